Context: an optimization exercise on an open-source flow, tuned for small area, a short achievable clock period and few clock cycles per item. The choices shown serve that exercise and are no tape-out recipe.
RTL that was checked went through simulation tests only; none was proved equivalent to the original.
Order is by start time. A run may have started before the one above it ended, and the first run may already hold edits.
Not every run is shown, and edits may drop behaviour that the tests do not exercise.
No functional check of the RTL was part of runs 1, 3, 6, 8 and 9.
Power is estimated from default activity; no workload was simulated.

[design/flow/design.v]
module lcg_step (
    input  wire        clk,
    input  wire        rst,       
    input  wire        start,     
    input  wire [63:0] a,
    input  wire [63:0] c,
    input  wire [63:0] m,         
    input  wire [63:0] s,
    output wire        ready,
    output reg         done,
    output wire [63:0] result
);
    localparam [1:0] IDLE = 2'd0,
                     MUL  = 2'd1,
                     ADD  = 2'd2,
                     DIV  = 2'd3;
    reg  [1:0]   state;
    reg  [6:0]   cnt;
    reg  [63:0]  ra, rc, rm;
    reg  [127:0] prod;        
    reg  [127:0] num;         
    reg  [64:0]  rem;         
    assign ready  = (state == IDLE);
    assign result = rem[63:0];
    wire [64:0] mul_sum = {1'b0, prod[127:64]} + (prod[0] ? {1'b0, ra} : 65'd0);
    wire [64:0] rem_sh  = {rem[63:0], num[127]};
    wire [65:0] rem_sub = {1'b0, rem_sh} - {2'b00, rm};
    wire        fits    = !rem_sub[65];
    always @(posedge clk) begin
        if (rst) begin
            state <= IDLE;
            done  <= 1'b0;
            cnt   <= 7'd0;
        end else begin
            done <= 1'b0;
            case (state)
                IDLE: begin
                    if (start) begin
                        ra    <= a;
                        rc    <= c;
                        rm    <= m;
                        prod  <= {64'd0, s};
                        cnt   <= 7'd0;
                        state <= MUL;
                    end
                end
                MUL: begin
                    prod <= {mul_sum, prod[63:1]};
                    cnt  <= cnt + 7'd1;
                    if (cnt == 7'd63)
                        state <= ADD;
                end
                ADD: begin
                    num   <= prod + {64'd0, rc};
                    rem   <= 65'd0;
                    cnt   <= 7'd0;
                    state <= DIV;
                end
                DIV: begin
                    rem <= fits ? rem_sub[64:0] : rem_sh;
                    num <= {num[126:0], 1'b0};
                    cnt <= cnt + 7'd1;
                    if (cnt == 7'd127) begin
                        state <= IDLE;
                        done  <= 1'b1;
                    end
                end
            endcase
        end
    end
endmodule
[design/flow/run.sh]
#!/bin/bash
# synth_recipe.tcl (not shown) runs the flow's synth.tcl, then flattens the netlist and writes it again
# the make line also repeats each setting of config.mk as NAME=value (left out here)
make -C /OpenROAD-flow-scripts/flow DESIGN_CONFIG=/design/flow/config.mk WORK_HOME=/design/flow/orfs CLKGATE_MAP_FILE= SYNTH_SCRIPT=/design/flow/synth_recipe.tcl finish
[design/flow/config.mk]
export PLATFORM = sky130hd
export DESIGN_NAME = lcg_step
export DESIGN_NICKNAME = lcg_step
export VERILOG_FILES = /design/flow/design.v
export SDC_FILE = /design/flow/constraint.sdc
export NUM_CORES = 4
export LEC_CHECK = 0
export CAP_MARGIN = 20
export CORE_MARGIN = 2
export CORE_UTILIZATION = 40
export SLEW_MARGIN = 20
[design/flow/constraint.sdc]
create_clock -name core_clock -period 10.0 [get_ports {clk}]
set_input_delay 2.0000 -clock core_clock [delete_from_list [all_inputs] [get_ports {clk}]]
set_output_delay 2.0000 -clock core_clock [all_outputs]
set_load 0.01 [all_outputs]
==> results by group, run 1 <==
Floorplan
  • I/O pins: roughly 330
  • Initial Util: 0.405
  • Core area: between 80,000 and 90,000 um^2
  • DIE AREA: around 84,000 um^2
  • Die Y: roughly 290 um
  • FP Rows: 104
  • Die W: slightly below 300 um

Yosys
  • Post-Synthesis Mean Instance Area: slightly above 10 um^2
  • Post-synth ARST share: 0
  • Post-Syn Nets: 3,700
  • Register area share after synthesis: 0.476
  • Yosys reg bits: 522
  • Cell count after synthesis: 3,240
  • Main flop type after synthesis: edfxtp_1
  • Mapped Area: between 30,000 and 40,000 um^2
  • EDFF count, synth: approximately 510
  • Synth cell types: 88
  • Ys Warns: 1

Clocking
  • Post_cts resized: 0
  • Root buf cell: clkbuf_16
  • Clock Sinks: ~520
  • Clock Path Buffers: 3
  • Skew-Pair Late Insertion Delay: 0.59 ns
  • Setup Fix Bufs, Post-CTS: 0
  • CTS tree: built
  • Hold_buf cts: 0
  • Clock-pin slew on the worst setup and hold paths: ~0.060 ns
  • CTS buffer count: 66
  • CTS H-Tree Depth: 3

Critical path
  • Critical path buffer and inverter count: 1
  • Most frequent CP cell: nor2_1
  • FF-to-FF End: prod[124]
  • Startpoint Class: register
  • Cell family with most CP delay: compound AO/OA/AOI/OAI gates
  • CP max stage cell: a2111oi_0
  • RR Startpoint: prod[0]
  • Reg2Reg Setup Slack: between 5 and 6 ns
  • Worst Setup End Kind: register
  • WS Path Type: register to register
  • CP max FO: 60
  • Reg2Reg Depth: 13
  • Worst stage delay on the critical path: ~1.1 ns
  • CP cell instances: buf_4 > and2_1 > ha_1 > nand3_1 > nor2_1 > o32ai_1 > a2111oi_2 > o211ai_1 > a2111oi_0 > nor2_1 > nor4_1 > o21ai_0 > nor3b_1
  • Worst endpoint required time: about 10 ns
  • Critical Path AT: approximately 5.3 ns

Timing
  • Min Tclk post-route: between 4 and 5 ns
  • Rel. slew slack: 0.147
  • Worst Max-Slew Pin Slew: 1.25 ns
  • Final Setup Violations: 0
  • Period utilization: 0.494
  • Final hold vios: 0
  • Setup repair after global routing missed its margin: false
  • Slew Viols, Final: 0
  • Total negative slack: 0 ns
  • Worst clock skew: ~0.025 ns
  • FMAX: 202 MHz

Finish
  • Share of cells above drive strength 1: 0.0696
  • Layout fillers: roughly 7,500
  • Fin area: between 30,000 and 40,000 um^2
  • Nets: ~4,000
  • Area delta synth->final: 19.3%

Drt
  • WL final: 90,400 um
  • Initial DRC count: about 1,900
  • Wirelength per Cell: about 20 um
  • DR vias: roughly 26,000
  • Drt first pass iters: 5
  • Final ANT Viol Nets: 0
  • Vias per std cell: around 5.6
  • Drt drc: 0

Global routing
  • Met3 Usage GRT: 0.0341
  • Gr busiest metal: met2
  • Met2 usage: 0.342
  • First-pass GRT wire length: 142,000 um
  • Initial antenna violation count: 4
  • Vias in the first global route: about 25,000
  • GRT Total Usage: 0.211
  • Pin count of the biggest net entering global routing: roughly 210
  • Total gr overflow: 0
  • M1 GR Usage: 0.288

Place
  • DP HPWL: approximately 66,000 um
  • Gpl congestion: 0.885
  • Dpl cell area: 37,000 um^2
  • Number of port buffers: around 320

Job
  • # Max-Cap Violations: 0

Pwr
  • Overall Power: between 9 and 10 mW
  • Peak supply drop: around 0.26 mV
  • Leakage: roughly 14 nW
  • Power density over cell area: roughly 240 nW/um^2

Worst hold path
  • Hold path depth: 2
  • Hold Startpoint: cnt[5]
  • Hold Path Sink: cnt[5]
  • Hold Path Class: register to register

Run status
  • Outcome: finished clean
## area by class of cell
cell class,count,area (um^2),area share
Sequential cell,522,15600,0.399
Antenna cell,2,5.00,0.000128
Timing Repair Buffer,343,3420,0.0876
Tap cell,1060,1330,0.0339
Multi-Input combinational cell,2454,16200,0.415
Clock inverter,29,302,0.00772
Inverter,121,454,0.0116
Clock buffer,82,1780,0.0457
## metal layers
| metal | vias to the layer above | routed length, um | share of wire |
|---|---|---|---|
| li1 | 12500 | - | - |
| met1 | 12300 | 41800 | 0.46 |
| met2 | 690 | 41400 | 0.46 |
| met3 | 137 | 4670 | 0.052 |
| met4 | 2 | 2580 | 0.028 |
| met5 | - | 13 | 0.00014 |
## cell usage after synthesis, types with 81 or more instances
master / instances / share of area
nand4_1: 83 / 0.016
clkbuf_1: 114 / 0.013
a21o_1: 103 / 0.024
xnor2_1: 139 / 0.037
ha_1: 198 / 0.076
xor2_1: 94 / 0.025
edfxtp_1: 512 / 0.47
mux2_2: 81 / 0.028
inv_1: 121 / 0.014
nor2_1: 199 / 0.023
nand2_1: 384 / 0.044
a21oi_1: 269 / 0.041
and2_1: 83 / 0.016
o21ai_0: 197 / 0.030
## state kept, by name (all words and copies together), names as in the netlist
name and flops:
num 128, rm 64, cnt 7, state 2
rc 64, rem 64, done 1, prod 128
ra 64
## how the worst max path moves through the flow
stage | startpoint | to | slack (ns) | depth (start not counted)
2_1_floorplan | rst | prod[0] | 1.86 | 2
3_3_place_gp | prod[0] | prod[124] | 5.23 | 13
3_5_place_dp | prod[0] | prod[124] | 5.23 | 13
4_1_cts | prod[0] | prod[124] | 5.23 | 13
5_1_grt | prod[0] | prod[124] | 4.78 | 13
6_report | prod[0] | prod[124] | 5.06 | 13
## cells in the final DEF (no fill, tap or decap), types with 49 or more instances in the layout
cell             synthesis  final
a21o_1                 103    103
a21oi_1                269    268
and2_1                  83     83
clkbuf_16                0     68
clkdlybuf4s50_1          0    324
edfxtp_1               512    512
ha_1                   198    196
inv_1                  121    120
mux2_2                  81     81
nand2_1                384    384
nand3_1                 73     73
nand4_1                 83     83
nor2_1                 199    198
nor3_1                  66     66
o21ai_0                197    197
o21ai_1                 49     49
xnor2_1                139    139
xor2_1                  94     94
## power breakdown
part           internal [mW]  switching (mW)  total, mW
Sequential              3.06           0.273       3.33
Clock                   1.41           0.939       2.35
Combinational           1.49            2.26       3.75
## per-stage QoR
stage | utilization | hold slack, ns | std cells | setup WS (ns)
floorplan | - | 0.447 | 3240 | 1.86
global placement | 0.458 | 0.488 | 4500 | 5.23
detailed placement | 0.458 | 0.503 | 4500 | 5.23
CTS | 0.483 | 0.512 | 4611 | 5.23
global route | 0.483 | 0.550 | 4613 | 4.78
finish | 0.483 | 0.510 | 4613 | 5.06
## worst register-to-register path: stages (launching register included)
cell and delay (ns):
edfxtp_1 0.42, buf_4 0.29, and2_1 0.28, ha_1 0.35
nand3_1 0.09, nor2_1 0.13, o32ai_1 0.20, a2111oi_2 0.67
o211ai_1 0.25, a2111oi_0 1.12, nor2_1 0.22, nor4_1 0.38
o21ai_0 0.15, nor3b_1 0.15
## logic make-up after synthesis
| kind of cell | share of synthesized area |
|---|---|
| simple gates | 0.153 |
| compound gates | 0.169 |
| flops | 0.476 |
| buf+inv | 0.0313 |
| xor+xnor | 0.0623 |
| fa+ha+maj | 0.0775 |
| mux | 0.0306 |
==> run 2: changes to the inputs <==
==> design/flow/design.v (replaced) <==
module lcg_step (
    input  wire        clk,
    input  wire        rst,       
    input  wire        start,     
    input  wire [63:0] a,
    input  wire [63:0] c,
    input  wire [63:0] m,         
    input  wire [63:0] s,
    output wire        ready,
    output reg         done,
    output wire [63:0] result
);
    localparam [1:0] IDLE = 2'd0,
                     MUL  = 2'd1,
                     DIV  = 2'd2;
    reg  [1:0]   state;
    reg  [7:0]   cnt;
    reg  [63:0]  x;           
    reg  [63:0]  rm;
    reg  [65:0]  ph;          
    reg  [65:0]  pl;          
    reg          pb;          
    assign ready  = (state == IDLE);
    assign result = x;
    wire        b0 = pl[0], b1 = pl[1];
    wire        neg  = b1 & ~(b0 & pb);
    wire        one  = b0 ^ pb;
    wire        two  = (b1 & ~b0 & ~pb) | (~b1 & b0 & pb);
    wire [66:0] pp0  = one ? {3'b000, x} : two ? {2'b00, x, 1'b0} : 67'd0;
    wire [66:0] pp   = neg ? ~pp0 : pp0;
    wire [66:0] msum = {ph[65], ph} + pp + {66'd0, neg};
    wire [127:0] y = {ph[61:0], pl};
    wire [64:0] rsh  = {x, y[127]};
    wire [65:0] rsub = {1'b0, rsh} - {2'b00, rm};
    wire        fits = !rsub[65];
    wire        skip = (x < {8'd0, rm[63:8]}) && (cnt <= 8'd120);
    wire [7:0]  cinc = skip ? 8'd8 : 8'd1;
    wire [7:0]  cnxt = cnt + cinc;
    always @(posedge clk) begin
        if (rst) begin
            state <= IDLE;
            done  <= 1'b0;
        end else begin
            done <= 1'b0;
            case (state)
                IDLE: begin
                    if (start) state <= MUL;
                    cnt <= 8'd0;
                end
                MUL: begin
                    cnt <= cnt + 8'd1;
                    if (cnt == 8'd32) begin
                        state <= DIV;
                        cnt   <= 8'd0;
                    end
                end
                DIV: begin
                    cnt <= cnxt;
                    if (cnxt[7]) begin
                        state <= IDLE;
                        done  <= 1'b1;
                    end
                end
                default: state <= IDLE;
            endcase
        end
    end
    always @(posedge clk) begin
        case (state)
            IDLE: begin
                x  <= a;
                rm <= m;
                ph <= {2'b00, c};
                pl <= {2'b00, s};
                pb <= 1'b0;
            end
            MUL: begin
                ph <= {msum[66], msum[66:2]};
                pl <= {msum[1:0], pl[65:2]};
                pb <= pl[1];
                if (cnt == 8'd32) x <= 64'd0;
            end
            DIV: begin
                if (skip) begin
                    x <= {x[55:0], y[127:120]};
                    {ph[61:0], pl} <= {y[119:0], 8'd0};
                end else begin
                    x <= fits ? rsub[63:0] : rsh[63:0];
                    {ph[61:0], pl} <= {y[126:0], 1'b0};
                end
            end
            default: ;
        endcase
    end
endmodule
==> results by group, run 2 <==
Finish
  • Most frequent cells in the layout: 324 x clkdlybuf4s50_1, 283 x nand2_1, 268 x edfxtp_1, 263 x a21oi_1, 211 x nor2_1
  • Nets: around 3,400
  • Fin area: between 20,000 and 30,000 um^2
  • Largest regs: pl x66, ph x65
  • Number of flip-flops in the largest register: between 60 and 70
  • Final std cells w/o fill: approximately 3,700
  • Share of cells above drive strength 1: 0.0477
  • Area delta synth->final: 19.8%
  • Biggest register: pl
  • Commonest non-fill, non-tap cell in the layout: clkdlybuf4s50_1

Floorplan
  • Core area: roughly 60,000 um^2
  • I/O pins: 325
  • FP Rows: 90
  • Die W: between 200 and 300 um
  • Die Y: 251 um
  • Initial Util: 0.405
  • DIE AREA: approximately 63,000 um^2

Drt
  • Drt first pass iters: 6
  • Drt drc: 0
  • Final ANT Viol Nets: 0
  • DR vias: around 24,000
  • WL final: ~95,000 um
  • Initial DRC count: roughly 2,500
  • Wirelength per Cell: around 25 um
  • Vias per std cell: between 6 and 7

Yosys
  • Post-Syn Nets: around 3,200
  • Mapped Area: around 24,000 um^2
  • Synth area leaders: edfxtp_1 33%, ha_1 9.9%, a21oi_1 5.4%, xnor2_1 4.8%, nand2_1 4.4%
  • Top cell type's share of synthesized area: 0.329
  • Top cells by count, synth: 284 x nand2_1, 268 x edfxtp_1, 264 x a21oi_1, 212 x nor2_1, 194 x ha_1
  • Yosys top cell by area: edfxtp_1
  • Yosys reg bits: 271
  • Register area share after synthesis: 0.332
  • Main flop type after synthesis: edfxtp_1
  • Cell count after synthesis: 2,735
  • Post-Synthesis Mean Instance Area: around 8.9 um^2
  • Top-count cell post-synth: nand2_1
  • Post-synth ARST share: 0
  • Ys Warns: 1
  • Synth cell types: 98
  • EDFF count, synth: about 270

Timing
  • Final hold vios: 0
  • Setup WS post-layout: around 4 ns
  • Worst clock skew: ~0.035 ns
  • Worst Max-Slew Pin Slew: around 1.2 ns
  • Rel. slew slack: 0.207
  • FMAX: 170 MHz
  • Total negative slack: 0 ns
  • Min Tclk post-route: 5.89 ns
  • Final Setup Violations: 0
  • Setup repair after global routing missed its margin: false
  • Slew Viols, Final: 0
  • Hold Slack: between 0.5 and 0.6 ns
  • Period utilization: 0.589

Job
  • # Max-Cap Violations: 0

Clocking
  • Post_cts resized: 0
  • Skew-Pair Late Insertion Delay: roughly 0.58 ns
  • CTS tree: built
  • Clock-pin slew on the worst setup and hold paths: ~0.060 ns
  • Clock Path Buffers: 3
  • CTS buffer count: 36
  • Setup Fix Bufs, Post-CTS: 0
  • Hold_buf cts: 0
  • CTS H-Tree Depth: 2
  • Clock Sinks: around 270
  • Root buf cell: clkbuf_16

Global routing
  • Vias in the first global route: between 20,000 and 25,000
  • First-pass GRT wire length: roughly 140,000 um
  • Initial antenna violation count: 1
  • Pin count of the biggest net entering global routing: 107
  • Total gr overflow: 0
  • GRT Total Usage: 0.289

Critical path
  • FF-to-FF End: ph[43]
  • Reg2Reg Setup Slack: ~4.1 ns
  • RR Startpoint: pl[0]
  • Reg2Reg Depth: 17
  • Critical Path AT: 6.17 ns
  • Critical path buffer and inverter count: 2
  • Worst Setup End Kind: register
  • WS Path Type: register to register
  • Startpoint Class: register
  • CP max stage cell: buf_4
  • CP cell instances: ha_2 > buf_4 > a21oi_4 > buf_4 > a22oi_1 > xnor2_1 > ha_1 > a41o_1 > a31oi_1 > o211ai_1 > a21oi_1 > o21ai_0 > a31oi_1 > o21ai_0 > xor2_1 > a31oi_1 > o21ai_0
  • Worst endpoint required time: 10.28 ns
  • Cell family with most CP delay: compound AO/OA/AOI/OAI gates
  • CP max FO: 66
  • Worst stage delay on the critical path: around 0.48 ns

Pwr
  • Net Sw Power: between 5 and 6 mW
  • Power density over cell area: roughly 350 nW/um^2
  • Net Sw Frac: 0.501
  • Comb pwr share: 0.650
  • Internal power: just over 5 mW
  • Peak supply drop: between 0.1 and 0.15 mV
  • Clk pwr share: 0.133
  • Sequential share of power: 0.217
  • Leakage: ~12 nW

Place
  • Post-place setup slack: approximately 4.2 ns
  • Number of port buffers: ~320
  • Cell count after placement: roughly 3,700
  • DP HPWL: 70,800 um
  • Dpl cell area: around 28,000 um^2
  • Gpl congestion: 0.982

Worst hold path
  • Hold Startpoint: state[0]
  • Hold Path Class: register to register
  • Hold Path Sink: state[0]
  • Hold path depth: 2

Run status
  • Outcome: finished clean
## run 2: logic make-up (layout without fill, tap and decap cells)
| family | after synthesis | after routing | share of synthesized area |
|---|---|---|---|
| AO/OA/AOI/OAI | 982 | 982 | 0.282 |
| XOR/XNOR | 189 | 189 | 0.0677 |
| adder cells (fa/ha/maj) | 196 | 196 | 0.101 |
| buffers and inverters | 289 | 513 | 0.0486 |
| flip-flops | 271 | 271 | 0.332 |
| multiplexers | 75 | 75 | 0.0327 |
| other | 0 | 1 | 0 |
| AND/OR/NAND/NOR | 733 | 733 | 0.137 |
## run 2: per-stage QoR
stage | utilization | total power [mW]
after global placement | 0.466 | 8.64
after CTS | 0.485 | 10.1
after global routing | 0.485 | 10.8
after floorplan | - | 6.69
after detailed placement | 0.466 | 8.66
final | 0.485 | 10.2
## run 2: how the worst max path moves through the flow
| stage | slack, ns | depth (start not counted) | endpoint | start |
|---|---|---|---|---|
| 3_3_place_gp | 4.26 | 17 | ph[43] | pl[0] |
| 2_1_floorplan | 5.45 | 18 | ph[62] | pl[0] |
| 6_report | 4.11 | 17 | ph[43] | pl[0] |
| 5_1_grt | 3.82 | 17 | ph[43] | pl[0] |
| 4_1_cts | 4.22 | 17 | ph[43] | pl[0] |
| 3_5_place_dp | 4.23 | 17 | ph[43] | pl[0] |
## run 2: cell type report
class	instances	area (um^2)
Sequential cell	271	8110
Fill cell	5824	31100
Timing Repair Buffer	344	3390
Antenna cell	1	2.50
Inverter	103	395
Tap cell	782	978
Clock buffer	44	973
Multi-Input combinational cell	2175	15200
Clock inverter	22	215
## run 2: tightest hold or removal path: stages, from the launching register on
cell     delay [ns]
dfxtp_1        0.35
a21oi_1        0.14
nor3_1         0.06
## run 2: layer usage
layer | routed length (um) | track usage | share of wire | vias to the layer above
li1 | - | - | - | 10800
met1 | 42200 | 0.407 | 0.45 | 11500
met2 | 41400 | 0.445 | 0.44 | 1098
met3 | 7620 | 0.0447 | 0.080 | 166
met4 | 3480 | 0.107 | 0.037 | 0
met5 | 0 | 0 | 0 | -
## run 2: power groups by stage
stage / clock network (mW) / logic, mW / registers (mW)
after floorplan: 0 / 4.73 / 1.96
after global placement: 0 / 6.44 / 2.20
after detailed placement: 0 / 6.46 / 2.20
after CTS: 1.37 / 6.50 / 2.18
after global routing: 1.40 / 7.18 / 2.23
final: 1.35 / 6.62 / 2.20
Testbench counts for the RTL of run 2, summed over its fixed seeds: cycles 54,895, steps 512.
==> run 3: changes to the inputs <==
==> design/flow/design.v (replaced) <==
module lcg_step (
    input  wire        clk,
    input  wire        rst,       
    input  wire        start,     
    input  wire [63:0] a,
    input  wire [63:0] c,
    input  wire [63:0] m,         
    input  wire [63:0] s,
    output wire        ready,
    output reg         done,
    output wire [63:0] result
);
    localparam [2:0] IDLE = 3'd0,
                     MUL  = 3'd1,
                     DIV  = 3'd2,
                     FIN1 = 3'd3,
                     FIN2 = 3'd4,
                     SHR  = 3'd5;
    localparam [67:0] NEG2K = 68'hd5555555555555554;    
    reg  [2:0]   state;
    reg  [6:0]   cnt;
    reg          first;
    reg  [7:0]   j;           
    reg  [64:0]  ra;          
    reg  [64:0]  rm;          
    reg  [67:0]  ws, wc;      
    reg  [67:0]  pl;          
    reg          pb;          
    reg          cf;          
    assign ready  = (state == IDLE);
    assign result = ra[63:0];
    function [66:0] booth_pp;    
        input [2:0]  b;
        input [63:0] x;
        reg one, two, neg;
        reg [65:0] sel;
        begin
            one = b[1] ^ b[0];
            two = (b[2] & ~b[1] & ~b[0]) | (~b[2] & b[1] & b[0]);
            neg = b[2];
            sel = one ? {2'b00, x} : two ? {1'b0, x, 1'b0} : 66'd0;
            booth_pp = {~neg, sel ^ {66{neg}}};
        end
    endfunction
    wire [2:0]  bd0 = {pl[1], pl[0], pb};
    wire [2:0]  bd1 = {pl[3], pl[2], pl[1]};
    wire [66:0] pp0 = booth_pp(bd0, ra[63:0]);
    wire [66:0] pp1 = booth_pp(bd1, ra[63:0]);
    wire [68:0] m1s = ws[67:0] ^ wc[67:0] ^ {2'b00, pp0};
    wire [68:0] m1c = {(ws & wc) | (ws & {1'b0, pp0}) | (wc & {1'b0, pp0}), bd0[2]};
    wire [2:0]  lo1 = m1s[1:0] + m1c[1:0] + cf;
    wire [66:0] x2  = m1s[68:2];
    wire [66:0] y2  = m1c[68:2];
    wire [66:0] z2  = pp1;
    wire [66:0] m2s = x2 ^ y2 ^ z2;
    wire [67:0] m2c = {(x2 & y2) | (x2 & z2) | (y2 & z2), bd1[2]};
    wire [2:0]  lo2 = m2s[1:0] + m2c[1:0] + lo1[2];
    wire        hi = rm[64];
    function [1:0] qsel;         
        input [67:0] ys, yc;
        input        h;
        reg [3:0] e;
        begin
            e = h ? ys[67:64] + yc[67:64] : ys[66:63] + yc[66:63];
            qsel = {~e[3], e[3] & (e != 4'b1111)};
        end
    endfunction
    wire [67:0] d1ys = {ws[66:0], pl[67]};
    wire [67:0] d1yc = {wc[66:0], 1'b0};
    wire [1:0]  q1   = qsel(d1ys, d1yc, hi);
    wire [67:0] d1z  = first ? (NEG2K | {66'd0, cf, 1'b0}) :
                       q1[1] ? ~{3'b000, rm} : q1[0] ? {3'b000, rm} : 68'd0;
    wire        d1ci = ~first & q1[1];
    wire [67:0] d1s  = d1ys ^ d1yc ^ d1z;
    wire [67:0] d1c  = {((d1ys & d1yc) | (d1ys & d1z) | (d1yc & d1z)), d1ci} ;
    wire [67:0] d2ys = {d1s[66:0], pl[66]};
    wire [67:0] d2yc = {d1c[66:0], 1'b0};
    wire [1:0]  q2   = qsel(d2ys, d2yc, hi);
    wire [67:0] d2z  = q2[1] ? ~{3'b000, rm} : q2[0] ? {3'b000, rm} : 68'd0;
    wire [67:0] d2s  = d2ys ^ d2yc ^ d2z;
    wire [67:0] d2c  = {((d2ys & d2yc) | (d2ys & d2z) | (d2yc & d2z)), q2[1]};
    wire        wneg = ws[67];
    wire [67:0] fop  = (state == FIN1) ? wc : (wneg ? {3'b000, rm} : 68'd0);
    wire [67:0] fsum = ws + fop;
    always @(posedge clk) begin
        if (rst) begin
            state <= IDLE;
            done  <= 1'b0;
        end else begin
            done <= 1'b0;
            case (state)
                IDLE: if (start) state <= MUL;
                MUL:  if (cnt == 7'd16) state <= DIV;
                DIV:  if (!first && cnt == 7'd0) state <= FIN1;
                FIN1: state <= FIN2;
                FIN2: if (j == 8'd0) begin state <= IDLE; done <= 1'b1; end
                      else state <= SHR;
                SHR:  if (j == 8'd2 || j == 8'd8) begin state <= IDLE; done <= 1'b1; end
                default: state <= IDLE;
            endcase
        end
    end
    always @(posedge clk) begin
        case (state)
            IDLE: begin
                ra    <= {1'b0, a};
                rm    <= {1'b0, m};
                ws    <= {4'd0, c};
                wc    <= {2'b11, 66'd0};    
                pl    <= {4'd0, s};
                pb    <= 1'b0;
                cf    <= 1'b0;
                cnt   <= 7'd0;
                j     <= 8'd0;
            end
            MUL: begin
                ws  <= {1'b0, m2s[66:2]};
                wc  <= m2c[67:2];
                cf  <= lo2[2];
                pl  <= {lo2[1:0], lo1[1:0], pl[67:4]};
                pb  <= pl[3];
                if (rm[64:57] == 8'd0 && j <= 8'd56) begin
                    rm <= {rm[56:0], 8'd0};
                    j  <= j + 8'd8;
                end else if (rm[64:63] == 2'd0 && j <= 8'd62) begin
                    rm <= {rm[62:0], 2'd0};
                    j  <= j + 8'd2;
                end
                if (cnt == 7'd16) begin
                    cnt   <= 7'd0;
                    first <= 1'b1;
                end else
                    cnt <= cnt + 7'd1;
            end
            DIV: begin
                ws    <= d2s;
                wc    <= d2c;
                pl    <= {pl[65:0], 2'b00};
                first <= 1'b0;
                if (first)
                    cnt <= 7'd32 + {1'b0, j[6:1]};
                else
                    cnt <= cnt - 7'd1;
            end
            FIN1: begin
                ws <= fsum;
            end
            FIN2: begin
                ra <= fsum[64:0];
            end
            SHR: begin
                if (j >= 8'd8) begin
                    ra <= {8'd0, ra[64:8]};
                    j  <= j - 8'd8;
                end else begin
                    ra <= {2'd0, ra[64:2]};
                    j  <= j - 8'd2;
                end
            end
            default: ;
        endcase
    end
endmodule
==> results by group, run 3 <==
Critical path
  • Worst endpoint required time: just over 10 ns
  • Startpoint Class: register
  • Reg2Reg Setup Slack: about 2.6 ns
  • FF-to-FF End: ws[39]
  • WS Path Type: register to register
  • RR Startpoint: ws[64]
  • CP max FO: 42
  • Reg2Reg Depth: 22
  • Worst Setup End Kind: register
  • Critical Path AT: 7.78 ns

Timing
  • Min Tclk post-route: ~7.4 ns
  • Setup repair after global routing missed its margin: false
  • Period utilization: 0.742
  • Slew Viols, Final: 0
  • FMAX: ~130 MHz
  • Final Setup Violations: 0
  • Worst Max-Slew Pin Slew: 1.10 ns
  • Rel. slew slack: 0.267
  • Setup WS post-layout: 2.58 ns
  • Total negative slack: 0 ns
  • Final hold vios: 0
  • Worst clock skew: around 0.033 ns

Yosys
  • Top-count cell post-synth: nand2_1
  • Register area share after synthesis: 0.292
  • Synth area leaders: edfxtp_1 29%, fa_1 15%, nand2_1 6.1%, a21oi_1 5.3%, o21ai_0 5.3%
  • Synth cell types: 83
  • Top cells by count, synth: 593 x nand2_1, 443 x nor2_1, 401 x clkbuf_1, 387 x a21oi_1, 387 x o21ai_0
  • Cell count after synthesis: about 4,400
  • Post-synthesis compound-gate area fraction: 0.257
  • Post-Synthesis Mean Instance Area: 8.27 um^2
  • Top cell type's share of synthesized area: 0.290
  • EDFF count, synth: approximately 350
  • Yosys reg bits: around 360
  • XOR/XNOR Fraction of Synth Area: 0.0373
  • Yosys top cell by area: edfxtp_1
  • Adder-Cell Fraction of Synth Area: 0.181
  • Main flop type after synthesis: edfxtp_1
  • Largest family of logic cells by synthesized area: compound AO/OA/AOI/OAI gates
  • Ys Warns: 1
  • Simple-gate share of the synthesized area: 0.145
  • Post-Syn Nets: around 5,000
  • Post-synth ARST share: 0
  • Mapped Area: about 36,000 um^2
  • Post-synthesis mux area share: 0.00523

Floorplan
  • Initial Util: 0.404
  • FP Rows: 110
  • DIE AREA: approximately 93,000 um^2
  • Die W: between 300 and 400 um
  • Core area: between 90,000 and 100,000 um^2
  • I/O pins: ~330
  • Die Y: 305 um

Place
  • DP HPWL: about 110,000 um
  • Number of port buffers: approximately 320
  • Gpl congestion: slightly below 1
  • Dpl cell area: 39,600 um^2
  • Post-place setup slack: 2.62 ns
  • Cell count after placement: 5,439

Pwr
  • Overall Power: around 9.3 mW
  • Peak supply drop: 0.189 mV
  • Power density over cell area: 226 nW/um^2
  • Leakage: approximately 16 nW

Finish
  • Share of cells above drive strength 1: 0.0515
  • Fin area: ~41,000 um^2
  • Largest regs: pl x68, wc x68, ws x68
  • Commonest non-fill, non-tap cell in the layout: nand2_1
  • Nets: around 4,900
  • Area delta synth->final: 13.3%
  • Most frequent cells in the layout: 588 x nand2_1, 434 x nor2_1, 387 x o21ai_0, 384 x a21oi_1, 351 x edfxtp_1
  • Final std cells w/o fill: 5,529

Clocking
  • Post_cts resized: 0
  • CTS buffer count: between 40 and 50
  • Setup Fix Bufs, Post-CTS: 0
  • Clock Path Buffers: 3
  • Clock Sinks: 355
  • Hold_buf cts: 0
  • Clock-pin slew on the worst setup and hold paths: 0.06 ns
  • Skew-Pair Late Insertion Delay: between 0.6 and 0.7 ns
  • CTS H-Tree Depth: 2
  • Root buf cell: clkbuf_16
  • CTS tree: built

Worst hold path
  • Hold path depth: 2
  • Hold Path Class: register to register
  • Hold Startpoint: pl[27]
  • Hold Path Sink: pl[29]

Drt
  • WL final: 154,000 um
  • Vias per std cell: 6.30
  • DR vias: 34,800
  • Wirelength per Cell: about 28 um
  • Initial DRC count: roughly 4,500
  • Drt first pass iters: 8
  • Drt drc: 0
  • Final ANT Viol Nets: 0

Global routing
  • Vias in the first global route: between 30,000 and 40,000
  • Initial antenna violation count: 6
  • GRT Total Usage: 0.323
  • Pin count of the biggest net entering global routing: 86
  • Total gr overflow: 0
  • First-pass GRT wire length: around 230,000 um

Run status
  • Outcome: finished clean

Job
  • # Max-Cap Violations: 0
[run 3: cell count changes after synthesis, sizes merged, moves of 103 or more]
| cell | change |
|---|---|
| a22oi | +121 |
| o22ai | +164 |
| clkbuf | +284 |
| o21ai | +245 |
| fa | +269 |
| nand2 | +310 |
| ha | -103 |
| nor2 | +232 |
| a21oi | +119 |
[run 3: layout make-up]
type,instances,area [um^2]
Fill cell,8957,48800
Multi-Input combinational cell,3310,22900
Sequential cell,355,10600
Timing Repair Buffer,394,3810
Tap cell,1176,1470
Clock buffer,57,1230
Inverter,204,768
Clock inverter,31,353
Antenna cell,2,5.00
[run 3: kinds of logic (layout without fill, tap and decap cells)]
group	count (synthesis)	in the layout
DFF	355	355
adders and majority gates	362	362
muxes	18	18
and+or+nand+nor	1278	1278
other	0	2
AOI/OAI and AO/OA	1498	1498
xor gates and xnor gates	154	154
buffers and inverters	730	686
[run 3: worst max path at each step]
stage | start | endpoint | slack, ns
floorplan | state[1] | cnt[0] | 1.47
global placement | ws[64] | ws[39] | 2.71
detailed placement | ws[64] | ws[39] | 2.62
CTS | ws[64] | ws[41] | 2.60
global route | ws[64] | ws[39] | 2.21
finish | ws[64] | ws[39] | 2.58
[run 3: per-stage QoR]
| stage | hold WS (ns) | util |
|---|---|---|
| after floorplan | 0.522 | - |
| after global placement | 0.539 | 0.439 |
| after detailed placement | 0.554 | 0.440 |
| after CTS | 0.568 | 0.458 |
| after global routing | 0.588 | 0.458 |
| final | 0.564 | 0.458 |
[run 3: worst max-delay path, cell delays in order, from the launching register on]
cell,delay [ns]
edfxtp_1,0.48
ha_1,0.43
a21o_1,0.19
a21oi_1,0.17
xnor2_1,0.14
a21o_2,0.15
and3_2,0.57
buf_4,0.55
a211oi_1,0.17
fa_1,0.39
inv_1,0.16
ha_1,0.28
a21o_1,0.14
a21oi_1,0.15
xnor2_4,0.79
buf_4,0.80
inv_1,0.19
a21oi_1,0.32
mux2i_1,0.17
fa_1,0.60
a21oi_1,0.06
o22ai_1,0.16
a21oi_1,0.06
[run 3: layer usage]
metal  GRT usage  share of wire  vias up  wire [um]
met5           0        0.00024        -         37
met4      0.0863          0.026        4       4040
met3      0.0933           0.13      221      20200
met2       0.462           0.42     2194      64200
met1       0.473           0.43    17000      65900
li1            -              -    15400          -
[run 3: power breakdown]
group	total [mW]	switching (mW)	leakage, nW	internal (mW)
Sequential	2.35	0.365	3.80	1.99
Clock	1.82	0.779	0.760	1.04
Combinational	5.13	3.13	11.1	2.01
==> run 4: changes to the inputs <==
==> design/flow/design.v (replaced) <==
module lcg_step (
    input  wire        clk,
    input  wire        rst,       
    input  wire        start,     
    input  wire [63:0] a,
    input  wire [63:0] c,
    input  wire [63:0] m,         
    input  wire [63:0] s,
    output wire        ready,
    output reg         done,
    output wire [63:0] result
);
    localparam [2:0] IDLE = 3'd0,
                     MUL  = 3'd1,
                     DIV  = 3'd2,
                     FIN1 = 3'd3,
                     FIN2 = 3'd4,
                     SHR  = 3'd5;
    localparam [67:0] NEG2K = 68'hd5555555555555554;    
    reg  [2:0]   state;
    reg  [6:0]   cnt;
    reg          first;
    reg  [6:0]   j;           
    reg  [64:0]  ra;          
    reg  [64:0]  rm;          
    reg  [67:0]  ws, wc;      
    reg  [67:0]  pl;          
    reg          cf;          
    reg  [5:0]   bc;          
    reg  [1:0]   qr;          
    assign ready  = (state == IDLE);
    assign result = ra[63:0];
    function [2:0] booth_dec;    
        input [2:0] b;
        booth_dec = {b[2], (b[2] & ~b[1] & ~b[0]) | (~b[2] & b[1] & b[0]), b[1] ^ b[0]};
    endfunction
    function [66:0] booth_pp;    
        input [2:0]  d;
        input [63:0] x;
        reg [65:0] sel;
        begin
            sel = d[0] ? {2'b00, x} : d[1] ? {1'b0, x, 1'b0} : 66'd0;
            booth_pp = {~d[2], sel ^ {66{d[2]}}};
        end
    endfunction
    wire [66:0] pp0 = booth_pp(bc[2:0], ra[63:0]);
    wire [66:0] pp1 = booth_pp(bc[5:3], ra[63:0]);
    wire [68:0] m1s = ws[67:0] ^ wc[67:0] ^ {2'b00, pp0};
    wire [68:0] m1c = {(ws & wc) | (ws & {1'b0, pp0}) | (wc & {1'b0, pp0}), bc[2]};
    wire [2:0]  lo1 = m1s[1:0] + m1c[1:0] + cf;
    wire [66:0] x2  = m1s[68:2];
    wire [66:0] y2  = m1c[68:2];
    wire [66:0] z2  = pp1;
    wire [66:0] m2s = x2 ^ y2 ^ z2;
    wire [67:0] m2c = {(x2 & y2) | (x2 & z2) | (y2 & z2), bc[5]};
    wire [2:0]  lo2 = m2s[1:0] + m2c[1:0] + lo1[2];
    wire        hi = rm[64];
    wire [67:0] mp = {3'b000, rm};
    function [1:0] qsel;         
        input [67:0] ys, yc;
        input        h;
        reg [3:0] e;
        begin
            e = h ? ys[67:64] + yc[67:64] : ys[66:63] + yc[66:63];
            qsel = {~e[3], e[3] & (e != 4'b1111)};
        end
    endfunction
    function [67:0] csa_s;
        input [67:0] x, y, z;
        csa_s = x ^ y ^ z;
    endfunction
    function [67:0] csa_c;
        input [67:0] x, y, z;
        input        ci;
        csa_c = {(x[66:0] & y[66:0]) | (x[66:0] & z[66:0]) | (y[66:0] & z[66:0]), ci};
    endfunction
    wire [67:0] d1ys = {ws[66:0], pl[67]};
    wire [67:0] d1yc = {wc[66:0], 1'b0};
    wire [67:0] d1z  = first ? (NEG2K | {66'd0, cf, 1'b0}) :
                       qr[1] ? ~mp : qr[0] ? mp : 68'd0;
    wire [67:0] d1s  = csa_s(d1ys, d1yc, d1z);
    wire [67:0] d1c  = csa_c(d1ys, d1yc, d1z, ~first & qr[1]);
    wire [67:0] d2ys = {d1s[66:0], pl[66]};
    wire [67:0] d2yc = {d1c[66:0], 1'b0};
    wire [1:0]  q2   = qsel(d2ys, d2yc, hi);
    wire [67:0] d2z  = q2[1] ? ~mp : q2[0] ? mp : 68'd0;
    wire [67:0] d2s  = csa_s(d2ys, d2yc, d2z);
    wire [67:0] d2c  = csa_c(d2ys, d2yc, d2z, q2[1]);
    wire [1:0]  qn_s = qsel({csa_s(d2ys, d2yc, ~mp), 1'b0}, {csa_c(d2ys, d2yc, ~mp, 1'b1), 1'b0}, hi);
    wire [1:0]  qn_a = qsel({csa_s(d2ys, d2yc,  mp), 1'b0}, {csa_c(d2ys, d2yc,  mp, 1'b0), 1'b0}, hi);
    wire [1:0]  qn_z = qsel({csa_s(d2ys, d2yc, 68'd0), 1'b0}, {csa_c(d2ys, d2yc, 68'd0, 1'b0), 1'b0}, hi);
    wire [1:0]  qn   = q2[1] ? qn_s : q2[0] ? qn_a : qn_z;
    wire        wneg = ws[67];
    wire [67:0] fop  = (state == FIN1) ? wc : (wneg ? mp : 68'd0);
    wire [67:0] fsum = ws + fop;
    always @(posedge clk) begin
        if (rst) begin
            state <= IDLE;
            done  <= 1'b0;
        end else begin
            done <= 1'b0;
            case (state)
                IDLE: if (start) state <= MUL;
                MUL:  if (cnt == 7'd16) state <= DIV;
                DIV:  if (!first && cnt == 7'd0) state <= FIN1;
                FIN1: state <= FIN2;
                FIN2: if (j == 7'd0) begin state <= IDLE; done <= 1'b1; end
                      else state <= SHR;
                SHR:  if (j == 7'd2 || j == 7'd8) begin state <= IDLE; done <= 1'b1; end
                default: state <= IDLE;
            endcase
        end
    end
    always @(posedge clk) begin
        case (state)
            IDLE: begin
                ws <= {4'd0, c};
                wc <= {2'b11, 66'd0};       
                pl <= {4'd0, s};
            end
            MUL: begin
                ws <= {1'b0, m2s[66:2]};
                wc <= m2c[67:2];
                pl <= {lo2[1:0], lo1[1:0], pl[67:4]};
            end
            FIN1: begin
                ws <= fsum;
                wc <= d2c;
                pl <= {pl[65:0], 2'b00};
            end
            default: begin
                ws <= d2s;
                wc <= d2c;
                pl <= {pl[65:0], 2'b00};
            end
        endcase
        qr <= qn;
        cf <= lo2[2];
        bc <= {booth_dec(pl[7:5]), booth_dec(pl[5:3])};
        case (state)
            IDLE: begin
                ra    <= {1'b0, a};
                rm    <= {1'b0, m};
                cf    <= 1'b0;
                bc    <= {booth_dec(s[3:1]), booth_dec({s[1:0], 1'b0})};
                cnt   <= 7'd0;
                j     <= 7'd0;
            end
            MUL: begin
                if (rm[64:57] == 8'd0 && j <= 7'd56) begin
                    rm <= {rm[56:0], 8'd0};
                    j  <= j + 7'd8;
                end else if (rm[64:63] == 2'd0 && j <= 7'd62) begin
                    rm <= {rm[62:0], 2'd0};
                    j  <= j + 7'd2;
                end
                if (cnt == 7'd16) begin
                    cnt   <= 7'd0;
                    first <= 1'b1;
                end else
                    cnt <= cnt + 7'd1;
            end
            DIV: begin
                first <= 1'b0;
                if (first)
                    cnt <= 7'd32 + {1'b0, j[6:1]};
                else
                    cnt <= cnt - 7'd1;
            end
            FIN2: begin
                ra <= fsum[64:0];
            end
            SHR: begin
                if (j >= 7'd8) begin
                    ra <= {8'd0, ra[64:8]};
                    j  <= j - 7'd8;
                end else begin
                    ra <= {2'd0, ra[64:2]};
                    j  <= j - 7'd2;
                end
            end
            default: ;
        endcase
    end
endmodule
==> results by group, run 4 <==
Floorplan
  • Initial Util: 0.403
  • I/O pins: between 300 and 400
  • Die Y: 291 um
  • FP Rows: approximately 110
  • Core area: between 80,000 and 90,000 um^2
  • Die W: 291 um
  • DIE AREA: 84,600 um^2

Yosys
  • Top-count cell post-synth: nand2_1
  • Adder-Cell Fraction of Synth Area: 0.210
  • Post-synthesis mux area share: 0.0394
  • XOR/XNOR Fraction of Synth Area: 0.0620
  • Top cell type's share of synthesized area: 0.172
  • Top cells by count, synth: 571 x nand2_1, 468 x o21ai_0, 291 x inv_1, 283 x fa_1, 280 x a21oi_1
  • Main flop type after synthesis: dfxtp_1
  • Post-Syn Nets: between 4,000 and 5,000
  • Post-synthesis compound-gate area fraction: 0.220
  • EDFF count, synth: 144
  • Mapped Area: approximately 33,000 um^2
  • Ys Warns: 1
  • Post-Synthesis Mean Instance Area: between 8 and 9 um^2
  • Synth area leaders: fa_1 17%, dfxtp_1 13%, edfxtp_1 13%, o21ai_0 7.1%, nand2_1 6.5%
  • Simple-gate share of the synthesized area: 0.124
  • Yosys reg bits: around 360
  • Yosys top cell by area: fa_1
  • Cell count after synthesis: between 3,000 and 4,000
  • Largest family of logic cells by synthesized area: compound AO/OA/AOI/OAI gates
  • Register area share after synthesis: 0.263
  • Synth cell types: 77
  • Post-synth ARST share: 0

Critical path
  • CP max FO: 73
  • Critical Path AT: between 7 and 8 ns
  • Worst stage delay on the critical path: 0.77 ns
  • CP max stage cell: and2_2
  • WS Path Type: register to register
  • Worst endpoint required time: 10.44 ns
  • Worst Setup End Kind: register
  • CP cell instances: buf_4 > nand2b_1 > buf_4 > o21ai_0 > fa_1 > ha_1 > fa_1 > a31oi_1 > xor2_1 > nand2_1 > o21ai_4 > buf_4 > and2_2 > buf_4 > nand2_1 > o21ai_0 > fa_1 > a22oi_1 > nor2_1 > a21oi_1 > o221ai_1
  • Most frequent CP cell: buf_4
  • Startpoint Class: register

Drt
  • WL final: 135,000 um
  • Final ANT Viol Nets: 0
  • DR vias: 30,500
  • Vias per std cell: roughly 6
  • Drt first pass iters: 6
  • Wirelength per Cell: ~26 um
  • Drt drc: 0
  • Initial DRC count: 3,501

Timing
  • Rel. slew slack: 0.203
  • Final Setup Violations: 0
  • Min Tclk post-route: 6.95 ns
  • Final hold vios: 0
  • FMAX: roughly 140 MHz
  • Period utilization: 0.695
  • Slew Viols, Final: 0
  • Total negative slack: 0 ns
  • Worst clock skew: about 0.021 ns
  • Worst Max-Slew Pin Slew: 1.20 ns
  • Setup repair after global routing missed its margin: false

Clocking
  • Post_cts resized: 0
  • CTS tree: built
  • CTS H-Tree Depth: 2
  • Clock-pin slew on the worst setup and hold paths: 0.06 ns
  • Skew-Pair Late Insertion Delay: about 0.61 ns
  • Hold_buf cts: 0
  • Setup Fix Bufs, Post-CTS: 0
  • Clock Path Buffers: 3
  • Root buf cell: clkbuf_16
  • CTS buffer count: 45
  • Clock Sinks: about 360

Finish
  • Commonest non-fill, non-tap cell in the layout: nand2_1
  • Largest regs: pl x68, wc x68, ws x68
  • Share of cells above drive strength 1: 0.0413
  • Nets: between 4,000 and 5,000
  • Area delta synth->final: 15.3%
  • Most frequent cells in the layout: 565 x nand2_1, 468 x o21ai_0, 324 x clkdlybuf4s50_1, 288 x inv_1, 283 x fa_1

Place
  • Gpl congestion: 0.947
  • Number of port buffers: between 300 and 400
  • DP HPWL: ~100,000 um

Run status
  • Outcome: finished clean

Global routing
  • Initial antenna violation count: 8
  • Total gr overflow: 0
  • GRT Total Usage: 0.314
  • Vias in the first global route: roughly 30,000
  • Pin count of the biggest net entering global routing: around 130
  • First-pass GRT wire length: about 200,000 um

Job
  • # Max-Cap Violations: 0

Worst hold path
  • Hold Path Class: register to register
## run 4: changes by cell type after synthesis, sizes merged, moves of 116 or more
cell    delta
nor2     -255
xnor2    +131
dfxtp    +213
mux2i    +116
clkbuf   -165
edfxtp   -207
## run 4: path summary, 6_finish.rpt
kind	slack [ns]	startpoint	to	cells past startpoint
hold reg to reg	0.43	pl[0]	pl[2]	2
setup / recovery	3.05	qr[1]	ws[51]	21
setup reg to reg	3.05	qr[1]	ws[51]	21
hold / removal	0.43	pl[0]	pl[2]	2
## run 4: layout make-up
class / count / area [um^2]
repair buffers: 373 / 3620
clock inverters: 14 / 175
diodes: 8 / 20.0
inverters: 293 / 1100
flip-flops and latches: 361 / 8690
clock buffers: 70 / 1320
multi-input cells: 2909 / 21700
fillers: 7988 / 43800
well taps: 1070 / 1340
## run 4: through the flow
step | area [um^2] | instances | utilization | setup slack (ns) | hold WS [ns]
after CTS | 37900 | 5089 | 0.464 | 3.27 | 0.430
after global placement | 36400 | 5005 | 0.445 | 3.36 | 0.417
after global routing | 37900 | 5090 | 0.464 | 2.80 | 0.465
after floorplan | 32900 | 3919 | - | 4.86 | 0.401
final | 37900 | 5098 | 0.464 | 3.05 | 0.428
after detailed placement | 36400 | 5005 | 0.445 | 3.26 | 0.423
## run 4: kinds of logic after synthesis
logic type,count (synthesis)
AOI/OAI and AO/OA,1191
xor gates and xnor gates,233
adders and majority gates,382
buffers and inverters,649
DFF,361
muxes,129
and+or+nand+nor,974
## run 4: critical path, delay by kind of cell (launching register included)
family	cells	cell delay (ns)
buf+inv	4	2.17
simple gates	5	1.27
xor+xnor	1	0.20
flops	1	0.30
compound gates	7	1.03
fa+ha+maj	4	1.70
## run 4: layer usage
layer | track usage | wire length, um | up-vias
met5 | 0 | 27 | -
met4 | 0.129 | 6190 | 4
met3 | 0.102 | 17000 | 320
met2 | 0.464 | 56700 | 1871
met1 | 0.421 | 55000 | 14700
li1 | - | - | 13600
Testbench counts for the RTL of run 4, summed over its fixed seeds: cycles 33,025, steps 512.
Power of run 4 is not shown: the default activity estimate is doubtful for this run.
==> run 5: changes to the inputs <==
--- a/design/flow/config.mk
+++ b/design/flow/config.mk
@@ -7,2 +7,3 @@
 export LEC_CHECK = 0
+export ABC_CLOCK_PERIOD_IN_PS = 3000
 export CAP_MARGIN = 20
@@ -10,2 +11,3 @@
 export CORE_UTILIZATION = 40
+export SETUP_SLACK_MARGIN = 5
 export SLEW_MARGIN = 20
==> results by group, run 5 <==
Floorplan
  • Die Y: about 290 um
  • FP Rows: 105
  • Die W: roughly 290 um
  • Initial Util: 0.403
  • DIE AREA: approximately 85,000 um^2
  • I/O pins: between 300 and 400
  • Core area: around 82,000 um^2

Worst hold path
  • Hold Path Class: register to register
  • Hold Path Sink: pl[3]
  • Hold Startpoint: pl[1]
  • Hold path depth: 2

Yosys
  • Synth cell types: 77
  • Main flop type after synthesis: dfxtp_1
  • Yosys top cell by area: fa_1
  • Top cell type's share of synthesized area: 0.172
  • Post-Syn Nets: 4,560
  • Post-Synthesis Mean Instance Area: between 8 and 9 um^2
  • Post-synth ARST share: 0
  • Synth area leaders: fa_1 17%, dfxtp_1 13%, edfxtp_1 13%, o21ai_0 7.1%, nand2_1 6.5%
  • EDFF count, synth: roughly 140
  • Yosys reg bits: 361
  • Ys Warns: 1
  • Top cells by count, synth: 571 x nand2_1, 468 x o21ai_0, 291 x inv_1, 283 x fa_1, 280 x a21oi_1
  • Register area share after synthesis: 0.263
  • Mapped Area: approximately 33,000 um^2
  • Top-count cell post-synth: nand2_1
  • Cell count after synthesis: 3,919

Timing
  • Final hold vios: 0
  • FMAX: 205 MHz
  • Rel. slew slack: 0.249
  • Period utilization: 0.487
  • Slew Viols, Final: 0
  • Min Tclk post-route: 4.87 ns
  • Final Setup Violations: 0
  • Worst Max-Slew Pin Slew: approximately 1.1 ns
  • Setup repair after global routing missed its margin: true
  • Worst clock skew: roughly 0.022 ns
  • Total negative slack: 0 ns

Finish
  • Nets: about 4,700
  • Share of cells above drive strength 1: 0.0533
  • Largest regs: pl x68, wc x68, ws x68
  • Most frequent cells in the layout: 565 x nand2_1, 467 x o21ai_0, 324 x clkdlybuf4s50_1, 287 x inv_1, 281 x fa_1
  • Area delta synth->final: 17.4%
  • Commonest non-fill, non-tap cell in the layout: nand2_1
  • Layout fillers: 7,947

Drt
  • Vias per std cell: between 6 and 7
  • Drt drc: 0
  • Drt first pass iters: 6
  • WL final: between 100,000 and 150,000 um
  • Final ANT Viol Nets: 0
  • Initial DRC count: between 3,000 and 4,000
  • Wirelength per Cell: approximately 27 um
  • DR vias: just over 30,000

Clocking
  • Skew-Pair Late Insertion Delay: between 0.6 and 0.7 ns
  • CTS H-Tree Depth: 2
  • Clock-pin slew on the worst setup and hold paths: ~0.06 ns
  • Clock Sinks: between 300 and 400
  • Root buf cell: clkbuf_16
  • Clock Path Buffers: 3
  • Hold_buf cts: 0
  • CTS tree: built
  • CTS buffer count: 47

Global routing
  • Pin count of the biggest net entering global routing: 93
  • First-pass GRT wire length: a little over 200,000 um
  • Initial antenna violation count: 5
  • Vias in the first global route: slightly above 30,000
  • Total gr overflow: 0
  • GRT Total Usage: 0.320

Critical path
  • CP cell instances: nand2_8 > buf_8 > nand3_1 > o21ai_0 > ha_1 > nand4_1 > nor2_1 > nand2_1 > or3_1 > o2111ai_1 > a21oi_2 > a31oi_1 > a21oi_1 > xor2_1 > o21ai_0
  • FF-to-FF End: ra[58]
  • Worst Setup End Kind: register
  • CP max FO: between 70 and 80
  • Reg2Reg Setup Slack: around 5 ns
  • Worst stage delay on the critical path: a little under 0.7 ns
  • Critical Path AT: around 5.2 ns
  • Startpoint Class: register
  • Cell family with most CP delay: compound AO/OA/AOI/OAI gates
  • Worst endpoint required time: a little over 10 ns
  • RR Startpoint: state[1]
  • Most frequent CP cell: o21ai_0
  • CP max stage cell: a31oi_1
  • Reg2Reg Depth: 15
  • Critical path buffer and inverter count: 1
  • WS Path Type: register to register

Place
  • Number of port buffers: 324
  • DP HPWL: just under 100,000 um
  • Gpl congestion: 0.944

Job
  • # Max-Cap Violations: 0

Run status
  • Outcome: finished clean
run 5: cells by family after synthesis:
family	count (synthesis)	synth area share
AO/OA/AOI/OAI	1191	0.220
adder cells (fa/ha/maj)	382	0.210
AND/OR/NAND/NOR	974	0.124
XOR/XNOR	233	0.0620
buffers and inverters	649	0.0814
flip-flops	361	0.263
multiplexers	129	0.0394
run 5: per-layer routing:
layer  wire length [um]  vias up  GRT usage
met4               6220        6      0.120
met1              55600    14800      0.435
met2              58600     1920      0.479
met5                 44        -          0
met3              17700      332     0.0962
li1                   -    13700          -
run 5: area by class of cell:
type / count / area (um^2) / share of cell area
Tap cell: 1070 / 1340 / 0.0347
Multi-Input combinational cell: 2911 / 21800 / 0.564
Timing Repair Buffer: 398 / 4100 / 0.106
Clock inverter: 23 / 229 / 0.00593
Antenna cell: 2 / 5.00 / 0.000130
Sequential cell: 361 / 8690 / 0.225
Inverter: 293 / 1100 / 0.0285
Clock buffer: 65 / 1360 / 0.0352
run 5: repair_timing:
action                                  in CTS  in global routing
endpoints found under the setup margin     161                 78
resized for setup                           32                 19
pin swaps                                    2                  7
setup buffers                                8                 16
gates cloned                                 5                  1
run 5: stage by stage:
step | instances | instance area (um^2) | setup slack, ns | hold slack, ns | util
floorplan | 3919 | 32900 | 5.04 | 0.401 | -
global placement | 5002 | 36400 | 3.50 | 0.406 | 0.445
detailed placement | 5003 | 36400 | 3.39 | 0.413 | 0.446
CTS | 5104 | 38400 | 4.99 | 0.438 | 0.469
global route | 5121 | 38600 | 4.94 | 0.473 | 0.472
finish | 5123 | 38600 | 5.13 | 0.431 | 0.473
run 5: worst register-to-register path, cell delays in order (launching register included):
cell and delay [ns]:
dfxtp_4 0.68, nand2_8 0.27, buf_8 0.34, nand3_1 0.15, o21ai_0 0.10, ha_1 0.48, nand4_1 0.28, nor2_1 0.21
nand2_1 0.06, or3_1 0.32, o2111ai_1 0.25, a21oi_2 0.17, a31oi_1 0.69, a21oi_1 0.24, xor2_1 0.25, o21ai_0 0.12
run 5: worst max-delay path by stage:
stage	slack, ns	from	cells past startpoint	endpoint
6_report	5.13	state[1]	15	ra[58]
3_5_place_dp	3.39	qr[1]	22	ws[51]
3_3_place_gp	3.50	qr[1]	22	ws[51]
2_1_floorplan	5.04	qr[1]	21	ws[53]
4_1_cts	4.99	first	18	ws[51]
5_1_grt	4.94	qr[1]	22	ws[51]
Power of run 5 is not shown: the default activity estimate is doubtful for this run.
==> run 6: changes to the inputs <==
--- a/design/flow/design.v
+++ b/design/flow/design.v
@@ -18,3 +18,3 @@
                      SHR  = 3'd5;
-    localparam [67:0] NEG2K = 68'hd5555555555555554;    
+    localparam [67:0] NEG4K = 68'haaaaaaaaaaaaaaaa8;    
     reg  [2:0]   state;
@@ -23,3 +23,3 @@
     reg  [6:0]   j;           
-    reg  [64:0]  ra;          
+    reg  [63:0]  ra;          
     reg  [64:0]  rm;          
@@ -29,5 +29,6 @@
     reg  [5:0]   bc;          
-    reg  [1:0]   qr;          
-    assign ready  = (state == IDLE);
-    assign result = ra[63:0];
+    reg  [4:0]   qd;          
+    reg          rdy;
+    assign ready  = rdy;
+    assign result = ws[63:0];
     function [2:0] booth_dec;    
@@ -45,4 +46,4 @@
     endfunction
-    wire [66:0] pp0 = booth_pp(bc[2:0], ra[63:0]);
-    wire [66:0] pp1 = booth_pp(bc[5:3], ra[63:0]);
+    wire [66:0] pp0 = booth_pp(bc[2:0], ra);
+    wire [66:0] pp1 = booth_pp(bc[5:3], ra);
     wire [68:0] m1s = ws[67:0] ^ wc[67:0] ^ {2'b00, pp0};
@@ -58,9 +59,45 @@
     wire [67:0] mp = {3'b000, rm};
-    function [1:0] qsel;         
-        input [67:0] ys, yc;
-        input        h;
-        reg [3:0] e;
+    wire [67:0] m2 = {2'b00, rm, 1'b0};
+    wire [2:0]  dh = hi ? rm[63:61] : rm[62:60];    
+    function [6:0] add7;
+        input [6:0] a, b;
+        reg [6:0] p, g, cy;
+        reg       tt;
+        integer k, l, i;
         begin
-            e = h ? ys[67:64] + yc[67:64] : ys[66:63] + yc[66:63];
-            qsel = {~e[3], e[3] & (e != 4'b1111)};
+            p = a ^ b;
+            g = a & b;
+            for (k = 0; k < 7; k = k + 1) begin
+                cy[k] = 1'b0;
+                for (l = 0; l < k; l = l + 1) begin
+                    tt = g[l];
+                    for (i = l + 1; i < k; i = i + 1)
+                        tt = tt & p[i];
+                    cy[k] = cy[k] | tt;
+                end
+            end
+            add7 = p ^ cy;
+        end
+    endfunction
+    function [4:0] qsel;
+        input [6:0] n;
+        input [2:0] d;
+        reg signed [6:0] t2, t1, t0, tm;
+        reg g2, g1, g0, gm;
+        begin
+            case (d)
+                3'd0: begin t2 = 7'sd12; t1 = 7'sd4; t0 = -7'sd4; tm = -7'sd13; end
+                3'd1: begin t2 = 7'sd14; t1 = 7'sd4; t0 = -7'sd5; tm = -7'sd15; end
+                3'd2: begin t2 = 7'sd15; t1 = 7'sd4; t0 = -7'sd5; tm = -7'sd16; end
+                3'd3: begin t2 = 7'sd16; t1 = 7'sd5; t0 = -7'sd6; tm = -7'sd17; end
+                3'd4: begin t2 = 7'sd18; t1 = 7'sd6; t0 = -7'sd7; tm = -7'sd19; end
+                3'd5: begin t2 = 7'sd20; t1 = 7'sd6; t0 = -7'sd7; tm = -7'sd20; end
+                3'd6: begin t2 = 7'sd21; t1 = 7'sd7; t0 = -7'sd8; tm = -7'sd22; end
+                default: begin t2 = 7'sd23; t1 = 7'sd7; t0 = -7'sd8; tm = -7'sd24; end
+            endcase
+            g2 = $signed(n) >= t2;
+            g1 = $signed(n) >= t1;
+            g0 = $signed(n) >= t0;
+            gm = $signed(n) >= tm;
+            qsel = {g2, g1 & ~g2, gm & ~g0, ~gm, g0 & ~g1};
         end
@@ -76,21 +113,13 @@
     endfunction
-    wire [67:0] d1ys = {ws[66:0], pl[67]};
-    wire [67:0] d1yc = {wc[66:0], 1'b0};
-    wire [67:0] d1z  = first ? (NEG2K | {66'd0, cf, 1'b0}) :
-                       qr[1] ? ~mp : qr[0] ? mp : 68'd0;
-    wire [67:0] d1s  = csa_s(d1ys, d1yc, d1z);
-    wire [67:0] d1c  = csa_c(d1ys, d1yc, d1z, ~first & qr[1]);
-    wire [67:0] d2ys = {d1s[66:0], pl[66]};
-    wire [67:0] d2yc = {d1c[66:0], 1'b0};
-    wire [1:0]  q2   = qsel(d2ys, d2yc, hi);
-    wire [67:0] d2z  = q2[1] ? ~mp : q2[0] ? mp : 68'd0;
-    wire [67:0] d2s  = csa_s(d2ys, d2yc, d2z);
-    wire [67:0] d2c  = csa_c(d2ys, d2yc, d2z, q2[1]);
-    wire [1:0]  qn_s = qsel({csa_s(d2ys, d2yc, ~mp), 1'b0}, {csa_c(d2ys, d2yc, ~mp, 1'b1), 1'b0}, hi);
-    wire [1:0]  qn_a = qsel({csa_s(d2ys, d2yc,  mp), 1'b0}, {csa_c(d2ys, d2yc,  mp, 1'b0), 1'b0}, hi);
-    wire [1:0]  qn_z = qsel({csa_s(d2ys, d2yc, 68'd0), 1'b0}, {csa_c(d2ys, d2yc, 68'd0, 1'b0), 1'b0}, hi);
-    wire [1:0]  qn   = q2[1] ? qn_s : q2[0] ? qn_a : qn_z;
-    wire        wneg = ws[67];
-    wire [67:0] fop  = (state == FIN1) ? wc : (wneg ? mp : 68'd0);
-    wire [67:0] fsum = ws + fop;
+    wire [67:0] dys = {ws[65:0], pl[67:66]};
+    wire [67:0] dyc = {wc[65:0], 2'b00};
+    wire [67:0] dz  = first ? (NEG4K | {65'd0, cf, 2'b00}) :
+                      ({68{qd[4]}} & ~m2) | ({68{qd[3]}} & ~mp) |
+                      ({68{qd[2]}} &  mp) | ({68{qd[1]}} &  m2);
+    wire [67:0] d2s = csa_s(dys, dyc, dz);
+    wire [67:0] d2c = csa_c(dys, dyc, dz, ~first & (qd[4] | qd[3]));
+    wire [6:0]  nes = hi ? d2s[65:59] : d2s[64:58];
+    wire [6:0]  nec = hi ? d2c[65:59] : d2c[64:58];
+    wire [4:0]  qn  = qsel(add7(nes, nec), dh);
+    wire [67:0] fsum = ws + wc;
     always @(posedge clk) begin
@@ -99,6 +128,8 @@
             done  <= 1'b0;
+            rdy   <= 1'b1;
         end else begin
             done <= 1'b0;
+            rdy  <= 1'b0;
             case (state)
-                IDLE: if (start) state <= MUL;
+                IDLE: if (start) state <= MUL; else rdy <= 1'b1;
                 MUL:  if (cnt == 7'd16) state <= DIV;
@@ -106,5 +137,5 @@
                 FIN1: state <= FIN2;
-                FIN2: if (j == 7'd0) begin state <= IDLE; done <= 1'b1; end
+                FIN2: if (j == 7'd0) begin state <= IDLE; done <= 1'b1; rdy <= 1'b1; end
                       else state <= SHR;
-                SHR:  if (j == 7'd2 || j == 7'd8) begin state <= IDLE; done <= 1'b1; end
+                SHR:  if (j == 7'd2 || j == 7'd8) begin state <= IDLE; done <= 1'b1; rdy <= 1'b1; end
                 default: state <= IDLE;
@@ -127,2 +158,12 @@
                 ws <= fsum;
+                wc <= fsum[67] ? mp : 68'd0;
+                pl <= {pl[65:0], 2'b00};
+            end
+            FIN2: begin
+                ws <= fsum;
+                wc <= d2c;
+                pl <= {pl[65:0], 2'b00};
+            end
+            SHR: begin
+                ws <= (j >= 7'd8) ? {8'd0, ws[67:8]} : {2'd0, ws[67:2]};
                 wc <= d2c;
@@ -136,3 +177,3 @@
         endcase
-        qr <= qn;
+        qd <= qn;
         cf <= lo2[2];
@@ -141,3 +182,3 @@
             IDLE: begin
-                ra    <= {1'b0, a};
+                ra    <= a;
                 rm    <= {1'b0, m};
@@ -169,13 +210,5 @@
             end
-            FIN2: begin
-                ra <= fsum[64:0];
-            end
             SHR: begin
-                if (j >= 7'd8) begin
-                    ra <= {8'd0, ra[64:8]};
-                    j  <= j - 7'd8;
-                end else begin
-                    ra <= {2'd0, ra[64:2]};
-                    j  <= j - 7'd2;
-                end
+                if (j >= 7'd8) j <= j - 7'd8;
+                else           j <= j - 7'd2;
             end
==> design/flow/flow/run.sh (new file) <==
#!/bin/bash
# Standard ORFS layout (standard.sh: standard synthesis, floorplan,
# place, CTS, route, finish), with repair_timing asked to leave a larger
# setup margin so the achieved period shrinks. Clock, SDC and all other
# settings are the design's.
set -euo pipefail
bash standard.sh SETUP_SLACK_MARGIN=7 finish > standard.log 2>&1
==> design/flow/standard.sh (new file) <==
#!/bin/bash
# synth_recipe.tcl (not shown) runs the flow's synth.tcl, then flattens the netlist and writes it again
# the make line also repeats each setting of config.mk as NAME=value (left out here)
make -C /OpenROAD-flow-scripts/flow DESIGN_CONFIG=/design/flow/config.mk WORK_HOME=/design/flow/orfs CLKGATE_MAP_FILE= SYNTH_SCRIPT=/design/flow/synth_recipe.tcl "${@:-finish}"
--- a/design/flow/config.mk
+++ b/design/flow/config.mk
@@ -7,3 +7,2 @@
 export LEC_CHECK = 0
-export ABC_CLOCK_PERIOD_IN_PS = 3000
 export CAP_MARGIN = 20
@@ -11,3 +10,2 @@
 export CORE_UTILIZATION = 40
-export SETUP_SLACK_MARGIN = 5
 export SLEW_MARGIN = 20
removed: design/flow/run.sh
==> results by group, run 6 <==
Yosys
  • EDFF count, synth: roughly 140
  • Register area share after synthesis: 0.282
  • Cell count after synthesis: 3,583
  • Main flop type after synthesis: dfxtp_1
  • Synth area leaders: dfxtp_1 14%, edfxtp_1 14%, fa_1 13%, xnor2_1 5.4%, a21oi_1 5.3%
  • Ys Warns: 1
  • Post-Syn Nets: between 4,000 and 5,000
  • Yosys top cell by area: dfxtp_1
  • Post-synth ARST share: 0
  • Mapped Area: about 31,000 um^2
  • Top cells by count, synth: 361 x nand2_1, 324 x a21oi_1, 284 x o21ai_0, 276 x nor2_1, 240 x clkbuf_1
  • Top cell type's share of synthesized area: 0.143
  • Top-count cell post-synth: nand2_1
  • Synth cell types: 69
  • Post-Synthesis Mean Instance Area: about 8.6 um^2
  • Yosys reg bits: approximately 360

Drt
  • Final ANT Viol Nets: 0
  • Vias per std cell: 6.11
  • Drt drc: 0
  • WL final: approximately 140,000 um
  • DR vias: 30,400
  • Wirelength per Cell: approximately 28 um
  • Initial DRC count: about 3,400
  • Drt first pass iters: 5

Clocking
  • CTS buffer count: between 40 and 50
  • Hold_buf cts: 0
  • Skew-Pair Late Insertion Delay: 0.63 ns
  • Clock Sinks: 363
  • Clock-pin slew on the worst setup and hold paths: 0.06 ns
  • Root buf cell: clkbuf_16
  • CTS tree: built
  • CTS H-Tree Depth: 2
  • Clock Path Buffers: 3

Critical path
  • CP max FO: 8
  • Worst Setup End Kind: register
  • Worst endpoint required time: 10.49 ns
  • WS Path Type: register to register
  • Startpoint Class: register
  • Critical Path AT: about 4.2 ns

Pwr
  • Power density over cell area: around 330 nW/um^2
  • Peak supply drop: 0.170 mV
  • Leakage: between 15 and 20 nW
  • Overall Power: 13.5 mW

Global routing
  • Total gr overflow: 0
  • First-pass GRT wire length: 198,000 um
  • Initial antenna violation count: 3
  • GRT Total Usage: 0.341
  • Vias in the first global route: 29,800
  • Pin count of the biggest net entering global routing: between 100 and 150

Timing
  • Final hold vios: 0
  • Setup repair after global routing missed its margin: true
  • Min Tclk post-route: 3.75 ns
  • FMAX: roughly 270 MHz
  • Rel. slew slack: 0.280
  • Period utilization: 0.375
  • Total negative slack: 0 ns
  • Slew Viols, Final: 0
  • Hold Slack: 0.427 ns
  • Final Setup Violations: 0
  • Worst clock skew: 0.0345 ns
  • Worst Max-Slew Pin Slew: approximately 1.1 ns

Finish
  • Final std cells w/o fill: 4,977
  • Share of cells above drive strength 1: 0.235
  • Most frequent cells in the layout: 350 x nand2_1, 292 x a21oi_1, 259 x nor2_1, 258 x clkdlybuf4s50_1, 227 x o21ai_0
  • Commonest non-fill, non-tap cell in the layout: nand2_1
  • Nets: between 4,000 and 5,000
  • Largest regs: pl x68, wc x68, ws x68
  • Area delta synth->final: 34.3%
  • Post-Route Utilization: 0.544
  • Layout fillers: roughly 7,000

Floorplan
  • Die Y: around 280 um
  • I/O pins: about 330
  • DIE AREA: 79,300 um^2
  • Die W: 282 um
  • Core area: roughly 76,000 um^2
  • Initial Util: 0.405
  • FP Rows: around 100

Place
  • Number of port buffers: approximately 320
  • Cell count after placement: 4,633
  • DP HPWL: ~90,000 um
  • Gpl congestion: about 0.97

Worst hold path
  • Hold Path Class: register to register

Job
  • # Max-Cap Violations: 0

Run status
  • Outcome: finished clean
==> run 6: cell types whose count changed after synthesis, moves of 44 or more <==
cell,change
o22ai_1,-46
mux2_2,+56
nand3_1,-69
inv_1,-109
nor2_1,+87
nand2_1,-210
o21ai_0,-184
fa_1,-79
a211o_1,+52
a31oi_1,+52
nor3_1,+65
a21oi_1,+44
==> run 6: path summary, 6_finish.rpt <==
check / from / to / slack [ns] / cells past startpoint
max: ws[1] / wc[21] / 6.25 / 15
max reg2reg: ws[1] / wc[21] / 6.25 / 15
min: pl[2] / pl[4] / 0.43 / 2
min reg2reg: pl[2] / pl[4] / 0.43 / 2
==> run 6: cells by family after synthesis <==
| group | after synthesis | share of synthesized area |
|---|---|---|
| adder cells (fa/ha/maj) | 306 | 0.174 |
| AND/OR/NAND/NOR | 883 | 0.124 |
| XOR/XNOR | 217 | 0.0616 |
| multiplexers | 201 | 0.0676 |
| AO/OA/AOI/OAI | 1088 | 0.218 |
| flip-flops | 363 | 0.282 |
| buffers and inverters | 525 | 0.0731 |
==> run 6: repair_timing <==
item / 4_1_cts / 5_1_grt
resized for setup: 817 / 202
pin swaps: 239 / 309
cloned: 22 / 11
setup buffers: 152 / 71
setup endpoints to repair: 424 / 260
==> run 6: report_power, final <==
group / leakage [nW] / internal (mW) / total, mW / switching, mW
registers: 3.32 / 2.04 / 2.65 / 0.607
clock network: 0.835 / 1.14 / 1.92 / 0.778
logic: 12.2 / 4.02 / 8.96 / 4.93
total: 16.3 / 7.20 / 13.5 / 6.32
==> run 6: layout make-up <==
cell class | count | area (um^2) | area share
Antenna cell | 1 | 2.50 | 0.0000604
Clock buffer | 57 | 1280 | 0.0310
Clock inverter | 30 | 444 | 0.0107
Inverter | 185 | 738 | 0.0178
Multi-Input combinational cell | 2700 | 22000 | 0.531
Sequential cell | 363 | 8970 | 0.217
Tap cell | 1030 | 1290 | 0.0311
Timing Repair Buffer | 610 | 6690 | 0.162
Timing Repair inverter | 1 | 11.3 | 0.000272
==> run 6: routing by layer <==
| layer | vias up | share of wire | GRT usage |
|---|---|---|---|
| met5 | - | 0.00016 | 0 |
| met4 | 4 | 0.086 | 0.232 |
| met3 | 515 | 0.10 | 0.0643 |
| met2 | 1813 | 0.44 | 0.535 |
| met1 | 14800 | 0.37 | 0.425 |
| li1 | 13300 | - | - |
==> run 6: metrics by stage <==
step                      instance area, um^2  setup WS [ns]
after CTS                               39700           6.39
after floorplan                         31100           6.55
after detailed placement                34300           5.64
after global routing                    41400           6.19
final                                   41400           6.25
after global placement                  34300           5.70
==> run 6: critical path, stage by stage, from the launching register on <==
cell       delay, ns
dfxtp_4         0.36
ha_4            0.25
a21o_1          0.14
nand4_1         0.21
a211oi_4        0.38
o21ai_2         0.13
a21oi_2         0.25
o21ai_4         0.11
o21ai_4         0.22
a21oi_4         0.11
o41a_1          0.42
mux2i_4         0.26
buf_12          0.17
buf_12          0.13
clkbuf_16       0.17
a211o_1         0.29
==> run 7: changes to the inputs <==
--- a/design/flow/design.v
+++ b/design/flow/design.v
@@ -84,19 +84,20 @@
         input [2:0] d;
-        reg signed [6:0] t2, t1, t0, tm;
+        reg [6:0] u, t2, t1, t0, tm;    
         reg g2, g1, g0, gm;
         begin
-            case (d)
-                3'd0: begin t2 = 7'sd12; t1 = 7'sd4; t0 = -7'sd4; tm = -7'sd13; end
-                3'd1: begin t2 = 7'sd14; t1 = 7'sd4; t0 = -7'sd5; tm = -7'sd15; end
-                3'd2: begin t2 = 7'sd15; t1 = 7'sd4; t0 = -7'sd5; tm = -7'sd16; end
-                3'd3: begin t2 = 7'sd16; t1 = 7'sd5; t0 = -7'sd6; tm = -7'sd17; end
-                3'd4: begin t2 = 7'sd18; t1 = 7'sd6; t0 = -7'sd7; tm = -7'sd19; end
-                3'd5: begin t2 = 7'sd20; t1 = 7'sd6; t0 = -7'sd7; tm = -7'sd20; end
-                3'd6: begin t2 = 7'sd21; t1 = 7'sd7; t0 = -7'sd8; tm = -7'sd22; end
-                default: begin t2 = 7'sd23; t1 = 7'sd7; t0 = -7'sd8; tm = -7'sd24; end
+            u = {~n[6], n[5:0]};
+            case (d)    
+                3'd0: begin t2 = 7'd76; t1 = 7'd68; t0 = 7'd60; tm = 7'd51; end
+                3'd1: begin t2 = 7'd78; t1 = 7'd68; t0 = 7'd59; tm = 7'd49; end
+                3'd2: begin t2 = 7'd79; t1 = 7'd68; t0 = 7'd59; tm = 7'd48; end
+                3'd3: begin t2 = 7'd80; t1 = 7'd69; t0 = 7'd58; tm = 7'd47; end
+                3'd4: begin t2 = 7'd82; t1 = 7'd70; t0 = 7'd57; tm = 7'd45; end
+                3'd5: begin t2 = 7'd84; t1 = 7'd70; t0 = 7'd57; tm = 7'd44; end
+                3'd6: begin t2 = 7'd85; t1 = 7'd71; t0 = 7'd56; tm = 7'd42; end
+                default: begin t2 = 7'd87; t1 = 7'd71; t0 = 7'd56; tm = 7'd40; end
             endcase
-            g2 = $signed(n) >= t2;
-            g1 = $signed(n) >= t1;
-            g0 = $signed(n) >= t0;
-            gm = $signed(n) >= tm;
+            g2 = u >= t2;
+            g1 = u >= t1;
+            g0 = u >= t0;
+            gm = u >= tm;
             qsel = {g2, g1 & ~g2, gm & ~g0, ~gm, g0 & ~g1};
--- a/design/flow/flow/run.sh
+++ b/design/flow/flow/run.sh
@@ -6,2 +6,2 @@
 set -euo pipefail
-bash standard.sh SETUP_SLACK_MARGIN=7 finish > standard.log 2>&1
+bash standard.sh SETUP_SLACK_MARGIN=6 finish > standard.log 2>&1
==> results by group, run 7 <==
Place
  • Cell count after placement: roughly 5,000
  • Gpl congestion: between 0.9 and 1
  • Dpl cell area: 36,300 um^2
  • Number of port buffers: 324
  • DP HPWL: approximately 100,000 um

Global routing
  • Total gr overflow: 0
  • Initial antenna violation count: 2
  • First-pass GRT wire length: roughly 200,000 um
  • Pin count of the biggest net entering global routing: about 130
  • GRT Total Usage: 0.313
  • Vias in the first global route: ~30,000

Worst hold path
  • Hold Path Class: register to register

Yosys
  • Main flop type after synthesis: dfxtp_1
  • Yosys reg bits: about 360
  • Adder-Cell Fraction of Synth Area: 0.163
  • Post-synthesis compound-gate area fraction: 0.210
  • Post-Synthesis Mean Instance Area: ~8.6 um^2
  • EDFF count, synth: around 140
  • XOR/XNOR Fraction of Synth Area: 0.0541
  • Post-synth ARST share: 0
  • Register area share after synthesis: 0.265
  • Cell count after synthesis: 3,834
  • Post-Syn Nets: between 4,000 and 5,000
  • Synth cell types: 75
  • Ys Warns: 1
  • Top-count cell post-synth: nand2_1
  • Mapped Area: around 33,000 um^2
  • Largest family of logic cells by synthesized area: compound AO/OA/AOI/OAI gates
  • Synth area leaders: dfxtp_1 13%, edfxtp_1 13%, fa_1 12%, mux2i_1 6.1%, xnor2_1 4.8%
  • Post-synthesis mux area share: 0.0855
  • Top cells by count, synth: 350 x nand2_1, 300 x a21oi_1, 284 x o21ai_0, 283 x clkbuf_1, 243 x nor2_1
  • Yosys top cell by area: dfxtp_1
  • Top cell type's share of synthesized area: 0.134
  • Simple-gate share of the synthesized area: 0.150

Clocking
  • CTS tree: built
  • Root buf cell: clkbuf_16
  • Clock Sinks: about 360
  • CTS H-Tree Depth: 2
  • Skew-Pair Late Insertion Delay: between 0.6 and 0.7 ns
  • Hold_buf cts: 0
  • Clock-pin slew on the worst setup and hold paths: 0.06 ns
  • CTS buffer count: 48
  • Clock Path Buffers: 3

Timing
  • Final hold vios: 0
  • Final Setup Violations: 0
  • FMAX: between 200 and 300 MHz
  • Period utilization: 0.392
  • Min Tclk post-route: a little under 4 ns
  • Slew Viols, Final: 0
  • Setup repair after global routing missed its margin: true
  • Worst Max-Slew Pin Slew: roughly 1.1 ns
  • Worst clock skew: between 0.015 and 0.02 ns
  • Rel. slew slack: 0.295
  • Total negative slack: 0 ns

Finish
  • Nets: approximately 4,500
  • Most frequent cells in the layout: 345 x nand2_1, 324 x clkdlybuf4s50_1, 295 x a21oi_1, 282 x o21ai_0, 235 x nor2_1
  • Area delta synth->final: 17.5%
  • Share of cells above drive strength 1: 0.0701
  • Layout fillers: 8,045
  • ANT cells: 0
  • Commonest non-fill, non-tap cell in the layout: nand2_1
  • Area of the multi-input gates: around 22,000 um^2
  • Reg area: about 8700 um^2
  • Largest regs: pl x68, wc x68, ws x68
  • Final std cells w/o fill: roughly 5,000
  • Fin area: 38,600 um^2

Drt
  • Drt drc: 0
  • Initial DRC count: around 3,700
  • DR vias: ~31,000
  • Wirelength per Cell: 27.6 um
  • Final ANT Viol Nets: 0
  • Drt first pass iters: 6
  • WL final: ~140,000 um
  • Vias per std cell: a little over 6

Floorplan
  • Initial Util: 0.402
  • Die W: 291 um
  • I/O pins: approximately 330
  • DIE AREA: between 80,000 and 90,000 um^2
  • FP Rows: between 100 and 150
  • Die Y: 291 um
  • Core area: about 82,000 um^2

Critical path
  • Capture point of the worst path: ws[49]
  • Startpoint Class: register
  • Critical Path AT: around 4.4 ns
  • CP max FO: 4
  • Critical Path Source: ws[1]
  • Worst endpoint required time: about 11 ns
  • Reg2Reg Setup Slack: around 6 ns
  • RR Startpoint: ws[1]
  • Reg2Reg Depth: 12
  • FF-to-FF End: ws[49]
  • WS Path Type: register to register
  • Worst Setup End Kind: register

Pwr
  • Power density over cell area: between 300 and 400 nW/um^2
  • Peak supply drop: between 0.1 and 0.15 mV
  • Leakage: roughly 15 nW

Run status
  • Outcome: finished clean

Job
  • # Max-Cap Violations: 0
## run 7: cell types whose count changed after synthesis, sizes merged, moves of 24 or more
cell / delta
nand4: +62
nand3b: +60
or3: +60
mux2i: +59
o221ai: +59
or2: +54
a211o: -53
nor3: -49
clkbuf: +43
nor2: -34
a21oi: -24
## run 7: metal layers
metal,vias to the layer above,GRT usage,share of wire
met1,15100,0.391,0.38
met5,-,0,0
met3,362,0.0477,0.080
li1,13800,-,-
met2,1648,0.504,0.46
met4,0,0.204,0.077
## run 7: critical path, cell delays in order (launching register included)
cell and delay, ns:
dfxtp_1 0.40, ha_1 0.27, a211oi_1 0.41, o31ai_4 0.17, buf_4 0.18, a311o_1 0.27, o21ai_2 0.32, o41a_1 0.46
o2111ai_1 0.28, a31oi_1 0.39, o21ai_2 0.17, mux2_2 0.30, a211oi_1 0.21
## run 7: per-stage QoR
step / hold slack, ns / power, mW / worst slack [ns] / utilization
detailed placement: 0.422 / 9.91 / 4.99 / 0.445
finish: 0.430 / 12.2 / 6.08 / 0.473
CTS: 0.438 / 11.9 / 6.00 / 0.467
global route: 0.462 / 13.0 / 5.97 / 0.473
global placement: 0.408 / 9.91 / 5.03 / 0.444
floorplan: 0.401 / 7.29 / 6.04 / -
## run 7: what timing repair did
item | CTS | global route
pin swaps | 6 | 8
setup buffers | 8 | 7
gates cloned | 0 | 11
endpoints found under the setup margin | 90 | 82
resized for setup | 31 | 33
## run 7: where the power goes
group          switching (mW)  leakage [nW]  total (mW)  internal (mW)
registers               0.602          3.30        2.56           1.96
clock network           0.740         0.813        1.89           1.15
logic                    4.55          10.7        7.78           3.23
## run 7: kinds of logic (layout without fill, tap and decap cells)
group / count (synthesis) / after routing
XOR/XNOR: 203 / 203
buffers and inverters: 573 / 679
adder cells (fa/ha/maj): 306 / 306
AO/OA/AOI/OAI: 1093 / 1093
flip-flops: 363 / 363
AND/OR/NAND/NOR: 1024 / 1024
multiplexers: 272 / 272
## run 7: cell type report
type	instances	area share
Timing Repair Buffer	402	0.106
Inverter	190	0.0189
Tap cell	1070	0.0347
Multi-Input combinational cell	2898	0.571
Sequential cell	363	0.226
Clock buffer	62	0.0338
Clock inverter	25	0.00942
## run 7: how the worst min path moves through the flow
stage                      from     to  slack, ns  cells after the start
final                     pl[2]  pl[4]       0.43                      2
after global placement    pl[2]  pl[4]       0.41                      2
after CTS                 pl[2]  pl[4]       0.44                      2
after global routing      pl[2]  pl[4]       0.46                      2
after floorplan           pl[0]  pl[2]       0.40                      2
after detailed placement  pl[2]  pl[4]       0.42                      2
Testbench counts for the RTL of run 7, summed over its fixed seeds: cycles 33,025, steps 512.
==> run 8: changes to the inputs <==
--- a/design/flow/design.v
+++ b/design/flow/design.v
@@ -25,2 +25,3 @@
     reg  [64:0]  rm;          
+    reg  [64:56] rtn;         
     reg  [67:0]  ws, wc;      
@@ -30,2 +31,3 @@
     reg  [4:0]   qd;          
+    reg          fg;          
     reg          rdy;
@@ -60,3 +62,5 @@
     wire [67:0] m2 = {2'b00, rm, 1'b0};
-    wire [2:0]  dh = hi ? rm[63:61] : rm[62:60];    
+    wire [64:56] rt = ~rtn;
+    wire        ht = rt[64];
+    wire [2:0]  dh = ht ? rt[63:61] : rt[62:60];    
     function [6:0] add7;
@@ -121,6 +125,13 @@
     wire [67:0] d2c = csa_c(dys, dyc, dz, ~first & (qd[4] | qd[3]));
-    wire [6:0]  nes = hi ? d2s[65:59] : d2s[64:58];
-    wire [6:0]  nec = hi ? d2c[65:59] : d2c[64:58];
+    wire [67:0] mpt = {3'b000, rt, 56'd0};
+    wire [67:0] m2t = {2'b00, rt, 57'd0};
+    wire [67:0] dzt = first ? (NEG4K | {65'd0, cf, 2'b00}) :
+                      ({68{qd[4]}} & ~m2t) | ({68{qd[3]}} & ~mpt) |
+                      ({68{qd[2]}} &  mpt) | ({68{qd[1]}} &  m2t);
+    wire [67:0] t2s = csa_s(dys, dyc, dzt);
+    wire [67:0] t2c = csa_c(dys, dyc, dzt, 1'b0);
+    wire [6:0]  nes = ht ? t2s[65:59] : t2s[64:58];
+    wire [6:0]  nec = ht ? t2c[65:59] : t2c[64:58];
     wire [4:0]  qn  = qsel(add7(nes, nec), dh);
-    wire [67:0] fsum = ws + wc;
+    wire [67:0] fsum = ws + (wc & {68{fg}});
     always @(posedge clk) begin
@@ -159,3 +170,3 @@
                 ws <= fsum;
-                wc <= fsum[67] ? mp : 68'd0;
+                wc <= mp;
                 pl <= {pl[65:0], 2'b00};
@@ -179,2 +190,3 @@
         qd <= qn;
+        fg <= (state == FIN1) ? fsum[67] : 1'b1;
         cf <= lo2[2];
@@ -185,2 +197,3 @@
                 rm    <= {1'b0, m};
+                rtn   <= ~{1'b0, m[63:56]};
                 cf    <= 1'b0;
@@ -193,2 +206,3 @@
                     rm <= {rm[56:0], 8'd0};
+                    rtn <= ~rm[56:48];
                     j  <= j + 7'd8;
@@ -196,2 +210,3 @@
                     rm <= {rm[62:0], 2'd0};
+                    rtn <= ~rm[62:54];
                     j  <= j + 7'd2;
==> results by group, run 8 <==
Floorplan
  • I/O pins: around 330
  • Die W: roughly 290 um
  • Core area: ~79,000 um^2
  • FP Rows: about 100
  • Initial Util: 0.405
  • Die Y: around 290 um
  • DIE AREA: 82,200 um^2

Yosys
  • Yosys top cell by area: edfxtp_1
  • Largest family of logic cells by synthesized area: compound AO/OA/AOI/OAI gates
  • Top-count cell post-synth: a21oi_1
  • Top cell type's share of synthesized area: 0.143
  • Post-Synthesis Mean Instance Area: between 8 and 9 um^2
  • Main flop type after synthesis: dfxtp_1
  • Simple-gate share of the synthesized area: 0.105
  • Yosys reg bits: approximately 370
  • Cell count after synthesis: ~3,600
  • Post-Syn Nets: around 4,200
  • Top cells by count, synth: 366 x a21oi_1, 326 x o21ai_0, 263 x nand2_1, 240 x nor2_1
  • EDFF count, synth: ~150
  • Post-synthesis mux area share: 0.0902
  • Post-synthesis compound-gate area fraction: 0.221
  • Mapped Area: roughly 32,000 um^2
  • Synth area leaders: edfxtp_1 14%, dfxtp_1 14%, fa_1 13%, mux2i_1 6.5%, a21oi_1 5.7%
  • Post-synth ARST share: 0
  • XOR/XNOR Fraction of Synth Area: 0.0589
  • Adder-Cell Fraction of Synth Area: 0.173
  • Ys Warns: 1
  • Register area share after synthesis: 0.281
  • Synth cell types: roughly 80

Critical path
  • Capture point of the worst path: result[62]
  • Critical Path Source: ws[62]
  • FF-to-FF End: ws[65]
  • Startpoint Class: register
  • Cell family with most CP delay: flip-flops
  • RR Startpoint: fg
  • Cell depth of the worst setup path: 1
  • Reg2Reg Setup Slack: roughly 6.1 ns
  • Critical path buffer and inverter count: 1
  • Worst Setup End Kind: output pin
  • Worst endpoint required time: about 8 ns
  • CP max FO: 6
  • Critical Path AT: 1.94 ns
  • CP max stage cell: dfxtp_1
  • CP cell instances: clkdlybuf4s50_1
  • WS Path Type: register to output pin
  • Worst stage delay on the critical path: between 0.6 and 0.7 ns
  • Reg2Reg Depth: 12

Worst hold path
  • Hold Path Class: register to register

Global routing
  • First-pass GRT wire length: around 180,000 um
  • GRT Total Usage: 0.297
  • Total gr overflow: 0
  • Pin count of the biggest net entering global routing: 132
  • Vias in the first global route: roughly 28,000
  • Initial antenna violation count: 5

Clocking
  • Clock-pin slew on the worst setup and hold paths: roughly 0.06 ns
  • Clock Sinks: around 370
  • CTS buffer count: 47
  • CTS H-Tree Depth: 2
  • Skew-Pair Late Insertion Delay: 0.62 ns
  • Clock Path Buffers: 3
  • CTS tree: built
  • Root buf cell: clkbuf_16

Place
  • Gpl congestion: just over 0.9
  • DP HPWL: 91,300 um
  • Number of port buffers: about 320

Finish
  • Reg area: 9010 um^2
  • Share of cells above drive strength 1: 0.0675
  • Largest regs: pl x68, wc x68, ws x68
  • Layout fillers: ~7,600
  • Area delta synth->final: 16.2%
  • Nets: about 4,300
  • ANT cells: 0
  • Most frequent cells in the layout: 361 x a21oi_1, 324 x o21ai_0, 324 x clkdlybuf4s50_1, 259 x nand2_1, 233 x nor2_1
  • Commonest non-fill, non-tap cell in the layout: a21oi_1
  • Area of the multi-input gates: 20,900 um^2

Timing
  • Worst Max-Slew Pin Slew: around 1.2 ns
  • Period utilization: 0.394
  • Final Setup Violations: 0
  • Min Tclk post-route: 3.94 ns
  • Final hold vios: 0
  • Slew Viols, Final: 0
  • Hold Slack: between 0.4 and 0.5 ns
  • FMAX: around 250 MHz
  • Rel. slew slack: 0.226
  • Setup repair after global routing missed its margin: true
  • Worst clock skew: between 0.015 and 0.02 ns
  • Total negative slack: 0 ns

Run status
  • Outcome: finished clean

Drt
  • Initial DRC count: between 3,000 and 4,000
  • Final ANT Viol Nets: 0
  • DR vias: between 20,000 and 30,000
  • Wirelength per Cell: between 20 and 30 um
  • Uppermost layer routed: met5
  • Met3 Routed Length: roughly 16,000 um
  • Met1 Wirelength: 53,600 um
  • Vias per std cell: between 6 and 7
  • Drt first pass iters: 5
  • Met2 wire len: 51,400 um
  • Drt drc: 0
  • WL final: approximately 120,000 um

Job
  • # Max-Cap Violations: 0
[run 8: cell types whose count changed after synthesis, sizes merged, moves of 58 or more]
cell	change
and2	+68
nand4	-58
a21oi	+66
clkbuf	-61
nand3b	-63
nand2	-87
o22ai	+62
[run 8: worst min path at each step]
stage / endpoint / start / depth (start not counted)
floorplan: pl[2] / pl[0] / 2
global placement: pl[3] / pl[1] / 2
detailed placement: pl[2] / pl[0] / 2
CTS: pl[4] / pl[2] / 2
global route: pl[13] / pl[11] / 2
finish: pl[4] / pl[2] / 2
[run 8: cell type report]
| type | instances | area share |
|---|---|---|
| multi-input combinational | 2710 | 0.563 |
| sequential | 373 | 0.243 |
| timing repair buffer | 368 | 0.0991 |
| clock buffer | 67 | 0.0356 |
| tap | 1050 | 0.0354 |
| inverter | 195 | 0.0200 |
| clock inverter | 19 | 0.00455 |
| timing repair inverter | 1 | 0.000135 |
[run 8: metal layers]
metal  vias to the layer above  GRT usage
li1                      12900          -
met1                     14000      0.432
met2                      1654      0.425
met3                       225     0.0865
met4                        10     0.0806
met5                         -          0
[run 8: through the flow]
step | cell area (um^2) | utilization | cells | worst slack (ns)
2_1_floorplan | 32000 | - | 3619 | 6.17
3_3_place_gp | 35400 | 0.448 | 4689 | 5.41
3_5_place_dp | 35400 | 0.448 | 4689 | 5.35
4_1_cts | 37000 | 0.468 | 4778 | 5.93
5_1_grt | 37200 | 0.470 | 4783 | 5.93
6_report | 37200 | 0.470 | 4783 | 6.06
[run 8: cell families (layout without fill, tap and decap cells)]
group | Yosys count | count (layout)
AO/OA/AOI/OAI | 1162 | 1162
AND/OR/NAND/NOR | 738 | 738
buffers and inverters | 536 | 650
flip-flops | 373 | 373
adder cells (fa/ha/maj) | 316 | 316
multiplexers | 279 | 279
XOR/XNOR | 215 | 215
[run 8: repair_timing]
item | CTS | global route
resized for setup | 16 | 29
setup endpoints to repair | 23 | 20
setup buffers | 2 | 3
pin swaps | 0 | 6
hold buffers | 0 | 0
hold endpoints to repair | 0 | 0
gates cloned | 1 | 2
Power of run 8 is not shown: the default activity estimate is doubtful for this run.
==> run 9: changes to the inputs <==
--- a/design/flow/design.v
+++ b/design/flow/design.v
@@ -31,2 +31,3 @@
     reg  [4:0]   qd;          
+    reg  [4:0]   qdn;         
     reg          fg;          
@@ -34,3 +35,3 @@
     assign ready  = rdy;
-    assign result = ws[63:0];
+    assign result = pl[63:0];
     function [2:0] booth_dec;    
@@ -128,4 +129,4 @@
     wire [67:0] dzt = first ? (NEG4K | {65'd0, cf, 2'b00}) :
-                      ({68{qd[4]}} & ~m2t) | ({68{qd[3]}} & ~mpt) |
-                      ({68{qd[2]}} &  mpt) | ({68{qd[1]}} &  m2t);
+                      ({68{~qdn[4]}} & ~m2t) | ({68{~qdn[3]}} & ~mpt) |
+                      ({68{~qdn[2]}} &  mpt) | ({68{~qdn[1]}} &  m2t);
     wire [67:0] t2s = csa_s(dys, dyc, dzt);
@@ -174,10 +175,10 @@
             FIN2: begin
-                ws <= fsum;
+                ws <= d2s;
                 wc <= d2c;
-                pl <= {pl[65:0], 2'b00};
+                pl <= fsum;
             end
             SHR: begin
-                ws <= (j >= 7'd8) ? {8'd0, ws[67:8]} : {2'd0, ws[67:2]};
+                ws <= d2s;
                 wc <= d2c;
-                pl <= {pl[65:0], 2'b00};
+                pl <= (j >= 7'd8) ? {8'd0, pl[67:8]} : {2'd0, pl[67:2]};
             end
@@ -190,2 +191,3 @@
         qd <= qn;
+        qdn <= ~qn;
         fg <= (state == FIN1) ? fsum[67] : 1'b1;
==> results by group, run 9 <==
Finish
  • Final std cells w/o fill: 4,777
  • Nets: roughly 4,300
  • Area delta synth->final: 16.1%
  • Commonest non-fill, non-tap cell in the layout: clkdlybuf4s50_1
  • Largest regs: pl x68, wc x68, ws x68
  • Share of cells above drive strength 1: 0.0699
  • Layout fillers: 7,854
  • Post-Route Utilization: 0.468
  • Most frequent cells in the layout: 324 x clkdlybuf4s50_1, 280 x o21ai_0, 271 x nand2_1, 236 x nor2_1, 233 x a21oi_1
  • ANT cells: 0

Floorplan
  • FP Rows: about 100
  • Core area: 80,400 um^2
  • Die Y: a little under 300 um
  • Die W: just under 300 um
  • I/O pins: around 330
  • DIE AREA: approximately 83,000 um^2
  • Initial Util: 0.403

Drt
  • Final ANT Viol Nets: 0
  • Drt first pass iters: 6
  • DR vias: approximately 29,000
  • Wirelength per Cell: 26.3 um
  • WL final: around 130,000 um
  • Vias per std cell: roughly 6
  • Drt drc: 0
  • Initial DRC count: between 3,000 and 4,000

Yosys
  • Synth cell types: 80
  • Post-synthesis compound-gate area fraction: 0.223
  • Largest family of logic cells by synthesized area: compound AO/OA/AOI/OAI gates
  • Simple-gate share of the synthesized area: 0.105
  • Yosys top cell by area: edfxtp_1
  • Post-Syn Nets: 4,186
  • XOR/XNOR Fraction of Synth Area: 0.0592
  • Mapped Area: ~32,000 um^2
  • Synth area leaders: edfxtp_1 14%, dfxtp_1 14%, fa_1 13%, mux2i_1 6.3%, xnor2_1 5.2%
  • Post-synth ARST share: 0
  • Cell count after synthesis: between 3,000 and 4,000
  • EDFF count, synth: roughly 150
  • Top cells by count, synth: 281 x o21ai_0, 274 x nand2_1, 243 x nor2_1, 234 x a21oi_1, 231 x clkbuf_1
  • Register area share after synthesis: 0.280
  • Ys Warns: 1
  • Top cell type's share of synthesized area: 0.141
  • Post-synthesis mux area share: 0.0894
  • Yosys reg bits: between 300 and 400
  • Adder-Cell Fraction of Synth Area: 0.171
  • Post-Synthesis Mean Instance Area: approximately 9.0 um^2
  • Main flop type after synthesis: dfxtp_1
  • Top-count cell post-synth: o21ai_0

Critical path
  • CP max FO: 65
  • Worst stage delay on the critical path: around 0.74 ns
  • WS Path Type: register to register
  • Startpoint Class: register
  • Critical Path AT: 4.14 ns
  • Worst endpoint required time: ~10 ns
  • Worst Setup End Kind: register
  • Most frequent CP cell: buf_4
  • CP max stage cell: buf_4
  • CP cell instances: inv_1 > buf_4 > nand3_1 > buf_4 > o21ai_4 > buf_4

Clocking
  • CTS buffer count: 47
  • Root buf cell: clkbuf_16
  • Hold_buf cts: 0
  • CTS tree: built
  • Skew-Pair Late Insertion Delay: 0.61 ns
  • Clock-pin slew on the worst setup and hold paths: about 0.060 ns
  • Clock Sinks: between 300 and 400
  • CTS H-Tree Depth: 2
  • Clock Path Buffers: 3

Timing
  • Min Tclk post-route: 3.92 ns
  • Final Setup Violations: 0
  • Worst Max-Slew Pin Slew: approximately 1.2 ns
  • Rel. slew slack: 0.211
  • Slew Viols, Final: 0
  • Final hold vios: 0
  • FMAX: around 260 MHz
  • Worst clock skew: about 0.029 ns
  • Setup repair after global routing missed its margin: false
  • Total negative slack: 0 ns
  • Period utilization: 0.392

Global routing
  • GRT Total Usage: 0.297
  • First-pass GRT wire length: 186,000 um
  • Initial antenna violation count: 1
  • Pin count of the biggest net entering global routing: 95
  • Total gr overflow: 0
  • Vias in the first global route: 27,400

Pwr
  • Power density over cell area: about 280 nW/um^2
  • Leakage: around 14 nW
  • Peak supply drop: between 0.1 and 0.15 mV
  • Overall Power: 10.6 mW

Place
  • Cell count after placement: about 4,700
  • Number of port buffers: about 320
  • DP HPWL: 94,700 um
  • Gpl congestion: between 0.9 and 1

Worst hold path
  • Hold Path Class: register to register

Job
  • # Max-Cap Violations: 0

Run status
  • Outcome: finished clean
## run 9: cell count changes in the layout (fill, tap and decap cells not counted), sizes merged, moves of 18 or more
cell / delta
inv: +18
a21oi: -131
a2bb2oi: +49
a211oi: +19
o2bb2ai: -20
a221oi: +51
a21o: -38
o21ai: -42
## run 9: cell families (layout without fill, tap and decap cells)
kind of cell / count (synthesis) / after routing
XOR/XNOR: 219 / 219
adder cells (fa/ha/maj): 316 / 316
AND/OR/NAND/NOR: 763 / 763
multiplexers: 280 / 280
buffers and inverters: 559 / 665
AO/OA/AOI/OAI: 1097 / 1097
flip-flops: 377 / 377
## run 9: through the flow
stage,hold slack (ns),setup WS [ns],instance area (um^2)
2_1_floorplan,0.430,6.06,32400
3_5_place_dp,0.466,5.86,35800
5_1_grt,0.490,5.95,37600
3_3_place_gp,0.461,5.78,35800
6_report,0.468,6.08,37600
4_1_cts,0.468,6.01,37400
## run 9: worst max-delay path: cells and delay by family, from the launching register on
kind / cells / cell delay (ns)
buffers and inverters: 4 / 2.25
flip-flops: 1 / 0.52
AND/OR/NAND/NOR: 1 / 0.40
AO/OA/AOI/OAI: 1 / 0.22
## run 9: worst paths after layout
check | to | start | cells after the start | slack, ns
worst max-delay path | rm[14] | state[2] | 6 | 6.08
worst min register to register | pl[2] | pl[0] | 2 | 0.47
worst min-delay path | pl[2] | pl[0] | 2 | 0.47
worst max register to register | rm[14] | state[2] | 6 | 6.08
## run 9: area by class of cell
| cell class | count | area, um^2 | area share |
|---|---|---|---|
| Inverter | 209 | 790 | 0.0210 |
| Multi-Input combinational cell | 2675 | 21200 | 0.563 |
| Sequential cell | 377 | 9090 | 0.242 |
| Tap cell | 1060 | 1330 | 0.0352 |
| Clock buffer | 58 | 1260 | 0.0334 |
| Clock inverter | 22 | 327 | 0.00868 |
| Timing Repair Buffer | 376 | 3660 | 0.0973 |
## run 9: report_power, final
group,switching [mW],internal (mW)
sequential,0.516,1.94
clock,0.722,1.10
combinational,3.79,2.59
## run 9: metal layers
layer,share of wire,global-route usage,up-vias
li1,-,-,13000
met1,0.47,0.467,14000
met2,0.39,0.402,1517
met3,0.11,0.0727,142
met4,0.023,0.0659,2
met5,0.00010,0,-
## run 9: what timing repair did
action / CTS / global route
setup buffers: 0 / 13
gates resized for setup: 3 / 23
pin swaps: 0 / 3
endpoints found under the setup margin: 13 / 45
==> run 10: changes to the inputs <==
--- a/design/flow/design.v
+++ b/design/flow/design.v
@@ -30,2 +30,5 @@
     reg  [5:0]   bc;          
+    reg  [5:0]   bcn;         
+    reg          c_idle, c_mul, c_fin1, c_fin2, c_shr, c_dv;    
+    reg  [2:0]   nstate;
     reg  [4:0]   qd;          
@@ -49,4 +52,8 @@
     endfunction
-    wire [66:0] pp0 = booth_pp(bc[2:0], ra);
-    wire [66:0] pp1 = booth_pp(bc[5:3], ra);
+    wire [66:0] pp0l = booth_pp(bc[2:0], ra);
+    wire [66:0] pp0h = booth_pp(~bcn[2:0], ra);
+    wire [66:0] pp1l = booth_pp(bc[5:3], ra);
+    wire [66:0] pp1h = booth_pp(~bcn[5:3], ra);
+    wire [66:0] pp0 = {pp0h[66:34], pp0l[33:0]};
+    wire [66:0] pp1 = {pp1h[66:34], pp1l[33:0]};
     wire [68:0] m1s = ws[67:0] ^ wc[67:0] ^ {2'b00, pp0};
@@ -136,61 +143,43 @@
     wire [4:0]  qn  = qsel(add7(nes, nec), dh);
-    wire [67:0] fsum = ws + (wc & {68{fg}});
-    always @(posedge clk) begin
-        if (rst) begin
-            state <= IDLE;
-            done  <= 1'b0;
-            rdy   <= 1'b1;
-        end else begin
-            done <= 1'b0;
-            rdy  <= 1'b0;
-            case (state)
-                IDLE: if (start) state <= MUL; else rdy <= 1'b1;
-                MUL:  if (cnt == 7'd16) state <= DIV;
-                DIV:  if (!first && cnt == 7'd0) state <= FIN1;
-                FIN1: state <= FIN2;
-                FIN2: if (j == 7'd0) begin state <= IDLE; done <= 1'b1; rdy <= 1'b1; end
-                      else state <= SHR;
-                SHR:  if (j == 7'd2 || j == 7'd8) begin state <= IDLE; done <= 1'b1; rdy <= 1'b1; end
-                default: state <= IDLE;
-            endcase
-        end
+    wire [67:0] fsum = ws + wc;
+    always @(*) begin
+        nstate = state;
+        case (state)
+            IDLE: if (start) nstate = MUL;
+            MUL:  if (cnt == 7'd16) nstate = DIV;
+            DIV:  if (!first && cnt == 7'd0) nstate = FIN1;
+            FIN1: nstate = FIN2;
+            FIN2: nstate = (j == 7'd0) ? IDLE : SHR;
+            SHR:  if (j == 7'd2 || j == 7'd8) nstate = IDLE;
+            default: nstate = IDLE;
+        endcase
+        if (rst) nstate = IDLE;
     end
     always @(posedge clk) begin
-        case (state)
-            IDLE: begin
-                ws <= {4'd0, c};
-                wc <= {2'b11, 66'd0};       
-                pl <= {4'd0, s};
-            end
-            MUL: begin
-                ws <= {1'b0, m2s[66:2]};
-                wc <= m2c[67:2];
-                pl <= {lo2[1:0], lo1[1:0], pl[67:4]};
-            end
-            FIN1: begin
-                ws <= fsum;
-                wc <= mp;
-                pl <= {pl[65:0], 2'b00};
-            end
-            FIN2: begin
-                ws <= d2s;
-                wc <= d2c;
-                pl <= fsum;
-            end
-            SHR: begin
-                ws <= d2s;
-                wc <= d2c;
-                pl <= (j >= 7'd8) ? {8'd0, pl[67:8]} : {2'd0, pl[67:2]};
-            end
-            default: begin
-                ws <= d2s;
-                wc <= d2c;
-                pl <= {pl[65:0], 2'b00};
-            end
-        endcase
+        state  <= nstate;
+        c_idle <= nstate == IDLE;
+        c_mul  <= nstate == MUL;
+        c_fin1 <= nstate == FIN1;
+        c_fin2 <= nstate == FIN2;
+        c_shr  <= nstate == SHR;
+        c_dv   <= nstate == DIV;
+        rdy    <= nstate == IDLE;
+        done   <= !rst && (state == FIN2 || state == SHR) && nstate == IDLE;
+    end
+    always @(posedge clk) begin
+        ws <= ({68{c_idle}} & {4'd0, c}) | ({68{c_mul}} & {1'b0, m2s[66:2]}) |
+              ({68{c_fin1}} & fsum) | ({68{c_dv | c_fin2 | c_shr}} & d2s);
+        wc <= ({68{c_idle}} & {2'b11, 66'd0}) | ({68{c_mul}} & m2c[67:2]) |    
+              ({68{c_fin1}} & mp) | ({68{c_dv | c_fin2 | c_shr}} & d2c);
+        pl <= ({68{c_idle}} & {4'd0, s}) | ({68{c_mul}} & {lo2[1:0], lo1[1:0], pl[67:4]}) |
+              ({68{c_dv | c_fin1}} & {pl[65:0], 2'b00}) |
+              ({68{c_fin2 & fg}} & fsum) | ({68{c_fin2 & ~fg}} & ws) |
+              ({68{c_shr & j[6:3] != 4'd0}} & {8'd0, pl[67:8]}) |
+              ({68{c_shr & j[6:3] == 4'd0}} & {2'd0, pl[67:2]});
         qd <= qn;
         qdn <= ~qn;
-        fg <= (state == FIN1) ? fsum[67] : 1'b1;
+        fg <= fsum[67];
         cf <= lo2[2];
         bc <= {booth_dec(pl[7:5]), booth_dec(pl[5:3])};
+        bcn <= ~{booth_dec(pl[7:5]), booth_dec(pl[5:3])};
         case (state)
@@ -202,2 +191,3 @@
                 bc    <= {booth_dec(s[3:1]), booth_dec({s[1:0], 1'b0})};
+                bcn   <= ~{booth_dec(s[3:1]), booth_dec({s[1:0], 1'b0})};
                 cnt   <= 7'd0;
--- a/design/flow/flow/run.sh
+++ b/design/flow/flow/run.sh
@@ -6,2 +6,2 @@
 set -euo pipefail
-bash standard.sh SETUP_SLACK_MARGIN=6 finish > standard.log 2>&1
+bash standard.sh SETUP_SLACK_MARGIN=7.2 finish > standard.log 2>&1
==> results by group, run 10 <==
Global routing
  • Initial antenna violation count: 2
  • Pin count of the biggest net entering global routing: between 70 and 80
  • Vias in the first global route: about 28,000
  • GRT Total Usage: 0.306
  • Total gr overflow: 0
  • First-pass GRT wire length: about 190,000 um

Timing
  • FMAX: about 280 MHz
  • Period utilization: 0.359
  • Worst clock skew: between 0.02 and 0.03 ns
  • Setup WS post-layout: between 6 and 7 ns
  • Final Setup Violations: 0
  • Rel. slew slack: 0.221
  • Total negative slack: 0 ns
  • Worst Max-Slew Pin Slew: around 1.2 ns
  • Min Tclk post-route: around 3.6 ns
  • Setup repair after global routing missed its margin: true
  • Slew Viols, Final: 0
  • Final hold vios: 0

Critical path
  • CP max FO: 3
  • Startpoint Class: register
  • Critical Path AT: between 4 and 5 ns
  • FF-to-FF End: qdn[3]
  • Reg2Reg Setup Slack: approximately 6.4 ns
  • Worst endpoint required time: approximately 11 ns
  • RR Startpoint: rtn[59]
  • WS Path Type: register to register
  • CP cell instances: mux2i_1 > nor3_2 > fa_1 > mux2i_1 > ha_1 > ha_2 > o21a_1 > o21a_4 > o21a_4 > nor2_4 > ha_4 > a211oi_4 > o311a_1 > inv_1
  • Worst Setup End Kind: register
  • CP max stage cell: fa_1
  • Reg2Reg Depth: 14
  • Worst stage delay on the critical path: around 0.46 ns

Pwr
  • Comb pwr share: 0.587
  • Sequential share of power: 0.234
  • Net Sw Frac: 0.436
  • Peak supply drop: roughly 0.16 mV
  • Clk pwr share: 0.179
  • Leakage: between 15 and 20 nW
  • Net Sw Power: about 4.6 mW
  • Power density over cell area: 259 nW/um^2
  • Internal power: between 5 and 6 mW

Drt
  • Drt first pass iters: 8
  • DR vias: between 20,000 and 30,000
  • Drt drc: 0
  • Vias per std cell: just over 6
  • Wirelength per Cell: roughly 27 um
  • Initial DRC count: roughly 3,900
  • WL final: 129,000 um
  • Final ANT Viol Nets: 0

Finish
  • Reg area: a little under 10,000 um^2
  • Layout fillers: a little over 7,000
  • Nets: approximately 4,300
  • Share of cells above drive strength 1: 0.231
  • Most frequent cells in the layout: 420 x nand2_1, 255 x clkdlybuf4s50_1, 201 x fa_1, 191 x inv_1, 167 x buf_4
  • Fin area: approximately 40,000 um^2
  • Area of the multi-input gates: roughly 22,000 um^2
  • ANT cells: 0
  • Area delta synth->final: 28.8%
  • Commonest non-fill, non-tap cell in the layout: nand2_1
  • Largest regs: pl x68, wc x68, ws x68

Clocking
  • Root buf cell: clkbuf_16
  • CTS buffer count: 49
  • CTS H-Tree Depth: 2
  • Clock-pin slew on the worst setup and hold paths: about 0.06 ns
  • Clock Path Buffers: 3
  • CTS tree: built
  • Skew-Pair Late Insertion Delay: between 0.6 and 0.7 ns
  • Clock Sinks: between 300 and 400

Yosys
  • Top-count cell post-synth: nand2_1
  • Cell count after synthesis: between 3,000 and 4,000
  • Yosys reg bits: approximately 390
  • Post-Synthesis Mean Instance Area: 9.25 um^2
  • Mapped Area: roughly 32,000 um^2
  • Top cells by count, synth: 428 x nand2_1, 236 x dfxtp_1, 216 x clkbuf_1, 211 x fa_1, 198 x inv_1
  • Top cell type's share of synthesized area: 0.149
  • Synth area leaders: dfxtp_1 15%, edfxtp_1 14%, fa_1 13%, nand2_1 5.1%, mux2i_1 4.5%
  • Post-synth ARST share: 0
  • Ys Warns: 1
  • Yosys top cell by area: dfxtp_1
  • Main flop type after synthesis: dfxtp_1
  • Post-Syn Nets: between 3,000 and 4,000
  • Synth cell types: between 90 and 100
  • EDFF count, synth: 152
  • Register area share after synthesis: 0.293

Floorplan
  • Initial Util: 0.403
  • FP Rows: between 100 and 150
  • Die Y: ~290 um
  • Die W: between 200 and 300 um
  • DIE AREA: around 82,000 um^2
  • I/O pins: approximately 330
  • Core area: 78,700 um^2

Worst hold path
  • Hold path depth: 2
  • Hold Path Class: register to register
  • Hold Path Sink: pl[46]
  • Hold Startpoint: ws[46]

Run status
  • Outcome: finished clean

Job
  • # Max-Cap Violations: 0

Place
  • Number of port buffers: 324
  • Gpl congestion: around 0.94
  • DP HPWL: approximately 88,000 um
  • Dpl cell area: around 35,000 um^2
  • Post-place setup slack: approximately 6.1 ns
[run 10: cell types whose count changed after synthesis, moves of 62 or more]
cell,before,now
o22ai_1,84,9
a221oi_1,92,10
and2_1,73,9
o21ai_0,281,158
nor2b_1,14,78
a22oi_1,134,64
nand2_1,274,428
o221ai_1,15,88
mux2i_1,203,141
nor2_1,243,109
[run 10: power groups by stage]
stage               clock [mW]  combinational, mW  sequential [mW]
floorplan                    0               3.61             2.19
global placement             0               4.92             2.47
detailed placement           0               4.95             2.46
CTS                       1.91               5.56             2.43
global route              1.98               6.76             2.50
finish                    1.90               6.22             2.48
[run 10: what timing repair did]
action	CTS	global route
pin swaps	105	112
hold buffers	0	0
setup buffers	121	50
gates cloned	5	0
endpoints found under the setup margin	312	189
resized for setup	708	208
[run 10: cells by family after synthesis]
logic type,share of synthesized area
simple gates,0.124
fa+ha+maj,0.173
compound gates,0.213
xor+xnor,0.0597
mux,0.0669
buf+inv,0.0705
flops,0.293
[run 10: final cells by class]
type	count	share of cell area
sequential	388	0.236
clock buffer	61	0.0329
clock inverter	31	0.00784
inverter	200	0.0186
timing repair buffer	530	0.127
tap	1050	0.0322
multi-input combinational	2519	0.546
[run 10: worst max-delay path by stage]
stage	startpoint	endpoint	slack [ns]
2_1_floorplan	first	qdn[3]	6.62
3_3_place_gp	first	qdn[1]	6.13
3_5_place_dp	first	qdn[3]	6.09
4_1_cts	pl[5]	result[5]	6.46
5_1_grt	rtn[59]	qdn[3]	6.30
6_report	rtn[59]	qdn[3]	6.41
[run 10: critical path, delay by kind of cell, from the launching register on]
family	cells	cell delay (ns)
multiplexers	2	0.36
AO/OA/AOI/OAI	5	1.13
buffers and inverters	1	0.05
adder cells (fa/ha/maj)	4	1.14
AND/OR/NAND/NOR	2	0.34
flip-flops	1	0.43
[run 10: routing by layer]
| metal | GRT usage | routed length (um) | vias to the layer above |
|---|---|---|---|
| li1 | - | - | 12900 |
| met1 | 0.419 | 52700 | 14500 |
| met2 | 0.482 | 58400 | 1693 |
| met3 | 0.0667 | 13100 | 273 |
| met4 | 0.0950 | 4470 | 4 |
| met5 | 0 | 27 | - |
[run 10: stage by stage]
| stage | cells | hold WS, ns | util | power (mW) |
|---|---|---|---|---|
| after global placement | 4510 | 0.565 | 0.447 | 7.39 |
| after global routing | 4779 | 0.621 | 0.519 | 11.2 |
| after floorplan | 3427 | 0.492 | - | 5.81 |
| final | 4779 | 0.587 | 0.519 | 10.6 |
| after CTS | 4728 | 0.577 | 0.499 | 9.90 |
| after detailed placement | 4510 | 0.571 | 0.447 | 7.41 |
Testbench counts for the RTL of run 10, summed over its fixed seeds: cycles 33,025, steps 512.
==> run 11: changes to the inputs <==
--- a/design/flow/flow/run.sh
+++ b/design/flow/flow/run.sh
@@ -6,2 +6,2 @@
 set -euo pipefail
-bash standard.sh SETUP_SLACK_MARGIN=7.2 finish > standard.log 2>&1
+bash standard.sh SETUP_SLACK_MARGIN=6.6 finish > standard.log 2>&1
==> results by group, run 11 <==
Floorplan
  • Die W: roughly 290 um
  • I/O pins: around 330
  • DIE AREA: between 80,000 and 90,000 um^2
  • Die Y: 286 um
  • Initial Util: 0.403
  • Core area: just under 80,000 um^2
  • FP Rows: about 100

Job
  • # Max-Cap Violations: 0

Pwr
  • Peak supply drop: slightly below 0.2 mV
  • Power density over cell area: between 200 and 300 nW/um^2
  • Overall Power: approximately 9.7 mW
  • Leakage: 14.6 nW

Critical path
  • Most frequent CP cell: buf_6
  • Startpoint Class: register
  • Worst stage delay on the critical path: ~0.51 ns
  • CP max stage cell: fa_1
  • Worst endpoint required time: 10.49 ns
  • Critical Path AT: ~4.2 ns
  • CP cell instances: buf_6 > inv_4 > buf_12 > o21ai_2 > fa_1 > mux2i_1 > ha_1 > ha_2 > o21a_1 > buf_6 > nor3_4 > nor2_4 > ha_4 > o21ai_1 > nand2b_1 > a211oi_4 > o311a_1 > inv_1
  • CP max FO: 3
  • WS Path Type: register to register
  • Worst Setup End Kind: register

Worst hold path
  • Hold Path Class: register to register

Drt
  • Wirelength per Cell: approximately 27 um
  • DR vias: 28,200
  • Vias per std cell: about 6.1
  • Initial DRC count: around 3,300
  • Drt first pass iters: 9
  • WL final: ~120,000 um
  • Drt drc: 0
  • Final ANT Viol Nets: 0

Timing
  • Hold Slack: between 0.5 and 0.6 ns
  • Min Tclk post-route: between 3 and 4 ns
  • Worst clock skew: just over 0.03 ns
  • Slew Viols, Final: 0
  • FMAX: around 270 MHz
  • Rel. slew slack: 0.327
  • Period utilization: 0.366
  • Final Setup Violations: 0
  • Worst Max-Slew Pin Slew: approximately 1 ns
  • Final hold vios: 0
  • Setup repair after global routing missed its margin: true
  • Total negative slack: 0 ns

Clocking
  • Clock Path Buffers: 3
  • CTS buffer count: 49
  • Clock-pin slew on the worst setup and hold paths: ~0.06 ns
  • CTS tree: built
  • Skew-Pair Late Insertion Delay: 0.62 ns
  • Root buf cell: clkbuf_16
  • Clock Sinks: 388
  • CTS H-Tree Depth: 2

Place
  • DP HPWL: about 90,000 um
  • Number of port buffers: roughly 320
  • Gpl congestion: ~0.96

Yosys
  • Post-synth ARST share: 0
  • Main flop type after synthesis: dfxtp_1
  • Mapped Area: 31,700 um^2
  • Yosys reg bits: between 300 and 400
  • Cell count after synthesis: around 3,400
  • Top cell type's share of synthesized area: 0.149
  • Synth area leaders: dfxtp_1 15%, edfxtp_1 14%, fa_1 13%, nand2_1 5.1%, mux2i_1 4.5%
  • EDFF count, synth: 152
  • Top cells by count, synth: 428 x nand2_1, 236 x dfxtp_1, 216 x clkbuf_1, 211 x fa_1, 198 x inv_1
  • Top-count cell post-synth: nand2_1
  • Post-Synthesis Mean Instance Area: just over 9 um^2
  • Post-Syn Nets: roughly 4,000
  • Synth cell types: between 90 and 100
  • Register area share after synthesis: 0.293
  • Ys Warns: 1
  • Yosys top cell by area: dfxtp_1

Finish
  • Post-Route Utilization: 0.476
  • Area delta synth->final: 18.3%
  • Nets: around 4,000
  • Share of cells above drive strength 1: 0.113
  • Most frequent cells in the layout: 427 x nand2_1, 258 x clkdlybuf4s50_1, 207 x fa_1, 193 x inv_1, 186 x a21oi_1
  • Largest regs: pl x68, wc x68, ws x68
  • Commonest non-fill, non-tap cell in the layout: nand2_1

Global routing
  • First-pass GRT wire length: about 180,000 um
  • GRT Total Usage: 0.294
  • Initial antenna violation count: 4
  • Pin count of the biggest net entering global routing: between 70 and 80
  • Vias in the first global route: 27,700
  • Total gr overflow: 0

Run status
  • Outcome: finished clean
run 11: cell counts after synthesis:
No cell type changed its count.
run 11: layout make-up:
class / instances / area [um^2]
fill: 7562 / 41200
sequential: 388 / 9470
tap: 1050 / 1310
clock buffer: 65 / 1460
inverter: 200 / 757
timing repair buffer: 394 / 3830
clock inverter: 24 / 208
antenna: 1 / 2.50
multi-input combinational: 2516 / 20500
run 11: timing repair:
item                                    CTS  global route
pin swaps                                14            29
endpoints found under the hold margin     0             0
hold buffers                              0             0
cloned                                    3             0
endpoints found under the setup margin   76            20
resized for setup                       193            51
setup buffers                            15            15
run 11: cells by family (layout without fill, tap and decap cells):
kind of cell / Yosys count / in the layout / synth area share
other cells: 0 / 1 / 0
flops: 388 / 388 / 0.293
mux: 204 / 204 / 0.0669
compound gates: 925 / 925 / 0.213
buf+inv: 523 / 683 / 0.0705
xor+xnor: 216 / 216 / 0.0597
fa+ha+maj: 313 / 313 / 0.173
simple gates: 858 / 858 / 0.124
run 11: layer usage:
layer | wire (um) | track usage | vias up
met5 | 41 | 0 | -
met4 | 4660 | 0.107 | 6
met3 | 12200 | 0.0602 | 248
met2 | 55200 | 0.459 | 1514
met1 | 51000 | 0.404 | 13900
li1 | - | - | 12600
run 11: path summary, 6_finish.rpt:
| check | startpoint | endpoint | slack [ns] | cells after the start |
|---|---|---|---|---|
| worst max-delay path | first | qdn[3] | 6.34 | 18 |
| worst min-delay path | pl[35] | pl[27] | 0.56 | 1 |
| worst max register to register | first | qdn[3] | 6.34 | 18 |
| worst min register to register | pl[35] | pl[27] | 0.56 | 1 |
run 11: worst max-delay path, delay by kind of cell, from the launching register on:
family	cells	cell delay, ns
DFF	1	0.47
AOI/OAI and AO/OA	5	0.82
adders and majority gates	4	1.16
buffers and inverters	5	0.48
muxes	1	0.22
and+or+nand+nor	3	0.39
run 11: metrics by stage:
step | setup slack [ns] | area, um^2 | cells
2_1_floorplan | 6.57 | 31800 | 3427
3_3_place_gp | 5.63 | 35200 | 4514
3_5_place_dp | 5.60 | 35200 | 4514
4_1_cts | 6.32 | 37200 | 4621
5_1_grt | 6.17 | 37500 | 4637
6_report | 6.34 | 37500 | 4638
run 11: report_power, final:
group / switching [mW] / internal [mW] / total [mW]
Combinational: 3.00 / 2.34 / 5.35
Clock: 0.779 / 1.10 / 1.88
Sequential: 0.473 / 1.98 / 2.45
Total: 4.25 / 5.42 / 9.68
==> run 12: changes to the inputs <==
==> design/flow/flow/run.sh (replaced) <==
#!/bin/bash
# Standard ORFS layout (standard.sh: standard synthesis, floorplan,
# place, CTS, route, finish) with two changes to how it is made:
#  - repair_timing is asked to leave a larger setup margin, so the achieved
#    period shrinks (clock, SDC and constraints stay the design's);
#  - every input and output port still gets its own buffer, but a buf_2
#    rather than the default delay buffer.
# make's output is kept in standard.log; each ORFS step keeps its own log
# under orfs/logs.
set -euo pipefail
bash standard.sh SETUP_SLACK_MARGIN=6.6 \
    "BUFFER_PORTS_ARGS=-buffer_cell sky130_fd_sc_hd__buf_2" finish > standard.log 2>&1
--- a/design/flow/config.mk
+++ b/design/flow/config.mk
@@ -9,3 +9,3 @@
 export CORE_MARGIN = 2
-export CORE_UTILIZATION = 40
+export CORE_UTILIZATION = 55
 export SLEW_MARGIN = 20
==> results by group, run 12 <==
Critical path
  • Reg2Reg Setup Slack: slightly above 6 ns
  • Critical Path AT: between 4 and 5 ns
  • WS Path Type: register to register
  • Reg2Reg Depth: 16
  • Cell depth of the worst setup path: 16
  • Worst stage delay on the critical path: slightly below 0.5 ns
  • Critical path buffer and inverter count: 4
  • Most frequent CP cell: o21a_4
  • Startpoint Class: register
  • Cell family with most CP delay: compound AO/OA/AOI/OAI gates
  • CP max FO: 4
  • CP max stage cell: fa_1
  • Worst Setup End Kind: register
  • CP cell instances: bufinv_16 > buf_16 > o21ai_2 > fa_1 > mux2i_2 > ha_1 > ha_2 > o21a_1 > o21a_2 > o21a_4 > buf_6 > o21a_4 > nor2_4 > xor2_2 > o311a_1 > inv_1
  • Worst endpoint required time: around 11 ns

Yosys
  • Mapped Area: 31,700 um^2
  • Adder-Cell Fraction of Synth Area: 0.173
  • Yosys reg bits: around 390
  • Cell count after synthesis: between 3,000 and 4,000
  • Synth area leaders: dfxtp_1 15%, edfxtp_1 14%, fa_1 13%, nand2_1 5.1%, mux2i_1 4.5%
  • Simple-gate share of the synthesized area: 0.124
  • Post-synth ARST share: 0
  • Post-Syn Nets: roughly 4,000
  • Largest family of logic cells by synthesized area: compound AO/OA/AOI/OAI gates
  • Register area share after synthesis: 0.293
  • Synth cell types: 92
  • Post-Synthesis Mean Instance Area: ~9.3 um^2
  • Post-synthesis mux area share: 0.0669
  • Main flop type after synthesis: dfxtp_1
  • Post-synthesis compound-gate area fraction: 0.213
  • EDFF count, synth: 152
  • Top cell type's share of synthesized area: 0.149
  • Yosys top cell by area: dfxtp_1
  • Ys Warns: 1
  • Top cells by count, synth: 428 x nand2_1, 236 x dfxtp_1, 216 x clkbuf_1, 211 x fa_1, 198 x inv_1
  • XOR/XNOR Fraction of Synth Area: 0.0597
  • Top-count cell post-synth: nand2_1

Timing
  • Setup repair after global routing missed its margin: true
  • Period utilization: 0.378
  • Min Tclk post-route: 3.78 ns
  • FMAX: 265 MHz
  • Hold Slack: between 0.5 and 0.6 ns
  • Final Setup Violations: 0
  • Rel. slew slack: 0.277
  • Setup WS post-layout: 6.22 ns
  • Worst Max-Slew Pin Slew: approximately 1.1 ns
  • Worst clock skew: 0.0170 ns
  • Final hold vios: 0
  • Total negative slack: 0 ns
  • Slew Viols, Final: 0

Place
  • Gpl congestion: between 0.9 and 1
  • Number of port buffers: around 320
  • Cell count after placement: 4,231
  • Post-place setup slack: between 5 and 6 ns
  • DP HPWL: ~86,000 um

Floorplan
  • Die W: 244 um
  • DIE AREA: slightly below 60,000 um^2
  • FP Rows: 88
  • I/O pins: between 300 and 400
  • Die Y: about 240 um
  • Core area: 57,400 um^2
  • Initial Util: 0.553

Finish
  • Area delta synth->final: 11.9%
  • Area of the multi-input gates: between 20,000 and 25,000 um^2
  • Reg area: between 9000 and 10,000 um^2
  • Nets: 4,121
  • Most frequent cells in the layout: 428 x nand2_1, 324 x buf_2, 217 x dfxtp_1, 207 x fa_1, 193 x inv_1
  • Largest regs: pl x68, wc x68, ws x68
  • Commonest non-fill, non-tap cell in the layout: nand2_1
  • ANT cells: 0
  • Layout fillers: ~4,900
  • Final std cells w/o fill: 4,354
  • Share of cells above drive strength 1: 0.183

Drt
  • Wirelength per Cell: between 20 and 30 um
  • Final ANT Viol Nets: 0
  • Vias per std cell: between 6 and 7
  • DR vias: roughly 29,000
  • WL final: roughly 120,000 um
  • Drt drc: 0
  • Drt first pass iters: 9
  • Initial DRC count: roughly 3,600

Pwr
  • Clk pwr share: 0.192
  • Overall Power: between 9 and 10 mW
  • Peak supply drop: between 0.4 and 0.5 mV
  • Sequential share of power: 0.249
  • Comb pwr share: 0.559
  • Power density over cell area: approximately 270 nW/um^2
  • Leakage: about 15 nW
  • Net Sw Frac: 0.446
  • Internal power: 5.38 mW
  • Net Sw Power: 4.34 mW

Clocking
  • Clock-pin slew on the worst setup and hold paths: ~0.060 ns
  • Root buf cell: clkbuf_16
  • CTS buffer count: 48
  • Clock Path Buffers: 3
  • CTS tree: built
  • Hold_buf cts: 0
  • Clock Sinks: between 300 and 400
  • CTS H-Tree Depth: 2
  • Skew-Pair Late Insertion Delay: between 0.6 and 0.7 ns

Global routing
  • Total gr overflow: 0
  • Pin count of the biggest net entering global routing: ~80
  • Initial antenna violation count: 3
  • GRT Total Usage: 0.389
  • Vias in the first global route: 28,600
  • First-pass GRT wire length: between 150,000 and 200,000 um

Worst hold path
  • Hold path depth: 2
  • Hold Path Class: register to register

Job
  • # Max-Cap Violations: 0

Run status
  • Outcome: finished clean
## run 12: cell type report
cell class              count  share of cell area
multi-input cells        2516               0.577
flip-flops and latches    388               0.263
repair buffers            394              0.0648
clock buffers              62              0.0371
well taps                 765              0.0270
inverters                 200              0.0221
clock inverters            28             0.00924
repair inverters            1            0.000247
## run 12: metal layers
metal  wire length, um  part of all wire  global-route usage
met5                45           0.00038                   0
met1             47300              0.40               0.521
met4              4910             0.041               0.146
met2             53500              0.45               0.614
met3             12700              0.11              0.0888
## run 12: worst paths after layout
| path | from | end |
|---|---|---|
| worst max register to register | first | qdn[3] |
| worst max-delay path | first | qdn[3] |
| worst min register to register | pl[0] | pl[2] |
| worst min-delay path | pl[0] | pl[2] |
## run 12: power by group through the flow
stage               Clock [mW]  Combinational [mW]  Sequential (mW)
floorplan                    0                3.59             2.19
global placement             0                4.81             2.42
detailed placement           0                4.89             2.42
CTS                       1.88                5.06             2.39
global route              1.94                5.94             2.43
finish                    1.87                5.43             2.42
## run 12: what timing repair did
action / in CTS / in global routing
setup endpoints to repair: 15 / 22
gates resized for setup: 37 / 37
cloned: 4 / 0
setup buffers: 20 / 9
pin swaps: 12 / 24
## run 12: tightest hold or removal path: stages, from the launching register on
cell,delay [ns]
dfxtp_1,0.35
a22oi_1,0.09
o211ai_1,0.09
## run 12: kinds of logic (layout without fill, tap and decap cells)
family                   after synthesis  in the layout
AO/OA/AOI/OAI                        925            925
AND/OR/NAND/NOR                      858            858
buffers and inverters                523            685
flip-flops                           388            388
adder cells (fa/ha/maj)              313            313
XOR/XNOR                             216            216
multiplexers                         204            204
## run 12: stage by stage
stage | util | area, um^2
6_report | 0.618 | 35500
5_1_grt | 0.618 | 35500
4_1_cts | 0.614 | 35200
3_5_place_dp | 0.579 | 33200
3_3_place_gp | 0.579 | 33200
2_1_floorplan | - | 31800
==> run 13: changes to the inputs <==
--- a/design/flow/design.v
+++ b/design/flow/design.v
@@ -35,3 +35,2 @@
     reg  [4:0]   qdn;         
-    reg          fg;          
     reg          rdy;
@@ -150,3 +149,3 @@
             DIV:  if (!first && cnt == 7'd0) nstate = FIN1;
-            FIN1: nstate = FIN2;
+            FIN1: nstate = fsum[67] ? FIN2 : (j == 7'd0) ? IDLE : SHR;
             FIN2: nstate = (j == 7'd0) ? IDLE : SHR;
@@ -166,3 +165,3 @@
         rdy    <= nstate == IDLE;
-        done   <= !rst && (state == FIN2 || state == SHR) && nstate == IDLE;
+        done   <= !rst && (state == FIN1 || state == FIN2 || state == SHR) && nstate == IDLE;
     end
@@ -174,4 +173,3 @@
         pl <= ({68{c_idle}} & {4'd0, s}) | ({68{c_mul}} & {lo2[1:0], lo1[1:0], pl[67:4]}) |
-              ({68{c_dv | c_fin1}} & {pl[65:0], 2'b00}) |
-              ({68{c_fin2 & fg}} & fsum) | ({68{c_fin2 & ~fg}} & ws) |
+              ({68{c_dv}} & {pl[65:0], 2'b00}) | ({68{c_fin1 | c_fin2}} & fsum) |
               ({68{c_shr & j[6:3] != 4'd0}} & {8'd0, pl[67:8]}) |
@@ -180,3 +178,2 @@
         qdn <= ~qn;
-        fg <= fsum[67];
         cf <= lo2[2];
--- a/design/flow/config.mk
+++ b/design/flow/config.mk
@@ -9,3 +9,3 @@
 export CORE_MARGIN = 2
-export CORE_UTILIZATION = 55
+export CORE_UTILIZATION = 65
 export SLEW_MARGIN = 20
==> results by group, run 13 <==
Drt
  • Vias per std cell: 6.94
  • Drt drc: 0
  • DR vias: approximately 29,000
  • Final ANT Viol Nets: 0
  • Wirelength per Cell: approximately 27 um
  • Initial DRC count: between 4,000 and 5,000
  • Drt first pass iters: 11
  • WL final: between 100,000 and 150,000 um

Clocking
  • Clock Path Buffers: 3
  • CTS buffer count: between 40 and 50
  • Clock Sinks: 387
  • Skew-Pair Late Insertion Delay: ~0.60 ns
  • CTS tree: built
  • Root buf cell: clkbuf_16
  • Clock-pin slew on the worst setup and hold paths: around 0.06 ns
  • Hold_buf cts: 0
  • CTS H-Tree Depth: 2

Run status
  • Outcome: finished clean

Floorplan
  • Die Y: about 220 um
  • Initial Util: 0.660
  • I/O pins: between 300 and 400
  • Die W: 224 um
  • FP Rows: 80
  • Core area: between 40,000 and 50,000 um^2
  • DIE AREA: ~50,000 um^2

Global routing
  • Met2 usage: 0.624
  • First-pass GRT wire length: ~170,000 um
  • GRT Total Usage: 0.434
  • M1 GR Usage: 0.593
  • Met3 Usage GRT: 0.165
  • Initial antenna violation count: 3
  • Vias in the first global route: ~28,000
  • Total gr overflow: 0
  • Pin count of the biggest net entering global routing: approximately 110
  • Gr busiest metal: met2

Yosys
  • Top cell type's share of synthesized area: 0.149
  • Top-count cell post-synth: nand2_1
  • Synth area leaders: dfxtp_1 15%, edfxtp_1 14%, fa_1 13%, mux2i_1 6.2%, ha_1 4.0%
  • Post-Syn Nets: around 4,000
  • EDFF count, synth: ~150
  • Ys Warns: 1
  • Synth cell types: 87
  • Cell count after synthesis: approximately 3,400
  • Main flop type after synthesis: dfxtp_1
  • Post-synth ARST share: 0
  • Top cells by count, synth: 328 x nand2_1, 235 x dfxtp_1, 221 x o21ai_0, 211 x fa_1, 208 x clkbuf_1
  • Mapped Area: roughly 32,000 um^2
  • Register area share after synthesis: 0.294
  • Yosys top cell by area: dfxtp_1
  • Post-Synthesis Mean Instance Area: 9.32 um^2
  • Yosys reg bits: between 300 and 400

Critical path
  • Startpoint Class: register
  • Worst Setup End Kind: register
  • Worst endpoint required time: about 10 ns
  • Critical Path AT: roughly 4.1 ns
  • WS Path Type: register to register
  • CP max FO: 4

Pwr
  • Net Sw Frac: 0.448
  • Comb pwr share: 0.573
  • Overall Power: 10.0 mW
  • Sequential share of power: 0.236
  • Power density over cell area: around 280 nW/um^2
  • Leakage: 14.4 nW
  • Net Sw Power: 4.50 mW
  • Peak supply drop: 0.365 mV
  • Clk pwr share: 0.191
  • Internal power: between 5 and 6 mW

Finish
  • ANT cells: 0
  • Commonest non-fill, non-tap cell in the layout: nand2_1
  • Nets: about 4,100
  • Most frequent cells in the layout: 326 x nand2_1, 324 x buf_2, 214 x o21ai_0, 211 x dfxtp_1, 207 x fa_1
  • Layout fillers: roughly 3,500
  • Largest regs: pl x68, wc x68, ws x68
  • Final std cells w/o fill: ~4,200
  • Fin area: approximately 36,000 um^2
  • Post-Route Utilization: 0.743
  • Share of cells above drive strength 1: 0.193
  • Area delta synth->final: 12.7%

Job
  • # Max-Cap Violations: 0

Timing
  • Setup repair after global routing missed its margin: true
  • Period utilization: 0.357
  • Final hold vios: 0
  • Slew Viols, Final: 0
  • Min Tclk post-route: around 3.6 ns
  • Final Setup Violations: 0
  • Rel. slew slack: 0.193
  • Total negative slack: 0 ns
  • Worst clock skew: 0.0179 ns
  • FMAX: between 200 and 300 MHz
  • Setup WS post-layout: between 6 and 7 ns
  • Hold Slack: around 0.55 ns
  • Worst Max-Slew Pin Slew: around 1.2 ns

Place
  • Post-place setup slack: around 5.5 ns
  • DP HPWL: between 80,000 and 90,000 um
  • Cell count after placement: ~4,100
  • Number of port buffers: between 300 and 400
  • Gpl congestion: 1.03
  • Dpl cell area: roughly 33,000 um^2

Worst hold path
  • Hold Path Class: register to register
==> run 13: layer usage <==
layer | vias up | wire length (um)
met1 | 13900 | 42700
met5 | - | 23
met3 | 365 | 18100
met2 | 2323 | 46800
met4 | 4 | 4570
li1 | 12400 | -
==> run 13: cells by family after synthesis <==
| kind of cell | count (synthesis) | synth area share |
|---|---|---|
| AOI/OAI and AO/OA | 945 | 0.206 |
| and+or+nand+nor | 759 | 0.113 |
| buffers and inverters | 515 | 0.0696 |
| DFF | 387 | 0.294 |
| muxes | 261 | 0.0853 |
| adders and majority gates | 313 | 0.174 |
| xor gates and xnor gates | 209 | 0.0582 |
==> run 13: worst paths after layout <==
| kind | from | end | slack, ns | cells past startpoint |
|---|---|---|---|---|
| max | rtn[58] | qdn[1] | 6.43 | 15 |
| min reg2reg | pl[0] | pl[2] | 0.55 | 2 |
| min | pl[0] | pl[2] | 0.55 | 2 |
| max reg2reg | rtn[58] | qdn[1] | 6.43 | 15 |
==> run 13: worst max-delay path, stage by stage (launching register included) <==
cell,delay (ns)
edfxtp_1,0.43
mux2i_2,0.26
nor3_4,0.07
fa_1,0.56
mux2i_1,0.11
ha_1,0.35
ha_2,0.17
o21a_1,0.18
o21a_1,0.22
o21a_1,0.24
nor2_4,0.16
ha_1,0.25
nor2b_1,0.13
o21a_1,0.18
nor2_2,0.12
inv_1,0.04
==> run 13: final cells by class <==
class                           count  area [um^2]  share of cell area
Multi-Input combinational cell   2487        20700               0.582
Timing Repair Buffer              397         2300              0.0647
Inverter                          205          782              0.0220
Clock buffer                       54         1220              0.0343
Sequential cell                   387         9310               0.262
Tap cell                          615          769              0.0216
Clock inverter                     32          489              0.0138
==> run 13: repair_timing <==
action,in CTS,in global routing
setup endpoints to repair,65,54
setup buffers,23,15
pin swaps,22,21
cloned,2,1
gates resized for setup,59,73
==> run 13: power by group through the flow <==
stage / Sequential, mW / Clock, mW / Combinational [mW]
5_1_grt: 2.38 / 1.98 / 6.22
3_5_place_dp: 2.36 / 0 / 5.05
3_3_place_gp: 2.34 / 0 / 4.93
6_report: 2.37 / 1.92 / 5.75
4_1_cts: 2.32 / 1.92 / 5.42
2_1_floorplan: 2.17 / 0 / 3.60
Testbench counts for the RTL of run 13, summed over its fixed seeds: cycles 32,776, steps 512.
==> run 14: changes to the inputs <==
--- a/design/flow/config.mk
+++ b/design/flow/config.mk
@@ -9,3 +9,3 @@
 export CORE_MARGIN = 2
-export CORE_UTILIZATION = 65
+export CORE_UTILIZATION = 55
 export SLEW_MARGIN = 20
==> results by group, run 14 <==
Floorplan
  • Core area: 56,600 um^2
  • I/O pins: approximately 330
  • Initial Util: 0.558
  • Die W: 244 um
  • FP Rows: 87
  • DIE AREA: about 60,000 um^2
  • Die Y: between 200 and 250 um

Drt
  • Drt first pass iters: 10
  • Drt drc: 0
  • DR vias: 28,100
  • Wirelength per Cell: about 27 um
  • Vias per std cell: ~6.5
  • Initial DRC count: 3,266
  • Final ANT Viol Nets: 0
  • WL final: between 100,000 and 150,000 um

Yosys
  • Post-Syn Nets: between 3,000 and 4,000
  • Synth area leaders: dfxtp_1 15%, edfxtp_1 14%, fa_1 13%, mux2i_1 6.2%, ha_1 4.0%
  • Yosys reg bits: approximately 390
  • Post-Synthesis Mean Instance Area: roughly 9.3 um^2
  • Top-count cell post-synth: nand2_1
  • EDFF count, synth: between 150 and 200
  • Post-synth ARST share: 0
  • Yosys top cell by area: dfxtp_1
  • Cell count after synthesis: roughly 3,400
  • Top cells by count, synth: 328 x nand2_1, 235 x dfxtp_1, 221 x o21ai_0, 211 x fa_1, 208 x clkbuf_1
  • Top cell type's share of synthesized area: 0.149
  • Ys Warns: 1
  • Mapped Area: about 32,000 um^2
  • Synth cell types: slightly below 90
  • Register area share after synthesis: 0.294
  • Main flop type after synthesis: dfxtp_1

Timing
  • Slew Viols, Final: 0
  • Total negative slack: 0 ns
  • Final Setup Violations: 0
  • Setup WS post-layout: approximately 6.4 ns
  • FMAX: 277 MHz
  • Min Tclk post-route: between 3 and 4 ns
  • Final hold vios: 0
  • Rel. slew slack: 0.250
  • Setup repair after global routing missed its margin: true
  • Worst Max-Slew Pin Slew: 1.12 ns
  • Hold Slack: 0.553 ns
  • Worst clock skew: around 0.019 ns
  • Period utilization: 0.361

Global routing
  • Pin count of the biggest net entering global routing: between 100 and 150
  • First-pass GRT wire length: between 150,000 and 200,000 um
  • Total gr overflow: 0
  • Vias in the first global route: approximately 28,000
  • Initial antenna violation count: 3
  • GRT Total Usage: 0.377

Run status
  • Outcome: finished clean

Finish
  • Layout fillers: just under 5,000
  • Share of cells above drive strength 1: 0.187
  • Post-Route Utilization: 0.624
  • Area of the multi-input gates: between 20,000 and 25,000 um^2
  • Reg area: 9300 um^2
  • Most frequent cells in the layout: 325 x nand2_1, 324 x buf_2, 214 x dfxtp_1, 213 x o21ai_0, 209 x fa_1
  • Commonest non-fill, non-tap cell in the layout: nand2_1
  • Area delta synth->final: 11.9%
  • Nets: 4,079
  • Largest regs: pl x68, wc x68, ws x68

Pwr
  • Overall Power: between 9 and 10 mW
  • Peak supply drop: 0.228 mV
  • Power density over cell area: between 200 and 300 nW/um^2
  • Leakage: between 10 and 15 nW

Clocking
  • Clock Path Buffers: 3
  • Clock Sinks: 387
  • CTS H-Tree Depth: 2
  • Skew-Pair Late Insertion Delay: 0.61 ns
  • CTS tree: built
  • Hold_buf cts: 0
  • Root buf cell: clkbuf_16
  • Clock-pin slew on the worst setup and hold paths: 0.06 ns
  • CTS buffer count: 47

Worst hold path
  • Hold Path Class: register to register

Place
  • Number of port buffers: approximately 320
  • Post-place setup slack: 6.18 ns
  • Gpl congestion: ~1.0
  • DP HPWL: 85,400 um

Critical path
  • Worst stage delay on the critical path: 0.58 ns
  • Reg2Reg Setup Slack: 6.39 ns
  • Worst Setup End Kind: register
  • CP max stage cell: fa_1
  • CP cell instances: mux2i_1 > o21ai_1 > fa_1 > mux2i_1 > ha_1 > ha_2 > o21a_1 > o21a_4 > o21a_4 > nor2_4 > ha_1 > a211oi_2 > nand2b_4 > inv_1
  • Critical Path AT: between 4 and 5 ns
  • Startpoint Class: register
  • Cell family with most CP delay: adder cells
  • CP max FO: 3
  • WS Path Type: register to register
  • Critical path buffer and inverter count: 1
  • Worst endpoint required time: 10.49 ns

Job
  • # Max-Cap Violations: 0
-- run 14: cell counts after synthesis --
No cell type changed its count.
-- run 14: timing repair --
action                                  CTS  global route
endpoints found under the setup margin   33            58
gates resized for setup                  37            78
setup buffers                             8            11
pin swaps                                11            23
cloned                                    0             1
-- run 14: path summary, 6_finish.rpt --
path                              start     to  cells after the start
worst max-delay path            rtn[60]  qd[4]                     14
worst min-delay path              pl[1]  pl[3]                      2
worst max register to register  rtn[60]  qd[4]                     14
worst min register to register    pl[1]  pl[3]                      2
-- run 14: cells by family after synthesis --
family,count (synthesis),share of synthesized area
AO/OA/AOI/OAI,945,0.206
XOR/XNOR,209,0.0582
adder cells (fa/ha/maj),313,0.174
buffers and inverters,515,0.0696
flip-flops,387,0.294
multiplexers,261,0.0853
AND/OR/NAND/NOR,759,0.113
-- run 14: per-stage QoR --
step | std cells | cell area, um^2
CTS | 4287 | 34900
global route | 4299 | 35300
finish | 4304 | 35300
detailed placement | 4194 | 33100
global placement | 4194 | 33100
floorplan | 3389 | 31600
-- run 14: metal layers --
metal | GRT usage | vias to the layer above | wire (um)
li1 | - | 12400 | -
met1 | 0.546 | 13800 | 48600
met5 | 0.0106 | - | 82
met4 | 0.105 | 2 | 3130
met3 | 0.115 | 199 | 14700
met2 | 0.543 | 1694 | 48200
-- run 14: worst reg2reg max path: cells and delay by family, from the launching register on --
family | cells | cell delay, ns
multiplexers | 2 | 0.31
AND/OR/NAND/NOR | 2 | 0.29
adder cells (fa/ha/maj) | 4 | 1.34
flip-flops | 1 | 0.47
buffers and inverters | 1 | 0.03
AO/OA/AOI/OAI | 5 | 1.07
-- run 14: final cells by class --
type | count | share of cell area
Antenna cell | 5 | 0.000354
Clock inverter | 17 | 0.00368
Timing Repair Buffer | 379 | 0.0588
Sequential cell | 387 | 0.263
Multi-Input combinational cell | 2487 | 0.584
Tap cell | 756 | 0.0268
Inverter | 205 | 0.0221
Clock buffer | 68 | 0.0410
-- run 14: report_power, final --
group / total [mW] / internal [mW] / switching [mW]
Combinational: 5.67 / 2.31 / 3.36
Clock: 1.77 / 1.03 / 0.736
Sequential: 2.36 / 1.97 / 0.392
==> run 15: changes to the inputs <==
--- a/design/flow/flow/run.sh
+++ b/design/flow/flow/run.sh
@@ -11,2 +11,2 @@
 bash standard.sh SETUP_SLACK_MARGIN=6.6 \
-    "BUFFER_PORTS_ARGS=-buffer_cell sky130_fd_sc_hd__buf_2" finish > standard.log 2>&1
+    "BUFFER_PORTS_ARGS=-buffer_cell sky130_fd_sc_hd__buf_1" finish > standard.log 2>&1
==> results by group, run 15 <==
Drt
  • DR vias: around 28,000
  • Vias per std cell: approximately 6.5
  • Initial DRC count: 3,556
  • Final ANT Viol Nets: 0
  • Drt drc: 0
  • WL final: 116,000 um
  • Wirelength per Cell: between 20 and 30 um
  • Drt first pass iters: 9

Finish
  • Post-Route Utilization: 0.619
  • Final std cells w/o fill: 4,310
  • Commonest non-fill, non-tap cell in the layout: nand2_1
  • Largest regs: pl x68, wc x68, ws x68
  • Nets: 4,088
  • ANT cells: 0
  • Area delta synth->final: 11.0%
  • Layout fillers: slightly below 5,000
  • Most frequent cells in the layout: 326 x nand2_1, 324 x buf_1, 216 x dfxtp_1, 212 x o21ai_0, 208 x fa_1
  • Fin area: approximately 35,000 um^2
  • Share of cells above drive strength 1: 0.0940

Place
  • Dpl cell area: between 30,000 and 40,000 um^2
  • Number of port buffers: approximately 320
  • Post-place setup slack: 6.10 ns
  • DP HPWL: ~86,000 um
  • Gpl congestion: between 0.9 and 1
  • Cell count after placement: 4,193

Run status
  • Outcome: finished clean

Critical path
  • CP max stage cell: fa_1
  • WS Path Type: register to register
  • Critical Path AT: slightly above 4 ns
  • CP max FO: 3
  • Reg2Reg Setup Slack: ~6.4 ns
  • RR Startpoint: rtn[60]
  • Most frequent CP cell: o21a_1
  • Startpoint Class: register
  • Worst Setup End Kind: register
  • Critical Path Source: rtn[60]
  • Worst endpoint required time: approximately 10 ns
  • CP cell instances: mux2i_1 > o21ai_1 > fa_1 > mux2i_2 > ha_1 > ha_2 > o21a_1 > o21a_2 > o21a_4 > nor2_4 > ha_4 > nor2b_1 > o21a_1 > nor2_2 > inv_1
  • FF-to-FF End: qdn[1]
  • Worst stage delay on the critical path: 0.60 ns
  • Critical path buffer and inverter count: 1
  • Cell family with most CP delay: adder cells
  • Reg2Reg Depth: 15

Floorplan
  • Die W: roughly 240 um
  • FP Rows: 87
  • DIE AREA: slightly below 60,000 um^2
  • Die Y: roughly 240 um
  • Initial Util: 0.558
  • Core area: 56,600 um^2
  • I/O pins: between 300 and 400

Timing
  • Hold Slack: between 0.5 and 0.6 ns
  • Total negative slack: 0 ns
  • Min Tclk post-route: ~3.6 ns
  • Worst Max-Slew Pin Slew: 1.13 ns
  • FMAX: 280 MHz
  • Worst clock skew: 0.0202 ns
  • Period utilization: 0.357
  • Final Setup Violations: 0
  • Final hold vios: 0
  • Setup WS post-layout: 6.43 ns
  • Slew Viols, Final: 0
  • Setup repair after global routing missed its margin: true
  • Rel. slew slack: 0.239

Global routing
  • GRT Total Usage: 0.381
  • Total gr overflow: 0
  • First-pass GRT wire length: between 150,000 and 200,000 um
  • Pin count of the biggest net entering global routing: 107
  • Initial antenna violation count: 4
  • Vias in the first global route: ~27,000

Job
  • # Max-Cap Violations: 0

Yosys
  • Post-synth ARST share: 0
  • Yosys top cell by area: dfxtp_1
  • Top cell type's share of synthesized area: 0.149
  • Cell count after synthesis: 3,389
  • Synth area leaders: dfxtp_1 15%, edfxtp_1 14%, fa_1 13%, mux2i_1 6.2%, ha_1 4.0%
  • Synth cell types: 87
  • EDFF count, synth: ~150
  • Post-Synthesis Mean Instance Area: 9.32 um^2
  • Ys Warns: 1
  • Top cells by count, synth: 328 x nand2_1, 235 x dfxtp_1, 221 x o21ai_0, 211 x fa_1, 208 x clkbuf_1
  • Yosys reg bits: between 300 and 400
  • Main flop type after synthesis: dfxtp_1
  • Mapped Area: 31,600 um^2
  • Post-Syn Nets: between 3,000 and 4,000
  • Register area share after synthesis: 0.294
  • Top-count cell post-synth: nand2_1

Clocking
  • Clock Path Buffers: 3
  • CTS H-Tree Depth: 2
  • Skew-Pair Late Insertion Delay: about 0.6 ns
  • Root buf cell: clkbuf_16
  • CTS buffer count: 48
  • Hold_buf cts: 0
  • Clock Sinks: 387
  • Clock-pin slew on the worst setup and hold paths: about 0.06 ns
  • CTS tree: built

Worst hold path
  • Hold Path Sink: pl[2]
  • Hold Path Class: register to register
  • Hold path depth: 2
  • Hold Startpoint: pl[0]

Pwr
  • Overall Power: about 10 mW
  • Peak supply drop: 0.228 mV
  • Leakage: ~13 nW
  • Power density over cell area: roughly 290 nW/um^2
## run 15: cell counts after synthesis
Identical to the previous run, type by type.
## run 15: what timing repair did
action,in CTS,in global routing
pin swaps,13,30
endpoints found under the setup margin,89,67
setup buffers,19,8
resized for setup,42,75
gates cloned,1,1
## run 15: tightest hold or removal path, delay by kind of cell (launching register included)
family	cells	cell delay, ns
flops	1	0.35
compound gates	2	0.19
## run 15: layout make-up
class	instances	area, um^2	area share
multi-input combinational	2488	20700	0.590
clock inverter	19	230	0.00657
clock buffer	69	1370	0.0392
sequential	387	9300	0.266
inverter	205	783	0.0224
tap	756	946	0.0270
timing repair buffer	386	1740	0.0496
## run 15: metal layers
layer / vias to the layer above / global-route usage / routed length [um]
met5: - / 0 / 47
met4: 8 / 0.109 / 3380
met3: 222 / 0.124 / 15200
met2: 1692 / 0.550 / 48500
met1: 13800 / 0.546 / 48700
li1: 12400 / - / -
## run 15: logic make-up after synthesis
group	count (synthesis)	synth area share
buffers and inverters	515	0.0696
adders and majority gates	313	0.174
muxes	261	0.0853
and+or+nand+nor	759	0.113
DFF	387	0.294
xor gates and xnor gates	209	0.0582
AOI/OAI and AO/OA	945	0.206
## run 15: how the worst max path moves through the flow
stage	end	slack [ns]	depth (start not counted)
floorplan	qdn[1]	6.58	19
global placement	qdn[1]	6.20	15
detailed placement	qdn[3]	6.10	13
CTS	qdn[1]	6.49	15
global route	qdn[3]	6.28	16
finish	qdn[1]	6.43	15
## run 15: report_power, final
part	switching, mW	total [mW]	internal (mW)
clock network	0.747	1.83	1.08
logic	3.42	5.81	2.38
registers	0.395	2.36	1.97
total	4.57	10.0	5.43
==> run 16: changes to the inputs <==
--- a/design/flow/flow/run.sh
+++ b/design/flow/flow/run.sh
@@ -5,4 +5,4 @@
 #    period shrinks (clock, SDC and constraints stay the design's);
-#  - every input and output port still gets its own buffer, but a buf_2
-#    rather than the default delay buffer.
+#  - every input and output port still gets its own buffer, but a buf_1
+#    rather than the default delay buffer (repair may still resize it).
 # make's output is kept in standard.log; each ORFS step keeps its own log
==> results by group, run 16 <==
Run status
  • Outcome: finished clean

Critical path
  • CP cell instances: mux2i_1 > o21ai_1 > fa_1 > mux2i_2 > ha_1 > ha_2 > o21a_1 > o21a_2 > o21a_4 > nor2_4 > ha_4 > nor2b_1 > o21a_1 > nor2_2 > inv_1
  • Cell family with most CP delay: adder cells
  • Worst Setup End Kind: register
  • Worst endpoint required time: around 10 ns
  • Worst stage delay on the critical path: approximately 0.6 ns
  • CP max stage cell: fa_1
  • WS Path Type: register to register
  • Reg2Reg Setup Slack: between 6 and 7 ns
  • Reg2Reg Depth: 15
  • FF-to-FF End: qdn[1]
  • CP max FO: 3
  • RR Startpoint: rtn[60]
  • Most frequent CP cell: o21a_1
  • Startpoint Class: register
  • Critical Path AT: 4.06 ns
  • Critical path buffer and inverter count: 1

Floorplan
  • I/O pins: ~330
  • Die Y: roughly 240 um
  • Initial Util: 0.558
  • Core area: 56,600 um^2
  • Die W: roughly 240 um
  • FP Rows: 87
  • DIE AREA: 59,300 um^2

Drt
  • Final ANT Viol Nets: 0
  • Wirelength per Cell: roughly 27 um
  • DR vias: 28,200
  • Initial DRC count: approximately 3,600
  • WL final: 116,000 um
  • Drt drc: 0
  • Vias per std cell: 6.53
  • Drt first pass iters: 9

Clocking
  • Clock Sinks: just under 400
  • Hold_buf cts: 0
  • CTS buffer count: 48
  • Root buf cell: clkbuf_16
  • Skew-Pair Late Insertion Delay: 0.60 ns
  • CTS tree: built
  • Clock Path Buffers: 3
  • CTS H-Tree Depth: 2
  • Clock-pin slew on the worst setup and hold paths: ~0.06 ns

Timing
  • Total negative slack: 0 ns
  • Period utilization: 0.357
  • Final hold vios: 0
  • Worst Max-Slew Pin Slew: 1.13 ns
  • FMAX: roughly 280 MHz
  • Worst clock skew: 0.0202 ns
  • Slew Viols, Final: 0
  • Final Setup Violations: 0
  • Setup repair after global routing missed its margin: true
  • Min Tclk post-route: roughly 3.6 ns
  • Rel. slew slack: 0.239

Finish
  • Most frequent cells in the layout: 326 x nand2_1, 324 x buf_1, 216 x dfxtp_1, 212 x o21ai_0, 208 x fa_1
  • Final std cells w/o fill: between 4,000 and 5,000
  • Share of cells above drive strength 1: 0.0940
  • Largest regs: pl x68, wc x68, ws x68
  • ANT cells: 0
  • Commonest non-fill, non-tap cell in the layout: nand2_1
  • Nets: between 4,000 and 5,000
  • Area delta synth->final: 11.0%

Yosys
  • Top cell type's share of synthesized area: 0.149
  • Register area share after synthesis: 0.294
  • Yosys top cell by area: dfxtp_1
  • Cell count after synthesis: 3,389
  • Yosys reg bits: 387
  • Top cells by count, synth: 328 x nand2_1, 235 x dfxtp_1, 221 x o21ai_0, 211 x fa_1, 208 x clkbuf_1
  • Post-Synthesis Mean Instance Area: 9.32 um^2
  • Synth area leaders: dfxtp_1 15%, edfxtp_1 14%, fa_1 13%, mux2i_1 6.2%, ha_1 4.0%
  • Ys Warns: 1
  • Post-synth ARST share: 0
  • EDFF count, synth: between 150 and 200
  • Main flop type after synthesis: dfxtp_1
  • Synth cell types: 87
  • Post-Syn Nets: a little under 4,000
  • Mapped Area: 31,600 um^2
  • Top-count cell post-synth: nand2_1

Global routing
  • GRT Total Usage: 0.381
  • Pin count of the biggest net entering global routing: around 110
  • Total gr overflow: 0
  • Vias in the first global route: roughly 27,000
  • First-pass GRT wire length: approximately 170,000 um
  • Initial antenna violation count: 4

Pwr
  • Peak supply drop: 0.228 mV
  • Power density over cell area: 285 nW/um^2
  • Leakage: about 13 nW

Job
  • # Max-Cap Violations: 0

Worst hold path
  • Hold Path Class: register to register
  • Hold path depth: 2
  • Hold Startpoint: pl[0]
  • Hold Path Sink: pl[2]

Place
  • Cell count after placement: between 4,000 and 5,000
  • Number of port buffers: around 320
  • DP HPWL: 85,800 um
  • Gpl congestion: 0.997
==> run 16: cell counts in the layout (fill, tap and decap cells not counted) <==
Identical to the previous run, type by type.
==> run 16: area by class of cell <==
type | count | area [um^2]
fillers | 4946 | 21600
multi-input cells | 2488 | 20700
flip-flops and latches | 387 | 9300
repair buffers | 386 | 1740
clock buffers | 69 | 1370
well taps | 756 | 946
inverters | 205 | 783
clock inverters | 19 | 230
==> run 16: worst max path at each step <==
stage | startpoint | endpoint | cells after the start
3_5_place_dp | first | qdn[3] | 13
4_1_cts | rtn[58] | qdn[1] | 15
3_3_place_gp | first | qdn[1] | 15
5_1_grt | rtn[60] | qdn[3] | 16
2_1_floorplan | first | qdn[1] | 19
6_report | rtn[60] | qdn[1] | 15
==> run 16: cells by family after synthesis <==
group	synth area share
mux	0.0853
buf+inv	0.0696
compound gates	0.206
fa+ha+maj	0.174
flops	0.294
xor+xnor	0.0582
simple gates	0.113
==> run 16: routing by layer <==
layer | part of all wire | track usage | up-vias | wire length [um]
li1 | - | - | 12400 | -
met4 | 0.029 | 0.109 | 8 | 3380
met3 | 0.13 | 0.124 | 222 | 15200
met5 | 0.00041 | 0 | - | 47
met1 | 0.42 | 0.546 | 13800 | 48700
met2 | 0.42 | 0.550 | 1692 | 48500
==> run 16: power breakdown <==
part           internal, mW  leakage, nW  switching [mW]
Clock                  1.08        0.780           0.747
Sequential             1.97         3.54           0.395
Combinational          2.38         9.04            3.42
==> run 16: metrics by stage <==
step / hold slack, ns / setup WS (ns) / power [mW] / instance area (um^2) / utilization
detailed placement: 0.541 / 6.10 / 7.52 / 32700 / 0.577
finish: 0.576 / 6.43 / 10.0 / 35000 / 0.619
CTS: 0.569 / 6.49 / 9.63 / 34600 / 0.611
floorplan: 0.481 / 6.58 / 5.77 / 31600 / -
global route: 0.593 / 6.28 / 10.6 / 35000 / 0.619
global placement: 0.535 / 6.20 / 7.46 / 32700 / 0.577
==> run 16: worst reg2reg max path, cell delays in order (launching register included) <==
cell and delay [ns]:
edfxtp_1 0.47, mux2i_1 0.19, o21ai_1 0.12, fa_1 0.60, mux2i_2 0.10, ha_1 0.34
ha_2 0.18, o21a_1 0.18, o21a_2 0.24, o21a_4 0.22, nor2_4 0.17, ha_4 0.22
nor2b_1 0.12, o21a_1 0.18, nor2_2 0.10, inv_1 0.05
==> run 16: what timing repair did <==
| action | CTS | global route |
|---|---|---|
| gates cloned | 1 | 1 |
| endpoints found under the hold margin | 0 | 0 |
| pin swaps | 13 | 30 |
| resized for setup | 42 | 75 |
| endpoints found under the setup margin | 89 | 67 |
| setup buffers | 19 | 8 |
==> run 17: changes to the inputs <==
--- a/design/flow/config.mk
+++ b/design/flow/config.mk
@@ -10,2 +10,4 @@
 export CORE_UTILIZATION = 55
+export CTS_BUF_LIST = sky130_fd_sc_hd__clkbuf_8 sky130_fd_sc_hd__clkbuf_4
+export CTS_CLUSTER_SIZE = 30
 export SLEW_MARGIN = 20
==> results by group, run 17 <==
Clocking
  • CTS tree: built
  • CTS buffer count: between 70 and 80
  • CTS H-Tree Depth: 3
  • Clock-pin slew on the worst setup and hold paths: around 0.06 ns
  • Skew-Pair Late Insertion Delay: approximately 0.7 ns
  • Root buf cell: clkbuf_8
  • Clock Sinks: a little under 400
  • Clock Path Buffers: 3

Yosys
  • Top-count cell post-synth: nand2_1
  • Register area share after synthesis: 0.294
  • Yosys reg bits: 387
  • Mapped Area: 31,600 um^2
  • Synth area leaders: dfxtp_1 15%, edfxtp_1 14%, fa_1 13%, mux2i_1 6.2%, ha_1 4.0%
  • Top cells by count, synth: 328 x nand2_1, 235 x dfxtp_1, 221 x o21ai_0, 211 x fa_1, 208 x clkbuf_1
  • Adder-Cell Fraction of Synth Area: 0.174
  • EDFF count, synth: approximately 150
  • Synth cell types: 87
  • Post-synth ARST share: 0
  • Top cell type's share of synthesized area: 0.149
  • Post-synthesis compound-gate area fraction: 0.206
  • Ys Warns: 1
  • Post-synthesis mux area share: 0.0853
  • Post-Syn Nets: around 4,000
  • Simple-gate share of the synthesized area: 0.113
  • XOR/XNOR Fraction of Synth Area: 0.0582
  • Largest family of logic cells by synthesized area: compound AO/OA/AOI/OAI gates
  • Post-Synthesis Mean Instance Area: ~9.3 um^2
  • Yosys top cell by area: dfxtp_1
  • Cell count after synthesis: roughly 3,400
  • Main flop type after synthesis: dfxtp_1

Timing
  • Hold Slack: 0.564 ns
  • Slew Viols, Final: 0
  • Setup repair after global routing missed its margin: true
  • Worst clock skew: around 0.038 ns
  • Worst Max-Slew Pin Slew: 1.14 ns
  • FMAX: roughly 280 MHz
  • Final Setup Violations: 0
  • Rel. slew slack: 0.237
  • Setup WS post-layout: around 6.4 ns
  • Total negative slack: 0 ns
  • Min Tclk post-route: about 3.6 ns
  • Period utilization: 0.363
  • Final hold vios: 0

Place
  • Gpl congestion: 0.997
  • DP HPWL: roughly 86,000 um
  • Post-place setup slack: ~6.1 ns
  • Number of port buffers: around 320

Finish
  • Area delta synth->final: 10.8%
  • Commonest non-fill, non-tap cell in the layout: nand2_1
  • Largest regs: pl x68, wc x68, ws x68
  • Most frequent cells in the layout: 326 x nand2_1, 324 x buf_1, 212 x o21ai_0, 208 x fa_1, 207 x dfxtp_1
  • Nets: between 4,000 and 5,000
  • Share of cells above drive strength 1: 0.112

Run status
  • Outcome: finished clean

Floorplan
  • Core area: 56,600 um^2
  • Die W: ~240 um
  • FP Rows: 87
  • Initial Util: 0.558
  • DIE AREA: between 50,000 and 60,000 um^2
  • I/O pins: between 300 and 400
  • Die Y: between 200 and 250 um

Critical path
  • WS Path Type: register to register
  • Critical Path AT: 4.19 ns
  • RR Startpoint: rtn[59]
  • Critical Path Source: rtn[59]
  • Startpoint Class: register
  • CP max FO: 3
  • Worst endpoint required time: roughly 11 ns
  • Worst Setup End Kind: register

Drt
  • WL final: ~120,000 um
  • DR vias: roughly 28,000
  • Initial DRC count: ~3,500
  • Wirelength per Cell: around 27 um
  • Final ANT Viol Nets: 0
  • Drt first pass iters: 10
  • Vias per std cell: between 6 and 7
  • Drt drc: 0

Worst hold path
  • Hold Startpoint: pl[2]
  • Hold Path Class: register to register

Global routing
  • Pin count of the biggest net entering global routing: roughly 110
  • Total gr overflow: 0
  • First-pass GRT wire length: about 170,000 um
  • Initial antenna violation count: 1
  • GRT Total Usage: 0.384
  • Vias in the first global route: roughly 27,000

Pwr
  • Power density over cell area: 282 nW/um^2
  • Internal power: 5.28 mW
  • Leakage: ~13 nW
  • Sequential share of power: 0.240
  • Clk pwr share: 0.169
  • Peak supply drop: between 0.2 and 0.25 mV
  • Net Sw Frac: 0.465
  • Net Sw Power: approximately 4.6 mW
  • Comb pwr share: 0.592

Job
  • # Max-Cap Violations: 0
run 17: path summary, 6_finish.rpt:
check	end	slack [ns]	cells after the start
setup reg to reg	qdn[1]	6.37	15
hold reg to reg	pl[4]	0.56	2
hold / removal	pl[4]	0.56	2
setup / recovery	qdn[1]	6.37	15
run 17: timing repair:
action                     4_1_cts  5_1_grt
resized for setup               49       79
pin swaps                       14       33
cloned                           1        1
setup endpoints to repair       94       61
hold buffers                     0        0
setup buffers                   20       11
run 17: metal layers:
metal  track usage  vias to the layer above  part of all wire
li1              -                    12500                 -
met1         0.555                    13800              0.42
met3         0.116                      245              0.13
met2         0.551                     1887              0.42
met4         0.114                        0             0.030
met5             0                        -                 0
run 17: worst max-delay path, cell delays in order (launching register included):
cell and delay, ns:
edfxtp_1 0.42, mux2i_1 0.16, nor3_2 0.22, fa_1 0.50, mux2i_2 0.26, ha_1 0.29, ha_2 0.18, o21a_1 0.20
o21a_2 0.25, o21a_4 0.22, nor2_4 0.17, ha_4 0.22, nor2b_1 0.12, o21a_1 0.18, nor2_2 0.10, inv_1 0.05
run 17: cells by family after synthesis:
group	Yosys count
flops	387
compound gates	945
fa+ha+maj	313
xor+xnor	209
buf+inv	515
simple gates	759
mux	261
run 17: per-stage QoR:
step	utilization	instances	power (mW)	instance area, um^2
floorplan	-	3389	5.77	31600
global placement	0.577	4193	7.46	32700
detailed placement	0.577	4193	7.52	32700
CTS	0.610	4342	9.46	34500
global route	0.618	4355	10.5	35000
finish	0.618	4355	9.87	35000
run 17: area by class of cell:
| cell class | instances | area (um^2) |
|---|---|---|
| tap | 756 | 946 |
| multi-input combinational | 2488 | 20700 |
| antenna | 1 | 2.50 |
| fill | 4947 | 21600 |
| clock buffer | 114 | 1390 |
| clock inverter | 14 | 103 |
| timing repair buffer | 390 | 1770 |
| sequential | 387 | 9310 |
| inverter | 205 | 783 |
run 17: power by group through the flow:
| stage | clock network [mW] | logic (mW) | registers [mW] |
|---|---|---|---|
| 2_1_floorplan | 0 | 3.60 | 2.17 |
| 3_3_place_gp | 0 | 5.11 | 2.35 |
| 3_5_place_dp | 0 | 5.17 | 2.36 |
| 4_1_cts | 1.67 | 5.46 | 2.33 |
| 5_1_grt | 1.74 | 6.36 | 2.39 |
| 6_report | 1.66 | 5.84 | 2.37 |

==> static timing again, ports no longer ideal <==
In the flow no input, the clock included, has a driving cell. The finished layouts below were timed again as built, in two steps. Step 1 sets driving cells, clkbuf_16 on the clock port and buf_2 on the other inputs (assumed; they add their load-dependent delay and slew). Step 2 times the ports against the registers' clock, not the clock port: input delays grow and output delays shrink by t, the midpoint of the rising clock arrivals with the driver on. a / b / c = no drivers / after step 1 / after step 2; a / b = the first two.
| run | t (ns) | setup slack, ns | worst register clock-pin slew, ns |
|---|---|---|---|
| run 1 | 0.645 | 5.058 / 5.058 / 5.058 | 0.06 / 0.06 |
| run 2 | 0.623 | 4.110 / 4.110 / 4.110 | 0.07 / 0.07 |
| run 3 | 0.695 | 2.576 / 2.576 / 2.576 | 0.07 / 0.07 |
| run 4 | 0.671 | 3.046 / 3.046 / 3.046 | 0.07 / 0.07 |
| run 5 | 0.672 | 5.131 / 5.131 / 5.131 | 0.06 / 0.06 |
| run 6 | 0.680 | 6.251 / 6.251 / 6.110 | 0.07 / 0.07 |
| run 7 | 0.668 | 6.080 / 6.046 / 6.080 | 0.07 / 0.07 |
| run 8 | 0.675 | 6.058 / 5.988 / 6.138 | 0.07 / 0.07 |
| run 9 | 0.674 | 6.079 / 6.079 / 6.079 | 0.06 / 0.06 |
| run 10 | 0.678 | 6.413 / 6.413 / 6.413 | 0.07 / 0.07 |
| run 11 | 0.671 | 6.340 / 6.340 / 6.340 | 0.07 / 0.07 |
| run 12 | 0.667 | 6.223 / 6.223 / 6.223 | 0.07 / 0.07 |
| run 13 | 0.657 | 6.430 / 6.430 / 6.430 | 0.06 / 0.06 |
| run 14 | 0.663 | 6.394 / 6.394 / 6.394 | 0.06 / 0.06 |
| run 15 | 0.655 | 6.427 / 6.427 / 6.427 | 0.07 / 0.07 |
| run 16 | 0.655 | 6.427 / 6.427 / 6.427 | 0.07 / 0.07 |
| run 17 | 0.730 | 6.372 / 6.372 / 6.372 | 0.07 / 0.07 |
After both steps every run listed still meets setup and hold. For run 6, which loses most, drivers alone change the setup slack by 0.000 ns; drivers and shift together by -0.141 ns.
